What follows belongs to an exercise in optimizing a design on an open flow for small area; a production flow would make more cautious choices. The RTL was checked by simulation tests, not by an equivalence proof against the original design. The runs stand in the order in which they began. Some may have run side by side, so a run need not build on the results above it, and the first need not be the original design. The series may have gaps, and a smaller design here may also do less where the tests do not look. The flow treats the clock pin as an ideal source, which a real chip does not have. Power is estimated from default activity; no workload was simulated.

--- flow/design.v ---
module lm92_twi (
    input  wire        clk,
    input  wire        rst,           
    input  wire        cmd_valid,
    input  wire [31:0] cmd_word,
    input  wire        cfg_valid,
    input  wire [31:0] cfg_wdata,
    output reg         busy,
    output reg         done,
    output reg         ack,
    output reg         bus_init,
    output reg         stop_pending,
    output reg  [2:0]  phase,
    output reg         temp_valid,
    output reg  [3:0]  err,
    output reg  [3:0]  viol,
    output reg  [7:0]  rxdata,
    output wire [31:0] temp,
    output wire [31:0] cfg,
    output reg         scl_o,
    output reg         sda_o,
    input  wire        scl_i,
    input  wire        sda_i
);
    localparam [2:0] PH_IDLE = 3'd0, PH_ADDR = 3'd1, PH_TX = 3'd2,
                     PH_RX = 3'd3, PH_RXEND = 3'd4;
    localparam [7:0] OP_INIT = 8'h10, OP_START = 8'h11, OP_STOP = 8'h12,
                     OP_SEND = 8'h13, OP_RDACK = 8'h14, OP_RDNACK = 8'h15,
                     OP_TEMP = 8'h40;
    localparam [3:0] E_OK = 4'd0, E_NACK = 4'd1, E_TMO = 4'd2;
    localparam [3:0] V_OVERRUN = 4'd1, V_ILLEGAL = 4'd2, V_NOTINIT = 4'd4,
                     V_SEQ = 4'd5;
    localparam [1:0] BO_START = 2'd0, BO_TX = 2'd1, BO_RX = 2'd2, BO_STOP = 2'd3;
    reg [7:0] cfg_div, cfg_sreg, cfg_tmo;
    reg [6:0] cfg_saddr;
    assign cfg = {cfg_tmo, cfg_sreg, 1'b0, cfg_saddr, cfg_div};
    reg [15:0] temp_raw;
    assign temp = {3'b000, temp_raw[15:3], temp_raw};
    reg [7:0] div_active;
    wire [7:0] opc = cmd_word[31:24];
    reg legal;
    always @(*) begin
        case (opc)
            OP_INIT, OP_START, OP_STOP, OP_RDACK, OP_RDNACK, OP_TEMP:
                legal = (cmd_word[23:0] == 24'd0);
            OP_SEND:
                legal = (cmd_word[23:8] == 16'd0);
            default:
                legal = 1'b0;
        endcase
    end
    reg seq_ok;
    always @(*) begin
        case (opc)
            OP_INIT, OP_TEMP: seq_ok = (phase == PH_IDLE);
            OP_START:         seq_ok = (phase != PH_RX);
            OP_STOP:          seq_ok = (phase == PH_ADDR) || (phase == PH_TX) || (phase == PH_RXEND);
            OP_SEND:          seq_ok = (phase == PH_ADDR) || (phase == PH_TX);
            default:          seq_ok = (phase == PH_RX);    
        endcase
    end
    localparam [2:0] B_IDLE = 3'd0,
                     B_P1   = 3'd1,    
                     B_RISE = 3'd2,    
                     B_HIGH = 3'd3,    
                     B_P4   = 3'd4,    
                     B_P5   = 3'd5,    
                     B_FALL = 3'd6;    
    reg [2:0]  bstate;
    reg [1:0]  bop;
    reg [8:0]  hcnt;           
    reg [3:0]  bitn;           
    reg [7:0]  shreg;          
    reg        mack_q;
    reg [15:0] tcnt;           
    reg        b_done;         
    reg        b_tmo;          
    reg        b_ackbit;       
    reg        b_go;
    reg [1:0]  b_go_op;
    reg [7:0]  b_go_byte;
    reg        b_go_mack;
    wire [8:0] hper = 9'd8 + {1'b0, div_active};    
    wire       hlast = (hcnt == 9'd0);
    localparam [2:0] C_IDLE = 3'd0, C_DRAIN = 3'd1, C_ISSUE = 3'd2,
                     C_WAIT = 3'd3, C_FINISH = 3'd4;
    reg [2:0] cstate;
    reg [7:0] cop;             
    reg [7:0] cbyte;           
    reg [2:0] step;            
    reg [7:0] aw, sr;          
    reg [7:0] hi_q;
    reg [3:0] e_q;             
    always @(*) begin
        b_go_op = BO_START; b_go_byte = 8'h00; b_go_mack = 1'b0;
        case (cop)
            OP_START: b_go_op = BO_START;
            OP_SEND:  begin b_go_op = BO_TX; b_go_byte = cbyte; end
            OP_RDACK: begin b_go_op = BO_RX; b_go_mack = 1'b1; end
            OP_RDNACK: begin b_go_op = BO_RX; b_go_mack = 1'b0; end
            default: begin  
                case (step)
                    3'd0: b_go_op = BO_START;
                    3'd1: begin b_go_op = BO_TX; b_go_byte = aw; end
                    3'd2: begin b_go_op = BO_TX; b_go_byte = sr; end
                    3'd3: b_go_op = BO_START;
                    3'd4: begin b_go_op = BO_TX; b_go_byte = aw | 8'h01; end
                    3'd5: begin b_go_op = BO_RX; b_go_mack = 1'b1; end
                    default: begin b_go_op = BO_RX; b_go_mack = 1'b0; end
                endcase
            end
        endcase
    end
    wire stop_go = stop_pending && (bstate == B_IDLE) && !b_go && !b_tmo;
    always @(posedge clk) begin
        if (rst) begin
            busy <= 1'b0; done <= 1'b0; ack <= 1'b0; bus_init <= 1'b0;
            stop_pending <= 1'b0; phase <= PH_IDLE; temp_valid <= 1'b0;
            err <= E_OK; viol <= 4'd0; rxdata <= 8'd0; temp_raw <= 16'd0;
            cfg_div <= 8'h20; cfg_saddr <= 7'h48; cfg_sreg <= 8'h00; cfg_tmo <= 8'h00;
            div_active <= 8'd0;
            scl_o <= 1'b1; sda_o <= 1'b1;
            bstate <= B_IDLE; bop <= BO_START; hcnt <= 9'd0; bitn <= 4'd0;
            shreg <= 8'd0; mack_q <= 1'b0; tcnt <= 16'd0;
            b_done <= 1'b0; b_tmo <= 1'b0; b_ackbit <= 1'b0; b_go <= 1'b0;
            cstate <= C_IDLE; cop <= 8'd0; cbyte <= 8'd0; step <= 3'd0;
            aw <= 8'd0; sr <= 8'd0; hi_q <= 8'd0; e_q <= E_OK;
        end else begin
            b_done <= 1'b0;
            b_tmo  <= 1'b0;
            b_go   <= 1'b0;
            if (cfg_valid) begin
                if (busy) begin
                    if (viol == 4'd0) viol <= V_OVERRUN;
                end else begin
                    cfg_div   <= cfg_wdata[7:0];
                    cfg_saddr <= cfg_wdata[14:8];
                    cfg_sreg  <= cfg_wdata[23:16];
                    cfg_tmo   <= cfg_wdata[31:24];
                end
            end else if (cmd_valid) begin
                if (busy) begin
                    if (viol == 4'd0) viol <= V_OVERRUN;
                end else if (!legal) begin
                    if (viol == 4'd0) viol <= V_ILLEGAL;
                end else if (opc != OP_INIT && !bus_init) begin
                    if (viol == 4'd0) viol <= V_NOTINIT;
                end else if (!seq_ok) begin
                    if (viol == 4'd0) viol <= V_SEQ;
                end else if (opc == OP_STOP) begin
                    done         <= 1'b0;
                    phase        <= PH_IDLE;
                    stop_pending <= 1'b1;
                    err          <= E_OK;
                end else begin
                    busy   <= 1'b1;
                    done   <= 1'b0;
                    cop    <= opc;
                    cbyte  <= cmd_word[7:0];
                    step   <= 3'd0;
                    aw     <= {cfg_saddr, 1'b0};
                    sr     <= cfg_sreg;
                    e_q    <= E_OK;
                    cstate <= C_DRAIN;
                end
            end
            case (cstate)
                C_IDLE: ;
                C_DRAIN: begin
                    if (b_tmo) begin
                        cstate <= C_IDLE;
                    end else if (!stop_pending && bstate == B_IDLE) begin
                        if (cop == OP_INIT) begin
                            div_active <= cfg_div;
                            bus_init   <= 1'b1;
                            phase      <= PH_IDLE;
                            cstate     <= C_FINISH;
                        end else begin
                            cstate <= C_ISSUE;
                        end
                    end
                end
                C_ISSUE: begin
                    b_go   <= 1'b1;
                    cstate <= C_WAIT;
                end
                C_WAIT: begin
                    if (b_tmo) begin
                        cstate <= C_IDLE;
                    end else if (b_done) begin
                        case (cop)
                            OP_START: begin
                                phase  <= PH_ADDR;
                                done   <= 1'b1;
                                cstate <= C_FINISH;
                            end
                            OP_SEND: begin
                                ack  <= b_ackbit;
                                done <= 1'b1;
                                if (phase == PH_ADDR) phase <= cbyte[0] ? PH_RX : PH_TX;
                                if (!b_ackbit) err <= E_NACK;
                                else           err <= E_OK;
                                cstate <= C_FINISH;
                            end
                            OP_RDACK, OP_RDNACK: begin
                                rxdata <= shreg;
                                done   <= 1'b1;
                                if (cop == OP_RDNACK) phase <= PH_RXEND;
                                cstate <= C_FINISH;
                            end
                            default: begin  
                                if (step == 3'd1 || step == 3'd2 || step == 3'd4) begin
                                    ack <= b_ackbit;
                                    if (!b_ackbit && e_q == E_OK) e_q <= E_NACK;
                                end
                                if (step == 3'd5) begin
                                    hi_q   <= shreg;
                                    rxdata <= shreg;
                                end
                                if (step == 3'd6) begin
                                    rxdata       <= shreg;
                                    temp_raw     <= {hi_q, shreg};
                                    temp_valid   <= (e_q == E_OK);
                                    err          <= e_q;
                                    done         <= 1'b0;
                                    phase        <= PH_IDLE;
                                    stop_pending <= 1'b1;
                                    cstate       <= C_FINISH;
                                end else begin
                                    step   <= step + 3'd1;
                                    cstate <= C_ISSUE;
                                end
                            end
                        endcase
                    end
                end
                C_FINISH: begin
                    if (cop != OP_SEND && cop != OP_TEMP) err <= E_OK;
                    busy   <= 1'b0;
                    cstate <= C_IDLE;
                end
                default: cstate <= C_IDLE;
            endcase
            if (b_tmo) begin
                bus_init     <= 1'b0;
                phase        <= PH_IDLE;
                stop_pending <= 1'b0;
                done         <= 1'b0;
                if (cop == OP_TEMP) temp_valid <= 1'b0;
                err          <= E_TMO;
                busy         <= 1'b0;
            end
            case (bstate)
                B_IDLE: begin
                    if (b_go || stop_go) begin
                        bop    <= b_go ? b_go_op : BO_STOP;
                        shreg  <= b_go_byte;
                        mack_q <= b_go_mack;
                        bitn   <= 4'd0;
                        hcnt   <= hper - 9'd1;
                        bstate <= B_P1;
                        case (b_go ? b_go_op : BO_STOP)
                            BO_START: sda_o <= 1'b1;
                            BO_STOP:  sda_o <= 1'b0;
                            BO_TX:    sda_o <= b_go_byte[7];
                            default:  sda_o <= 1'b1;
                        endcase
                    end
                end
                B_P1: begin
                    if (hlast) begin
                        scl_o  <= 1'b1;
                        tcnt   <= 16'd0;
                        bstate <= B_RISE;
                    end else begin
                        hcnt <= hcnt - 9'd1;
                    end
                end
                B_RISE: begin
                    if (scl_i) begin
                        hcnt   <= hper - 9'd1;
                        bstate <= B_HIGH;
                    end else if (busy && cfg_tmo != 8'd0) begin
                        if (tcnt == {cfg_tmo, 8'd0} - 16'd1) begin
                            scl_o  <= 1'b1;
                            sda_o  <= 1'b1;
                            b_tmo  <= 1'b1;
                            bstate <= B_IDLE;
                        end else begin
                            tcnt <= tcnt + 16'd1;
                        end
                    end
                end
                B_HIGH: begin
                    if (hlast) begin
                        if (bop == BO_START || bop == BO_STOP) begin
                            sda_o  <= (bop == BO_STOP);
                            hcnt   <= hper - 9'd1;
                            bstate <= B_P4;
                        end else begin
                            if (bitn == 4'd8) b_ackbit <= ~sda_i;
                            else if (bop == BO_RX) shreg <= {shreg[6:0], sda_i};
                            else shreg <= {shreg[6:0], 1'b0};
                            scl_o  <= 1'b0;
                            bstate <= B_FALL;
                        end
                    end else begin
                        hcnt <= hcnt - 9'd1;
                    end
                end
                B_P4: begin
                    if (hlast) begin
                        if (bop == BO_STOP) begin
                            stop_pending <= 1'b0;
                            bstate       <= B_IDLE;
                        end else begin
                            scl_o  <= 1'b0;
                            hcnt   <= hper - 9'd1;
                            bstate <= B_P5;
                        end
                    end else begin
                        hcnt <= hcnt - 9'd1;
                    end
                end
                B_P5: begin
                    if (hlast) begin
                        b_done <= 1'b1;
                        bstate <= B_IDLE;
                    end else begin
                        hcnt <= hcnt - 9'd1;
                    end
                end
                B_FALL: begin
                    if (bitn == 4'd8) begin
                        b_done <= 1'b1;
                        bstate <= B_IDLE;
                    end else begin
                        bitn <= bitn + 4'd1;
                        hcnt <= hper - 9'd1;
                        if (bitn == 4'd7)
                            sda_o <= (bop == BO_RX) ? ~mack_q : 1'b1;
                        else
                            sda_o <= (bop == BO_TX) ? shreg[7] : 1'b1;
                        bstate <= B_P1;
                    end
                end
                default: bstate <= B_IDLE;
            endcase
        end
    end
endmodule
--- flow/run.sh ---
#!/bin/bash
# synth_recipe.tcl (not shown) runs the flow's synth.tcl, then flattens the netlist and writes it again
# the make line also repeats each setting of config.mk as NAME=value (left out here)
make -C /OpenROAD-flow-scripts/flow DESIGN_CONFIG=/design/flow/config.mk WORK_HOME=/design/flow/orfs CLKGATE_MAP_FILE= SYNTH_SCRIPT=/design/flow/synth_recipe.tcl finish
--- flow/config.mk ---
export PLATFORM = sky130hd
export DESIGN_NAME = lm92_twi
export DESIGN_NICKNAME = lm92_twi
export VERILOG_FILES = /design/flow/design.v
export SDC_FILE = /design/flow/constraint.sdc
export NUM_CORES = 4
export LEC_CHECK = 0
export CAP_MARGIN = 20
export CORE_MARGIN = 2
export CORE_UTILIZATION = 40
export SLEW_MARGIN = 20
--- flow/constraint.sdc ---
create_clock -name core_clock -period 10.0 [get_ports {clk}]
set_input_delay 2.0000 -clock core_clock [delete_from_list [all_inputs] [get_ports {clk}]]
set_output_delay 2.0000 -clock core_clock [all_outputs]
set_load 0.01 [all_outputs]
==> out/metrics.csv, run 1 <==
stage,metric,value,unit
synthesis,ys_seq_elements,178,
clocking,cts.sinks,178,
global_routing,grt_antenna_before_repair,0,
clocking,clockBufferDepth,2,
routing,ant_nets,0,
final_layout,num-nets-final,1314,
timing,max_freq,212,MHz
timing,period_share,47.2,%
synthesis,ys_types,74,
placement,hpwl,16800,µm
clocking,postCtsHoldBufs,0,
clocking,cts_buffers,17,
clocking,cts_tree,done,
routing,wire_per_inst,15.7,µm
placement,dpl_cell_area,10400,µm²
global_routing,grt_pass1_vias,7711,
clocking,clk_pin_slew_worst_paths,0.08,ns
global_routing,grt_overflow,0,
synthesis,ys_top_cells_by_area,"dfxtp_1 40%, nand2_1 9.2%, a21oi_1 7.1%",
clocking,cts_resized,0,
setup_path,startpoint,cmd_word[24],
routing,drtIter0Drc,480,
final_layout,fillers,2136,
setup_path,rr_worst_depth,9,
setup_path,worstPathRequired,10.34,ns
floorplan,die_w,153,µm
timing,setup_viol,0,
timing,tns,0,ns
setup_path,critPathMaxStageDelay,0.71,ns
timing,rsz0062_at_grt,no,
routing,wirelength,23900,µm
setup_path,start_kind,input port,
floorplan,core_area,21800,µm²
setup_path,cp-endpoint,e_q[0],
setup_path,path_cells,clkdlybuf4s50_1 -> or4b_2 -> a21oi_1 -> o2111ai_1 -> or2_2 -> nor4_2 -> buf_4 -> nor2_1 -> a32o_1,
final_layout,reg_top3,"tcnt x16, temp_raw x16, hcnt x9",
floorplan,ios,161,
timing,hold_violations,0,
placement,gp_congestion,0.844,
synthesis,synth_cells,1132,
routing,via_count,8131,
synthesis,synth_top_cell_area_share,40.2,%
final_layout,synthToLayoutAreaGrowth,24.6,%
setup_path,critPathMaxFanout,30,
clocking,post_cts_buffers,0,
setup_path,rr_endpoint,tcnt[15],
synthesis,netlist.top_cell.by_area,dfxtp_1,
clocking,clk_latency,0.45,ns
clocking,cts_max_level,4,
timing,relSlewSlack,37.6,%
synthesis,synth_edf_count,0,
power_and_ir_drop,p_leak,3.89,nW
final_layout,utilization,50.6,%
synthesis,yosys_warnings,1,
global_routing,grt_use_total,20.4,%
timing,worst_hold_slack,0.455,ns
placement,port_buffers,155,
power_and_ir_drop,power_density,154,nW/µm²
floorplan,die_h,153,µm
setup_path,end_kind,flop,
power_and_ir_drop,ir_worst_vdd,96.0,µV
final_layout,stdcell_area,11100,µm²
floorplan,placementRows,54,
synthesis,synthFlopType,dfxtp_1,
synthesis,async_flop_share,0,%
synthesis,syn_area,8870,µm²
routing,drc,0,
final_layout,register_area,3560,µm²
run_status,outcome,no timing/DRC/antenna violations,
timing,layout_min_cycle_time,4.72,ns
final_layout,drive_above_1_share,5.55,%
synthesis,syn_avg_cell_area,7.84,µm²
setup_path,r2r_start,hcnt[0],
routing,drt_pass1_iterations,5,
job,cap_violations,0,
timing,worstMarginPinSlew,0.922,ns
timing,slew_viol_final,0,
floorplan,start_util,40.6,%
clocking,ctsRootBufferMaster,clkbuf_16,
setup_path,reg2reg_setup_slack,6.78,ns
routing,via_per_inst,5.34,
final_layout,insertedDiodeCount,0,
global_routing,grt_start_max_net_pins,109,
setup_path,slowest_stage,or4b_2,
final_layout,multi_input_area,4790,µm²
floorplan,die_area,23400,µm²
global_routing,grt_pass1_wl,39500,µm
min_path,hold_start,aw[1],
setup_path,critPathKind,in -> reg,
timing,finalClockSkew,0.0201,ns
setup_path,cp.arrival,5.06,ns
min_path,hold_path_class,reg -> reg,
synthesis,synth-seq-area-share,40.2,%
-- area by class of cell --
cell class	instances	share of cell area (%)
Multi-Input combinational cell	846	43.4
Sequential cell	178	32.2
Timing Repair Buffer	163	14.6
Clock buffer	17	3.85
Tap cell	280	3.17
Clock inverter	15	1.96
Inverter	24	0.815
-- metal layers --
layer	share of wire [%]	track usage, %	wire length [µm]	up-vias
li1	-	-	-	4152
met1	47	26.5	11200	3783
met2	48	34.7	11500	178
met3	3.9	3.69	921	18
met4	1.3	5.82	313	0
met5	0	0	0	-
-- critical path: cells and delay by family --
| family | cells | cell delay (ns) |
|---|---|---|
| AO/OA/AOI/OAI | 3 | 0.60 |
| buffers and inverters | 2 | 0.92 |
| AND/OR/NAND/NOR | 4 | 1.53 |
-- through the flow --
stage	worst slack, ns	power (W)	std cells
after floorplan	5.57	0.000934	1135
after global placement	4.85	0.00101	1490
after detailed placement	4.81	0.00101	1491
after CTS	5.28	0.00172	1523
after global routing	5.04	0.00179	1523
final	5.28	0.00170	1523
-- report_power, final --
group | switching (W) | internal, W
Sequential | 0.0000227 | 0.000725
Clock | 0.000355 | 0.000349
Combinational | 0.000147 | 0.000103
-- cells in the mapped netlist, types with 6 or more instances --
cell	number
nand4_1	7
a211oi_1	10
nand2b_1	14
xnor2_1	12
xor2_1	10
a22oi_1	7
a31oi_1	10
o211ai_1	11
o21ai_0	39
nor3_1	25
buf_4	18
nor4b_1	6
a221oi_1	6
mux2i_1	31
ha_1	14
nand3_1	25
nor2_1	103
o31ai_1	9
nand2_1	217
nor2b_1	11
nor4_1	16
a221o_1	6
clkbuf_1	53
and3_1	8
inv_1	24
a21oi_1	125
nand3b_1	10
a21boi_0	7
or3_1	13
dfxtp_1	178
and2_1	12
a22o_1	8
-- worst min path at each step --
stage | cells past startpoint | to
after floorplan | 2 | temp_raw[10]
after global placement | 2 | sr[0]
after detailed placement | 2 | temp_raw[13]
after CTS | 2 | cbyte[7]
after global routing | 2 | sr[1]
final | 2 | aw[1]
-- logic make-up (layout without fill, tap and decap cells) --
kind of cell,Yosys count,count (layout),synth area share (%)
fa+ha+maj,14,14,1.97
other cells,1,4,0.0423
mux,32,32,3.62
simple gates,500,500,26.7
xor+xnor,22,22,2.17
buf+inv,111,219,6.09
compound gates,274,274,19.2
flops,178,178,40.2
-- layout by cell type, fill, tap and decap left out, types with 14 or more instances in the layout --
| cell | instances |
|---|---|
| clkbuf_16 | 17 |
| nand3_1 | 25 |
| nor4_1 | 15 |
| o21ai_0 | 39 |
| inv_1 | 24 |
| nand2b_1 | 14 |
| clkdlybuf4s50_1 | 154 |
| nand2_1 | 217 |
| ha_1 | 14 |
| nor2_1 | 103 |
| a21oi_1 | 125 |
| mux2i_1 | 31 |
| nor3_1 | 24 |
| dfxtp_1 | 178 |
==> inputs of run 2 (changes only) <==
==> flow/design.v (replaced) <==
module lm92_twi (
    input  wire        clk,
    input  wire        rst,           
    input  wire        cmd_valid,
    input  wire [31:0] cmd_word,
    input  wire        cfg_valid,
    input  wire [31:0] cfg_wdata,
    output reg         busy,
    output reg         done,
    output reg         ack,
    output reg         bus_init,
    output reg         stop_pending,
    output reg  [2:0]  phase,
    output reg         temp_valid,
    output wire [3:0]  err,
    output wire [3:0]  viol,
    output reg  [7:0]  rxdata,
    output wire [31:0] temp,
    output wire [31:0] cfg,
    output reg         scl_o,
    output reg         sda_o,
    input  wire        scl_i,
    input  wire        sda_i
);
    localparam [2:0] PH_IDLE = 3'd0, PH_ADDR = 3'd1, PH_TX = 3'd2,
                     PH_RX = 3'd3, PH_RXEND = 3'd4;
    localparam [7:0] OP_INIT = 8'h10, OP_START = 8'h11, OP_STOP = 8'h12,
                     OP_SEND = 8'h13, OP_RDACK = 8'h14, OP_RDNACK = 8'h15,
                     OP_TEMP = 8'h40;
    reg [7:0] cfg_div, cfg_sreg, cfg_tmo;
    reg [6:0] cfg_saddr;
    assign cfg = {cfg_tmo, cfg_sreg, 1'b0, cfg_saddr, cfg_div};
    reg [15:0] temp_raw;
    assign temp = {3'b000, temp_raw[15:3], temp_raw};
    reg [1:0] err_q;           
    assign err = {2'b00, err_q};
    reg [2:0] viol_q;          
    assign viol = {1'b0, viol_q};
    reg [7:0] div_active;
    reg [3:0] job;
    wire j_temp  = job[3];
    wire j_start = (job[2:0] == 3'b000) || (job[2:0] == 3'b011);
    wire j_tx    = (job[2:0] == 3'b001) || (job[2:0] == 3'b010) || (job[2:0] == 3'b100);
    wire j_rx    = (job[2:0] == 3'b101) || (job[2:0] == 3'b110);
    wire j_mack  = (job[2:0] == 3'b101);
    wire j_init  = (job[2:0] == 3'b111);
    wire j_last  = (job[2:0] == 3'b110);
    wire [7:0] opc = cmd_word[31:24];
    reg legal;
    always @(*) begin
        case (opc)
            OP_INIT, OP_START, OP_STOP, OP_RDACK, OP_RDNACK, OP_TEMP:
                legal = (cmd_word[23:0] == 24'd0);
            OP_SEND:
                legal = (cmd_word[23:8] == 16'd0);
            default:
                legal = 1'b0;
        endcase
    end
    reg seq_ok;
    always @(*) begin
        case (opc)
            OP_INIT, OP_TEMP: seq_ok = (phase == PH_IDLE);
            OP_START:         seq_ok = (phase != PH_RX);
            OP_STOP:          seq_ok = (phase == PH_ADDR) || (phase == PH_TX) || (phase == PH_RXEND);
            OP_SEND:          seq_ok = (phase == PH_ADDR) || (phase == PH_TX);
            default:          seq_ok = (phase == PH_RX);    
        endcase
    end
    reg [3:0] acc_job;
    reg [2:0] acc_phase;
    reg       acc_done;
    always @(*) begin
        acc_job = 4'b0111; acc_phase = PH_IDLE; acc_done = 1'b0;
        case (opc)
            OP_START:  begin acc_job = 4'b0000; acc_phase = PH_ADDR; acc_done = 1'b1; end
            OP_SEND:   begin acc_job = 4'b0001; acc_done = 1'b1;
                             acc_phase = (phase == PH_ADDR && cmd_word[0]) ? PH_RX : PH_TX; end
            OP_RDACK:  begin acc_job = 4'b0101; acc_phase = PH_RX; acc_done = 1'b1; end
            OP_RDNACK: begin acc_job = 4'b0110; acc_phase = PH_RXEND; acc_done = 1'b1; end
            OP_TEMP:   acc_job = 4'b1000;
            default: ;
        endcase
    end
    localparam [3:0] E_IDLE   = 4'd0,
                     E_ISSUE  = 4'd1,
                     E_GO     = 4'd2,     
                     E_P1     = 4'd3,     
                     E_RISE   = 4'd4,     
                     E_HIGH   = 4'd5,     
                     E_P4     = 4'd6,     
                     E_P5     = 4'd7,     
                     E_FALL   = 4'd8,     
                     E_DONE   = 4'd9,     
                     E_TMO    = 4'd10,    
                     E_FINISH = 4'd11;
    reg [3:0] st;
    reg [8:0] hcnt;            
    reg [7:0] thi;             
    reg [3:0] bitn;            
    reg [7:0] shreg;           
    wire       hlast = (hcnt == 9'h1F9);
    wire [8:0] hload = {1'b0, div_active};
    wire [8:0] thi_inc = {1'b0, thi} + 9'd1;
    always @(posedge clk) begin
        if (rst) begin
            busy <= 1'b0; done <= 1'b0; ack <= 1'b0; bus_init <= 1'b0;
            stop_pending <= 1'b0; phase <= PH_IDLE; temp_valid <= 1'b0;
            err_q <= 2'd0; viol_q <= 3'd0; rxdata <= 8'd0; temp_raw <= 16'd0;
            cfg_div <= 8'h20; cfg_saddr <= 7'h48; cfg_sreg <= 8'h00; cfg_tmo <= 8'h00;
            scl_o <= 1'b1; sda_o <= 1'b1;
            st <= E_IDLE;
        end else begin
            if (cfg_valid) begin
                if (busy) begin
                    if (viol_q == 3'd0) viol_q <= 3'd1;
                end else begin
                    cfg_div   <= cfg_wdata[7:0];
                    cfg_saddr <= cfg_wdata[14:8];
                    cfg_sreg  <= cfg_wdata[23:16];
                    cfg_tmo   <= cfg_wdata[31:24];
                end
            end else if (cmd_valid) begin
                if (busy) begin
                    if (viol_q == 3'd0) viol_q <= 3'd1;
                end else if (!legal) begin
                    if (viol_q == 3'd0) viol_q <= 3'd2;
                end else if (opc != OP_INIT && !bus_init) begin
                    if (viol_q == 3'd0) viol_q <= 3'd4;
                end else if (!seq_ok) begin
                    if (viol_q == 3'd0) viol_q <= 3'd5;
                end else begin
                    done  <= acc_done;
                    phase <= acc_phase;
                    err_q <= 2'd0;
                    if (opc == OP_STOP) stop_pending <= 1'b1;
                    else begin
                        busy <= 1'b1;
                        job  <= acc_job;
                    end
                end
            end
            if (!busy) shreg <= cmd_word[7:0];
            case (st)
                E_IDLE, E_FINISH: begin
                    if (st == E_FINISH) busy <= 1'b0;
                    if (stop_pending) begin
                        sda_o <= 1'b0;
                        hcnt  <= hload;
                        st    <= E_P1;
                    end else if (st == E_FINISH) begin
                        st <= E_IDLE;
                    end else if (busy) begin
                        if (j_init && !j_temp) begin
                            div_active <= cfg_div;
                            bus_init   <= 1'b1;
                            st         <= E_FINISH;
                        end else begin
                            st <= E_ISSUE;
                        end
                    end
                end
                E_ISSUE: begin
                    if (j_temp) shreg <= job[1] ? cfg_sreg : {cfg_saddr, job[2]};
                    st <= E_GO;
                end
                E_GO: begin
                    bitn  <= 4'd0;
                    hcnt  <= hload;
                    sda_o <= j_tx ? shreg[7] : 1'b1;
                    st    <= E_P1;
                end
                E_P1: begin
                    if (hlast) begin
                        scl_o <= 1'b1;
                        thi   <= 8'd0;
                        st    <= E_RISE;
                    end else begin
                        hcnt <= hcnt - 9'd1;
                    end
                end
                E_RISE: begin
                    if (scl_i) begin
                        hcnt <= hload;
                        st   <= E_HIGH;
                    end else if (busy) begin
                        hcnt <= hcnt - 9'd1;
                        if (hcnt[7:0] == 8'hFA) begin
                            if (thi_inc == {1'b0, cfg_tmo}) begin
                                sda_o <= 1'b1;
                                st    <= E_TMO;
                            end
                            thi <= thi_inc[7:0];
                        end
                    end
                end
                E_HIGH: begin
                    if (hlast) begin
                        if (stop_pending || j_start) begin
                            sda_o <= stop_pending;
                            hcnt  <= hload;
                            st    <= E_P4;
                        end else begin
                            if (bitn[3]) begin
                                if (j_tx) begin
                                    ack      <= ~sda_i;
                                    err_q[0] <= err_q[0] | sda_i;
                                end
                            end else begin
                                shreg <= {shreg[6:0], sda_i};
                            end
                            scl_o <= 1'b0;
                            st    <= E_FALL;
                        end
                    end else begin
                        hcnt <= hcnt - 9'd1;
                    end
                end
                E_P4: begin
                    if (hlast) begin
                        if (stop_pending) begin
                            stop_pending <= 1'b0;
                            st           <= E_IDLE;
                        end else begin
                            scl_o <= 1'b0;
                            hcnt  <= hload;
                            st    <= E_P5;
                        end
                    end else begin
                        hcnt <= hcnt - 9'd1;
                    end
                end
                E_P5: begin
                    if (hlast) st <= E_DONE;
                    else       hcnt <= hcnt - 9'd1;
                end
                E_FALL: begin
                    if (bitn[3]) begin
                        st <= E_DONE;
                    end else begin
                        bitn <= bitn + 4'd1;
                        hcnt <= hload;
                        if (bitn[2:0] == 3'd7)
                            sda_o <= j_rx ? ~j_mack : 1'b1;
                        else
                            sda_o <= j_tx ? shreg[7] : 1'b1;
                        st <= E_P1;
                    end
                end
                E_DONE: begin
                    if (j_rx) rxdata <= shreg;
                    if (j_temp && j_last) begin
                        temp_raw     <= {rxdata, shreg};
                        temp_valid   <= ~err_q[0];
                        stop_pending <= 1'b1;
                        st           <= E_FINISH;
                    end else if (j_temp) begin
                        job[2:0] <= job[2:0] + 3'd1;
                        st       <= E_ISSUE;
                    end else begin
                        st <= E_FINISH;
                    end
                end
                E_TMO: begin
                    busy         <= 1'b0;
                    bus_init     <= 1'b0;
                    phase        <= PH_IDLE;
                    stop_pending <= 1'b0;
                    done         <= 1'b0;
                    if (j_temp) temp_valid <= 1'b0;
                    err_q        <= 2'b10;
                    st           <= E_IDLE;
                end
                default: st <= E_IDLE;
            endcase
        end
    end
endmodule
==> flow/flow/run.sh (new file) <==
#!/bin/bash
# Own layout flow: the standard flow (standard.sh) with three changes.
#  1. Synthesis maps the logic with an area-oriented ABC script (flow/area.abc).
#     It runs ORFS's synth.tcl unchanged up to that ABC call, so the flip-flops
#     (mapped before ABC) are the standard synthesis's, with the same names.
#  2. Every input and output port gets a sky130_fd_sc_hd__buf_1 port buffer.
#  3. The clock tree uses clkbuf_4 buffers and no dummy loads.
# Each tool's output goes to the ORFS logs under orfs/logs; make's own output
# goes to flow.log here.
set -euo pipefail
W=$PWD

# ORFS's synth.tcl with the ABC script replaced
sed 's#^\([[:space:]]*\)log_cmd abc {\*}\$abc_args#\1lset abc_args 1 '"$W"'/flow/area.abc\n&#' \
    "$FLOW_HOME/scripts/synth.tcl" > "$W/own_synth_body.tcl"
grep -q "flow/area.abc" "$W/own_synth_body.tcl"
# The standard flow's synthesis wrapper, sourcing that copy
sed 's#source \$::env(SCRIPTS_DIR)/synth.tcl#source '"$W"'/own_synth_body.tcl#' \
    "$W/synth_recipe.tcl" > "$W/own_synth.tcl"
grep -q "own_synth_body" "$W/own_synth.tcl"

CTS="-sink_clustering_enable -repair_clock_nets -dont_use_dummy_load"
CTS="$CTS -buf_list sky130_fd_sc_hd__clkbuf_4 -sink_clustering_size 30 -sink_clustering_max_diameter 100"

bash "$W/standard.sh" \
    "SYNTH_SCRIPT=$W/own_synth.tcl" \
    "BUFFER_PORTS_ARGS=-buffer_cell sky130_fd_sc_hd__buf_1" \
    "CTS_ARGS=$CTS" \
    finish > "$W/flow.log" 2>&1
==> flow/flow/area.abc (new file) <==
strash
dc2
ifraig
dc2
dch -f
amap
strash
dch -f
amap

==> flow/standard.sh (new file) <==
#!/bin/bash
# synth_recipe.tcl (not shown) runs the flow's synth.tcl, then flattens the netlist and writes it again
# the make line also repeats each setting of config.mk as NAME=value (left out here)
make -C /OpenROAD-flow-scripts/flow DESIGN_CONFIG=/design/flow/config.mk WORK_HOME=/design/flow/orfs CLKGATE_MAP_FILE= SYNTH_SCRIPT=/design/flow/synth_recipe.tcl "${@:-finish}"
removed: flow/run.sh
==> run 2 against run 1 <==
Compared with the run above: hold slack worse by 0.016 ns; clock power is 68% lower; power is 38% lower; critical endpoint is now job[1].
==> out/metrics.csv, run 2 <==
stage,metric,value,unit,change
run_status,outcome,no timing/DRC/antenna violations,,
power_and_ir_drop,switchingPower,0.000346,W,-34%
routing,via_per_inst,5.44,,+1.9%
final_layout,layout_commonest_cell,buf_1,,
global_routing,grt_use_total,21.1,%,+0.73 points
routing,wire_per_inst,15.5,µm,-1.2%
placement,gp_congestion,0.941,,+11%
timing,relSlewSlack,38.9,%,+1.3 points
clocking,cts_tree,done,,
synthesis,synth_edf_count,41,,+41
synthesis,synthTopCellsByCount,"149 x nor2_1, 75 x dfxtp_1, 57 x clkinv_1",,
routing,via_count,5280,,-35%
placement,port_buffers,152,,-1.9%
synthesis,async_flop_share,0,%,unchanged
setup_path,rr_endpoint,st[1],,
timing,period_share,49.8,%,+2.5 points
job,cap_violations,0,,unchanged
clocking,cts.sinks,116,,-35%
synthesis,yosysMostFrequentCell,nor2_1,,
final_layout,largest_reg_flops,16,,
synthesis,syn_avg_cell_area,8.67,µm²,+11%
placement,place_inst,953,,-36%
floorplan,die_h,121,µm,-21%
floorplan,core_area,13300,µm²,-39%
synthesis,synth-seq-area-share,50.0,%,+9.8 points
routing,drt_pass1_iterations,4,,-1
synthesis,synth_top_cell_area_share,27.5,%,-13 points
synthesis,synth_cells,631,,-44%
floorplan,placementRows,42,,-22%
clocking,clk_latency,0.53,ns,+0.08 ns
global_routing,grt_antenna_before_repair,1,,+1
timing,hold_violations,0,,unchanged
synthesis,netlist.top_cell.by_area,dfxtp_1,,
synthesis,synthFlopType,dfxtp_1,,
final_layout,drive_above_1_share,3.65,%,-1.9 points
synthesis,ys_types,42,,-43%
synthesis,ys_top_cells_by_area,"dfxtp_1 27%, edfxtp_1 23%, nor2_1 10%",,
final_layout,final_cell_mix,"151 x buf_1, 148 x nor2_1, 75 x dfxtp_1",,
setup_path,rr_worst_depth,12,,+3
power_and_ir_drop,clkPwrFrac,21.1,%,-20 points
placement,place_ws,4.49,ns,-0.326 ns
floorplan,die_area,14600,µm²,-37%
final_layout,reg_top3,"temp_raw x16, hcnt x9",,
setup_path,reg2reg_setup_slack,6.48,ns,-0.30 ns
timing,worst_slack,5.02,ns,-0.253 ns
routing,drtIter0Drc,291,,-39%
power_and_ir_drop,internal_power,0.000706,W,-40%
power_and_ir_drop,pwr-share-seq,56.0,%,+12 points
final_layout,num-nets-final,878,,-33%
final_layout,synthToLayoutAreaGrowth,16.0,%,
floorplan,start_util,41.1,%,+0.49 points
setup_path,r2r_start,thi[0],,
min_path,hold_depth,0,,-2
min_path,worst_hold_path.endpoint,div_active[4],,
routing,ant_nets,0,,unchanged
timing,rsz0062_at_grt,no,,
clocking,cts_max_level,4,,unchanged
clocking,cts_resized,0,,unchanged
timing,tns,0,ns,unchanged
timing,layout_min_cycle_time,4.98,ns,+0.253 ns
routing,drc,0,,unchanged
setup_path,critPathKind,in -> reg,,
synthesis,ys_seq_elements,116,,-35%
synthesis,syn_area,5470,µm²,-38%
global_routing,grt_start_max_net_pins,41,,-62%
clocking,clk_pin_slew_worst_paths,0.12,ns,+0.04 ns
clocking,cts_buffers,17,,unchanged
global_routing,grt_pass1_wl,24200,µm,-39%
setup_path,worstPathRequired,10.27,ns,-0.07 ns
power_and_ir_drop,switching_share,32.9,%,+2.1 points
synthesis,yosys_warnings,1,,unchanged
final_layout,largest_register,temp_raw,,
floorplan,die_w,121,µm,-21%
clocking,clockBufferDepth,2,,unchanged
setup_path,critPathMaxFanout,10,,-67%
timing,slew_viol_final,0,,unchanged
timing,max_freq,201,MHz,-5.1%
floorplan,ios,161,,unchanged
global_routing,grt_overflow,0,,unchanged
clocking,postCtsHoldBufs,0,,unchanged
timing,worstMarginPinSlew,0.911,ns,-0.0115 ns
timing,setup_viol,0,,unchanged
min_path,hold_start,cfg_div[4],,
setup_path,end_kind,flop,,
min_path,hold_path_class,reg -> reg,,
placement,hpwl,11200,µm,-34%
clocking,ctsRootBufferMaster,clkbuf_4,,
clocking,post_cts_buffers,0,,unchanged
power_and_ir_drop,ir_worst_vdd,67.3,µV,-30%
power_and_ir_drop,power_frac_comb,22.9,%,+8.2 points
setup_path,cp.arrival,5.24,ns,+0.18 ns
routing,wirelength,15100,µm,-37%
power_and_ir_drop,p_leak,2.14,nW,-45%
global_routing,grt_pass1_vias,4852,,-37%
power_and_ir_drop,power_density,166,nW/µm²,+7.7%
timing,finalClockSkew,0.0481,ns,+0.0280 ns
setup_path,start_kind,input port,,
final_layout,instances_no_fill,971,,-36%
-- run 2: cell types whose count changed after synthesis, moves of 12 or more --
cell,change
a21oi_1,-92
a22oi_1,+19
and2_1,-12
clkbuf_1,-53
clkinv_1,+57
dfxtp_1,-103
edfxtp_1,+41
inv_1,-24
mux2i_1,-31
nand2_1,-188
nand2b_1,-14
nand3_1,-22
nor2_1,+46
o22ai_1,+42
-- run 2: final cells by class --
cell class	instances	area, µm²
Multi-Input combinational cell	444	2420
Tap cell	176	220
Inverter	57	214
Antenna cell	1	2.50
Fill cell	1336	6950
Clock buffer	17	128
Sequential cell	116	2730
Timing Repair Buffer	160	632
-- run 2: per-stage QoR --
step / utilization (%) / total power, W / hold slack [ns] / area [µm²]
finish: 47.7 / 0.00105 / 0.440 / 6350
global route: 47.7 / 0.00112 / 0.470 / 6350
CTS: 47.6 / 0.00106 / 0.454 / 6330
detailed placement: 46.7 / 0.000836 / 0.449 / 6210
global placement: 46.7 / 0.000829 / 0.446 / 6210
floorplan: - / 0.000750 / 0.477 / 5490
-- run 2: worst max path at each step --
stage / cells after the start / to / startpoint
2_1_floorplan: 11 / job[1] / cmd_word[25]
3_3_place_gp: 12 / job[1] / cmd_word[25]
3_5_place_dp: 12 / job[1] / cmd_word[25]
4_1_cts: 12 / job[1] / cmd_word[25]
5_1_grt: 12 / job[1] / cmd_word[25]
6_report: 12 / job[1] / cmd_word[25]
-- run 2: per-layer routing --
metal / routed length, µm / vias up / share of wire (%) / track usage [%]
met5: 0 / - / 0 / 0
met4: 147 / 0 / 0.98 / 6.90
met3: 1110 / 12 / 7.3 / 4.70
met2: 7060 / 208 / 47 / 34.6
met1: 6760 / 2458 / 45 / 27.6
li1: - / 2602 / - / -
-- run 2: cells by family (layout without fill, tap and decap cells) --
family / after synthesis / after routing / share of synthesized area [%]
xor gates and xnor gates: 1 / 1 / 0.160
DFF: 116 / 116 / 50.0
other: 1 / 8 / 0.0686
and+or+nand+nor: 251 / 251 / 19.9
buffers and inverters: 77 / 234 / 6.66
adders and majority gates: 12 / 12 / 2.75
AOI/OAI and AO/OA: 173 / 173 / 20.5
-- run 2: critical path, cell delays in order --
cell	delay, ns
buf_1	0.10
or2_0	0.23
or3_1	0.34
nor4_1	0.44
or2_0	0.21
nor2_1	0.05
or3_1	0.43
nor4_1	0.47
clkinv_1	0.37
nor3_1	0.30
a21oi_1	0.06
a22o_1	0.23
-- run 2: power groups by stage --
stage	sequential, W	combinational [W]	clock (W)
after floorplan	0.000591	0.000159	0
after global placement	0.000597	0.000231	0
after detailed placement	0.000599	0.000237	0
after CTS	0.000589	0.000238	0.000231
after global routing	0.000597	0.000276	0.000251
final	0.000589	0.000241	0.000222
==> inputs of run 3 (changes only) <==
--- a/flow/flow/run.sh
+++ b/flow/flow/run.sh
@@ -4,7 +4,7 @@
 #     It runs ORFS's synth.tcl unchanged up to that ABC call, so the flip-flops
 #     (mapped before ABC) are the standard synthesis's, with the same names.
 #  2. Every input and output port gets a sky130_fd_sc_hd__buf_1 port buffer.
-#  3. The clock tree uses clkbuf_4 buffers and no dummy loads.
+#  3. The clock tree uses clkbuf_8 buffers and no dummy loads.
 # Each tool's output goes to the ORFS logs under orfs/logs; make's own output
 # goes to flow.log here.
 set -euo pipefail
@@ -20,7 +20,7 @@
 grep -q "own_synth_body" "$W/own_synth.tcl"
 
 CTS="-sink_clustering_enable -repair_clock_nets -dont_use_dummy_load"
-CTS="$CTS -buf_list sky130_fd_sc_hd__clkbuf_4 -sink_clustering_size 30 -sink_clustering_max_diameter 100"
+CTS="$CTS -buf_list sky130_fd_sc_hd__clkbuf_8 -sink_clustering_size 40 -sink_clustering_max_diameter 150"
 
 bash "$W/standard.sh" \
     "SYNTH_SCRIPT=$W/own_synth.tcl" \
==> flow/config.mk (replaced) <==
export PLATFORM = sky130hd
export DESIGN_NAME = lm92_twi
export DESIGN_NICKNAME = lm92_twi
export VERILOG_FILES = /design/flow/design.v
export SDC_FILE = /design/flow/constraint.sdc
export NUM_CORES = 4
export LEC_CHECK = 0
export CAP_MARGIN = 0
export CORE_MARGIN = 2
export CORE_UTILIZATION = 65
export SLEW_MARGIN = 0
==> run 3 against run 2 <==
Compared with the run above: still clean on timing, DRC and antenna; via count increased by 3.2%; count of clock-buffer cells in the layout unchanged; flip-flop and latch count unchanged; fmax decreased by 3.6%; clock power increased by 37%; clock skew decreased by 0.013 ns; combinational power about the same; register-to-register slack improved by 0.02 ns; hold slack improved by 0.017 ns; final cell count decreased by 7.8%; cell area decreased by 0.37%; synthesized cell count unchanged; largest cell class unchanged; largest power group unchanged; highest routed layer unchanged.
==> out/metrics.csv, run 3 <==
stage,metric,value,unit,change
global_routing,grt_use_total,32.6,%,+12 points
routing,wirelength,14800,µm,-1.6%
global_routing,grt_overflow,0,,unchanged
floorplan,die_w,95.7,µm,-21%
timing,relSlewSlack,16.9,%,-22 points
setup_path,crit_family,simple AND/OR/NAND/NOR gates,,
timing,period_share,51.6,%,+1.9 points
synthesis,synth_edf_count,41,,unchanged
floorplan,ios,161,,unchanged
synthesis,ys_types,42,,unchanged
power_and_ir_drop,power_density,179,nW/µm²,+8.1%
routing,via_per_inst,6.09,,+12%
timing,layout_min_cycle_time,5.16,ns,+0.186 ns
synthesis,synthTopCellsByCount,"149 x nor2_1, 75 x dfxtp_1, 57 x clkinv_1",,
setup_path,path_cells,buf_1 -> or2_0 -> or3_1 -> nor4_1 -> or2_0 -> nor2_1 -> or3_1 -> nor4_1 -> clkinv_1 -> nor3_1 -> a21oi_1 -> a22o_1,,
job,cap_violations,0,,unchanged
setup_path,critPathKind,in -> reg,,
placement,gp_congestion,0.920,,-2.3%
power_and_ir_drop,internal_power,0.000776,W,+9.9%
clocking,post_cts_buffers,0,,unchanged
final_layout,reg_top3,"temp_raw x16, hcnt x9",,
power_and_ir_drop,switchingPower,0.000357,W,+3.2%
power_and_ir_drop,switching_share,31.5,%,-1.4 points
routing,via_count,5448,,+3.2%
timing,max_freq,194,MHz,-3.6%
synthesis,syn_avg_cell_area,8.67,µm²,unchanged
synthesis,netlist.top_cell.by_area,dfxtp_1,,
clocking,cts_max_level,4,,unchanged
synthesis,ys_top_cells_by_area,"dfxtp_1 27%, edfxtp_1 23%, nor2_1 10%",,
setup_path,worstPathRequired,10.17,ns,-0.10 ns
setup_path,critPathMaxFanout,10,,unchanged
final_layout,largest_reg_flops,16,,unchanged
timing,finalClockSkew,0.0348,ns,-0.0133 ns
final_layout,layout_commonest_cell,buf_1,,
power_and_ir_drop,clkPwrFrac,26.8,%,+5.7 points
setup_path,end_kind,flop,,
final_layout,largest_register,temp_raw,,
timing,worstMarginPinSlew,1.23,ns,+0.322 ns
floorplan,die_area,9160,µm²,-37%
global_routing,grt_antenna_before_repair,0,,-1
setup_path,critPathBufInv,2,,unchanged
synthesis,synthFlopType,dfxtp_1,,
final_layout,insertedDiodeCount,0,,-1
final_layout,fillers,613,,-54%
synthesis,syn_area,5470,µm²,unchanged
global_routing,grt_pass1_vias,4882,,+0.62%
synthesis,yosys_warnings,1,,unchanged
timing,hold_violations,0,,unchanged
clocking,cts_tree,done,,
clocking,cts_buffers,17,,unchanged
run_status,outcome,no timing/DRC/antenna violations,,
clocking,postCtsHoldBufs,0,,unchanged
floorplan,start_util,66.9,%,+26 points
global_routing,grt_start_max_net_pins,74,,+80%
clocking,cts.sinks,116,,unchanged
placement,hpwl,11000,µm,-1.5%
setup_path,critPathMaxStageDelay,0.51,ns,+0.04 ns
floorplan,placementRows,33,,-21%
power_and_ir_drop,pwr-share-seq,52.0,%,-4.0 points
routing,wire_per_inst,16.6,µm,+6.8%
setup_path,slowest_stage,nor4_1,,
setup_path,cp.arrival,5.33,ns,+0.09 ns
min_path,hold_path_class,reg -> reg,,
clocking,clk_latency,0.43,ns,-0.10 ns
final_layout,drive_above_1_share,3.16,%,-0.49 points
floorplan,core_area,8180,µm²,-39%
clocking,ctsRootBufferMaster,clkbuf_8,,
power_and_ir_drop,p_leak,2.16,nW,+1.1%
final_layout,stdcell_area,6320,µm²,-0.37%
power_and_ir_drop,power_frac_comb,21.2,%,-1.7 points
power_and_ir_drop,ir_worst_vdd,113,µV,+67%
placement,place_ws,4.44,ns,-0.0464 ns
clocking,clk_pin_slew_worst_paths,0.07,ns,-0.05 ns
placement,port_buffers,152,,unchanged
routing,drc,0,,unchanged
routing,drt_pass1_iterations,7,,+3
synthesis,async_flop_share,0,%,unchanged
synthesis,synth-seq-area-share,50.0,%,unchanged
clocking,cts_resized,0,,unchanged
global_routing,grt_pass1_wl,22800,µm,-5.8%
final_layout,final_cell_mix,"151 x buf_1, 148 x nor2_1, 75 x dfxtp_1",,
timing,tns,0,ns,unchanged
clocking,clockBufferDepth,2,,unchanged
timing,slew_viol_final,0,,unchanged
timing,setup_viol,0,,unchanged
final_layout,num-nets-final,874,,-0.46%
synthesis,yosysMostFrequentCell,nor2_1,,
routing,ant_nets,0,,unchanged
setup_path,start_kind,input port,,
final_layout,synthToLayoutAreaGrowth,15.6,%,
routing,drtIter0Drc,340,,+17%
synthesis,synth_top_cell_area_share,27.5,%,unchanged
floorplan,die_h,95.7,µm,-21%
timing,worst_slack,4.84,ns,-0.186 ns
timing,rsz0062_at_grt,no,,
synthesis,synth_cells,631,,unchanged
synthesis,ys_seq_elements,116,,unchanged
placement,dpl_cell_area,6090,µm²,-1.9%
## run 3: cell counts after synthesis
No cell type changed its count.
## run 3: cells by family after synthesis
kind of cell | count (synthesis) | synth area share [%]
flip-flops | 116 | 50.0
buffers and inverters | 77 | 6.66
AO/OA/AOI/OAI | 173 | 20.5
other | 1 | 0.0686
XOR/XNOR | 1 | 0.160
adder cells (fa/ha/maj) | 12 | 2.75
AND/OR/NAND/NOR | 251 | 19.9
## run 3: layout make-up
cell class	count	area, µm²	share of cell area (%)
well taps	105	131	2.08
clock buffers	17	234	3.70
flip-flops and latches	116	2730	43.2
multi-input cells	444	2410	38.1
inverters	57	214	3.38
repair buffers	156	602	9.52
## run 3: power by group through the flow
| stage | registers [W] | clock network [W] | logic (W) |
|---|---|---|---|
| after floorplan | 0.000591 | 0 | 0.000159 |
| after global placement | 0.000594 | 0 | 0.000229 |
| after detailed placement | 0.000597 | 0 | 0.000236 |
| after CTS | 0.000588 | 0.000303 | 0.000237 |
| after global routing | 0.000595 | 0.000324 | 0.000265 |
| final | 0.000589 | 0.000304 | 0.000240 |
## run 3: final timing paths
kind                     start             to  slack, ns  cells past startpoint
setup / recovery  cmd_word[25]         job[1]       4.84                     12
hold reg to reg     cfg_div[4]  div_active[4]       0.46                      0
hold / removal      cfg_div[4]  div_active[4]       0.46                      0
setup reg to reg        job[1]      rxdata[5]       6.50                      7
## run 3: metal layers
metal	share of wire, %	track usage (%)
met3	7.8	8.46
met5	0	0
met2	51	55.9
met1	39	38.9
met4	3.0	13.9
## run 3: stage by stage
stage	util, %	hold WS, ns	total power, W	std cells
global route	77.3	0.473	0.00118	895
floorplan	-	0.477	0.000750	637
finish	77.3	0.457	0.00113	895
detailed placement	74.5	0.448	0.000833	878
global placement	74.5	0.443	0.000823	878
CTS	77.3	0.457	0.00113	895
==> inputs of run 4 (changes only) <==
--- a/flow/flow/run.sh
+++ b/flow/flow/run.sh
@@ -4,7 +4,7 @@
 #     It runs ORFS's synth.tcl unchanged up to that ABC call, so the flip-flops
 #     (mapped before ABC) are the standard synthesis's, with the same names.
 #  2. Every input and output port gets a sky130_fd_sc_hd__buf_1 port buffer.
-#  3. The clock tree uses clkbuf_8 buffers and no dummy loads.
+#  3. The clock tree uses clkbuf_4 buffers and no dummy loads.
 # Each tool's output goes to the ORFS logs under orfs/logs; make's own output
 # goes to flow.log here.
 set -euo pipefail
@@ -20,7 +20,7 @@
 grep -q "own_synth_body" "$W/own_synth.tcl"
 
 CTS="-sink_clustering_enable -repair_clock_nets -dont_use_dummy_load"
-CTS="$CTS -buf_list sky130_fd_sc_hd__clkbuf_8 -sink_clustering_size 40 -sink_clustering_max_diameter 150"
+CTS="$CTS -buf_list sky130_fd_sc_hd__clkbuf_4 -sink_clustering_size 30 -sink_clustering_max_diameter 100"
 
 bash "$W/standard.sh" \
     "SYNTH_SCRIPT=$W/own_synth.tcl" \
==> run 4 against run 3 <==
Compared with the run above: sequential share of layout area is 0.74 points higher; clock skew grew 0.021 ns; critical path type unchanged; cell area decreased by 1.7%; via count fell by 1.4%; largest power group unchanged; critical endpoint unchanged; global-route usage is 0.40 points lower; synthesized cell count is the same; highest routed layer unchanged; routed wire length decreased by 1.0%; combinational power barely moved; count of clock-buffer cells in the layout unchanged.
==> out/metrics.csv, run 4 <==
stage,metric,value,unit,change
setup_path,critPathKind,in -> reg,,
synthesis,ys_types,42,,unchanged
clocking,cts_buffers,17,,unchanged
timing,max_freq,195,MHz,+0.51%
placement,hpwl,11000,µm,unchanged
floorplan,die_h,95.7,µm,unchanged
setup_path,cp.arrival,5.38,ns,+0.05 ns
power_and_ir_drop,power_density,169,nW/µm²,-5.9%
clocking,clk_latency,0.51,ns,+0.08 ns
floorplan,core_area,8180,µm²,unchanged
floorplan,die_w,95.7,µm,unchanged
timing,finalClockSkew,0.0557,ns,+0.0209 ns
clocking,cts_tree,done,,
synthesis,syn_area,5470,µm²,unchanged
routing,ant_nets,0,,unchanged
clocking,post_cts_buffers,0,,unchanged
synthesis,async_flop_share,0,%,unchanged
final_layout,largest_register,temp_raw,,
global_routing,grt_pass1_wl,22600,µm,-1.1%
placement,port_buffers,152,,unchanged
clocking,postCtsHoldBufs,0,,unchanged
min_path,hold_path_class,reg -> reg,,
setup_path,start_kind,input port,,
synthesis,synth_cells,631,,unchanged
timing,tns,0,ns,unchanged
setup_path,crit_family,simple AND/OR/NAND/NOR gates,,
synthesis,ys_seq_elements,116,,unchanged
global_routing,grt_start_max_net_pins,74,,unchanged
setup_path,rr_worst_depth,12,,+5
setup_path,cp_num_cells,12,,unchanged
power_and_ir_drop,ir_worst_vdd,105,µV,-6.8%
global_routing,grt_overflow,0,,unchanged
routing,drtIter0Drc,304,,-11%
final_layout,drive_above_1_share,3.16,%,unchanged
placement,gp_congestion,0.920,,unchanged
power_and_ir_drop,p_leak,2.12,nW,-2.0%
synthesis,synthFlopType,dfxtp_1,,
clocking,cts_resized,0,,unchanged
timing,period_share,51.4,%,-0.26 points
run_status,outcome,no timing/DRC/antenna violations,,
routing,wire_per_inst,16.4,µm,-1.0%
clocking,ctsRootBufferMaster,clkbuf_4,,
final_layout,insertedDiodeCount,0,,unchanged
final_layout,register_area,2730,µm²,unchanged
routing,wirelength,14700,µm,-1.0%
routing,via_count,5374,,-1.4%
floorplan,die_area,9160,µm²,unchanged
floorplan,start_util,66.9,%,unchanged
synthesis,synth_top_cell_area_share,27.5,%,unchanged
timing,relSlewSlack,18.3,%,+1.4 points
min_path,hold_depth,0,,unchanged
setup_path,critPathMaxStageDelay,0.57,ns,+0.06 ns
clocking,clockBufferDepth,2,,unchanged
setup_path,critPathMaxFanout,10,,unchanged
routing,drt_pass1_iterations,8,,+1
final_layout,largest_reg_flops,16,,unchanged
final_layout,layout_commonest_cell,buf_1,,
final_layout,synthToLayoutAreaGrowth,13.7,%,
timing,worstMarginPinSlew,1.21,ns,-0.0203 ns
timing,slew_viol_final,0,,unchanged
synthesis,synth_edf_count,41,,unchanged
final_layout,final_cell_mix,"151 x buf_1, 148 x nor2_1, 75 x dfxtp_1",,
timing,setup_viol,0,,unchanged
timing,hold_violations,0,,unchanged
clocking,cts_max_level,4,,unchanged
clocking,clk_pin_slew_worst_paths,0.11,ns,+0.04 ns
job,cap_violations,0,,unchanged
synthesis,yosys_warnings,1,,unchanged
setup_path,end_kind,flop,,
global_routing,grt_use_total,32.2,%,-0.40 points
synthesis,netlist.top_cell.by_area,dfxtp_1,,
clocking,cts.sinks,116,,unchanged
setup_path,critPathBufInv,2,,unchanged
timing,rsz0062_at_grt,no,,
power_and_ir_drop,power,0.00105,W,-7.5%
setup_path,reg2reg_setup_slack,6.51,ns,about the same
synthesis,ys_top_cells_by_area,"dfxtp_1 27%, edfxtp_1 23%, nor2_1 10%",,
timing,layout_min_cycle_time,5.14,ns,-0.0262 ns
final_layout,reg_top3,"temp_raw x16, hcnt x9",,
synthesis,syn_avg_cell_area,8.67,µm²,unchanged
setup_path,path_cells,buf_1 -> or2_0 -> or3_1 -> nor4_1 -> or2_0 -> nor2_1 -> or3_1 -> nor4_1 -> clkinv_1 -> nor3_1 -> a21oi_1 -> a22o_1,,
synthesis,synth-seq-area-share,50.0,%,unchanged
setup_path,slowest_stage,nor4_1,,
synthesis,yosysMostFrequentCell,nor2_1,,
setup_path,worstPathRequired,10.24,ns,+0.07 ns
final_layout,multi_input_area,2410,µm²,unchanged
global_routing,grt_antenna_before_repair,0,,unchanged
synthesis,synthTopCellsByCount,"149 x nor2_1, 75 x dfxtp_1, 57 x clkinv_1",,
routing,drc,0,,unchanged
global_routing,grt_pass1_vias,4846,,-0.74%
routing,via_per_inst,6.00,,-1.4%
floorplan,placementRows,33,,unchanged
final_layout,fillers,627,,+2.3%
final_layout,num-nets-final,874,,unchanged
floorplan,ios,161,,unchanged
==> run 4: power by group <==
group | internal [W] | switching [W]
clock | 0.0000775 | 0.000143
combinational | 0.0000826 | 0.000157
sequential | 0.000544 | 0.0000443
total | 0.000704 | 0.000344
==> run 4: kinds of logic (layout without fill, tap and decap cells) <==
family                     after synthesis  in the layout  share of synthesized area [%]
buffers and inverters                   77            230                           6.66
other                                    1              7                         0.0686
AOI/OAI and AO/OA                      173            173                           20.5
DFF                                    116            116                           50.0
adders and majority gates               12             12                           2.75
and+or+nand+nor                        251            251                           19.9
xor gates and xnor gates                 1              1                          0.160
==> run 4: per-layer routing <==
metal  track usage (%)  vias to the layer above  routed length [µm]
met5                 0                        -                   0
li1                  -                     2594                   -
met3              8.46                       26                1120
met1              38.8                     2489                5770
met2              56.2                      265                7510
met4              10.7                        0                 285
==> run 4: worst register-to-register path, cell delays in order (launching register included) <==
cell       delay [ns]
edfxtp_1         0.46
ha_1             0.32
clkinv_1         0.09
a221oi_1         0.27
o21ai_0          0.14
a211oi_1         0.24
o21ai_0          0.14
nor2_1           0.11
o211ai_1         0.11
a2111oi_0        0.67
o221ai_1         0.43
nor4_1           0.29
a211oi_1         0.07
==> run 4: area by class of cell <==
type,count,area share [%]
sequential,116,44.0
multi-input combinational,444,38.7
timing repair buffer,156,9.68
inverter,57,3.44
tap,105,2.11
clock buffer,17,2.05
==> run 4: path summary, 6_finish.rpt <==
| kind | start | end |
|---|---|---|
| setup / recovery | cmd_word[25] | job[1] |
| setup reg to reg | thi[0] | st[1] |
| hold / removal | cfg_div[4] | div_active[4] |
| hold reg to reg | cfg_div[4] | div_active[4] |
==> run 4: per-stage QoR <==
step | util, % | area (µm²) | hold WS [ns] | setup WS, ns | cells
2_1_floorplan | - | 5490 | 0.477 | 5.08 | 637
3_3_place_gp | 74.5 | 6090 | 0.443 | 4.58 | 878
3_5_place_dp | 74.5 | 6090 | 0.448 | 4.44 | 878
4_1_cts | 76.0 | 6220 | 0.452 | 4.94 | 895
5_1_grt | 76.0 | 6220 | 0.472 | 4.73 | 895
6_report | 76.0 | 6220 | 0.449 | 4.86 | 895
==> inputs of run 5 (changes only) <==
--- a/flow/design.v
+++ b/flow/design.v
@@ -103,6 +103,18 @@
     wire [8:0] hload = {1'b0, div_active};
     wire [8:0] thi_inc = {1'b0, thi} + 9'd1;
     always @(posedge clk) begin
+        if ((st == E_IDLE || st == E_FINISH) && stop_pending ||
+            st == E_GO ||
+            st == E_RISE && scl_i ||
+            (st == E_HIGH || st == E_P4) && hlast ||
+            st == E_FALL)
+            hcnt <= hload;
+        else if (st == E_RISE && !busy)
+            hcnt <= 9'h1F8;
+        else
+            hcnt <= hcnt - 9'd1;
+    end
+    always @(posedge clk) begin
         if (rst) begin
             busy <= 1'b0; done <= 1'b0; ack <= 1'b0; bus_init <= 1'b0;
             stop_pending <= 1'b0; phase <= PH_IDLE; temp_valid <= 1'b0;
@@ -146,7 +158,6 @@
                     if (st == E_FINISH) busy <= 1'b0;
                     if (stop_pending) begin
                         sda_o <= 1'b0;
-                        hcnt  <= hload;
                         st    <= E_P1;
                     end else if (st == E_FINISH) begin
                         st <= E_IDLE;
@@ -166,7 +177,6 @@
                 end
                 E_GO: begin
                     bitn  <= 4'd0;
-                    hcnt  <= hload;
                     sda_o <= j_tx ? shreg[7] : 1'b1;
                     st    <= E_P1;
                 end
@@ -175,17 +185,13 @@
                         scl_o <= 1'b1;
                         thi   <= 8'd0;
                         st    <= E_RISE;
-                    end else begin
-                        hcnt <= hcnt - 9'd1;
                     end
                 end
                 E_RISE: begin
                     if (scl_i) begin
-                        hcnt <= hload;
                         st   <= E_HIGH;
                     end else if (busy) begin
-                        hcnt <= hcnt - 9'd1;
-                        if (hcnt[7:0] == 8'hFA) begin
+                        if (hcnt[7:0] == 8'hF9) begin
                             if (thi_inc == {1'b0, cfg_tmo}) begin
                                 sda_o <= 1'b1;
                                 st    <= E_TMO;
@@ -198,7 +204,6 @@
                     if (hlast) begin
                         if (stop_pending || j_start) begin
                             sda_o <= stop_pending;
-                            hcnt  <= hload;
                             st    <= E_P4;
                         end else begin
                             if (bitn[3]) begin
@@ -212,8 +217,6 @@
                             scl_o <= 1'b0;
                             st    <= E_FALL;
                         end
-                    end else begin
-                        hcnt <= hcnt - 9'd1;
                     end
                 end
                 E_P4: begin
@@ -223,23 +226,18 @@
                             st           <= E_IDLE;
                         end else begin
                             scl_o <= 1'b0;
-                            hcnt  <= hload;
                             st    <= E_P5;
                         end
-                    end else begin
-                        hcnt <= hcnt - 9'd1;
                     end
                 end
                 E_P5: begin
                     if (hlast) st <= E_DONE;
-                    else       hcnt <= hcnt - 9'd1;
                 end
                 E_FALL: begin
                     if (bitn[3]) begin
                         st <= E_DONE;
                     end else begin
                         bitn <= bitn + 4'd1;
-                        hcnt <= hload;
                         if (bitn[2:0] == 3'd7)
                             sda_o <= j_rx ? ~j_mack : 1'b1;
                         else
--- a/flow/flow/run.sh
+++ b/flow/flow/run.sh
@@ -5,6 +5,7 @@
 #     (mapped before ABC) are the standard synthesis's, with the same names.
 #  2. Every input and output port gets a sky130_fd_sc_hd__buf_1 port buffer.
 #  3. The clock tree uses clkbuf_4 buffers and no dummy loads.
+#  4. One tie cell drives all the constant outputs (no tie fanout repair).
 # Each tool's output goes to the ORFS logs under orfs/logs; make's own output
 # goes to flow.log here.
 set -euo pipefail
@@ -26,4 +27,5 @@
     "SYNTH_SCRIPT=$W/own_synth.tcl" \
     "BUFFER_PORTS_ARGS=-buffer_cell sky130_fd_sc_hd__buf_1" \
     "CTS_ARGS=$CTS" \
+    SKIP_REPAIR_TIE_FANOUT=1 \
     finish > "$W/flow.log" 2>&1
==> flow/flow/area.abc (replaced) <==
strash
balance
rewrite
refactor
balance
rewrite
rewrite -z
balance
refactor -z
rewrite -z
balance
dc2
ifraig
dc2
dch -f
amap
strash
dch -f
amap
==> run 5 against run 4 <==
Compared with the run above: critical path depth up 6; routed wire length down 3.0%; global-route usage down 0.082 points; register-to-register slack worse by 0.03 ns; largest cell class unchanged; critical endpoint is now job[0]; flip-flop and latch count unchanged; clock power about the same; fmax down 12%; power up 0.92%; highest routed layer unchanged.
==> out/metrics.csv, run 5 <==
stage,metric,value,unit,change
setup_path,start_kind,input port,,
min_path,hold_start,done,,
final_layout,fillers,540,,-14%
synthesis,synthTopCellsByCount,"119 x nor2_1, 84 x dfxtp_1, 53 x clkinv_1",,
final_layout,insertedDiodeCount,0,,unchanged
clocking,cts_buffers,17,,unchanged
global_routing,grt_antenna_before_repair,0,,unchanged
setup_path,startpoint,cmd_word[29],,
placement,gp_congestion,0.909,,-1.2%
clocking,cts_resized,0,,unchanged
clocking,ctsRootBufferMaster,clkbuf_4,,
routing,drc,0,,unchanged
floorplan,placementRows,32,,-3.0%
clocking,clockBufferDepth,2,,unchanged
synthesis,ys_seq_elements,116,,unchanged
placement,port_buffers,152,,unchanged
placement,hpwl,10300,µm,-6.6%
run_status,outcome,no timing/DRC/antenna violations,,
setup_path,worstPathRequired,10.20,ns,-0.04 ns
synthesis,syn_area,5320,µm²,-2.8%
synthesis,synth_top_cell_area_share,31.6,%,+4.2 points
clocking,postCtsHoldBufs,0,,unchanged
global_routing,grt_start_max_net_pins,73,,-1.4%
routing,drt_pass1_iterations,5,,-3
synthesis,async_flop_share,0,%,unchanged
clocking,cts.sinks,116,,unchanged
timing,worstMarginPinSlew,1.05,ns,-0.159 ns
routing,drtIter0Drc,380,,+25%
placement,dpl_cell_area,5920,µm²,-2.8%
power_and_ir_drop,power_density,175,nW/µm²,+3.8%
setup_path,end_kind,flop,,
synthesis,synth_edf_count,32,,-22%
final_layout,synthToLayoutAreaGrowth,13.7,%,about the same
synthesis,syn_avg_cell_area,8.81,µm²,+1.7%
floorplan,core_area,7810,µm²,-4.5%
setup_path,critPathKind,in -> reg,,
global_routing,grt_use_total,32.2,%,-0.082 points
synthesis,synth_cells,603,,-4.4%
final_layout,final_cell_mix,"151 x buf_1, 118 x nor2_1, 84 x dfxtp_1",,
synthesis,ys_types,38,,-9.5%
routing,via_count,5306,,-1.3%
floorplan,die_w,94.4,µm,-1.4%
final_layout,largest_register,temp_raw,,
timing,layout_min_cycle_time,5.81,ns,+0.669 ns
routing,wirelength,14200,µm,-3.0%
timing,worst_hold_slack,0.470,ns,+0.0210 ns
global_routing,grt_pass1_wl,22400,µm,-0.58%
setup_path,cp.arrival,6.01,ns,+0.63 ns
synthesis,synthFlopType,dfxtp_1,,
timing,period_share,58.1,%,+6.7 points
power_and_ir_drop,ir_worst_vdd,132,µV,+26%
timing,relSlewSlack,29.2,%,+11 points
timing,finalClockSkew,0.0481,ns,-0.00759 ns
global_routing,grt_overflow,0,,unchanged
timing,setup_viol,0,,unchanged
setup_path,r2r_start,hcnt[4],,
final_layout,layout_commonest_cell,buf_1,,
final_layout,largest_reg_flops,16,,unchanged
clocking,post_cts_buffers,0,,unchanged
timing,max_freq,172,MHz,-12%
timing,slew_viol_final,0,,unchanged
final_layout,drive_above_1_share,3.43,%,+0.27 points
timing,hold_violations,0,,unchanged
global_routing,grt_pass1_vias,4817,,-0.60%
routing,via_per_inst,6.17,,+2.8%
synthesis,netlist.top_cell.by_area,dfxtp_1,,
power_and_ir_drop,p_leak,2.04,nW,-3.6%
synthesis,synth-seq-area-share,49.7,%,-0.25 points
floorplan,die_h,94.4,µm,-1.4%
routing,wire_per_inst,16.6,µm,+0.94%
clocking,cts_max_level,4,,unchanged
synthesis,yosys_warnings,1,,unchanged
timing,rsz0062_at_grt,no,,
routing,ant_nets,0,,unchanged
setup_path,critPathMaxFanout,8,,-2
timing,tns,0,ns,unchanged
final_layout,stdcell_area,6040,µm²,-2.8%
clocking,clk_latency,0.50,ns,about the same
synthesis,ys_top_cells_by_area,"dfxtp_1 32%, edfxtp_1 18%, nor2_1 8.4%",,
clocking,clk_pin_slew_worst_paths,0.08,ns,-0.03 ns
final_layout,num-nets-final,841,,-3.8%
floorplan,start_util,68.1,%,+1.2 points
synthesis,yosysMostFrequentCell,nor2_1,,
job,cap_violations,0,,unchanged
floorplan,ios,161,,unchanged
floorplan,die_area,8920,µm²,-2.7%
final_layout,reg_top3,"temp_raw x16, hcnt x9",,
clocking,cts_tree,done,,
min_path,hold_path_class,reg -> reg,,
run 5: metrics by stage:
step                worst slack, ns  instances  total power, W  util [%]
global placement               3.98        843        0.000823      75.8
CTS                            4.35        860         0.00105      77.4
finish                         4.19        860         0.00106      77.4
floorplan                      4.65        603        0.000754         -
detailed placement             3.85        843        0.000836      75.8
global route                   3.71        860         0.00111      77.4
run 5: critical path, cell delays in order:
cell and delay [ns]:
buf_1 0.09, nor3_1 0.21, nand2_1 0.13, nor3_1 0.60, clkinv_1 0.18, o21ai_0 0.23
or3_1 0.14, a31oi_1 0.07, or4_1 0.44, or3_1 0.36, nor3_1 0.38, clkinv_1 0.38
nor2_1 0.26, clkinv_1 0.19, nor2_1 0.15, a21oi_1 0.06, nor2_1 0.10, a21oi_1 0.05
run 5: cell families (layout without fill, tap and decap cells):
logic type / after synthesis / in the layout / share of synthesized area, %
fa+ha+maj: 11 / 11 / 2.59
simple gates: 219 / 219 / 18.2
xor+xnor: 1 / 1 / 0.165
flops: 116 / 116 / 49.7
compound gates: 182 / 182 / 22.7
buf+inv: 73 / 228 / 6.57
other cells: 1 / 1 / 0.0706
run 5: area by class of cell:
| class | instances | area (µm²) | area share (%) |
|---|---|---|---|
| flip-flops and latches | 116 | 2640 | 43.7 |
| multi-input cells | 414 | 2330 | 38.6 |
| repair buffers | 158 | 617 | 10.2 |
| inverters | 53 | 199 | 3.29 |
| clock buffers | 17 | 128 | 2.11 |
| well taps | 102 | 128 | 2.11 |
run 5: worst paths after layout:
kind                                to  slack (ns)  cells past startpoint
worst min-delay path              done        0.47                      2
worst max-delay path            job[0]        4.19                     18
worst min register to register    done        0.47                      2
worst max register to register   st[1]        6.48                     14
run 5: power breakdown:
part	switching [W]	total, W	internal [W]	leakage (nW)
Sequential	0.0000505	0.000583	0.000532	0.989
Clock	0.000146	0.000223	0.0000778	0.0782
Combinational	0.000154	0.000251	0.0000974	0.974
run 5: routing by layer:
layer,wire [µm],track usage [%],vias up
li1,-,-,2523
met1,5960,42.4,2435
met2,6620,52.4,317
met3,1390,7.82,31
met4,272,10.5,0
met5,0,0,-
==> inputs of run 6 (changes only) <==
--- a/flow/config.mk
+++ b/flow/config.mk
@@ -7,5 +7,5 @@
 export LEC_CHECK = 0
 export CAP_MARGIN = 0
 export CORE_MARGIN = 2
-export CORE_UTILIZATION = 65
+export CORE_UTILIZATION = 80
 export SLEW_MARGIN = 0
==> run 6 against run 5 <==
Compared with the run above: the flow now stops in global placement; synthesized cell count did not move; area after synthesis did not move.
==> out/metrics.csv, run 6 <==
stage,metric,value,unit,change
run_status,lastStage,global placement,,
synthesis,yosysMostFrequentCell,nor2_1,,
run_status,error,[ERROR GPL-0301] Utilization 101.237 % exceeds 100%.,,
synthesis,syn_area,5320,µm²,unchanged
run_status,outcome,stopped before the end,,
synthesis,ys_seq_elements,116,,unchanged
synthesis,syn_avg_cell_area,8.81,µm²,unchanged
floorplan,start_util,83.2,%,+15 points
synthesis,synth_cells,603,,unchanged
synthesis,async_flop_share,0,%,unchanged
synthesis,synthTopCellsByCount,"119 x nor2_1, 84 x dfxtp_1, 53 x clkinv_1",,
synthesis,ys_types,38,,unchanged
synthesis,synth_top_cell_area_share,31.6,%,unchanged
floorplan,die_w,85.5,µm,-9.4%
synthesis,synthFlopType,dfxtp_1,,
synthesis,synth_edf_count,32,,unchanged
floorplan,placementRows,29,,-9.4%
synthesis,netlist.top_cell.by_area,dfxtp_1,,
floorplan,ios,161,,unchanged
floorplan,die_h,85.5,µm,-9.4%
synthesis,ys_top_cells_by_area,"dfxtp_1 32%, edfxtp_1 18%, nor2_1 8.4%",,
synthesis,yosys_warnings,1,,unchanged
synthesis,synth-seq-area-share,49.7,%,unchanged
placement,port_buffers,152,,unchanged
## run 6: cell counts after synthesis
No cell type changed its count.
## run 6: cell families after synthesis
| logic type | synth area share (%) |
|---|---|
| and+or+nand+nor | 18.2 |
| AOI/OAI and AO/OA | 22.7 |
| DFF | 49.7 |
| buffers and inverters | 6.57 |
| adders and majority gates | 2.59 |
| xor gates and xnor gates | 0.165 |
| other | 0.0706 |
==> inputs of run 7 (changes only) <==
--- a/flow/flow/run.sh
+++ b/flow/flow/run.sh
@@ -1,10 +1,11 @@
 #!/bin/bash
-# Own layout flow: the standard flow (standard.sh) with three changes.
+# Own layout flow: the standard flow (standard.sh) with these changes.
 #  1. Synthesis maps the logic with an area-oriented ABC script (flow/area.abc).
 #     It runs ORFS's synth.tcl unchanged up to that ABC call, so the flip-flops
 #     (mapped before ABC) are the standard synthesis's, with the same names.
 #  2. Every input and output port gets a sky130_fd_sc_hd__buf_1 port buffer.
-#  3. The clock tree uses clkbuf_4 buffers and no dummy loads.
+#  3. The clock tree uses clkbuf_4 buffers and no dummy loads; afterwards
+#     flow/post_cts.tcl upsizes the root and the weakest leaf buffers.
 #  4. One tie cell drives all the constant outputs (no tie fanout repair).
 # Each tool's output goes to the ORFS logs under orfs/logs; make's own output
 # goes to flow.log here.
@@ -27,5 +28,6 @@
     "SYNTH_SCRIPT=$W/own_synth.tcl" \
     "BUFFER_PORTS_ARGS=-buffer_cell sky130_fd_sc_hd__buf_1" \
     "CTS_ARGS=$CTS" \
+    "POST_CTS_TCL=$W/flow/post_cts.tcl" \
     SKIP_REPAIR_TIE_FANOUT=1 \
     finish > "$W/flow.log" 2>&1
==> flow/flow/post_cts.tcl (new file) <==
# After TritonCTS (POST_CTS_TCL): the H-tree's leaf buffers drive unequal
# numbers of clock pins. Upsize the root buffer and every buffer whose clock
# pins see a slew over 100 ps (placement estimate) to clkbuf_8, then legalise the placement
# again.
estimate_parasitics -placement
set big [get_lib_cells sky130_fd_sc_hd__clkbuf_8]
set thr 0.100
set changed 0
foreach inst [get_cells clkbuf_*] {
  set name [get_full_name $inst]
  set net [get_nets -of_objects [get_pins $name/X]]
  set mx 0.0
  foreach p [get_pins -of_objects $net -filter "direction==input"] {
    foreach s [list [get_property $p slew_max_rise] [get_property $p slew_max_fall]] {
      if {$s > $mx} { set mx $s }
    }
  }
  if {$name eq "clkbuf_0_clk" || $mx > $thr} {
    puts "post_cts: $name sink slew $mx -> clkbuf_8"
    replace_cell $inst $big
    incr changed
  }
}
if {$changed > 0} {
  detailed_placement
  check_placement -verbose
  estimate_parasitics -placement
}
--- a/flow/config.mk
+++ b/flow/config.mk
@@ -7,5 +7,5 @@
 export LEC_CHECK = 0
 export CAP_MARGIN = 0
 export CORE_MARGIN = 2
-export CORE_UTILIZATION = 80
+export CORE_UTILIZATION = 65
 export SLEW_MARGIN = 0
==> run 7 against run 6 <==
Compared with the run above: area after synthesis unchanged; synthesized cell count unchanged; now clean on timing, DRC and antenna.
==> out/metrics.csv, run 7 <==
stage,metric,value,unit,change
setup_path,rr_worst_depth,14,,
synthesis,ys_types,38,,unchanged
timing,slew_viol_final,0,,
floorplan,core_area,7810,µm²,
routing,wire_per_inst,16.6,µm,
clocking,cts.sinks,116,,
synthesis,synth_edf_count,32,,unchanged
synthesis,yosysMostFrequentCell,nor2_1,,
final_layout,largest_register,temp_raw,,
synthesis,synthTopCellsByCount,"119 x nor2_1, 84 x dfxtp_1, 53 x clkinv_1",,
power_and_ir_drop,power,0.00107,W,
timing,relSlewSlack,30.0,%,
timing,rsz0062_at_grt,no,,
global_routing,grt_antenna_before_repair,0,,
global_routing,grt_overflow,0,,
synthesis,syn_avg_cell_area,8.81,µm²,unchanged
timing,tns,0,ns,
clocking,clk_pin_slew_worst_paths,0.08,ns,
synthesis,ys_seq_elements,116,,unchanged
setup_path,end_kind,flop,,
global_routing,grt_pass1_vias,4816,,
floorplan,placementRows,32,,+10%
synthesis,netlist.top_cell.by_area,dfxtp_1,,
setup_path,critPathKind,in -> reg,,
floorplan,die_w,94.4,µm,+10%
synthesis,ys_top_cells_by_area,"dfxtp_1 32%, edfxtp_1 18%, nor2_1 8.4%",,
timing,worstMarginPinSlew,1.04,ns,
synthesis,async_flop_share,0,%,unchanged
min_path,hold_path_class,reg -> reg,,
timing,setup_viol,0,,
routing,via_per_inst,6.19,,
synthesis,synth_top_cell_area_share,31.6,%,unchanged
run_status,outcome,no timing/DRC/antenna violations,,
final_layout,reg_top3,"temp_raw x16, hcnt x9",,
job,cap_violations,0,,
placement,hpwl,10300,µm,
setup_path,critPathMaxStageDelay,0.59,ns,
global_routing,grt_use_total,32.2,%,
setup_path,slowest_stage,nor3_1,,
floorplan,ios,161,,unchanged
timing,finalClockSkew,0.0285,ns,
final_layout,synthToLayoutAreaGrowth,14.1,%,
floorplan,die_area,8920,µm²,
global_routing,grt_start_max_net_pins,73,,
final_layout,insertedDiodeCount,0,,
floorplan,start_util,68.1,%,-15 points
timing,hold_violations,0,,
setup_path,startpoint,cmd_word[29],,
setup_path,reg2reg_setup_slack,6.51,ns,
placement,gp_congestion,0.909,,
final_layout,final_cell_mix,"151 x buf_1, 118 x nor2_1, 84 x dfxtp_1",,
final_layout,largest_reg_flops,16,,
setup_path,cp-endpoint,job[0],,
timing,period_share,58.2,%,
setup_path,critPathMaxFanout,8,,
setup_path,path_cells,buf_1 -> nor3_1 -> nand2_1 -> nor3_1 -> clkinv_1 -> o21ai_0 -> or3_1 -> a31oi_1 -> or4_1 -> or3_1 -> nor3_1 -> clkinv_1 -> nor2_1 -> clkinv_1 -> nor2_1 -> a21oi_1 -> nor2_1 -> a21oi_1,,
synthesis,syn_area,5320,µm²,unchanged
routing,ant_nets,0,,
setup_path,worstPathRequired,10.12,ns,
synthesis,yosys_warnings,1,,unchanged
setup_path,start_kind,input port,,
clocking,clk_latency,0.40,ns,
synthesis,synthFlopType,dfxtp_1,,
synthesis,synth-seq-area-share,49.7,%,unchanged
routing,drc,0,,
timing,layout_min_cycle_time,5.82,ns,
placement,port_buffers,152,,unchanged
setup_path,r2r_start,hcnt[4],,
power_and_ir_drop,p_leak,2.05,nW,
timing,max_freq,172,MHz,
final_layout,num-nets-final,841,,
floorplan,die_h,94.4,µm,+10%
routing,wirelength,14200,µm,
synthesis,synth_cells,603,,unchanged
routing,drtIter0Drc,410,,
routing,via_count,5322,,
setup_path,cp.arrival,5.94,ns,
clocking,cts_tree,done,,
global_routing,grt_pass1_wl,22400,µm,
setup_path,rr_endpoint,st[1],,
power_and_ir_drop,ir_worst_vdd,136,µV,
routing,drt_pass1_iterations,5,,
final_layout,drive_above_1_share,3.43,%,
power_and_ir_drop,power_density,177,nW/µm²,
final_layout,layout_commonest_cell,buf_1,,
-- run 7: cell counts after synthesis --
No cell type changed its count.
-- run 7: cell families (layout without fill, tap and decap cells) --
family / count (synthesis) / count (layout) / share of synthesized area [%]
xor gates and xnor gates: 1 / 1 / 0.165
other: 1 / 1 / 0.0706
AOI/OAI and AO/OA: 182 / 182 / 22.7
and+or+nand+nor: 219 / 219 / 18.2
adders and majority gates: 11 / 11 / 2.59
DFF: 116 / 116 / 49.7
buffers and inverters: 73 / 228 / 6.57
-- run 7: critical path, delay by kind of cell --
kind | cells | cell delay (ns)
compound gates | 4 | 0.40
buf+inv | 4 | 0.83
simple gates | 10 | 2.72
-- run 7: where the power goes --
| group | internal, W | total, W | switching, W |
|---|---|---|---|
| Sequential | 0.000532 | 0.000582 | 0.0000498 |
| Combinational | 0.0000975 | 0.000252 | 0.000154 |
| Clock | 0.0000918 | 0.000239 | 0.000147 |
-- run 7: area by class of cell --
cell class,instances,area [µm²]
Clock buffer,17,146
Fill cell,540,1740
Inverter,53,199
Multi-Input combinational cell,414,2330
Sequential cell,116,2640
Tap cell,102,128
Timing Repair Buffer,158,617
-- run 7: metrics by stage --
step / instances / hold slack (ns) / instance area [µm²] / setup slack, ns / util [%]
finish: 860 / 0.465 / 6060 / 4.18 / 77.7
floorplan: 603 / 0.442 / 5320 / 4.65 / -
global placement: 843 / 0.439 / 5920 / 3.98 / 75.8
detailed placement: 843 / 0.443 / 5920 / 3.85 / 75.8
global route: 860 / 0.483 / 6060 / 3.61 / 77.7
-- run 7: worst min-delay path by stage --
stage,from,endpoint,slack (ns),depth (start not counted)
finish,cfg_div[1],div_active[1],0.47,0
global route,cfg_div[0],div_active[0],0.48,0
global placement,cfg_div[2],div_active[2],0.44,0
detailed placement,cfg_div[1],div_active[1],0.44,0
floorplan,div_active[7],hcnt[7],0.44,1
-- run 7: routing by layer --
metal	track usage [%]	wire length [µm]
met4	11.0	244
met5	0	0
met2	52.1	6670
met3	7.98	1350
met1	42.4	5980
==> inputs of run 8 (changes only) <==
--- a/flow/flow/area.abc
+++ b/flow/flow/area.abc
@@ -17,3 +17,8 @@
 strash
 dch -f
 amap
+topo
+stime -c
+buffer -c
+upsize -c
+dnsize -c
==> run 8 against run 7 <==
Compared with the run above: non-clock buffer count decreased by 2; sequential power hardly changed; fmax increased by 15%; register-to-register slack better by 0.12 ns; critical endpoint is now job[1]; power up 0.16%; critical path depth down 5; setup slack gained 0.75 ns.
==> out/metrics.csv, run 8 <==
stage,metric,value,unit,change
run_status,outcome,no timing/DRC/antenna violations,,
final_layout,register_area,2640,µm²,unchanged
setup_path,slowest_stage,nor4_1,,
routing,drt_pass1_iterations,5,,unchanged
global_routing,grt_start_max_net_pins,73,,unchanged
global_routing,grt_antenna_before_repair,0,,unchanged
floorplan,core_area,8180,µm²,+4.7%
final_layout,fillers,635,,+18%
timing,finalClockSkew,0.0313,ns,+0.00285 ns
setup_path,end_kind,flop,,
routing,via_per_inst,6.12,,-1.1%
timing,rsz0062_at_grt,no,,
final_layout,insertedDiodeCount,0,,unchanged
floorplan,placementRows,33,,+3.1%
setup_path,reg2reg_setup_slack,6.63,ns,+0.12 ns
power_and_ir_drop,ir_worst_vdd,102,µV,-25%
global_routing,grt_use_total,33.5,%,+1.3 points
routing,wire_per_inst,17.1,µm,+3.0%
power_and_ir_drop,p_leak,2.20,nW,+7.5%
setup_path,cp.arrival,5.21,ns,-0.73 ns
clocking,cts.sinks,116,,unchanged
synthesis,synth_cells,625,,+3.6%
min_path,worst_hold_path.endpoint,done,,
setup_path,start_kind,input port,,
clocking,cts_tree,done,,
timing,period_share,50.7,%,-7.5 points
synthesis,yosys_warnings,1,,unchanged
setup_path,startpoint,cmd_word[29],,
synthesis,ys_types,49,,+29%
timing,tns,0,ns,unchanged
clocking,clk_pin_slew_worst_paths,0.07,ns,about the same
timing,max_freq,197,MHz,+15%
floorplan,die_h,95.5,µm,+1.1%
setup_path,rr_worst_depth,14,,unchanged
setup_path,rr_endpoint,st[0],,
setup_path,critPathKind,in -> reg,,
final_layout,reg_top3,"temp_raw x16, hcnt x9",,
clocking,clk_latency,0.41,ns,about the same
floorplan,die_w,95.5,µm,+1.1%
final_layout,drive_above_1_share,6.22,%,+2.8 points
min_path,hold_path_class,reg -> reg,,
synthesis,synth_edf_count,32,,unchanged
final_layout,num-nets-final,839,,-0.24%
placement,dpl_cell_area,5950,µm²,+0.53%
global_routing,grt_pass1_wl,23500,µm,+4.6%
final_layout,synthToLayoutAreaGrowth,12.0,%,
final_layout,layout_commonest_cell,buf_1,,
placement,hpwl,10900,µm,+6.6%
setup_path,critPathMaxStageDelay,0.79,ns,+0.20 ns
synthesis,synthTopCellsByCount,"118 x nor2_1, 84 x dfxtp_1, 49 x inv_1",,
setup_path,r2r_start,hcnt[4],,
setup_path,critPathMaxFanout,8,,unchanged
job,cap_violations,0,,unchanged
synthesis,ys_seq_elements,116,,unchanged
global_routing,grt_overflow,0,,unchanged
floorplan,die_area,9120,µm²,+2.3%
timing,hold_violations,0,,unchanged
routing,ant_nets,0,,unchanged
synthesis,synthFlopType,dfxtp_1,,
min_path,hold_start,done,,
synthesis,ys_top_cells_by_area,"dfxtp_1 31%, edfxtp_1 18%, nor2_1 8.1%",,
floorplan,start_util,66.5,%,-1.5 points
timing,relSlewSlack,20.9,%,-9.1 points
synthesis,synth-seq-area-share,48.6,%,-1.1 points
global_routing,grt_pass1_vias,4804,,-0.25%
power_and_ir_drop,power_density,176,nW/µm²,-0.36%
final_layout,largest_reg_flops,16,,unchanged
routing,drtIter0Drc,353,,-14%
placement,port_buffers,152,,unchanged
routing,wirelength,14700,µm,+3.1%
timing,slew_viol_final,0,,unchanged
final_layout,final_cell_mix,"151 x buf_1, 117 x nor2_1, 84 x dfxtp_1",,
setup_path,worstPathRequired,10.14,ns,+0.02 ns
synthesis,synth_top_cell_area_share,30.9,%,-0.73 points
placement,gp_congestion,0.946,,+4.1%
synthesis,syn_avg_cell_area,8.70,µm²,-1.2%
synthesis,syn_area,5440,µm²,+2.4%
final_layout,largest_register,temp_raw,,
floorplan,ios,161,,unchanged
final_layout,stdcell_area,6090,µm²,+0.52%
routing,via_count,5270,,-0.98%
synthesis,yosysMostFrequentCell,nor2_1,,
routing,drc,0,,unchanged
final_layout,multi_input_area,2370,µm²,+1.8%
timing,worstMarginPinSlew,1.18,ns,+0.136 ns
timing,layout_min_cycle_time,5.07,ns,-0.750 ns
synthesis,async_flop_share,0,%,unchanged
timing,setup_viol,0,,unchanged
min_path,hold_depth,2,,+2
synthesis,netlist.top_cell.by_area,dfxtp_1,,
setup_path,path_cells,buf_1 -> nor3_1 -> nand2_1 -> nor4_1 -> or3_1 -> a31oi_1 -> or4_1 -> or3_4 -> nor3_4 -> inv_2 -> nor2_2 -> nor2_1 -> o32a_1,,
## run 8: changes by cell type after synthesis, sizes merged
cell    delta
clkinv    -52
clkbuf    +22
inv       +52
## run 8: cell type report
class                   count  area share, %
flip-flops and latches    116           43.4
multi-input cells         414           38.9
repair buffers            156           9.87
inverters                  53           3.26
clock buffers              17           2.40
well taps                 105           2.16
## run 8: worst max path at each step
stage               endpoint  slack, ns
finish                job[1]       4.93
global route          job[0]       4.56
detailed placement    job[1]       4.56
global placement      job[1]       4.57
floorplan             job[1]       5.11
## run 8: metal layers
metal | GRT usage, % | vias up | wire length, µm
met5 | 0 | - | 0
met4 | 12.6 | 0 | 282
met3 | 6.88 | 32 | 1070
met2 | 53.6 | 249 | 7170
met1 | 45.0 | 2471 | 6170
li1 | - | 2518 | -
## run 8: logic make-up after synthesis
group                      count (synthesis)  synth area share, %
and+or+nand+nor                          219                 18.5
AOI/OAI and AO/OA                        182                 22.2
DFF                                      116                 48.6
buffers and inverters                     95                 7.93
adders and majority gates                 11                 2.53
xor gates and xnor gates                   1                0.161
other                                      1               0.0689
## run 8: critical path, delay by kind of cell
family	cells	cell delay, ns
AND/OR/NAND/NOR	9	2.57
buffers and inverters	2	0.23
AO/OA/AOI/OAI	2	0.42
## run 8: through the flow
step / cells / hold slack (ns) / setup slack (ns) / total power [W] / util (%)
after floorplan: 625 / 0.442 / 5.11 / 0.000760 / -
after global placement: 844 / 0.446 / 4.57 / 0.000827 / 72.8
after detailed placement: 844 / 0.458 / 4.56 / 0.000840 / 72.8
after global routing: 861 / 0.495 / 4.56 / 0.00113 / 74.5
final: 861 / 0.470 / 4.93 / 0.00107 / 74.5
## run 8: power breakdown
group          switching [W]  internal [W]  leakage [nW]
combinational       0.000155     0.0000989          1.13
clock               0.000145     0.0000916        0.0860
sequential         0.0000512      0.000532         0.989
total               0.000351      0.000723          2.20
==> inputs of run 9 (changes only) <==
--- a/flow/design.v
+++ b/flow/design.v
@@ -97,8 +97,9 @@
     reg [3:0] st;
     reg [8:0] hcnt;            
     reg [7:0] thi;             
-    reg [3:0] bitn;            
-    reg [7:0] shreg;           
+    reg       ackf;            
+    reg [8:0] shreg;
+    wire      sh8 = shreg[8] && (j_rx || shreg[7:0] == 8'd0);    
     wire       hlast = (hcnt == 9'h1F9);
     wire [8:0] hload = {1'b0, div_active};
     wire [8:0] thi_inc = {1'b0, thi} + 9'd1;
@@ -152,7 +153,7 @@
                     end
                 end
             end
-            if (!busy) shreg <= cmd_word[7:0];
+            if (!busy) shreg <= {cmd_word[7:0], 1'b1};
             case (st)
                 E_IDLE, E_FINISH: begin
                     if (st == E_FINISH) busy <= 1'b0;
@@ -172,12 +173,12 @@
                     end
                 end
                 E_ISSUE: begin
-                    if (j_temp) shreg <= job[1] ? cfg_sreg : {cfg_saddr, job[2]};
+                    if (j_temp) shreg <= {j_rx ? 8'h00 : job[1] ? cfg_sreg : {cfg_saddr, job[2]}, 1'b1};
                     st <= E_GO;
                 end
                 E_GO: begin
-                    bitn  <= 4'd0;
-                    sda_o <= j_tx ? shreg[7] : 1'b1;
+                    ackf  <= 1'b0;
+                    sda_o <= j_tx ? shreg[8] : 1'b1;
                     st    <= E_P1;
                 end
                 E_P1: begin
@@ -206,13 +207,13 @@
                             sda_o <= stop_pending;
                             st    <= E_P4;
                         end else begin
-                            if (bitn[3]) begin
+                            if (sh8) begin
                                 if (j_tx) begin
                                     ack      <= ~sda_i;
                                     err_q[0] <= err_q[0] | sda_i;
                                 end
                             end else begin
-                                shreg <= {shreg[6:0], sda_i};
+                                shreg <= {shreg[7:0], sda_i & j_rx};
                             end
                             scl_o <= 1'b0;
                             st    <= E_FALL;
@@ -234,21 +235,21 @@
                     if (hlast) st <= E_DONE;
                 end
                 E_FALL: begin
-                    if (bitn[3]) begin
+                    if (ackf) begin
                         st <= E_DONE;
                     end else begin
-                        bitn <= bitn + 4'd1;
-                        if (bitn[2:0] == 3'd7)
-                            sda_o <= j_rx ? ~j_mack : 1'b1;
+                        if (sh8) ackf <= 1'b1;
+                        if (j_tx)
+                            sda_o <= shreg[8];
                         else
-                            sda_o <= j_tx ? shreg[7] : 1'b1;
+                            sda_o <= ~(sh8 && j_mack);
                         st <= E_P1;
                     end
                 end
                 E_DONE: begin
-                    if (j_rx) rxdata <= shreg;
+                    if (j_rx) rxdata <= shreg[7:0];
                     if (j_temp && j_last) begin
-                        temp_raw     <= {rxdata, shreg};
+                        temp_raw     <= {rxdata, shreg[7:0]};
                         temp_valid   <= ~err_q[0];
                         stop_pending <= 1'b1;
                         st           <= E_FINISH;
--- a/flow/flow/area.abc
+++ b/flow/flow/area.abc
@@ -17,8 +17,3 @@
 strash
 dch -f
 amap
-topo
-stime -c
-buffer -c
-upsize -c
-dnsize -c
==> run 9 against run 8 <==
Compared with the run above: critical endpoint is now job[2]; setup slack got worse by 0.62 ns; highest routed layer unchanged; area after synthesis is 2.8% lower; register-to-register slack got worse by 1.1 ns; clock skew shrank 0.0028 ns.
==> out/metrics.csv, run 9 <==
stage,metric,value,unit,change
run_status,outcome,no timing/DRC/antenna violations,,
global_routing,grt_pass1_vias,4686,,-2.5%
final_layout,largest_register,temp_raw,,
timing,finalClockSkew,0.0285,ns,-0.00283 ns
synthesis,synth_edf_count,30,,-6.3%
min_path,hold_path_class,reg -> reg,,
global_routing,grt_overflow,0,,unchanged
synthesis,ys_types,43,,-12%
global_routing,grt_use_total,30.6,%,-2.9 points
routing,via_count,5290,,+0.38%
routing,wire_per_inst,15.7,µm,-7.9%
routing,wirelength,13500,µm,-7.9%
final_layout,layout_commonest_cell,buf_1,,
min_path,hold_start,cfg_div[0],,
synthesis,syn_area,5290,µm²,-2.8%
floorplan,die_area,8870,µm²,-2.7%
final_layout,insertedDiodeCount,0,,unchanged
global_routing,met1_usage,39.7,%,-5.2 points
synthesis,synthFlopType,dfxtp_1,,
power_and_ir_drop,power_density,174,nW/µm²,-1.1%
routing,ant_nets,0,,unchanged
setup_path,critPathBufInv,2,,unchanged
setup_path,critPathMaxStageDelay,0.55,ns,-0.24 ns
global_routing,grtUsageMet3,6.66,%,-0.22 points
final_layout,drive_above_1_share,3.03,%,-3.2 points
final_layout,largest_reg_flops,16,,unchanged
synthesis,yosysMostFrequentCell,nor2_1,,
timing,tns,0,ns,unchanged
final_layout,register_area,2580,µm²,-2.3%
timing,setup_viol,0,,unchanged
routing,drt_pass1_iterations,5,,unchanged
clocking,clk_latency,0.40,ns,about the same
setup_path,startpoint,cmd_word[26],,
routing,drc,0,,unchanged
floorplan,ios,161,,unchanged
setup_path,critPathMaxFanout,11,,+3
synthesis,ys_top_cells_by_area,"dfxtp_1 32%, edfxtp_1 17%, nor2_1 8.8%",,
global_routing,grt_antenna_before_repair,0,,unchanged
synthesis,synthTopCellsByCount,"124 x nor2_1, 84 x dfxtp_1, 65 x clkinv_1",,
placement,port_buffers,152,,unchanged
setup_path,worstPathRequired,10.10,ns,-0.04 ns
setup_path,r2r_start,thi[0],,
timing,relSlewSlack,22.1,%,+1.2 points
final_layout,num-nets-final,840,,+0.12%
floorplan,placementRows,32,,-3.0%
synthesis,netlist.top_cell.by_area,dfxtp_1,,
placement,dpl_cell_area,5870,µm²,-1.3%
floorplan,die_h,94.2,µm,-1.4%
timing,max_freq,176,MHz,-11%
timing,slew_viol_final,0,,unchanged
placement,hpwl,9940,µm,-9.1%
timing,rsz0062_at_grt,no,,
synthesis,syn_avg_cell_area,8.71,µm²,about the same
clocking,cts.sinks,114,,-1.7%
timing,layout_min_cycle_time,5.69,ns,+0.621 ns
timing,hold_violations,0,,unchanged
floorplan,core_area,7810,µm²,-4.5%
setup_path,crit_family,simple AND/OR/NAND/NOR gates,,
global_routing,grt_most_used_layer,met2,,
final_layout,final_cell_mix,"151 x buf_1, 123 x nor2_1, 84 x dfxtp_1",,
power_and_ir_drop,power,0.00105,W,-2.4%
synthesis,synth_top_cell_area_share,31.8,%,+0.89 points
setup_path,rr_worst_depth,14,,unchanged
setup_path,start_kind,input port,,
setup_path,critPathKind,in -> reg,,
final_layout,fillers,602,,-5.2%
synthesis,ys_seq_elements,114,,-1.7%
floorplan,die_w,94.2,µm,-1.4%
setup_path,cp_num_cells,15,,+2
synthesis,async_flop_share,0,%,unchanged
final_layout,utilization,77.0,%,+2.5 points
clocking,cts_tree,done,,
routing,drtIter0Drc,452,,+28%
setup_path,path_cells,buf_1 -> or4_1 -> nor4_1 -> nor2_1 -> o21ai_0 -> nor3_1 -> nor3_1 -> o21ai_0 -> o21bai_1 -> a211oi_1 -> nand4_1 -> nor2_1 -> clkinv_1 -> a211oi_1 -> a21oi_1,,
setup_path,end_kind,flop,,
clocking,clk_pin_slew_worst_paths,0.09,ns,+0.02 ns
final_layout,stdcell_area,6010,µm²,-1.3%
final_layout,instances_no_fill,861,,unchanged
global_routing,use_met2,51.4,%,-2.2 points
setup_path,cp.arrival,5.79,ns,+0.58 ns
placement,place_inst,844,,unchanged
placement,gp_congestion,0.938,,-0.88%
synthesis,synth_cells,607,,-2.9%
floorplan,start_util,67.7,%,+1.2 points
final_layout,reg_top3,"temp_raw x16, hcnt x9, shreg x9",,
synthesis,yosys_warnings,1,,unchanged
setup_path,cp-endpoint,job[2],,
final_layout,multi_input_area,2320,µm²,-2.3%
global_routing,grt_pass1_wl,21400,µm,-8.8%
setup_path,reg2reg_setup_slack,5.57,ns,-1.06 ns
timing,period_share,56.9,%,+6.2 points
timing,worstMarginPinSlew,1.16,ns,-0.0181 ns
power_and_ir_drop,p_leak,2.03,nW,-7.8%
setup_path,rr_endpoint,st[0],,
final_layout,synthToLayoutAreaGrowth,13.7,%,
setup_path,slowest_stage,or4_1,,
global_routing,grt_start_max_net_pins,73,,unchanged
job,cap_violations,0,,unchanged
power_and_ir_drop,ir_worst_vdd,130,µV,+28%
routing,via_per_inst,6.14,,+0.38%
synthesis,synth-seq-area-share,48.8,%,+0.27 points
-- run 9: worst min-delay path by stage --
stage	to	slack (ns)	cells after the start
finish	div_active[0]	0.44	0
global route	div_active[0]	0.47	0
detailed placement	div_active[0]	0.45	0
global placement	div_active[1]	0.44	0
floorplan	hcnt[3]	0.45	1
-- run 9: metrics by stage --
step | hold WS [ns] | setup WS (ns)
global placement | 0.436 | 4.16
finish | 0.442 | 4.31
detailed placement | 0.446 | 4.05
global route | 0.473 | 3.90
floorplan | 0.451 | 4.76
-- run 9: power by group --
group / total [W] / leakage, nW / internal, W / switching (W)
registers: 0.000566 / 0.968 / 0.000521 / 0.0000453
clock network: 0.000233 / 0.0860 / 0.0000916 / 0.000142
logic: 0.000249 / 0.978 / 0.0000960 / 0.000153
-- run 9: layout make-up --
class | instances | share of cell area (%)
multi-input combinational | 408 | 38.6
sequential | 114 | 42.9
tap | 102 | 2.12
timing repair buffer | 155 | 9.88
inverter | 65 | 4.06
clock buffer | 17 | 2.43
-- run 9: worst reg2reg max path: cells and delay by family, from the launching register on --
kind | cells | cell delay [ns]
buffers and inverters | 2 | 0.30
flip-flops | 1 | 0.44
adder cells (fa/ha/maj) | 1 | 0.21
AO/OA/AOI/OAI | 10 | 2.88
AND/OR/NAND/NOR | 1 | 0.46
-- run 9: kinds of logic after synthesis --
| kind of cell | synth area share (%) |
|---|---|
| buf+inv | 7.45 |
| fa+ha+maj | 2.13 |
| xor+xnor | 0.331 |
| other cells | 0.0709 |
| simple gates | 18.5 |
| flops | 48.8 |
| compound gates | 22.7 |
-- run 9: metal layers --
metal	part of all wire [%]	vias to the layer above
li1	-	2514
met2	48	313
met4	1.4	0
met3	8.7	26
met5	0	-
met1	42	2437
==> inputs of run 10 (changes only) <==
--- a/flow/flow/run.sh
+++ b/flow/flow/run.sh
@@ -1,8 +1,10 @@
 #!/bin/bash
 # Own layout flow: the standard flow (standard.sh) with these changes.
-#  1. Synthesis maps the logic with an area-oriented ABC script (flow/area.abc).
-#     It runs ORFS's synth.tcl unchanged up to that ABC call, so the flip-flops
-#     (mapped before ABC) are the standard synthesis's, with the same names.
+#  1. Synthesis maps the logic with an area-oriented ABC script (flow/area.abc),
+#     and leaves adders to ABC as plain logic (no ADDER_MAP_FILE half/full
+#     adder cells). It runs ORFS's synth.tcl unchanged apart from that, so the
+#     flip-flops (mapped before ABC) are the standard synthesis's, with the
+#     same names and cell types.
 #  2. Every input and output port gets a sky130_fd_sc_hd__buf_1 port buffer.
 #  3. The clock tree uses clkbuf_4 buffers and no dummy loads; afterwards
 #     flow/post_cts.tcl upsizes the root and the weakest leaf buffers.
@@ -26,6 +28,7 @@
 
 bash "$W/standard.sh" \
     "SYNTH_SCRIPT=$W/own_synth.tcl" \
+    ADDER_MAP_FILE= \
     "BUFFER_PORTS_ARGS=-buffer_cell sky130_fd_sc_hd__buf_1" \
     "CTS_ARGS=$CTS" \
     "POST_CTS_TCL=$W/flow/post_cts.tcl" \
==> flow/flow/area.abc (replaced) <==
strash
dc2
ifraig
balance -l
resub -K 6 -l
rewrite -l
resub -K 6 -N 2 -l
refactor -l
resub -K 8 -l
balance -l
resub -K 8 -N 2 -l
rewrite -l
resub -K 10 -l
rewrite -z -l
resub -K 10 -N 2 -l
balance -l
resub -K 12 -l
refactor -z -l
resub -K 12 -N 2 -l
rewrite -z -l
balance -l
dch -f
amap
strash
dch -f
amap
==> run 10 against run 9 <==
Compared with the run above: area after synthesis shrank 4.3%; utilization shrank 1.4 points; count of clock-buffer cells in the layout is the same; synthesized cell count shrank 2.8%; critical endpoint unchanged.
==> out/metrics.csv, run 10 <==
stage,metric,value,unit,change
clocking,cts.sinks,114,,unchanged
timing,worstMarginPinSlew,1.15,ns,-0.0103 ns
placement,hpwl,9850,µm,-0.91%
routing,wirelength,13500,µm,+0.13%
routing,drt_pass1_iterations,5,,unchanged
global_routing,grt_overflow,0,,unchanged
routing,via_per_inst,6.06,,-1.4%
global_routing,grt_pass1_vias,4685,,-0.021%
timing,setup_viol,0,,unchanged
timing,period_share,48.2,%,-8.7 points
synthesis,ys_types,40,,-7.0%
synthesis,synthFlopType,dfxtp_1,,
floorplan,die_area,8510,µm²,-4.1%
floorplan,die_h,92.3,µm,-2.1%
run_status,outcome,no timing/DRC/antenna violations,,
floorplan,ios,161,,unchanged
timing,tns,0,ns,unchanged
power_and_ir_drop,power_density,173,nW/µm²,-0.50%
synthesis,syn_avg_cell_area,8.58,µm²,-1.5%
floorplan,die_w,92.3,µm,-2.1%
final_layout,insertedDiodeCount,0,,unchanged
setup_path,cp.arrival,4.96,ns,-0.83 ns
clocking,clk_latency,0.41,ns,about the same
global_routing,grt_use_total,31.5,%,+0.95 points
final_layout,num-nets-final,814,,-3.1%
synthesis,synth-seq-area-share,51.0,%,+2.2 points
floorplan,start_util,66.2,%,-1.5 points
setup_path,crit_top_cell,nor2_1,,
final_layout,largest_reg_flops,16,,unchanged
routing,drtIter0Drc,342,,-24%
global_routing,grt_start_max_net_pins,59,,-19%
routing,wire_per_inst,16.0,µm,+2.1%
synthesis,synth_cells,590,,-2.8%
floorplan,placementRows,32,,unchanged
setup_path,worstPathRequired,10.14,ns,+0.04 ns
synthesis,synth_edf_count,30,,unchanged
synthesis,yosys_warnings,1,,unchanged
timing,layout_min_cycle_time,4.82,ns,-0.868 ns
global_routing,grt_pass1_wl,21200,µm,-1.0%
power_and_ir_drop,ir_worst_vdd,118,µV,-9.4%
timing,worst_slack,5.18,ns,+0.868 ns
routing,drc,0,,unchanged
synthesis,ys_top_cells_by_area,"dfxtp_1 33%, edfxtp_1 18%, nor2_1 8.4%",,
final_layout,largest_register,temp_raw,,
synthesis,synthTopCellsByCount,"113 x nor2_1, 84 x dfxtp_1, 57 x clkinv_1",,
timing,max_freq,207,MHz,+18%
floorplan,core_area,7650,µm²,-2.1%
job,cap_violations,0,,unchanged
timing,slew_viol_final,0,,unchanged
routing,ant_nets,0,,unchanged
min_path,hold_path_class,reg -> reg,,
synthesis,yosysMostFrequentCell,nor2_1,,
setup_path,slowest_stage,nor4bb_1,,
final_layout,synthToLayoutAreaGrowth,14.2,%,
setup_path,start_kind,input port,,
placement,gp_congestion,0.992,,+5.8%
placement,place_ws,4.94,ns,+0.887 ns
clocking,clk_pin_slew_worst_paths,0.08,ns,about the same
timing,finalClockSkew,0.0367,ns,+0.00817 ns
synthesis,synth_top_cell_area_share,33.2,%,+1.4 points
setup_path,critPathKind,in -> reg,,
synthesis,syn_area,5060,µm²,-4.3%
setup_path,path_cells,buf_1 -> or2_0 -> nor2_1 -> nor4bb_1 -> o311a_1 -> o21ai_0 -> o21bai_1 -> nor2_1 -> nand3_1 -> nor2_1 -> clkinv_1 -> nor3_1 -> o22ai_1,,
setup_path,critPathMaxStageDelay,0.64,ns,+0.09 ns
synthesis,async_flop_share,0,%,unchanged
final_layout,layout_commonest_cell,buf_1,,
power_and_ir_drop,p_leak,1.98,nW,-2.8%
final_layout,reg_top3,"temp_raw x16, hcnt x9, shreg x9",,
routing,via_count,5115,,-3.3%
setup_path,end_kind,flop,,
setup_path,critPathMaxFanout,10,,-1
timing,rsz0062_at_grt,no,,
timing,relSlewSlack,22.8,%,+0.69 points
global_routing,grt_antenna_before_repair,0,,unchanged
placement,port_buffers,152,,unchanged
clocking,cts_tree,done,,
synthesis,ys_seq_elements,114,,unchanged
final_layout,drive_above_1_share,2.83,%,-0.20 points
timing,hold_violations,0,,unchanged
final_layout,final_cell_mix,"151 x buf_1, 113 x nor2_1, 84 x dfxtp_1",,
synthesis,netlist.top_cell.by_area,dfxtp_1,,
## run 10: final timing paths
check	startpoint	end	depth (start not counted)	slack, ns
max	cmd_word[26]	job[2]	13	5.18
min	cfg_div[4]	div_active[4]	0	0.44
max reg2reg	busy	viol_q[0]	6	6.29
min reg2reg	cfg_div[4]	div_active[4]	0	0.44
## run 10: layer usage
layer  share of wire (%)  wire, µm  vias to the layer above  track usage, %
met2                  50      6750                      251            54.7
met3                 7.0       950                       40            7.81
met4                 2.3       317                        0            11.7
li1                    -         -                     2462               -
met1                  41      5530                     2362            37.9
met5                   0         0                        -               0
## run 10: area by class of cell
class / instances / area (µm²)
Tap cell: 102 / 128
Inverter: 57 / 214
Timing Repair Buffer: 155 / 594
Sequential cell: 114 / 2580
Fill cell: 584 / 1870
Multi-Input combinational cell: 399 / 2120
Clock buffer: 17 / 146
## run 10: cells by family after synthesis
logic type             after synthesis  synth area share, %
and+or+nand+nor                    215                 18.5
AOI/OAI and AO/OA                  183                 23.2
DFF                                114                 51.0
buffers and inverters               77                 7.19
other                                1               0.0741
## run 10: through the flow
| step | instances | hold WS [ns] | cell area, µm² | total power, W | utilization (%) |
|---|---|---|---|---|---|
| after floorplan | 590 | 0.418 | 5060 | 0.000706 | - |
| after global placement | 827 | 0.436 | 5630 | 0.000767 | 73.7 |
| after global routing | 844 | 0.440 | 5780 | 0.00105 | 75.6 |
| after detailed placement | 827 | 0.445 | 5630 | 0.000776 | 73.7 |
| final | 844 | 0.440 | 5780 | 0.00100 | 75.6 |
## run 10: power by group
group / total, W / internal (W) / switching (W)
clock network: 0.000232 / 0.0000915 / 0.000140
registers: 0.000545 / 0.000514 / 0.0000310
logic: 0.000225 / 0.0000807 / 0.000145
total: 0.00100 / 0.000687 / 0.000316
## run 10: worst max-delay path, delay by kind of cell
family / cells / cell delay [ns]
simple gates: 7 / 1.95
buf+inv: 2 / 0.28
compound gates: 4 / 0.72
==> inputs of run 11 (changes only) <==
--- a/flow/flow/run.sh
+++ b/flow/flow/run.sh
@@ -9,6 +9,7 @@
 #  3. The clock tree uses clkbuf_4 buffers and no dummy loads; afterwards
 #     flow/post_cts.tcl upsizes the root and the weakest leaf buffers.
 #  4. One tie cell drives all the constant outputs (no tie fanout repair).
+#  5. Repairs may resize a cell to one of another footprint.
 # Each tool's output goes to the ORFS logs under orfs/logs; make's own output
 # goes to flow.log here.
 set -euo pipefail
@@ -33,4 +34,5 @@
     "CTS_ARGS=$CTS" \
     "POST_CTS_TCL=$W/flow/post_cts.tcl" \
     SKIP_REPAIR_TIE_FANOUT=1 \
+    MATCH_CELL_FOOTPRINT=0 \
     finish > "$W/flow.log" 2>&1
==> run 11 against run 10 <==
Compared with the run above: area after synthesis is the same; cell area stayed put; die area is the same; via count did not move; final cell count stayed put; non-clock buffer count stayed put; global-route usage unchanged; critical endpoint unchanged; largest power group unchanged.
==> out/metrics.csv, run 11 <==
stage,metric,value,unit,change
clocking,cts.sinks,114,,unchanged
job,cap_violations,0,,unchanged
floorplan,placementRows,32,,unchanged
floorplan,die_area,8510,µm²,unchanged
final_layout,final_cell_mix,"151 x buf_1, 113 x nor2_1, 84 x dfxtp_1",,
synthesis,synth_top_cell_area_share,33.2,%,unchanged
timing,relSlewSlack,22.8,%,unchanged
setup_path,critPathKind,in -> reg,,
synthesis,synth-seq-area-share,51.0,%,unchanged
synthesis,synthTopCellsByCount,"113 x nor2_1, 84 x dfxtp_1, 57 x clkinv_1",,
floorplan,ios,161,,unchanged
synthesis,synthFlopType,dfxtp_1,,
setup_path,cp.arrival,4.96,ns,about the same
timing,layout_min_cycle_time,4.82,ns,unchanged
setup_path,r2r_start,busy,,
setup_path,slowest_stage,nor4bb_1,,
final_layout,num-nets-final,814,,unchanged
setup_path,start_kind,input port,,
final_layout,reg_top3,"temp_raw x16, hcnt x9, shreg x9",,
final_layout,drive_above_1_share,2.83,%,unchanged
final_layout,fillers,584,,unchanged
routing,wire_per_inst,16.0,µm,unchanged
global_routing,grt_pass1_vias,4685,,unchanged
synthesis,synth_comb_area_leader,compound AO/OA/AOI/OAI gates,,
synthesis,netlist.top_cell.by_area,dfxtp_1,,
power_and_ir_drop,switching_share,31.5,%,unchanged
synthesis,synth_fa_ha_area_share,0,%,unchanged
power_and_ir_drop,clkPwrFrac,23.1,%,about the same
routing,drt_pass1_iterations,5,,unchanged
global_routing,grt_pass1_wl,21200,µm,unchanged
power_and_ir_drop,pwr-share-seq,54.4,%,about the same
power_and_ir_drop,power_frac_comb,22.5,%,about the same
synthesis,syn_avg_cell_area,8.58,µm²,unchanged
final_layout,layout_commonest_cell,buf_1,,
synthesis,ys_types,40,,unchanged
synthesis,syn_area,5060,µm²,unchanged
synthesis,yosys_warnings,1,,unchanged
final_layout,utilization,75.6,%,unchanged
setup_path,path_cells,buf_1 -> or2_0 -> nor2_1 -> nor4bb_1 -> o311a_1 -> o21ai_0 -> o21bai_1 -> nor2_1 -> nand3_1 -> nor2_1 -> clkinv_1 -> nor3_1 -> o22ai_1,,
timing,setup_viol,0,,unchanged
routing,via_count,5115,,unchanged
final_layout,insertedDiodeCount,0,,unchanged
synthesis,synth_cells,590,,unchanged
global_routing,grt_overflow,0,,unchanged
synthesis,async_flop_share,0,%,unchanged
global_routing,grt_use_total,31.5,%,unchanged
floorplan,start_util,66.2,%,unchanged
setup_path,crit_top_cell,nor2_1,,
timing,slew_viol_final,0,,unchanged
timing,period_share,48.2,%,unchanged
synthesis,yosysMostFrequentCell,nor2_1,,
final_layout,synthToLayoutAreaGrowth,14.2,%,unchanged
power_and_ir_drop,power_density,173,nW/µm²,unchanged
timing,finalClockSkew,0.0367,ns,unchanged
timing,worstMarginPinSlew,1.15,ns,unchanged
setup_path,rr_worst_depth,6,,unchanged
routing,wirelength,13500,µm,unchanged
clocking,clk_latency,0.41,ns,about the same
synthesis,ys_top_cells_by_area,"dfxtp_1 33%, edfxtp_1 18%, nor2_1 8.4%",,
final_layout,largest_reg_flops,16,,unchanged
min_path,hold_path_class,reg -> reg,,
synthesis,synth_xor_area_share,0,%,unchanged
min_path,worst_hold_path.endpoint,div_active[4],,
setup_path,reg2reg_setup_slack,6.29,ns,about the same
placement,hpwl,9850,µm,unchanged
setup_path,worstPathRequired,10.14,ns,about the same
placement,port_buffers,152,,unchanged
setup_path,rr_endpoint,viol_q[0],,
final_layout,largest_register,temp_raw,,
power_and_ir_drop,p_leak,1.98,nW,unchanged
run_status,outcome,no timing/DRC/antenna violations,,
timing,hold_violations,0,,unchanged
routing,drc,0,,unchanged
synthesis,ys_seq_elements,114,,unchanged
placement,gp_congestion,0.992,,unchanged
clocking,clk_pin_slew_worst_paths,0.08,ns,about the same
timing,max_freq,207,MHz,unchanged
min_path,hold_start,cfg_div[4],,
min_path,hold_depth,0,,unchanged
global_routing,grt_antenna_before_repair,0,,unchanged
synthesis,yosys.area_share.simple,18.5,%,unchanged
setup_path,critPathMaxStageDelay,0.64,ns,about the same
floorplan,die_w,92.3,µm,unchanged
synthesis,synth.mux.area_fraction,0,%,unchanged
floorplan,die_h,92.3,µm,unchanged
routing,via_per_inst,6.06,,unchanged
synthesis,synth_compound_area_share,23.2,%,unchanged
power_and_ir_drop,internal_power,0.000687,W,unchanged
setup_path,critPathMaxFanout,10,,unchanged
routing,ant_nets,0,,unchanged
power_and_ir_drop,ir_worst_vdd,118,µV,unchanged
clocking,cts_tree,done,,
setup_path,end_kind,flop,,
synthesis,synth_edf_count,30,,unchanged
floorplan,core_area,7650,µm²,unchanged
routing,drtIter0Drc,342,,unchanged
timing,tns,0,ns,unchanged
power_and_ir_drop,switchingPower,0.000316,W,unchanged
global_routing,grt_start_max_net_pins,59,,unchanged
timing,rsz0062_at_grt,no,,
-- run 11: cell counts after synthesis --
No cell type changed its count.
-- run 11: kinds of logic (layout without fill, tap and decap cells) --
group           Yosys count  after routing
compound gates          183            183
buf+inv                  77            229
flops                   114            114
other cells               1              1
simple gates            215            215
-- run 11: cell type report --
cell class                      instances  area [µm²]  area share [%]
Sequential cell                       114        2580            44.7
Multi-Input combinational cell        399        2120            36.6
Timing Repair Buffer                  155         594            10.3
Inverter                               57         214            3.70
Clock buffer                           17         146            2.53
Tap cell                              102         128            2.21
-- run 11: critical path: cells and delay by family --
kind	cells	cell delay [ns]
AND/OR/NAND/NOR	7	1.95
AO/OA/AOI/OAI	4	0.72
buffers and inverters	2	0.28
-- run 11: how the worst max path moves through the flow --
stage | from | end | depth (start not counted)
final | cmd_word[26] | job[2] | 13
after global routing | cmd_word[29] | job[0] | 18
after detailed placement | cmd_word[26] | job[2] | 13
after global placement | cmd_word[26] | job[2] | 13
after floorplan | cmd_word[29] | job[2] | 16
-- run 11: power by group through the flow --
stage	combinational, W	clock (W)	sequential, W
after detailed placement	0.000221	0	0.000555
after global placement	0.000213	0	0.000553
after global routing	0.000251	0.000252	0.000549
final	0.000225	0.000232	0.000545
after floorplan	0.000153	0	0.000552
-- run 11: per-layer routing --
metal,track usage [%],vias up,part of all wire (%)
met5,0,-,0
met4,11.7,0,2.3
met3,7.81,40,7.0
met2,54.7,251,50
met1,37.9,2362,41
li1,-,2462,-
-- run 11: stage by stage --
step	hold WS (ns)	setup WS, ns	power [W]	cells	area [µm²]
after floorplan	0.418	5.54	0.000706	590	5060
after global placement	0.436	5.01	0.000767	827	5630
after detailed placement	0.445	4.94	0.000776	827	5630
after global routing	0.440	4.86	0.00105	844	5780
final	0.440	5.18	0.00100	844	5780
==> inputs of run 12 (changes only) <==
--- a/flow/flow/run.sh
+++ b/flow/flow/run.sh
@@ -9,7 +9,6 @@
 #  3. The clock tree uses clkbuf_4 buffers and no dummy loads; afterwards
 #     flow/post_cts.tcl upsizes the root and the weakest leaf buffers.
 #  4. One tie cell drives all the constant outputs (no tie fanout repair).
-#  5. Repairs may resize a cell to one of another footprint.
 # Each tool's output goes to the ORFS logs under orfs/logs; make's own output
 # goes to flow.log here.
 set -euo pipefail
@@ -34,5 +33,4 @@
     "CTS_ARGS=$CTS" \
     "POST_CTS_TCL=$W/flow/post_cts.tcl" \
     SKIP_REPAIR_TIE_FANOUT=1 \
-    MATCH_CELL_FOOTPRINT=0 \
     finish > "$W/flow.log" 2>&1
--- a/flow/flow/area.abc
+++ b/flow/flow/area.abc
@@ -1,6 +1,24 @@
 strash
 dc2
 ifraig
+balance -l
+resub -K 6 -l
+rewrite -l
+resub -K 6 -N 2 -l
+refactor -l
+resub -K 8 -l
+balance -l
+resub -K 8 -N 2 -l
+rewrite -l
+resub -K 10 -l
+rewrite -z -l
+resub -K 10 -N 2 -l
+balance -l
+resub -K 12 -l
+refactor -z -l
+resub -K 12 -N 2 -l
+rewrite -z -l
+balance -l
 balance -l
 resub -K 6 -l
 rewrite -l
==> run 12 against run 11 <==
Compared with the run above: still clean on timing, DRC and antenna; hold slack improved by 0.016 ns; cell area is essentially flat; non-clock buffer count up 1; setup slack lost 0.88 ns; sequential power up 3%.
==> out/metrics.csv, run 12 <==
stage,metric,value,unit,change
run_status,outcome,no timing/DRC/antenna violations,,
setup_path,start_kind,input port,,
final_layout,layout_commonest_cell,buf_1,,
synthesis,yosys_warnings,1,,unchanged
placement,gp_congestion,0.966,,-2.6%
timing,relSlewSlack,35.3,%,+12 points
routing,wirelength,13000,µm,-4.3%
synthesis,ys_top_cells_by_area,"dfxtp_1 33%, edfxtp_1 18%, nor2_1 9.7%",,
synthesis,synthFlopType,dfxtp_1,,
placement,port_buffers,152,,unchanged
setup_path,cp.arrival,5.94,ns,+0.98 ns
final_layout,final_cell_mix,"151 x buf_1, 130 x nor2_1, 84 x dfxtp_1",,
global_routing,grt_antenna_before_repair,0,,unchanged
global_routing,grt_start_max_net_pins,71,,+20%
timing,layout_min_cycle_time,5.70,ns,+0.875 ns
synthesis,synth_edf_count,30,,unchanged
power_and_ir_drop,power_density,183,nW/µm²,+5.5%
clocking,clk_latency,0.40,ns,about the same
timing,period_share,57.0,%,+8.8 points
routing,wire_per_inst,15.4,µm,-4.0%
timing,setup_viol,0,,unchanged
final_layout,reg_top3,"temp_raw x16, hcnt x9, shreg x9",,
routing,via_count,5048,,-1.3%
floorplan,die_area,8490,µm²,-0.24%
synthesis,syn_avg_cell_area,8.60,µm²,+0.26%
synthesis,yosysMostFrequentCell,nor2_1,,
setup_path,worstPathRequired,10.24,ns,+0.10 ns
global_routing,grt_overflow,0,,unchanged
routing,met2_length,6000,µm,-11%
floorplan,die_h,92.1,µm,-0.12%
timing,rsz0062_at_grt,no,,
floorplan,ios,161,,unchanged
power_and_ir_drop,internal_power,0.000716,W,+4.2%
setup_path,end_kind,flop,,
min_path,hold_path_class,reg -> reg,,
final_layout,num-nets-final,812,,-0.25%
power_and_ir_drop,p_leak,1.94,nW,-1.8%
synthesis,synthTopCellsByCount,"131 x nor2_1, 84 x dfxtp_1, 49 x clkinv_1",,
timing,finalClockSkew,0.0243,ns,-0.0124 ns
synthesis,syn_area,5050,µm²,-0.25%
timing,tns,0,ns,unchanged
synthesis,async_flop_share,0,%,unchanged
synthesis,ys_seq_elements,114,,unchanged
clocking,cts.sinks,114,,unchanged
global_routing,grt_use_total,31.4,%,-0.11 points
final_layout,largest_reg_flops,16,,unchanged
timing,worstMarginPinSlew,0.963,ns,-0.185 ns
routing,wl_met3,1110,µm,+17%
routing,drc,0,,unchanged
job,cap_violations,0,,unchanged
timing,max_freq,175,MHz,-15%
final_layout,register_area,2580,µm²,unchanged
clocking,cts_tree,done,,
synthesis,ys_types,38,,-5.0%
power_and_ir_drop,pwr-share-seq,52.8,%,-1.6 points
final_layout,fillers,589,,+0.86%
synthesis,netlist.top_cell.by_area,dfxtp_1,,
global_routing,grt_pass1_vias,4599,,-1.8%
routing,highest_layer,met4,,
setup_path,critPathMaxFanout,9,,-1
final_layout,multi_input_area,2140,µm²,+0.95%
synthesis,synth_cells,587,,-0.51%
floorplan,core_area,7610,µm²,-0.52%
clocking,clk_pin_slew_worst_paths,0.08,ns,about the same
timing,worst_hold_slack,0.455,ns,+0.0157 ns
global_routing,grt_pass1_wl,21200,µm,about the same
synthesis,synth_top_cell_area_share,33.3,%,+0.082 points
routing,via_per_inst,6.00,,-1.1%
setup_path,critPathKind,in -> reg,,
routing,drt-met1-wl,5590,µm,+1.0%
synthesis,synth-seq-area-share,51.1,%,+0.13 points
placement,hpwl,9380,µm,-4.8%
timing,slew_viol_final,0,,unchanged
routing,drt_pass1_iterations,5,,unchanged
timing,hold_violations,0,,unchanged
floorplan,placementRows,32,,unchanged
final_layout,insertedDiodeCount,0,,unchanged
routing,ant_nets,0,,unchanged
floorplan,start_util,66.4,%,+0.18 points
power_and_ir_drop,switchingPower,0.000343,W,+8.4%
power_and_ir_drop,switching_share,32.4,%,+0.86 points
routing,drtIter0Drc,424,,+24%
power_and_ir_drop,power_frac_comb,24.5,%,+2.0 points
final_layout,drive_above_1_share,3.11,%,+0.28 points
final_layout,synthToLayoutAreaGrowth,14.5,%,
power_and_ir_drop,ir_worst_vdd,125,µV,+6.3%
final_layout,largest_register,temp_raw,,
floorplan,die_w,92.1,µm,-0.12%
power_and_ir_drop,clkPwrFrac,22.7,%,-0.4 points
run 12: cell types whose count changed in the layout (fill, tap and decap cells not counted), moves of 4 or more:
cell	delta
a31oi_1	+4
o21ai_0	-11
clkinv_1	-8
a22oi_1	+15
nor3_1	-4
o22ai_1	+6
a21oi_1	-18
nor2_1	+17
o221ai_1	-9
run 12: power by group through the flow:
| stage | Sequential, W | Clock (W) | Combinational (W) |
|---|---|---|---|
| 3_3_place_gp | 0.000566 | 0 | 0.000245 |
| 3_5_place_dp | 0.000568 | 0 | 0.000253 |
| 6_report | 0.000559 | 0.000241 | 0.000259 |
| 2_1_floorplan | 0.000565 | 0 | 0.000181 |
| 5_1_grt | 0.000566 | 0.000261 | 0.000293 |
run 12: per-stage QoR:
stage	utilization [%]	total power, W	std cells	instance area [µm²]	setup slack (ns)
after floorplan	-	0.000746	587	5050	4.98
after global placement	74.0	0.000811	825	5630	4.22
after detailed placement	74.0	0.000822	825	5630	4.03
after global routing	76.0	0.00112	842	5780	4.03
final	76.0	0.00106	842	5780	4.30
run 12: area by class of cell:
type	count	share of cell area (%)
repair buffers	156	10.4
flip-flops and latches	114	44.6
well taps	102	2.21
multi-input cells	404	36.9
clock buffers	17	2.64
inverters	49	3.18
run 12: cell families (layout without fill, tap and decap cells):
group,count (synthesis),in the layout,share of synthesized area [%]
AND/OR/NAND/NOR,234,234,20.0
AO/OA/AOI/OAI,169,169,22.2
flip-flops,114,114,51.1
buffers and inverters,69,222,6.62
other,1,1,0.0743
run 12: path summary, 6_finish.rpt:
path,startpoint,end,cells past startpoint,slack [ns]
hold / removal,div_active[0],hcnt[0],2,0.46
hold reg to reg,div_active[0],hcnt[0],2,0.46
setup reg to reg,busy,st[0],9,5.66
setup / recovery,cmd_word[26],job[0],14,4.30
run 12: per-layer routing:
layer  GRT usage (%)  up-vias
met3            5.92       36
met5               0        -
met2            50.4      278
li1                -     2443
met4            12.3        0
met1            42.3     2291
run 12: worst max-delay path: stages:
cell       delay, ns
buf_1           0.09
or2_0           0.23
or3_1           0.38
nor4_1          0.53
nor2_1          0.15
a2111oi_0       0.52
o21ai_0         0.22
nor3_1          0.40
nand4_1         0.42
nor2_1          0.40
clkinv_1        0.23
o22ai_1         0.20
nor2_1          0.06
a21oi_1         0.12
==> inputs of run 13 (changes only) <==
--- a/flow/flow/run.sh
+++ b/flow/flow/run.sh
@@ -6,8 +6,9 @@
 #     flip-flops (mapped before ABC) are the standard synthesis's, with the
 #     same names and cell types.
 #  2. Every input and output port gets a sky130_fd_sc_hd__buf_1 port buffer.
-#  3. The clock tree uses clkbuf_4 buffers and no dummy loads; afterwards
-#     flow/post_cts.tcl upsizes the root and the weakest leaf buffers.
+#  3. The clock tree uses clkbuf_2 buffers and no dummy loads; afterwards
+#     flow/post_cts.tcl upsizes the root and every leaf buffer whose clock
+#     pins see too slow a slew.
 #  4. One tie cell drives all the constant outputs (no tie fanout repair).
 # Each tool's output goes to the ORFS logs under orfs/logs; make's own output
 # goes to flow.log here.
@@ -24,7 +25,7 @@
 grep -q "own_synth_body" "$W/own_synth.tcl"
 
 CTS="-sink_clustering_enable -repair_clock_nets -dont_use_dummy_load"
-CTS="$CTS -buf_list sky130_fd_sc_hd__clkbuf_4 -sink_clustering_size 30 -sink_clustering_max_diameter 100"
+CTS="$CTS -buf_list sky130_fd_sc_hd__clkbuf_2 -sink_clustering_size 30 -sink_clustering_max_diameter 100"
 
 bash "$W/standard.sh" \
     "SYNTH_SCRIPT=$W/own_synth.tcl" \
==> flow/flow/area.abc (replaced) <==
strash
dc2
ifraig
balance -l
resub -K 6 -l
rewrite -l
resub -K 6 -N 2 -l
refactor -l
resub -K 8 -l
balance -l
resub -K 8 -N 2 -l
rewrite -l
resub -K 10 -l
rewrite -z -l
resub -K 10 -N 2 -l
balance -l
resub -K 12 -l
refactor -z -l
resub -K 12 -N 2 -l
rewrite -z -l
balance -l
dch -f
amap
strash
dch -f
amap
==> flow/flow/post_cts.tcl (replaced) <==
# After TritonCTS (POST_CTS_TCL): the H-tree's leaf buffers drive unequal
# numbers of clock pins. Upsize the root buffer to clkbuf_8, then step up
# every buffer whose clock pins see a slew over 100 ps (placement estimate)
# through clkbuf_4 and clkbuf_8 until it does not, then legalise the
# placement again.
set sizes {sky130_fd_sc_hd__clkbuf_2 sky130_fd_sc_hd__clkbuf_4 sky130_fd_sc_hd__clkbuf_8}
set thr 0.100
proc post_cts_sink_slew {name} {
  set net [get_nets -of_objects [get_pins $name/X]]
  set mx 0.0
  foreach p [get_pins -of_objects $net -filter "direction==input"] {
    foreach s [list [get_property $p slew_max_rise] [get_property $p slew_max_fall]] {
      if {$s > $mx} { set mx $s }
    }
  }
  return $mx
}
estimate_parasitics -placement
set changed 0
foreach inst [get_cells clkbuf_*] {
  set name [get_full_name $inst]
  if {$name eq "clkbuf_0_clk"} {
    replace_cell $inst [get_lib_cells sky130_fd_sc_hd__clkbuf_8]
    incr changed
  }
}
foreach inst [get_cells clkbuf_*] {
  set name [get_full_name $inst]
  while {[post_cts_sink_slew $name] > $thr} {
    set cur [get_property [get_lib_cells -of_objects $inst] name]
    set i [lsearch $sizes $cur]
    if {$i < 0 || $i == [llength $sizes] - 1} { break }
    puts "post_cts: $name sink slew [post_cts_sink_slew $name] -> [lindex $sizes [expr {$i + 1}]]"
    replace_cell $inst [get_lib_cells [lindex $sizes [expr {$i + 1}]]]
    incr changed
  }
}
if {$changed > 0} {
  detailed_placement
  check_placement -verbose
  estimate_parasitics -placement
}
==> run 13 against run 12 <==
Compared with the run above: still clean; synthesized cell count is 0.51% higher; setup slack better by 0.94 ns; via count is 0.95% higher; final cell count is 0.24% higher; critical path depth is 1 lower; cell area is 0.24% lower; routed wire length is 5.3% higher; critical path type unchanged; largest cell class unchanged; largest power group unchanged; highest routed layer unchanged.
==> out/metrics.csv, run 13 <==
stage,metric,value,unit,change
placement,place_inst,827,,+0.24%
placement,hpwl,9850,µm,+5.0%
clocking,cts_tree,done,,
timing,layout_min_cycle_time,4.76,ns,-0.941 ns
floorplan,ios,161,,unchanged
timing,tns,0,ns,unchanged
placement,port_buffers,152,,unchanged
floorplan,die_w,92.3,µm,+0.12%
power_and_ir_drop,p_leak,1.97,nW,+1.8%
synthesis,synth.mux.area_fraction,0,%,unchanged
power_and_ir_drop,pwr-share-seq,54.7,%,+1.9 points
placement,gp_congestion,0.992,,+2.7%
final_layout,synthToLayoutAreaGrowth,14.0,%,
clocking,clk_pin_slew_worst_paths,0.09,ns,about the same
synthesis,synth_top_cell_area_share,33.2,%,-0.082 points
global_routing,grt_pass1_vias,4683,,+1.8%
setup_path,critPathKind,in -> reg,,
global_routing,grt_antenna_before_repair,0,,unchanged
timing,relSlewSlack,25.0,%,-10 points
setup_path,cp.arrival,4.90,ns,-1.04 ns
routing,drtIter0Drc,322,,-24%
final_layout,num-nets-final,814,,+0.25%
global_routing,grt_use_total,31.6,%,+0.24 points
timing,max_freq,210,MHz,+20%
synthesis,synth_comb_area_leader,compound AO/OA/AOI/OAI gates,,
routing,wirelength,13700,µm,+5.3%
final_layout,instances_no_fill,844,,+0.24%
timing,hold_violations,0,,unchanged
floorplan,die_area,8510,µm²,+0.24%
run_status,outcome,no timing/DRC/antenna violations,,
final_layout,layout_commonest_cell,buf_1,,
clocking,clk_latency,0.41,ns,about the same
synthesis,synth_compound_area_share,23.2,%,+1.0 points
floorplan,core_area,7650,µm²,+0.53%
synthesis,synth_fa_ha_area_share,0,%,unchanged
synthesis,synth_edf_count,30,,unchanged
final_layout,drive_above_1_share,2.83,%,-0.28 points
setup_path,end_kind,flop,,
power_and_ir_drop,power_frac_comb,22.7,%,-1.8 points
synthesis,synth-seq-area-share,51.0,%,-0.13 points
timing,worst_slack,5.24,ns,+0.941 ns
timing,worstMarginPinSlew,1.12,ns,+0.153 ns
clocking,cts.sinks,114,,unchanged
synthesis,syn_avg_cell_area,8.58,µm²,-0.26%
power_and_ir_drop,ir_worst_vdd,106,µV,-15%
synthesis,ys_seq_elements,114,,unchanged
synthesis,synth_xor_area_share,0,%,unchanged
final_layout,largest_reg_flops,16,,unchanged
synthesis,synthFlopType,dfxtp_1,,
setup_path,critPathMaxFanout,10,,+1
global_routing,grt_pass1_wl,21300,µm,+0.52%
synthesis,ys_top_cells_by_area,"dfxtp_1 33%, edfxtp_1 18%, nor2_1 8.4%",,
routing,via_per_inst,6.04,,+0.71%
global_routing,grt_overflow,0,,unchanged
timing,rsz0062_at_grt,no,,
floorplan,die_h,92.3,µm,+0.12%
synthesis,async_flop_share,0,%,unchanged
timing,finalClockSkew,0.0492,ns,+0.0249 ns
routing,ant_nets,0,,unchanged
synthesis,synthTopCellsByCount,"113 x nor2_1, 84 x dfxtp_1, 57 x clkinv_1",,
synthesis,synth_cells,590,,+0.51%
final_layout,fillers,591,,+0.34%
timing,setup_viol,0,,unchanged
final_layout,stdcell_area,5770,µm²,-0.24%
final_layout,reg_top3,"temp_raw x16, hcnt x9, shreg x9",,
timing,period_share,47.6,%,-9.4 points
final_layout,final_cell_mix,"151 x buf_1, 113 x nor2_1, 84 x dfxtp_1",,
power_and_ir_drop,power_density,173,nW/µm²,-5.5%
power_and_ir_drop,switching_share,31.9,%,-0.44 points
final_layout,largest_register,temp_raw,,
min_path,hold_path_class,reg -> reg,,
setup_path,start_kind,input port,,
synthesis,yosys_warnings,1,,unchanged
routing,via_count,5096,,+0.95%
setup_path,worstPathRequired,10.14,ns,-0.10 ns
final_layout,insertedDiodeCount,0,,unchanged
routing,drc,0,,unchanged
job,cap_violations,0,,unchanged
placement,dpl_cell_area,5630,µm²,about the same
power_and_ir_drop,switchingPower,0.000319,W,-7.0%
synthesis,yosysMostFrequentCell,nor2_1,,
synthesis,yosys.area_share.simple,18.5,%,-1.5 points
routing,wire_per_inst,16.2,µm,+5.1%
power_and_ir_drop,clkPwrFrac,22.6,%,about the same
synthesis,netlist.top_cell.by_area,dfxtp_1,,
placement,place_ws,4.94,ns,+0.913 ns
global_routing,grt_start_max_net_pins,59,,-17%
power_and_ir_drop,internal_power,0.000679,W,-5.1%
routing,drt_pass1_iterations,7,,+2
synthesis,syn_area,5060,µm²,+0.25%
floorplan,start_util,66.2,%,-0.18 points
floorplan,placementRows,32,,unchanged
final_layout,utilization,75.5,%,-0.58 points
synthesis,ys_types,40,,+5.3%
timing,slew_viol_final,0,,unchanged
[run 13: power by group through the flow]
stage	clock network [W]	registers, W	logic, W
after floorplan	0	0.000552	0.000153
after global routing	0.000244	0.000549	0.000251
final	0.000225	0.000546	0.000226
after global placement	0	0.000553	0.000213
after detailed placement	0	0.000555	0.000221
[run 13: worst max-delay path, cell delays in order]
cell	delay, ns
buf_1	0.08
or2_0	0.24
nor2_1	0.08
nor4bb_1	0.62
o311a_1	0.24
o21ai_0	0.13
o21bai_1	0.22
nor2_1	0.18
nand3_1	0.31
nor2_1	0.28
clkinv_1	0.19
nor3_1	0.19
o22ai_1	0.12
[run 13: cell type report]
| class | count | area [µm²] | area share, % |
|---|---|---|---|
| tap | 102 | 128 | 2.21 |
| multi-input combinational | 399 | 2120 | 36.7 |
| timing repair buffer | 155 | 594 | 10.3 |
| inverter | 57 | 214 | 3.71 |
| sequential | 114 | 2580 | 44.8 |
| clock buffer | 17 | 136 | 2.36 |
[run 13: final timing paths]
| kind | from | to | slack [ns] | depth (start not counted) |
|---|---|---|---|---|
| worst max-delay path | cmd_word[26] | job[2] | 5.24 | 13 |
| worst min-delay path | cfg_div[4] | div_active[4] | 0.44 | 0 |
| worst max register to register | busy | viol_q[0] | 6.30 | 6 |
| worst min register to register | cfg_div[4] | div_active[4] | 0.44 | 0 |
[run 13: logic make-up after synthesis]
| logic type | count (synthesis) |
|---|---|
| simple gates | 215 |
| compound gates | 183 |
| flops | 114 |
| other cells | 1 |
| buf+inv | 77 |
[run 13: layer usage]
layer | wire [µm] | vias up | global-route usage (%)
li1 | - | 2458 | -
met1 | 5640 | 2357 | 38.2
met2 | 6810 | 244 | 55.6
met3 | 914 | 37 | 7.48
met4 | 299 | 0 | 10.6
met5 | 0 | - | 0
[run 13: metrics by stage]
| step | hold WS [ns] | total power (W) |
|---|---|---|
| floorplan | 0.418 | 0.000706 |
| global placement | 0.436 | 0.000767 |
| detailed placement | 0.445 | 0.000776 |
| global route | 0.450 | 0.00104 |
| finish | 0.441 | 0.000998 |
==> inputs of run 14 (changes only) <==
--- a/flow/config.mk
+++ b/flow/config.mk
@@ -7,5 +7,5 @@
 export LEC_CHECK = 0
 export CAP_MARGIN = 0
 export CORE_MARGIN = 2
-export CORE_UTILIZATION = 65
+export CORE_UTILIZATION = 60
 export SLEW_MARGIN = 0
==> run 14 against run 13 <==
Compared with the run above: still clean on timing, DRC and antenna; count of clock-buffer cells in the layout stayed put; area after synthesis unchanged; die area up 8.0%; final cell count up 0.36%; power is 0.57% lower; clock power is essentially flat; sequential share of layout area did not move; critical path type unchanged; largest power group unchanged; highest routed layer unchanged.
==> out/metrics.csv, run 14 <==
stage,metric,value,unit,change
floorplan,die_h,95.9,µm,+3.9%
timing,worst_slack,5.23,ns,-0.0117 ns
timing,max_freq,210,MHz,-0.25%
power_and_ir_drop,pwr-share-seq,55.0,%,+0.3 points
synthesis,async_flop_share,0,%,unchanged
timing,rsz0062_at_grt,no,,
routing,drtIter0Drc,286,,-11%
routing,drt_pass1_iterations,5,,-2
final_layout,largest_reg_flops,16,,unchanged
floorplan,die_area,9190,µm²,+8.0%
setup_path,critPathKind,in -> reg,,
placement,gp_congestion,0.928,,-6.5%
final_layout,layout_commonest_cell,buf_1,,
global_routing,grt_pass1_vias,4592,,-1.9%
routing,wirelength,13500,µm,-1.5%
floorplan,start_util,61.6,%,-4.6 points
final_layout,synthToLayoutAreaGrowth,14.0,%,unchanged
routing,wire_per_inst,15.9,µm,-1.8%
placement,hpwl,9670,µm,-1.9%
final_layout,largest_register,temp_raw,,
final_layout,reg_top3,"temp_raw x16, hcnt x9, shreg x9",,
power_and_ir_drop,power_density,172,nW/µm²,-0.57%
synthesis,ys_top_cells_by_area,"dfxtp_1 33%, edfxtp_1 18%, nor2_1 8.4%",,
floorplan,core_area,8220,µm²,+7.4%
timing,worstMarginPinSlew,1.18,ns,+0.0590 ns
power_and_ir_drop,internal_power,0.000677,W,-0.32%
min_path,hold_depth,0,,unchanged
synthesis,ys_seq_elements,114,,unchanged
power_and_ir_drop,p_leak,1.97,nW,-0.11%
synthesis,synth_cells,590,,unchanged
power_and_ir_drop,switching_share,31.8,%,-0.17 points
routing,via_count,5011,,-1.7%
global_routing,grt_start_max_net_pins,59,,unchanged
job,cap_violations,0,,unchanged
final_layout,insertedDiodeCount,0,,unchanged
power_and_ir_drop,switchingPower,0.000315,W,-1.1%
synthesis,yosysMostFrequentCell,nor2_1,,
setup_path,crit_top_cell,nor2_1,,
synthesis,yosys_warnings,1,,unchanged
placement,place_ws,4.95,ns,+0.00833 ns
synthesis,synth_top_cell_area_share,33.2,%,unchanged
setup_path,cp.arrival,4.90,ns,about the same
final_layout,utilization,70.2,%,-5.2 points
timing,period_share,47.7,%,+0.12 points
setup_path,critPathBufInv,4,,+2
global_routing,grt_antenna_before_repair,0,,unchanged
final_layout,final_cell_mix,"151 x buf_1, 113 x nor2_1, 84 x dfxtp_1",,
setup_path,r2r_start,thi[0],,
synthesis,synth-seq-area-share,51.0,%,unchanged
setup_path,slowest_stage,nand3_1,,
power_and_ir_drop,clkPwrFrac,22.6,%,about the same
synthesis,ys_types,40,,unchanged
synthesis,syn_avg_cell_area,8.58,µm²,unchanged
clocking,cts.sinks,114,,unchanged
synthesis,synth_edf_count,30,,unchanged
timing,worst_hold_slack,0.439,ns,-0.00192 ns
placement,dpl_cell_area,5640,µm²,about the same
placement,port_buffers,152,,unchanged
setup_path,path_cells,buf_1 -> or2_0 -> nor2_1 -> nand2_1 -> nor2_1 -> clkinv_1 -> nor2_1 -> clkinv_1 -> nor2_1 -> o21ai_0 -> o21bai_1 -> nor2_1 -> nand3_1 -> nor2_1 -> clkinv_1 -> nor3_1 -> o22ai_1,,
setup_path,cp_num_cells,17,,+4
final_layout,stdcell_area,5770,µm²,unchanged
final_layout,drive_above_1_share,2.83,%,unchanged
setup_path,worstPathRequired,10.13,ns,about the same
final_layout,fillers,711,,+20%
final_layout,num-nets-final,814,,unchanged
floorplan,die_w,95.9,µm,+3.9%
synthesis,synthFlopType,dfxtp_1,,
timing,layout_min_cycle_time,4.77,ns,+0.0117 ns
global_routing,grt_pass1_wl,20700,µm,-3.1%
synthesis,syn_area,5060,µm²,unchanged
global_routing,grt_overflow,0,,unchanged
routing,via_per_inst,5.92,,-2.0%
routing,ant_nets,0,,unchanged
clocking,clk_pin_slew_worst_paths,0.09,ns,about the same
timing,slew_viol_final,0,,unchanged
timing,hold_violations,0,,unchanged
setup_path,critPathMaxFanout,10,,unchanged
global_routing,grt_use_total,29.0,%,-2.7 points
setup_path,start_kind,input port,,
timing,relSlewSlack,21.0,%,-4.0 points
setup_path,startpoint,cmd_word[29],,
synthesis,netlist.top_cell.by_area,dfxtp_1,,
min_path,hold_start,cfg_div[4],,
routing,drc,0,,unchanged
timing,setup_viol,0,,unchanged
synthesis,synthTopCellsByCount,"113 x nor2_1, 84 x dfxtp_1, 57 x clkinv_1",,
clocking,cts_tree,done,,
power_and_ir_drop,power_frac_comb,22.4,%,-0.3 points
setup_path,crit_family,simple AND/OR/NAND/NOR gates,,
clocking,clk_latency,0.40,ns,about the same
setup_path,end_kind,flop,,
setup_path,critPathMaxStageDelay,0.32,ns,-0.30 ns
timing,finalClockSkew,0.0423,ns,-0.00686 ns
timing,tns,0,ns,unchanged
run_status,outcome,no timing/DRC/antenna violations,,
floorplan,placementRows,33,,+3.1%
min_path,hold_path_class,reg -> reg,,
power_and_ir_drop,ir_worst_vdd,102,µV,-4.1%
floorplan,ios,161,,unchanged
setup_path,rr_worst_depth,18,,+12
-- run 14: area by class of cell --
type                            count  area (µm²)  area share, %
Sequential cell                   114        2580           44.8
Tap cell                          105         131           2.28
Multi-Input combinational cell    399        2120           36.7
Timing Repair Buffer              155         594           10.3
Inverter                           57         214           3.71
Clock buffer                       17         133           2.30
-- run 14: metrics by stage --
stage,total power [W],cells
after global routing,0.00104,847
after floorplan,0.000706,590
final,0.000992,847
after global placement,0.000767,830
after detailed placement,0.000776,830
-- run 14: cells by family (layout without fill, tap and decap cells) --
kind of cell / Yosys count / in the layout / share of synthesized area [%]
simple gates: 215 / 215 / 18.5
compound gates: 183 / 183 / 23.2
flops: 114 / 114 / 51.0
buf+inv: 77 / 229 / 7.19
other cells: 1 / 1 / 0.0741
-- run 14: power groups by stage --
stage	clock (W)	sequential, W	combinational, W
6_report	0.000224	0.000545	0.000223
5_1_grt	0.000246	0.000549	0.000249
3_5_place_dp	0	0.000555	0.000221
3_3_place_gp	0	0.000553	0.000214
2_1_floorplan	0	0.000552	0.000153
-- run 14: final timing paths --
check             slack (ns)       endpoint
setup / recovery        5.23         job[2]
hold / removal          0.44  div_active[4]
setup reg to reg        6.27          st[0]
hold reg to reg         0.44  div_active[4]
-- run 14: routing by layer --
metal | GRT usage, % | routed length, µm | share of wire [%]
met2 | 49.5 | 6690 | 50
met4 | 10.8 | 272 | 2.0
met1 | 36.0 | 5640 | 42
met3 | 6.19 | 863 | 6.4
met5 | 0 | 0 | 0
==> inputs of run 15 (changes only) <==
--- a/flow/config.mk
+++ b/flow/config.mk
@@ -7,5 +7,5 @@
 export LEC_CHECK = 0
 export CAP_MARGIN = 0
 export CORE_MARGIN = 2
-export CORE_UTILIZATION = 60
+export CORE_UTILIZATION = 70
 export SLEW_MARGIN = 0
==> run 15 against run 14 <==
Compared with the run above: still clean; combinational power is essentially flat; non-clock buffer count is the same; fmax grew 2.3%; sequential share of layout area is essentially flat; via count grew 2.7%; flip-flop and latch count is the same; global-route usage grew 5.1 points; first-iteration DRC count grew 12%; hold slack lost 0.0018 ns; clock power is essentially flat; critical path depth shrank 4; critical endpoint unchanged; largest power group unchanged.
==> out/metrics.csv, run 15 <==
stage,metric,value,unit,change
final_layout,drive_above_1_share,2.83,%,unchanged
final_layout,num-nets-final,814,,unchanged
synthesis,ys_seq_elements,114,,unchanged
floorplan,ios,161,,unchanged
timing,period_share,46.6,%,-1.1 points
synthesis,netlist.top_cell.by_area,dfxtp_1,,
final_layout,largest_reg_flops,16,,unchanged
synthesis,synth_cells,590,,unchanged
timing,rsz0062_at_grt,no,,
final_layout,final_cell_mix,"151 x buf_1, 113 x nor2_1, 84 x dfxtp_1",,
global_routing,grt_use_total,34.1,%,+5.1 points
setup_path,critPathKind,in -> reg,,
placement,port_buffers,152,,unchanged
setup_path,end_kind,flop,,
placement,hpwl,9960,µm,+3.0%
timing,finalClockSkew,0.0512,ns,+0.00887 ns
final_layout,insertedDiodeCount,0,,unchanged
timing,relSlewSlack,23.9,%,+2.8 points
global_routing,grt_pass1_wl,20800,µm,+0.60%
routing,drc,0,,unchanged
clocking,cts_tree,done,,
routing,wirelength,13800,µm,+2.6%
timing,worstMarginPinSlew,1.14,ns,-0.0363 ns
synthesis,synth_top_cell_area_share,33.2,%,unchanged
setup_path,cp.arrival,4.81,ns,-0.09 ns
global_routing,grt_pass1_vias,4751,,+3.5%
routing,drtIter0Drc,320,,+12%
clocking,clk_latency,0.41,ns,about the same
final_layout,reg_top3,"temp_raw x16, hcnt x9, shreg x9",,
final_layout,synthToLayoutAreaGrowth,13.9,%,about the same
clocking,clk_pin_slew_worst_paths,0.08,ns,about the same
setup_path,worstPathRequired,10.15,ns,+0.02 ns
timing,max_freq,215,MHz,+2.3%
synthesis,yosys.area_share.simple,18.5,%,unchanged
global_routing,grt_start_max_net_pins,59,,unchanged
setup_path,critPathMaxFanout,10,,unchanged
global_routing,grt_overflow,0,,unchanged
floorplan,die_area,7930,µm²,-14%
timing,tns,0,ns,unchanged
routing,via_per_inst,6.12,,+3.5%
floorplan,placementRows,31,,-6.1%
clocking,cts.sinks,114,,unchanged
synthesis,synth_edf_count,30,,unchanged
final_layout,largest_register,temp_raw,,
setup_path,start_kind,input port,,
synthesis,synth_comb_area_leader,compound AO/OA/AOI/OAI gates,,
min_path,hold_path_class,reg -> reg,,
run_status,outcome,no timing/DRC/antenna violations,,
synthesis,async_flop_share,0,%,unchanged
final_layout,layout_commonest_cell,buf_1,,
synthesis,synthTopCellsByCount,"113 x nor2_1, 84 x dfxtp_1, 57 x clkinv_1",,
timing,layout_min_cycle_time,4.66,ns,-0.108 ns
synthesis,ys_top_cells_by_area,"dfxtp_1 33%, edfxtp_1 18%, nor2_1 8.4%",,
synthesis,synthFlopType,dfxtp_1,,
global_routing,grt_antenna_before_repair,0,,unchanged
routing,wire_per_inst,16.4,µm,+3.3%
placement,gp_congestion,0.936,,+0.96%
job,cap_violations,0,,unchanged
power_and_ir_drop,power_density,173,nW/µm²,+0.51%
timing,slew_viol_final,0,,unchanged
synthesis,synth.mux.area_fraction,0,%,unchanged
min_path,hold_depth,0,,unchanged
synthesis,syn_area,5060,µm²,unchanged
timing,setup_viol,0,,unchanged
routing,via_count,5148,,+2.7%
synthesis,ys_types,40,,unchanged
setup_path,rr_worst_depth,15,,-3
floorplan,start_util,70.9,%,+9.3 points
routing,ant_nets,0,,unchanged
synthesis,synth_xor_area_share,0,%,unchanged
floorplan,die_h,89.0,µm,-7.1%
synthesis,yosysMostFrequentCell,nor2_1,,
synthesis,syn_avg_cell_area,8.58,µm²,unchanged
timing,hold_violations,0,,unchanged
synthesis,synth-seq-area-share,51.0,%,unchanged
power_and_ir_drop,ir_worst_vdd,100,µV,-1.7%
routing,drt_pass1_iterations,5,,unchanged
timing,worst_hold_slack,0.437,ns,-0.00183 ns
synthesis,synth_fa_ha_area_share,0,%,unchanged
floorplan,die_w,89.0,µm,-7.1%
synthesis,synth_compound_area_share,23.2,%,unchanged
synthesis,yosys_warnings,1,,unchanged
floorplan,core_area,7140,µm²,-13%
power_and_ir_drop,p_leak,1.97,nW,about the same
run 15: stage by stage:
step | util, % | instances | setup slack [ns] | area, µm² | power [W]
finish | 80.8 | 841 | 5.34 | 5770 | 0.000996
global route | 80.8 | 841 | 4.89 | 5770 | 0.00105
detailed placement | 78.9 | 824 | 4.96 | 5630 | 0.000777
global placement | 78.9 | 824 | 5.02 | 5630 | 0.000764
floorplan | - | 590 | 5.54 | 5060 | 0.000706
run 15: logic make-up (layout without fill, tap and decap cells):
kind of cell	Yosys count	count (layout)
simple gates	215	215
other cells	1	1
compound gates	183	183
buf+inv	77	229
flops	114	114
run 15: worst paths after layout:
kind | startpoint | to | slack [ns]
worst max-delay path | cmd_word[26] | job[2] | 5.34
worst min-delay path | cfg_div[4] | div_active[4] | 0.44
worst max register to register | hcnt[0] | st[0] | 6.20
worst min register to register | cfg_div[4] | div_active[4] | 0.44
run 15: critical path: stages:
cell and delay, ns:
buf_1 0.08, or2_0 0.23, nor2_1 0.08, nor4bb_1 0.58
o311a_1 0.27, o21ai_0 0.13, o21bai_1 0.21, nor2_1 0.15
nand3_1 0.32, nor2_1 0.28, clkinv_1 0.18, nor3_1 0.19
o22ai_1 0.11
run 15: final cells by class:
type | count | area [µm²]
tap | 99 | 124
fill | 519 | 1370
inverter | 57 | 214
clock buffer | 17 | 135
sequential | 114 | 2580
multi-input combinational | 399 | 2120
timing repair buffer | 155 | 594
run 15: power breakdown:
| part | internal (W) | switching (W) |
|---|---|---|
| clock | 0.0000835 | 0.000141 |
| sequential | 0.000514 | 0.0000310 |
| combinational | 0.0000808 | 0.000145 |
| total | 0.000679 | 0.000317 |
run 15: layer usage:
layer	share of wire [%]	routed length (µm)	GRT usage, %	vias up
met2	51	7100	59.6	242
li1	-	-	-	2457
met5	0	0	0	-
met1	39	5440	39.6	2407
met3	6.8	933	8.49	42
met4	2.5	340	15.2	0

[afterwards: timing with drivers on the ports]
In the flow no input, the clock included, has a driving cell. The finished layouts below were timed again as built, in two steps. Step 1: set_driving_cell puts a clkbuf_16 on clk and a buf_2 on each other input, an assumption about the parent block. Step 2 adds t to the input delays and takes it off the output delays; t is the mean of the earliest and latest rising clock arrival at the registers after step 1. Input paths then give back, and output paths get back, about the clock's delay inside the block. Three values: ideal, step 1, step 2; two values: the first two.
run	shift t [ns]	setup WS [ns]	clock arrival spread, ns	worst register clock-pin slew, ns
run 1	0.487	5.276 / 5.304 / 4.817	0.020 / 0.020	0.09 / 0.09
run 2	0.546	5.024 / 5.043 / 4.497	0.048 / 0.048	0.12 / 0.12
run 3	0.447	4.838 / 4.847 / 4.400	0.035 / 0.034	0.07 / 0.07
run 4	0.513	4.864 / 4.872 / 4.359	0.056 / 0.056	0.11 / 0.11
run 5	0.507	4.195 / 4.204 / 3.697	0.049 / 0.048	0.12 / 0.12
run 7	0.418	4.179 / 4.191 / 3.772	0.035 / 0.035	0.10 / 0.10
run 8	0.424	4.929 / 4.942 / 4.517	0.032 / 0.033	0.10 / 0.10
run 9	0.416	4.308 / 4.319 / 3.902	0.034 / 0.035	0.10 / 0.10
run 10	0.423	5.176 / 5.189 / 4.765	0.036 / 0.037	0.10 / 0.10
run 11	0.423	5.176 / 5.189 / 4.765	0.036 / 0.037	0.10 / 0.10
run 12	0.417	4.301 / 4.307 / 3.889	0.025 / 0.025	0.09 / 0.09
run 13	0.415	5.241 / 5.255 / 4.839	0.049 / 0.049	0.11 / 0.11
run 14	0.415	5.230 / 5.244 / 4.829	0.043 / 0.043	0.10 / 0.10
run 15	0.417	5.338 / 5.353 / 4.935	0.052 / 0.051	0.10 / 0.10
After both steps every run listed still meets setup and hold. The setup slack of run 2, which loses most, moves by +0.019 ns with the drivers and by -0.527 ns with both steps.
